Background: an optimization exercise with open tools, aiming at small area, a short achievable clock period and few clock cycles per item. Do not read the settings as production practice. RTL that was checked went through simulation tests only; none was proved equivalent to the original. Runs are listed by start time; runs that overlapped did not see each other's results, and the first one shown may already differ from the original design. Some runs may be left out. An edit can pass the tests and still lose a function that they never use. Function not checked in run 1: the RTL went through the layout flow alone.

==> design.v <==
module pga16_window (
    input  wire [15:0] sample,    
    input  wire [31:0] gain,
    output wire [15:0] result     
);
    wire [31:0] f;
    wire [31:0] p;
    wire [31:0] q;
    pga16_cvt_s16_f32 u_cvt   (.s(sample), .f(f));
    pga16_fmul32      u_fmul  (.a(f), .b(gain), .p(p));
    pga16_floor32     u_floor (.p(p), .q(q));
    pga16_cvt_f32_s16w u_narrow (.q(q), .r(result));
endmodule
module pga16_cvt_s16_f32 (
    input  wire [15:0] s,
    output reg  [31:0] f
);
    reg [15:0] a;
    reg [3:0]  k;
    reg [15:0] frac;
    integer i;
    always @* begin
        a = s[15] ? (~s + 16'd1) : s;    
        k = 4'd0;
        for (i = 0; i < 16; i = i + 1)
            if (a[i]) k = i[3:0];
        frac = a << (4'd15 - k);          
        if (s == 16'd0)
            f = 32'h0000_0000;
        else
            f = {s[15], 8'd127 + {4'd0, k}, frac[14:0], 8'd0};
    end
endmodule
module pga16_fmul32 (
    input  wire [31:0] a,
    input  wire [31:0] b,
    output reg  [31:0] p
);
    wire        sa = a[31];
    wire        sb = b[31];
    wire [7:0]  ea = a[30:23];
    wire [7:0]  eb = b[30:23];
    wire [22:0] fa = a[22:0];
    wire [22:0] fb = b[22:0];
    reg         sign;
    reg  [23:0] ma, mb;
    reg  [9:0]  xa, xb;               
    reg  [47:0] prod;
    reg  [5:0]  lead;                 
    reg  [47:0] norm;                 
    reg  signed [11:0] be;            
    reg  [11:0] rsh;                  
    reg  [71:0] wide;                 
    reg  [23:0] mant;
    reg         guard, sticky;
    reg  [24:0] rounded;
    reg  signed [11:0] be_out;
    integer i;
    always @* begin
        sign = sa ^ sb;
        ma = (ea == 8'd0) ? {1'b0, fa} : {1'b1, fa};
        mb = (eb == 8'd0) ? {1'b0, fb} : {1'b1, fb};
        xa = (ea == 8'd0) ? 10'd1 : {2'd0, ea};
        xb = (eb == 8'd0) ? 10'd1 : {2'd0, eb};
        prod = ma * mb;
        lead = 6'd0;
        for (i = 0; i < 48; i = i + 1)
            if (prod[i]) lead = i[5:0];
        norm = prod << (6'd47 - lead);
        be = $signed({6'd0, lead}) + $signed({2'd0, xa}) + $signed({2'd0, xb}) - 12'sd173;
        if (be < 12'sd1) begin
            rsh    = 12'd1 - be;
            be_out = 12'sd0;
        end else begin
            rsh    = 12'd0;
            be_out = be;
        end
        if (rsh > 12'd60)
            wide = {71'd0, |prod};
        else
            wide = {norm, 24'd0} >> rsh;
        mant   = wide[71:48];
        guard  = wide[47];
        sticky = |wide[46:0];
        rounded = {1'b0, mant} + {24'd0, guard & (sticky | mant[0])};
        if (rounded[24]) begin
            rounded = rounded >> 1;
            be_out  = be_out + 12'sd1;
        end else if (be_out == 12'sd0 && rounded[23]) begin
            be_out  = 12'sd1;             
        end
        if (prod == 48'd0)
            p = {sign, 31'd0};
        else if (be_out >= 12'sd255)
            p = {sign, 8'hFF, 23'd0};
        else
            p = {sign, be_out[7:0], rounded[22:0]};
    end
endmodule
module pga16_floor32 (
    input  wire [31:0] p,
    output reg  [31:0] q
);
    wire        s = p[31];
    wire [7:0]  e = p[30:23];
    wire [22:0] f = p[22:0];
    reg  [23:0] m;
    reg  [7:0]  sh;
    reg  [23:0] ipart;
    reg         rem;
    reg  [24:0] n;                    
    reg  [4:0]  k;
    reg  [24:0] nf;
    integer i;
    always @* begin
        m     = {1'b1, f};
        sh    = 8'd0;
        ipart = 24'd0;
        rem   = 1'b0;
        n     = 25'd0;
        k     = 5'd0;
        nf    = 25'd0;
        if (e >= 8'd150) begin
            q = p;                                   
        end else if (e < 8'd127) begin
            if (e == 8'd0 && f == 23'd0)
                q = p;                               
            else if (!s)
                q = 32'h0000_0000;
            else
                q = 32'hBF80_0000;                   
        end else begin
            sh    = 8'd150 - e;                      
            ipart = m >> sh;
            rem   = |(m & ((24'd1 << sh) - 24'd1));
            n     = {1'b0, ipart} + {24'd0, s & rem};
            for (i = 0; i < 25; i = i + 1)
                if (n[i]) k = i[4:0];
            nf    = n << (5'd24 - k);
            if (n == 25'd0)
                q = 32'h0000_0000;
            else
                q = {s, 8'd127 + {3'd0, k}, nf[23:1]};
        end
    end
endmodule
module pga16_cvt_f32_s16w (
    input  wire [31:0] q,
    output reg  [15:0] r
);
    wire        s = q[31];
    wire [7:0]  e = q[30:23];
    wire [23:0] m = {1'b1, q[22:0]};
    reg [15:0] mag;
    always @* begin
        if (e == 8'hFF || e < 8'd127)
            mag = 16'd0;
        else if (e >= 8'd166)
            mag = 16'd0;
        else if (e >= 8'd150)
            mag = m[15:0] << (e - 8'd150);
        else
            mag = m[23:0] >> (8'd150 - e);
        r = s ? (16'd0 - mag) : mag;
    end
endmodule
module pga16 (
    input  wire        clk,
    input  wire        rst,           
    input  wire        host_we,
    input  wire [3:0]  host_addr,
    input  wire [31:0] host_wdata,
    output reg  [31:0] host_rdata,
    output wire        mem_valid,
    output wire        mem_we,
    output wire [31:0] mem_addr,
    output wire [7:0]  mem_wdata,
    input  wire        mem_ready,
    input  wire [7:0]  mem_rdata,
    input  wire        mem_err
);
    localparam RN_BUF_BASE = 4'd0;
    localparam RN_BUF_LEN  = 4'd1;
    localparam RN_GAIN     = 4'd2;
    localparam RN_CTRL     = 4'd3;
    localparam RN_CMD      = 4'd4;
    localparam RN_STATUS   = 4'd5;
    localparam RN_PROGRESS = 4'd6;
    localparam ERR_ILLEGAL_CMD = 4'd1;
    localparam ERR_NULL_BUFFER = 4'd2;
    localparam ERR_GAIN_INF    = 4'd3;
    localparam ERR_ADDR_RANGE  = 4'd4;
    localparam ERR_MEM_FAULT   = 4'd5;
    localparam S_IDLE   = 3'd0;
    localparam S_RD0    = 3'd1;
    localparam S_RD1    = 3'd2;
    localparam S_CALC   = 3'd3;
    localparam S_WR0    = 3'd4;
    localparam S_WR1    = 3'd5;
    localparam S_FINISH = 3'd6;
    reg [31:0] buf_base;
    reg [31:0] buf_len;
    reg [31:0] gain;
    reg        buf_valid;
    reg        st_busy, st_done, st_err, st_odd;
    reg [3:0]  st_errcode;
    reg [30:0] idx;
    reg [31:0] w_base;
    reg [30:0] w_nwin;
    reg [31:0] w_gain;
    reg [2:0]  state;
    reg [7:0]  b0, b1;
    reg [15:0] res;
    always @* begin
        case (host_addr)
            RN_BUF_BASE: host_rdata = buf_base;
            RN_BUF_LEN:  host_rdata = buf_len;
            RN_GAIN:     host_rdata = gain;
            RN_CTRL:     host_rdata = {31'd0, buf_valid};
            RN_STATUS:   host_rdata = {24'd0, st_errcode, st_odd, st_err, st_done, st_busy};
            RN_PROGRESS: host_rdata = {1'b0, idx};
            default:     host_rdata = 32'd0;
        endcase
    end
    wire        cmd_wr    = host_we && (host_addr == RN_CMD) && !st_busy;
    wire        stat_wr   = host_we && (host_addr == RN_STATUS);
    wire [32:0] buf_end   = {1'b0, buf_base} + {1'b0, buf_len};
    wire        range_bad = buf_end[32] && (buf_end[31:0] != 32'd0);
    reg  [3:0]  cmd_code;             
    always @* begin
        if (host_wdata != 32'h0000_0001)
            cmd_code = ERR_ILLEGAL_CMD;
        else if (!buf_valid)
            cmd_code = ERR_NULL_BUFFER;
        else if (gain[30:23] == 8'hFF)
            cmd_code = ERR_GAIN_INF;
        else if (range_bad)
            cmd_code = ERR_ADDR_RANGE;
        else
            cmd_code = 4'd0;
    end
    wire [31:0] win_addr = w_base + {idx, 1'b0};
    wire        second   = (state == S_RD1) || (state == S_WR1);
    assign mem_valid = (state == S_RD0) || (state == S_RD1) ||
                       (state == S_WR0) || (state == S_WR1);
    assign mem_we    = (state == S_WR0) || (state == S_WR1);
    assign mem_addr  = win_addr + {31'd0, second};
    assign mem_wdata = (state == S_WR1) ? res[15:8] : res[7:0];
    wire        mem_done  = mem_valid && mem_ready;
    wire [15:0] w_result;
    pga16_window u_window (
        .sample ({b1, b0}),
        .gain   (w_gain),
        .result (w_result)
    );
    always @(posedge clk) begin
        if (rst) begin
            buf_base   <= 32'd0;
            buf_len    <= 32'd0;
            gain       <= 32'h3F80_0000;
            buf_valid  <= 1'b0;
            st_busy    <= 1'b0;
            st_done    <= 1'b0;
            st_err     <= 1'b0;
            st_odd     <= 1'b0;
            st_errcode <= 4'd0;
            idx        <= 31'd0;
            state      <= S_IDLE;
        end else begin
            if (host_we) begin
                case (host_addr)
                    RN_BUF_BASE: buf_base  <= host_wdata;
                    RN_BUF_LEN:  buf_len   <= host_wdata;
                    RN_GAIN:     gain      <= host_wdata;
                    RN_CTRL:     buf_valid <= host_wdata[0];
                    default: ;
                endcase
            end
            if (stat_wr) begin
                if (host_wdata[1]) st_done <= 1'b0;
                if (host_wdata[2]) begin
                    st_err     <= 1'b0;
                    st_errcode <= 4'd0;
                end
                if (host_wdata[3]) st_odd <= 1'b0;
            end
            if (cmd_wr) begin
                st_done <= 1'b0;
                idx     <= 31'd0;
                if (cmd_code != 4'd0) begin
                    st_err     <= 1'b1;
                    st_errcode <= cmd_code;
                    st_odd     <= 1'b0;
                end else begin
                    st_err     <= 1'b0;
                    st_errcode <= 4'd0;
                    st_odd     <= buf_len[0];
                    st_busy    <= 1'b1;
                    w_base     <= buf_base;
                    w_nwin     <= buf_len[31:1];
                    w_gain     <= gain;
                    state      <= (buf_len[31:1] == 31'd0) ? S_FINISH : S_RD0;
                end
            end
            case (state)
                S_RD0: if (mem_done) begin
                    if (mem_err) state <= S_IDLE;
                    else begin
                        b0    <= mem_rdata;
                        state <= S_RD1;
                    end
                end
                S_RD1: if (mem_done) begin
                    if (mem_err) state <= S_IDLE;
                    else begin
                        b1    <= mem_rdata;
                        state <= S_CALC;
                    end
                end
                S_CALC: begin
                    res   <= w_result;
                    state <= S_WR0;
                end
                S_WR0: if (mem_done) begin
                    if (mem_err) state <= S_IDLE;
                    else         state <= S_WR1;
                end
                S_WR1: if (mem_done) begin
                    if (mem_err) state <= S_IDLE;
                    else begin
                        idx   <= idx + 31'd1;
                        state <= (idx + 31'd1 == w_nwin) ? S_FINISH : S_RD0;
                    end
                end
                S_FINISH: begin
                    st_busy <= 1'b0;
                    st_done <= 1'b1;
                    state   <= S_IDLE;
                end
                default: ;
            endcase
            if (mem_done && mem_err) begin
                st_busy    <= 1'b0;
                st_err     <= 1'b1;
                st_errcode <= ERR_MEM_FAULT;
            end
        end
    end
endmodule
==> run.sh <==
#!/bin/bash
# synth_recipe.tcl (not shown) runs the flow's synth.tcl, then flattens the netlist and writes it again
# the make line also repeats each setting of config.mk as NAME=value (left out here)
make -C /OpenROAD-flow-scripts/flow DESIGN_CONFIG=/design/flow/config.mk WORK_HOME=/design/flow/orfs CLKGATE_MAP_FILE= SYNTH_SCRIPT=/design/flow/synth_recipe.tcl finish
==> config.mk <==
export PLATFORM = sky130hd
export DESIGN_NAME = pga16
export DESIGN_NICKNAME = pga16
export VERILOG_FILES = /design/flow/design.v
export SDC_FILE = /design/flow/constraint.sdc
export NUM_CORES = 4
export LEC_CHECK = 0
export CAP_MARGIN = 20
export CORE_MARGIN = 2
export CORE_UTILIZATION = 40
export SLEW_MARGIN = 20
==> constraint.sdc <==
create_clock -name core_clock -period 33.0 [get_ports {clk}]
set_input_delay 6.6000 -clock core_clock [delete_from_list [all_inputs] [get_ports {clk}]]
set_output_delay 6.6000 -clock core_clock [all_outputs]
set_load 0.01 [all_outputs]
==> results of run 1 <==
## cell type report
cell class	instances	area (sq um)
flip-flops and latches	265	6580
fillers	12424	68100
inverters	487	1840
clock inverters	15	200
diodes	3	7.51
repair buffers	332	2820
multi-input cells	5420	39200
well taps	1625	2030
clock buffers	35	756
## layer usage
layer	share of wire [%]	up-vias
met5	0.045	-
met4	4.0	14
met3	8.4	488
met2	45	2730
met1	43	25614
li1	-	23770
## repair_timing
item	CTS	global route
endpoints found under the setup margin	0	16
resized for setup	0	42
hold buffers	0	0
setup buffers	0	19
## kinds of logic after synthesis
| logic type | Yosys count | share of synthesized area, % |
|---|---|---|
| buffers and inverters | 875 | 7.19 |
| DFF | 265 | 13.4 |
| xor gates and xnor gates | 239 | 4.34 |
| AOI/OAI and AO/OA | 1836 | 26.2 |
| other | 2 | 0.0154 |
| adders and majority gates | 585 | 19.8 |
| and+or+nand+nor | 2596 | 25.9 |
| muxes | 140 | 3.13 |
## worst max-delay path by stage
stage,from,end,depth (start not counted)
CTS,b0[2],res[15],120
floorplan,b0[2],res[15],130
detailed placement,b0[2],res[15],120
global placement,b0[2],res[15],118
global route,b0[2],res[15],127
finish,b0[2],res[13],127
## through the flow
stage               hold slack [ps]  area (sq um)
finish                          487         53500
global route                    504         53500
CTS                             486         53100
detailed placement              468         52100
global placement                465         52100
floorplan                       429         49000
## state kept, by name, indices dropped and copies added, names as in the netlist
| register | cells |
|---|---|
| buf_valid | 1 |
| st_busy | 1 |
| st_errcode | 3 |
| st_err | 1 |
| idx | 31 |
| st_done | 1 |
| w_gain | 32 |
| state | 3 |
| gain | 32 |
| w_base | 32 |
| w_nwin | 31 |
| st_odd | 1 |
| res | 16 |
| buf_len | 32 |
| b1 | 8 |
| b0 | 8 |
| buf_base | 32 |
## cells in the final DEF (no fill, tap or decap), drive strengths merged, types with 82 or more instances in the layout
cell	n
a21oi	413
dfxtp	138
ha	268
nor2	497
o211ai	105
o21ai	369
buf	210
fa	315
edfxtp	127
clkdlybuf4s50	121
and2	213
nor4	118
xnor2	156
a211oi	107
a31oi	85
nand3	233
inv	483
nand4	97
mux2i	95
xor2	82
nand2	884
nor3	229
==> results.yml, run 1 <==
status:
  outcome: "complete, no violations"
routing:
  routed_wirelength_um: 209000
  wl_per_cell_um: 25.6
  drtPass1Iterations: 7
  via_count: 52616
  drtIter0Drc: 5641
  remaining_drc_errors: 0
  vias_per_cell: 6.43
  ant_nets: 0
critical_path:
  crit_path_frequent_cell: "nor2_1"
  slowest_delay_ps: 680
  slowest_stage: "o41ai_1"
  reg2reg_from: "b0[2]"
  crit_arrival_ps: 31490
  r2r_slack_ps: 1800
  cpLargestDelayFamily: "compound AO/OA/AOI/OAI gates"
  worst_setup_path_end_kind: "flip-flop"
  path_buf_inv: 18
  start_kind: "flip-flop"
  worstPathRequired_ps: 33290
  crit_type: "flip-flop to flip-flop"
  reg2reg_to: "res[13]"
  crit_fanout: 24
  reg2reg_depth: 127
global_route:
  grt_max_degree: 87
  antenna_found_initial: 11
  grtUsageMet1_pct: 43.8
  grt_pass1_wl_um: 317000
  grt_pass1_vias: 50633
  grt_use_met2_pct: 51.6
  use_met3_pct: 4.41
  grt_remaining_overflow: 0
  grt_usage_pct: 32.0
  busiest_layer: "met2"
die:
  io_pins: 123
  start_util_pct: 40.2
  die-area_sq_um: 125000
  die_h_um: 354
  die_x_um: 354
  core_area_sq_um: 122000
  placementRows: 128
synthesis:
  synthTopCellsByArea: "fa_1 13%, edfxtp_1 7.8%, ha_1 6.9%, nand2_1 6.7%, dfxtp_1 5.6%"
  ys_types: 144
  synthFlopType: "dfxtp_1"
  postSynthAreaPerCell_sq_um: 7.48
  synth_seq_cells: 265
  synth_top_cell_area_share_pct: 12.9
  synth_area_leader_cell: "fa_1"
  synth_edf_count: 127
  synth_area_sq_um: 48900
  ys_async_sr_fraction_pct: 0
  synthTopCellsByCount: "879 x nand2_1, 490 x nor2_1, 477 x inv_1"
  yosysMostFrequentCell: "nand2_1"
  seq_area_frac_synth_pct: 13.4
  postSynthCellCount: 6538
  yosysWarningCount: 5
placed_design:
  dpl.hpwl_um: 165000
  dp.cells: 8107
  gp_congestion: 1.01
  pre_cts_ws_ps: 672
  portBuffers: 122
timing:
  maxSlewViolCount: 0
  setup-tns-final_ps: 0
  fin_worst_skew_ps: 29.0
  worst_slew_pin_slew_ps: 1180
  worst_slack_ps: 1800
  max-slew-margin-rel_pct: 20.5
  fin_crit_sh_pct: 94.5
  period_needed_ps: 31200
  setup_viol: 0
  fmax_mhz: 32.1
  hold_violations: 0
flow_run:
  drv_cap: 0
min_path:
  hold_end: "w_gain[1]"
  min_path_type: "flip-flop to flip-flop"
  hold_depth: 0
  hold_start: "gain[1]"
cts:
  numCtsBuffers: 27
  worstSkewPairLatency_ps: 580
  cts_root_buf: "clkbuf_16"
  cts.sinks: 265
  cts_max_path_buffers: 3
  cts.clk_slew.worst_paths_ps: 70
  cts-htree-levels: 1
  cts_tree: "built"
final_layout:
  drive_gt1_share_pct: 8.33
  area_delta_synth_final_pct: 9.32
  layout.nets: 7165
  finalNonFillerCells: 8182
  finish.utilization_pct: 44.0
Power of run 1 is not shown: the default activity estimate is doubtful for this run.
==> run 2, diff against run 1 <==
==> design.v (replaced) <==
module pga16_mac (
    input  wire [7:0]  b,        
    input  wire        hi,       
    input  wire [23:0] m,        
    input  wire [23:0] acc,      
    output wire [31:0] sum
);
    wire signed [8:0]  x = {hi & b[7], b};
    wire signed [24:0] y = {1'b0, m};
    wire signed [33:0] xy = x * y;
    assign sum = xy[31:0] + {8'd0, acc};
endmodule
module pga16_round (
    input  wire [39:0] p,        
    input  wire [5:0]  sh,       
    input  wire        hi,       
    output wire [7:0]  q
);
    wire [15:0] v = p[38:23] ^ {16{p[39]}};
    wire [15:0] mk;
    assign mk[15] = 1'b0;
    genvar i;
    generate
        for (i = 0; i < 15; i = i + 1) begin : g_mk
            assign mk[i] = mk[i+1] | v[i+1];
        end
    endgenerate
    wire [13:0] half = mk[14:1];
    wire [15:1] at_r = mk[14:0] & ~mk[15:1];
    wire        lsb  = |(at_r & p[15:1]);
    wire [39:0] t    = p + {26'd0, half} + {39'd0, lsb};
    wire [39:0] tm   = {t[39:15], t[14:0] & ~mk[14:0]};
    wire [70:0] e  = {{15{t[39]}}, tm, 16'd0};
    wire [5:0]  s8 = sh + {2'b00, hi, 3'b000};
    assign q = e[s8 +: 8];
endmodule
module pga16 (
    input  wire        clk,
    input  wire        rst,           
    input  wire        host_we,
    input  wire [3:0]  host_addr,
    input  wire [31:0] host_wdata,
    output reg  [31:0] host_rdata,
    output wire        mem_valid,
    output wire        mem_we,
    output wire [31:0] mem_addr,
    output wire [7:0]  mem_wdata,
    input  wire        mem_ready,
    input  wire [7:0]  mem_rdata,
    input  wire        mem_err
);
    localparam RN_BUF_BASE = 4'd0;
    localparam RN_BUF_LEN  = 4'd1;
    localparam RN_GAIN     = 4'd2;
    localparam RN_CTRL     = 4'd3;
    localparam RN_CMD      = 4'd4;
    localparam RN_STATUS   = 4'd5;
    localparam RN_PROGRESS = 4'd6;
    localparam ERR_ILLEGAL_CMD = 3'd1;
    localparam ERR_NULL_BUFFER = 3'd2;
    localparam ERR_GAIN_INF    = 3'd3;
    localparam ERR_ADDR_RANGE  = 3'd4;
    localparam ERR_MEM_FAULT   = 3'd5;
    reg [31:0] buf_base;
    reg [31:0] buf_len;
    reg [31:0] gain;
    reg        buf_valid;
    reg        st_busy, st_done, st_err, st_odd;
    reg [2:0]  st_errcode;
    reg [30:0] idx;
    reg [31:0] ad;                    
    reg [30:0] w_nwin;
    reg        w_sg;                  
    reg [23:0] w_m;                   
    reg [5:0]  w_sh;                  
    reg        act;                   
    reg [1:0]  ph;                    
    reg [39:0] pr;                    
    always @* begin
        case (host_addr)
            RN_BUF_BASE: host_rdata = buf_base;
            RN_BUF_LEN:  host_rdata = buf_len;
            RN_GAIN:     host_rdata = gain;
            RN_CTRL:     host_rdata = {31'd0, buf_valid};
            RN_STATUS:   host_rdata = {24'd0, 1'b0, st_errcode, st_odd, st_err, st_done, st_busy};
            RN_PROGRESS: host_rdata = {1'b0, idx};
            default:     host_rdata = 32'd0;
        endcase
    end
    wire        cmd_wr    = host_we && (host_addr == RN_CMD) && !st_busy;
    wire        stat_wr   = host_we && (host_addr == RN_STATUS);
    wire [32:0] buf_end   = {1'b0, buf_base} + {1'b0, buf_len};
    wire        range_bad = buf_end[32] && (buf_end[31:0] != 32'd0);
    reg  [2:0]  cmd_code;             
    always @* begin
        if (host_wdata != 32'h0000_0001)
            cmd_code = ERR_ILLEGAL_CMD;
        else if (!buf_valid)
            cmd_code = ERR_NULL_BUFFER;
        else if (gain[30:23] == 8'hFF)
            cmd_code = ERR_GAIN_INF;
        else if (range_bad)
            cmd_code = ERR_ADDR_RANGE;
        else
            cmd_code = 3'd0;
    end
    wire [7:0]  g_e  = gain[30:23];
    wire [7:0]  g_sh = 8'd166 - g_e;
    wire [5:0]  sh0  = (g_e < 8'd112) ? 6'd55 : (g_e >= 8'd166) ? 6'd0 : g_sh[5:0];
    wire acc_ok = act && mem_ready;
    assign mem_valid = act;
    assign mem_we    = ph[1];
    assign mem_addr  = ad;
    wire [31:0] mac;
    pga16_mac u_mac (
        .b   (mem_rdata ^ {8{w_sg}}),
        .hi  (ph[0]),
        .m   (w_m),
        .acc (ph[0] ? pr[39:16] : (w_sg ? w_m : 24'd0)),
        .sum (mac)
    );
    pga16_round u_round (
        .p  (pr),
        .sh (w_sh),
        .hi (ph[0]),
        .q  (mem_wdata)
    );
    wire [30:0] idx_inc = idx + 31'd1;
    wire        last    = (idx_inc == w_nwin);
    always @(posedge clk) begin
        if (mem_ready && !ph[1])
            pr <= {mac, pr[15:8]};
    end
    always @(posedge clk) begin
        if (rst) begin
            buf_base   <= 32'd0;
            buf_len    <= 32'd0;
            gain       <= 32'h3F80_0000;
            buf_valid  <= 1'b0;
            st_busy    <= 1'b0;
            st_done    <= 1'b0;
            st_err     <= 1'b0;
            st_odd     <= 1'b0;
            st_errcode <= 3'd0;
            idx        <= 31'd0;
            act        <= 1'b0;
            ph         <= 2'd0;
        end else begin
            if (host_we) begin
                case (host_addr)
                    RN_BUF_BASE: buf_base  <= host_wdata;
                    RN_BUF_LEN:  buf_len   <= host_wdata;
                    RN_GAIN:     gain      <= host_wdata;
                    RN_CTRL:     buf_valid <= host_wdata[0];
                    default: ;
                endcase
            end
            if (stat_wr) begin
                if (host_wdata[1]) st_done <= 1'b0;
                if (host_wdata[2]) begin
                    st_err     <= 1'b0;
                    st_errcode <= 3'd0;
                end
                if (host_wdata[3]) st_odd <= 1'b0;
            end
            if (cmd_wr) begin
                st_done <= 1'b0;
                idx     <= 31'd0;
                if (cmd_code != 3'd0) begin
                    st_err     <= 1'b1;
                    st_errcode <= cmd_code;
                    st_odd     <= 1'b0;
                end else begin
                    st_err     <= 1'b0;
                    st_errcode <= 3'd0;
                    st_odd     <= buf_len[0];
                    st_busy    <= 1'b1;
                    ad         <= buf_base;
                    w_nwin     <= buf_len[31:1];
                    w_sg       <= gain[31];
                    w_m        <= {g_e != 8'd0, gain[22:0]};
                    w_sh       <= sh0;
                    act        <= (buf_len[31:1] != 31'd0);
                    ph         <= 2'd0;
                end
            end
            if (st_busy && !act) begin
                st_busy <= 1'b0;
                st_done <= 1'b1;
            end
            if (acc_ok) begin
                if (mem_err) begin
                    act        <= 1'b0;
                    st_busy    <= 1'b0;
                    st_err     <= 1'b1;
                    st_errcode <= ERR_MEM_FAULT;
                end else begin
                    ph <= ph + 2'd1;
                    ad <= (ph == 2'd1) ? ad - 32'd1 : ad + 32'd1;
                    if (ph == 2'd3) begin
                        idx <= idx_inc;
                        if (last) begin
                            act     <= 1'b0;
                            st_busy <= 1'b0;
                            st_done <= 1'b1;
                        end
                    end
                end
            end
        end
    end
endmodule
==> run 2 against run 1 <==
  * Utilization rose by 0.63 points
  * Register-to-register slack improved by 23000 ps
  * First-iteration DRC count fell by 63%
  * Final area fell by 43%
  * Routed wire length fell by 56%
  * Clock-buffer cell count rose by 8
  * Largest cell class unchanged
  * Hold slack improved by 20 ps
  * Fmax rose by 99%
  * Critical endpoint is now host_rdata[22]
  * Non-clock buffer count fell by 164
==> results.yml, run 2 <==
status:
  outcome: "complete, no violations"
global_route:
  antenna_found_initial: 3
  grt_pass1_vias: 24311
  grt_remaining_overflow: 0
  grt_pass1_wl_um: 144000
  grt_max_degree: 91
  grt_usage_pct: 26.1
synthesis:
  synth_area_sq_um: 27500
  synth_top_cell_area_share_pct: 14.6
  seq_area_frac_synth_pct: 24.7
  synth_edf_count: 134
  synth_area_leader_cell: "edfxtp_1"
  synthTopCellsByCount: "530 x nand2_1, 240 x a21oi_1, 208 x inv_1"
  ys_async_sr_fraction_pct: 0
  synthFlopType: "dfxtp_1"
  synthTopCellsByArea: "edfxtp_1 15%, fa_1 13%, dfxtp_1 10%, ha_1 7.6%, nand2_1 7.2%"
  postSynthAreaPerCell_sq_um: 8.28
  ys_types: 100
  postSynthCellCount: 3317
  yosysMostFrequentCell: "nand2_1"
  yosysWarningCount: 1
  synth_seq_cells: 272
cts:
  numCtsBuffers: 34
  cts.clk_slew.worst_paths_ps: 60
  postCtsHoldBufs: 0
  postCtsSetupBuffers: 0
  cts.sinks: 272
  cts_max_path_buffers: 3
  cts_tree: "built"
  worstSkewPairLatency_ps: 590
  cts_root_buf: "clkbuf_16"
  cts-htree-levels: 2
  cts_resized: 0
critical_path:
  reg2reg_from: "w_sg"
  crit_arrival_ps: 9060
  path_buf_inv: 3
  crit_chain: "clkdlybuf4s50_1, nand2b_1, nor2_2, buf_4, a22oi_1, nand2_1, clkdlybuf4s50_1"
  worstPathRequired_ps: 26400
  worst_setup_path_end_kind: "output pin"
  r2r_slack_ps: 25050
  crit_path_frequent_cell: "clkdlybuf4s50_1"
  crit_start: "host_addr[3]"
  reg2reg_to: "pr[38]"
  crit_type: "primary input to output pin"
  slowest_delay_ps: 570
  start_kind: "primary input"
  reg2reg_depth: 23
  cpLargestDelayFamily: "buffers and inverters"
  slowest_stage: "clkdlybuf4s50_1"
  crit_fanout: 20
placed_design:
  dp.cells: 4155
  gp_congestion: 0.961
  dpl.hpwl_um: 70200
  dpl_cell_area_sq_um: 29400
  portBuffers: 122
timing:
  fin_crit_sh_pct: 47.4
  fmax_mhz: 63.9
  setup-tns-final_ps: 0
  maxSlewViolCount: 0
  rsz0062_at_grt: "false"
  period_needed_ps: 15660
  worst_slew_pin_slew_ps: 1000
  max-slew-margin-rel_pct: 33.1
  hold_violations: 0
  fin_worst_skew_ps: 34.4
  setup_viol: 0
routing:
  vias_per_cell: 5.93
  wl_per_cell_um: 21.8
  drtIter0Drc: 2066
  via_count: 25016
  ant_nets: 0
  routed_wirelength_um: 92100
  drtPass1Iterations: 6
  remaining_drc_errors: 0
final_layout:
  finalNonFillerCells: 4219
  finish.utilization_pct: 44.6
  drive_gt1_share_pct: 6.00
  area_delta_synth_final_pct: 11.0
  fillers: 6751
  layout_common_cells: "530 x nand2_1, 240 x a21oi_1, 207 x inv_1, 180 x fa_1, 175 x nor2_1"
  layout.nets: 3705
  largest_register: "pr"
  largest_register_ffs: 40
  stdcell_area_sq_um: 30500
  final_common_cell: "nand2_1"
die:
  start_util_pct: 40.2
  io_pins: 123
  die_h_um: 266
  core_area_sq_um: 68300
  die_x_um: 266
  die-area_sq_um: 70800
  placementRows: 96
min_path:
  min_path_type: "flip-flop to flip-flop"
  hold_end: "gain[22]"
  hold_start: "gain[22]"
  hold_depth: 2
flow_run:
  drv_cap: 0
==> run 2: through the flow <==
step	setup slack, ps	hold slack, ps
after detailed placement	17430	494
final	17340	507
after global routing	17280	536
after global placement	17420	494
after floorplan	18500	430
after CTS	17430	505
==> run 2: routing by layer <==
layer  vias to the layer above  wire, um  GRT usage [%]
li1                      11703         -              -
met1                     12123     37700           33.3
met2                       958     42800           43.4
met3                       232      6330           3.36
met4                         0      5240           13.2
met5                         -         0              0
==> run 2: worst max path at each step <==
stage,to,cells after the start
6_report,host_rdata[22],7
5_1_grt,host_rdata[26],7
4_1_cts,host_rdata[5],7
3_5_place_dp,host_rdata[5],7
3_3_place_gp,host_rdata[5],7
2_1_floorplan,host_rdata[6],5
==> run 2: worst min-delay path: cells and delay by family, from the launching register on <==
kind | cells | cell delay, ps
simple gates | 1 | 60
flops | 1 | 340
compound gates | 1 | 60
==> run 2: cell families after synthesis <==
kind of cell               Yosys count  share of synthesized area (%)
and+or+nand+nor                   1286                           22.5
DFF                                272                           24.7
xor gates and xnor gates           160                           5.10
buffers and inverters              422                           5.99
muxes                               37                           1.44
adders and majority gates          347                           20.7
AOI/OAI and AO/OA                  793                           19.5
==> run 2: final cells by class <==
class                   count  area (sq um)  area share (%)
flip-flops and latches    272          6790            22.3
repair buffers            168          1560            5.13
diodes                      2          5.00          0.0164
clock buffers              43           926            3.04
well taps                 882          1100            3.62
inverters                 210           788            2.59
multi-input cells        2623         19100            62.7
clock inverters            19           204           0.669
Testbench counts for the RTL of run 2, summed over its fixed seeds: cycles 36,384, windows 8,872.
Power of run 2 is not shown: the default activity estimate is doubtful for this run.
==> run 3, diff against run 2 <==
--- a/design.v
+++ b/design.v
@@ -1,14 +1,731 @@
 module pga16_mac (
-    input  wire [7:0]  b,        
-    input  wire        hi,       
-    input  wire [23:0] m,        
-    input  wire [23:0] acc,      
+    input  wire [7:0]  b,
+    input  wire        hi,
+    input  wire [23:0] m,
+    input  wire [23:0] acc,
     output wire [31:0] sum
 );
-    wire signed [8:0]  x = {hi & b[7], b};
-    wire signed [24:0] y = {1'b0, m};
-    wire signed [33:0] xy = x * y;
-    assign sum = xy[31:0] + {8'd0, acc};
+    wire pp0_0 = b[0] & m[0];
+    wire pp0_1 = b[0] & m[1];
+    wire pp0_2 = b[0] & m[2];
+    wire pp0_3 = b[0] & m[3];
+    wire pp0_4 = b[0] & m[4];
+    wire pp0_5 = b[0] & m[5];
+    wire pp0_6 = b[0] & m[6];
+    wire pp0_7 = b[0] & m[7];
+    wire pp0_8 = b[0] & m[8];
+    wire pp0_9 = b[0] & m[9];
+    wire pp0_10 = b[0] & m[10];
+    wire pp0_11 = b[0] & m[11];
+    wire pp0_12 = b[0] & m[12];
+    wire pp0_13 = b[0] & m[13];
+    wire pp0_14 = b[0] & m[14];
+    wire pp0_15 = b[0] & m[15];
+    wire pp0_16 = b[0] & m[16];
+    wire pp0_17 = b[0] & m[17];
+    wire pp0_18 = b[0] & m[18];
+    wire pp0_19 = b[0] & m[19];
+    wire pp0_20 = b[0] & m[20];
+    wire pp0_21 = b[0] & m[21];
+    wire pp0_22 = b[0] & m[22];
+    wire pp0_23 = b[0] & m[23];
+    wire pp1_0 = b[1] & m[0];
+    wire pp1_1 = b[1] & m[1];
+    wire pp1_2 = b[1] & m[2];
+    wire pp1_3 = b[1] & m[3];
+    wire pp1_4 = b[1] & m[4];
+    wire pp1_5 = b[1] & m[5];
+    wire pp1_6 = b[1] & m[6];
+    wire pp1_7 = b[1] & m[7];
+    wire pp1_8 = b[1] & m[8];
+    wire pp1_9 = b[1] & m[9];
+    wire pp1_10 = b[1] & m[10];
+    wire pp1_11 = b[1] & m[11];
+    wire pp1_12 = b[1] & m[12];
+    wire pp1_13 = b[1] & m[13];
+    wire pp1_14 = b[1] & m[14];
+    wire pp1_15 = b[1] & m[15];
+    wire pp1_16 = b[1] & m[16];
+    wire pp1_17 = b[1] & m[17];
+    wire pp1_18 = b[1] & m[18];
+    wire pp1_19 = b[1] & m[19];
+    wire pp1_20 = b[1] & m[20];
+    wire pp1_21 = b[1] & m[21];
+    wire pp1_22 = b[1] & m[22];
+    wire pp1_23 = b[1] & m[23];
+    wire pp2_0 = b[2] & m[0];
+    wire pp2_1 = b[2] & m[1];
+    wire pp2_2 = b[2] & m[2];
+    wire pp2_3 = b[2] & m[3];
+    wire pp2_4 = b[2] & m[4];
+    wire pp2_5 = b[2] & m[5];
+    wire pp2_6 = b[2] & m[6];
+    wire pp2_7 = b[2] & m[7];
+    wire pp2_8 = b[2] & m[8];
+    wire pp2_9 = b[2] & m[9];
+    wire pp2_10 = b[2] & m[10];
+    wire pp2_11 = b[2] & m[11];
+    wire pp2_12 = b[2] & m[12];
+    wire pp2_13 = b[2] & m[13];
+    wire pp2_14 = b[2] & m[14];
+    wire pp2_15 = b[2] & m[15];
+    wire pp2_16 = b[2] & m[16];
+    wire pp2_17 = b[2] & m[17];
+    wire pp2_18 = b[2] & m[18];
+    wire pp2_19 = b[2] & m[19];
+    wire pp2_20 = b[2] & m[20];
+    wire pp2_21 = b[2] & m[21];
+    wire pp2_22 = b[2] & m[22];
+    wire pp2_23 = b[2] & m[23];
+    wire pp3_0 = b[3] & m[0];
+    wire pp3_1 = b[3] & m[1];
+    wire pp3_2 = b[3] & m[2];
+    wire pp3_3 = b[3] & m[3];
+    wire pp3_4 = b[3] & m[4];
+    wire pp3_5 = b[3] & m[5];
+    wire pp3_6 = b[3] & m[6];
+    wire pp3_7 = b[3] & m[7];
+    wire pp3_8 = b[3] & m[8];
+    wire pp3_9 = b[3] & m[9];
+    wire pp3_10 = b[3] & m[10];
+    wire pp3_11 = b[3] & m[11];
+    wire pp3_12 = b[3] & m[12];
+    wire pp3_13 = b[3] & m[13];
+    wire pp3_14 = b[3] & m[14];
+    wire pp3_15 = b[3] & m[15];
+    wire pp3_16 = b[3] & m[16];
+    wire pp3_17 = b[3] & m[17];
+    wire pp3_18 = b[3] & m[18];
+    wire pp3_19 = b[3] & m[19];
+    wire pp3_20 = b[3] & m[20];
+    wire pp3_21 = b[3] & m[21];
+    wire pp3_22 = b[3] & m[22];
+    wire pp3_23 = b[3] & m[23];
+    wire pp4_0 = b[4] & m[0];
+    wire pp4_1 = b[4] & m[1];
+    wire pp4_2 = b[4] & m[2];
+    wire pp4_3 = b[4] & m[3];
+    wire pp4_4 = b[4] & m[4];
+    wire pp4_5 = b[4] & m[5];
+    wire pp4_6 = b[4] & m[6];
+    wire pp4_7 = b[4] & m[7];
+    wire pp4_8 = b[4] & m[8];
+    wire pp4_9 = b[4] & m[9];
+    wire pp4_10 = b[4] & m[10];
+    wire pp4_11 = b[4] & m[11];
+    wire pp4_12 = b[4] & m[12];
+    wire pp4_13 = b[4] & m[13];
+    wire pp4_14 = b[4] & m[14];
+    wire pp4_15 = b[4] & m[15];
+    wire pp4_16 = b[4] & m[16];
+    wire pp4_17 = b[4] & m[17];
+    wire pp4_18 = b[4] & m[18];
+    wire pp4_19 = b[4] & m[19];
+    wire pp4_20 = b[4] & m[20];
+    wire pp4_21 = b[4] & m[21];
+    wire pp4_22 = b[4] & m[22];
+    wire pp4_23 = b[4] & m[23];
+    wire pp5_0 = b[5] & m[0];
+    wire pp5_1 = b[5] & m[1];
+    wire pp5_2 = b[5] & m[2];
+    wire pp5_3 = b[5] & m[3];
+    wire pp5_4 = b[5] & m[4];
+    wire pp5_5 = b[5] & m[5];
+    wire pp5_6 = b[5] & m[6];
+    wire pp5_7 = b[5] & m[7];
+    wire pp5_8 = b[5] & m[8];
+    wire pp5_9 = b[5] & m[9];
+    wire pp5_10 = b[5] & m[10];
+    wire pp5_11 = b[5] & m[11];
+    wire pp5_12 = b[5] & m[12];
+    wire pp5_13 = b[5] & m[13];
+    wire pp5_14 = b[5] & m[14];
+    wire pp5_15 = b[5] & m[15];
+    wire pp5_16 = b[5] & m[16];
+    wire pp5_17 = b[5] & m[17];
+    wire pp5_18 = b[5] & m[18];
+    wire pp5_19 = b[5] & m[19];
+    wire pp5_20 = b[5] & m[20];
+    wire pp5_21 = b[5] & m[21];
+    wire pp5_22 = b[5] & m[22];
+    wire pp5_23 = b[5] & m[23];
+    wire pp6_0 = b[6] & m[0];
+    wire pp6_1 = b[6] & m[1];
+    wire pp6_2 = b[6] & m[2];
+    wire pp6_3 = b[6] & m[3];
+    wire pp6_4 = b[6] & m[4];
+    wire pp6_5 = b[6] & m[5];
+    wire pp6_6 = b[6] & m[6];
+    wire pp6_7 = b[6] & m[7];
+    wire pp6_8 = b[6] & m[8];
+    wire pp6_9 = b[6] & m[9];
+    wire pp6_10 = b[6] & m[10];
+    wire pp6_11 = b[6] & m[11];
+    wire pp6_12 = b[6] & m[12];
+    wire pp6_13 = b[6] & m[13];
+    wire pp6_14 = b[6] & m[14];
+    wire pp6_15 = b[6] & m[15];
+    wire pp6_16 = b[6] & m[16];
+    wire pp6_17 = b[6] & m[17];
+    wire pp6_18 = b[6] & m[18];
+    wire pp6_19 = b[6] & m[19];
+    wire pp6_20 = b[6] & m[20];
+    wire pp6_21 = b[6] & m[21];
+    wire pp6_22 = b[6] & m[22];
+    wire pp6_23 = b[6] & m[23];
+    wire pp7_0 = b[7] & (m[0] ^ hi);
+    wire pp7_1 = b[7] & (m[1] ^ hi);
+    wire pp7_2 = b[7] & (m[2] ^ hi);
+    wire pp7_3 = b[7] & (m[3] ^ hi);
+    wire pp7_4 = b[7] & (m[4] ^ hi);
+    wire pp7_5 = b[7] & (m[5] ^ hi);
+    wire pp7_6 = b[7] & (m[6] ^ hi);
+    wire pp7_7 = b[7] & (m[7] ^ hi);
+    wire pp7_8 = b[7] & (m[8] ^ hi);
+    wire pp7_9 = b[7] & (m[9] ^ hi);
+    wire pp7_10 = b[7] & (m[10] ^ hi);
+    wire pp7_11 = b[7] & (m[11] ^ hi);
+    wire pp7_12 = b[7] & (m[12] ^ hi);
+    wire pp7_13 = b[7] & (m[13] ^ hi);
+    wire pp7_14 = b[7] & (m[14] ^ hi);
+    wire pp7_15 = b[7] & (m[15] ^ hi);
+    wire pp7_16 = b[7] & (m[16] ^ hi);
+    wire pp7_17 = b[7] & (m[17] ^ hi);
+    wire pp7_18 = b[7] & (m[18] ^ hi);
+    wire pp7_19 = b[7] & (m[19] ^ hi);
+    wire pp7_20 = b[7] & (m[20] ^ hi);
+    wire pp7_21 = b[7] & (m[21] ^ hi);
+    wire pp7_22 = b[7] & (m[22] ^ hi);
+    wire pp7_23 = b[7] & (m[23] ^ hi);
+    wire ng = b[7] & hi;
+    wire s0, c0;
+    pga16_ha u_s0 (.a(pp0_7), .b(pp1_6), .s(s0), .co(c0));
+    wire s1, c1;
+    pga16_ha u_s1 (.a(pp0_8), .b(pp1_7), .s(s1), .co(c1));
+    wire s2, c2;
+    pga16_ha u_s2 (.a(pp0_9), .b(pp1_8), .s(s2), .co(c2));
+    wire s3, c3;
+    pga16_ha u_s3 (.a(pp0_10), .b(pp1_9), .s(s3), .co(c3));
+    wire s4, c4;
+    pga16_ha u_s4 (.a(pp0_11), .b(pp1_10), .s(s4), .co(c4));
+    wire s5, c5;
+    pga16_ha u_s5 (.a(pp0_12), .b(pp1_11), .s(s5), .co(c5));
+    wire s6, c6;
+    pga16_ha u_s6 (.a(pp0_13), .b(pp1_12), .s(s6), .co(c6));
+    wire s7, c7;
+    pga16_ha u_s7 (.a(pp0_14), .b(pp1_13), .s(s7), .co(c7));
+    wire s8, c8;
+    pga16_ha u_s8 (.a(pp0_15), .b(pp1_14), .s(s8), .co(c8));
+    wire s9, c9;
+    pga16_ha u_s9 (.a(pp0_16), .b(pp1_15), .s(s9), .co(c9));
+    wire s10, c10;
+    pga16_ha u_s10 (.a(pp0_17), .b(pp1_16), .s(s10), .co(c10));
+    wire s11, c11;
+    pga16_ha u_s11 (.a(pp0_18), .b(pp1_17), .s(s11), .co(c11));
+    wire s12, c12;
+    pga16_ha u_s12 (.a(pp0_19), .b(pp1_18), .s(s12), .co(c12));
+    wire s13, c13;
+    pga16_ha u_s13 (.a(pp0_20), .b(pp1_19), .s(s13), .co(c13));
+    wire s14, c14;
+    pga16_ha u_s14 (.a(pp0_21), .b(pp1_20), .s(s14), .co(c14));
+    wire s15, c15;
+    pga16_ha u_s15 (.a(pp0_22), .b(pp1_21), .s(s15), .co(c15));
+    wire s16, c16;
+    pga16_ha u_s16 (.a(pp0_23), .b(pp1_22), .s(s16), .co(c16));
+    wire s17, c17;
+    pga16_ha u_s17 (.a(pp0_5), .b(pp1_4), .s(s17), .co(c17));
+    wire s18, c18;
+    pga16_fa u_s18 (.a(pp0_6), .b(pp1_5), .c(pp2_4), .s(s18), .co(c18));
+    wire s19, c19;
+    pga16_ha u_s19 (.a(pp3_3), .b(pp4_2), .s(s19), .co(c19));
+    wire s20, c20;
+    pga16_fa u_s20 (.a(s0), .b(pp2_5), .c(pp3_4), .s(s20), .co(c20));
+    wire s21, c21;
+    pga16_fa u_s21 (.a(pp4_3), .b(pp5_2), .c(pp6_1), .s(s21), .co(c21));
+    wire s22, c22;
+    pga16_ha u_s22 (.a(pp7_0), .b(ng), .s(s22), .co(c22));
+    wire s23, c23;
+    pga16_fa u_s23 (.a(c0), .b(s1), .c(pp2_6), .s(s23), .co(c23));
+    wire s24, c24;
+    pga16_fa u_s24 (.a(pp3_5), .b(pp4_4), .c(pp5_3), .s(s24), .co(c24));
+    wire s25, c25;
+    pga16_fa u_s25 (.a(pp6_2), .b(pp7_1), .c(acc[8]), .s(s25), .co(c25));
+    wire s26, c26;
+    pga16_fa u_s26 (.a(c1), .b(s2), .c(pp2_7), .s(s26), .co(c26));
+    wire s27, c27;
+    pga16_fa u_s27 (.a(pp3_6), .b(pp4_5), .c(pp5_4), .s(s27), .co(c27));
+    wire s28, c28;
+    pga16_fa u_s28 (.a(pp6_3), .b(pp7_2), .c(acc[9]), .s(s28), .co(c28));
+    wire s29, c29;
+    pga16_fa u_s29 (.a(c2), .b(s3), .c(pp2_8), .s(s29), .co(c29));
+    wire s30, c30;
+    pga16_fa u_s30 (.a(pp3_7), .b(pp4_6), .c(pp5_5), .s(s30), .co(c30));
+    wire s31, c31;
+    pga16_fa u_s31 (.a(pp6_4), .b(pp7_3), .c(acc[10]), .s(s31), .co(c31));
+    wire s32, c32;
+    pga16_fa u_s32 (.a(c3), .b(s4), .c(pp2_9), .s(s32), .co(c32));
+    wire s33, c33;
+    pga16_fa u_s33 (.a(pp3_8), .b(pp4_7), .c(pp5_6), .s(s33), .co(c33));
+    wire s34, c34;
+    pga16_fa u_s34 (.a(pp6_5), .b(pp7_4), .c(acc[11]), .s(s34), .co(c34));
+    wire s35, c35;
+    pga16_fa u_s35 (.a(c4), .b(s5), .c(pp2_10), .s(s35), .co(c35));
+    wire s36, c36;
+    pga16_fa u_s36 (.a(pp3_9), .b(pp4_8), .c(pp5_7), .s(s36), .co(c36));
+    wire s37, c37;
+    pga16_fa u_s37 (.a(pp6_6), .b(pp7_5), .c(acc[12]), .s(s37), .co(c37));
+    wire s38, c38;
+    pga16_fa u_s38 (.a(c5), .b(s6), .c(pp2_11), .s(s38), .co(c38));
+    wire s39, c39;
+    pga16_fa u_s39 (.a(pp3_10), .b(pp4_9), .c(pp5_8), .s(s39), .co(c39));
+    wire s40, c40;
+    pga16_fa u_s40 (.a(pp6_7), .b(pp7_6), .c(acc[13]), .s(s40), .co(c40));
+    wire s41, c41;
+    pga16_fa u_s41 (.a(c6), .b(s7), .c(pp2_12), .s(s41), .co(c41));
+    wire s42, c42;
+    pga16_fa u_s42 (.a(pp3_11), .b(pp4_10), .c(pp5_9), .s(s42), .co(c42));
+    wire s43, c43;
+    pga16_fa u_s43 (.a(pp6_8), .b(pp7_7), .c(acc[14]), .s(s43), .co(c43));
+    wire s44, c44;
+    pga16_fa u_s44 (.a(c7), .b(s8), .c(pp2_13), .s(s44), .co(c44));
+    wire s45, c45;
+    pga16_fa u_s45 (.a(pp3_12), .b(pp4_11), .c(pp5_10), .s(s45), .co(c45));
+    wire s46, c46;
+    pga16_fa u_s46 (.a(pp6_9), .b(pp7_8), .c(acc[15]), .s(s46), .co(c46));
+    wire s47, c47;
+    pga16_fa u_s47 (.a(c8), .b(s9), .c(pp2_14), .s(s47), .co(c47));
+    wire s48, c48;
+    pga16_fa u_s48 (.a(pp3_13), .b(pp4_12), .c(pp5_11), .s(s48), .co(c48));
+    wire s49, c49;
+    pga16_fa u_s49 (.a(pp6_10), .b(pp7_9), .c(acc[16]), .s(s49), .co(c49));
+    wire s50, c50;
+    pga16_fa u_s50 (.a(c9), .b(s10), .c(pp2_15), .s(s50), .co(c50));
+    wire s51, c51;
+    pga16_fa u_s51 (.a(pp3_14), .b(pp4_13), .c(pp5_12), .s(s51), .co(c51));
+    wire s52, c52;
+    pga16_fa u_s52 (.a(pp6_11), .b(pp7_10), .c(acc[17]), .s(s52), .co(c52));
+    wire s53, c53;
+    pga16_fa u_s53 (.a(c10), .b(s11), .c(pp2_16), .s(s53), .co(c53));
+    wire s54, c54;
+    pga16_fa u_s54 (.a(pp3_15), .b(pp4_14), .c(pp5_13), .s(s54), .co(c54));
+    wire s55, c55;
+    pga16_fa u_s55 (.a(pp6_12), .b(pp7_11), .c(acc[18]), .s(s55), .co(c55));
+    wire s56, c56;
+    pga16_fa u_s56 (.a(c11), .b(s12), .c(pp2_17), .s(s56), .co(c56));
+    wire s57, c57;
+    pga16_fa u_s57 (.a(pp3_16), .b(pp4_15), .c(pp5_14), .s(s57), .co(c57));
+    wire s58, c58;
+    pga16_fa u_s58 (.a(pp6_13), .b(pp7_12), .c(acc[19]), .s(s58), .co(c58));
+    wire s59, c59;
+    pga16_fa u_s59 (.a(c12), .b(s13), .c(pp2_18), .s(s59), .co(c59));
+    wire s60, c60;
+    pga16_fa u_s60 (.a(pp3_17), .b(pp4_16), .c(pp5_15), .s(s60), .co(c60));
+    wire s61, c61;
+    pga16_fa u_s61 (.a(pp6_14), .b(pp7_13), .c(acc[20]), .s(s61), .co(c61));
+    wire s62, c62;
+    pga16_fa u_s62 (.a(c13), .b(s14), .c(pp2_19), .s(s62), .co(c62));
+    wire s63, c63;
+    pga16_fa u_s63 (.a(pp3_18), .b(pp4_17), .c(pp5_16), .s(s63), .co(c63));
+    wire s64, c64;
+    pga16_fa u_s64 (.a(pp6_15), .b(pp7_14), .c(acc[21]), .s(s64), .co(c64));
+    wire s65, c65;
+    pga16_fa u_s65 (.a(c14), .b(s15), .c(pp2_20), .s(s65), .co(c65));
+    wire s66, c66;
+    pga16_fa u_s66 (.a(pp3_19), .b(pp4_18), .c(pp5_17), .s(s66), .co(c66));
+    wire s67, c67;
+    pga16_fa u_s67 (.a(pp6_16), .b(pp7_15), .c(acc[22]), .s(s67), .co(c67));
+    wire s68, c68;
+    pga16_fa u_s68 (.a(c15), .b(s16), .c(pp2_21), .s(s68), .co(c68));
+    wire s69, c69;
+    pga16_fa u_s69 (.a(pp3_20), .b(pp4_19), .c(pp5_18), .s(s69), .co(c69));
+    wire s70, c70;
+    pga16_fa u_s70 (.a(pp6_17), .b(pp7_16), .c(acc[23]), .s(s70), .co(c70));
+    wire s71, c71;
+    pga16_fa u_s71 (.a(c16), .b(pp1_23), .c(pp2_22), .s(s71), .co(c71));
+    wire s72, c72;
+    pga16_fa u_s72 (.a(pp3_21), .b(pp4_20), .c(pp5_19), .s(s72), .co(c72));
+    wire s73, c73;
+    pga16_ha u_s73 (.a(pp6_18), .b(pp7_17), .s(s73), .co(c73));
+    wire s74, c74;
+    pga16_fa u_s74 (.a(pp2_23), .b(pp3_22), .c(pp4_21), .s(s74), .co(c74));
+    wire s75, c75;
+    pga16_ha u_s75 (.a(pp5_20), .b(pp6_19), .s(s75), .co(c75));
+    wire s76, c76;
+    pga16_ha u_s76 (.a(pp3_23), .b(pp4_22), .s(s76), .co(c76));
+    wire s77, c77;
+    pga16_ha u_s77 (.a(pp0_3), .b(pp1_2), .s(s77), .co(c77));
+    wire s78, c78;
+    pga16_fa u_s78 (.a(pp0_4), .b(pp1_3), .c(pp2_2), .s(s78), .co(c78));
+    wire s79, c79;
+    pga16_ha u_s79 (.a(pp3_1), .b(pp4_0), .s(s79), .co(c79));
+    wire s80, c80;
+    pga16_fa u_s80 (.a(s17), .b(pp2_3), .c(pp3_2), .s(s80), .co(c80));
+    wire s81, c81;
+    pga16_fa u_s81 (.a(pp4_1), .b(pp5_0), .c(acc[5]), .s(s81), .co(c81));
+    wire s82, c82;
+    pga16_fa u_s82 (.a(c17), .b(s18), .c(s19), .s(s82), .co(c82));
+    wire s83, c83;
+    pga16_fa u_s83 (.a(pp5_1), .b(pp6_0), .c(acc[6]), .s(s83), .co(c83));
+    wire s84, c84;
+    pga16_fa u_s84 (.a(c18), .b(c19), .c(s20), .s(s84), .co(c84));
+    wire s85, c85;
+    pga16_fa u_s85 (.a(s21), .b(s22), .c(acc[7]), .s(s85), .co(c85));
+    wire s86, c86;
+    pga16_fa u_s86 (.a(c20), .b(c21), .c(c22), .s(s86), .co(c86));
+    wire s87, c87;
+    pga16_fa u_s87 (.a(s23), .b(s24), .c(s25), .s(s87), .co(c87));
+    wire s88, c88;
+    pga16_fa u_s88 (.a(c23), .b(c24), .c(c25), .s(s88), .co(c88));
+    wire s89, c89;
+    pga16_fa u_s89 (.a(s26), .b(s27), .c(s28), .s(s89), .co(c89));
+    wire s90, c90;
+    pga16_fa u_s90 (.a(c26), .b(c27), .c(c28), .s(s90), .co(c90));
+    wire s91, c91;
+    pga16_fa u_s91 (.a(s29), .b(s30), .c(s31), .s(s91), .co(c91));
+    wire s92, c92;
+    pga16_fa u_s92 (.a(c29), .b(c30), .c(c31), .s(s92), .co(c92));
+    wire s93, c93;
+    pga16_fa u_s93 (.a(s32), .b(s33), .c(s34), .s(s93), .co(c93));
+    wire s94, c94;
+    pga16_fa u_s94 (.a(c32), .b(c33), .c(c34), .s(s94), .co(c94));
+    wire s95, c95;
+    pga16_fa u_s95 (.a(s35), .b(s36), .c(s37), .s(s95), .co(c95));
+    wire s96, c96;
+    pga16_fa u_s96 (.a(c35), .b(c36), .c(c37), .s(s96), .co(c96));
+    wire s97, c97;
+    pga16_fa u_s97 (.a(s38), .b(s39), .c(s40), .s(s97), .co(c97));
+    wire s98, c98;
+    pga16_fa u_s98 (.a(c38), .b(c39), .c(c40), .s(s98), .co(c98));
+    wire s99, c99;
+    pga16_fa u_s99 (.a(s41), .b(s42), .c(s43), .s(s99), .co(c99));
+    wire s100, c100;
+    pga16_fa u_s100 (.a(c41), .b(c42), .c(c43), .s(s100), .co(c100));
+    wire s101, c101;
+    pga16_fa u_s101 (.a(s44), .b(s45), .c(s46), .s(s101), .co(c101));
+    wire s102, c102;
+    pga16_fa u_s102 (.a(c44), .b(c45), .c(c46), .s(s102), .co(c102));
+    wire s103, c103;
+    pga16_fa u_s103 (.a(s47), .b(s48), .c(s49), .s(s103), .co(c103));
+    wire s104, c104;
+    pga16_fa u_s104 (.a(c47), .b(c48), .c(c49), .s(s104), .co(c104));
+    wire s105, c105;
+    pga16_fa u_s105 (.a(s50), .b(s51), .c(s52), .s(s105), .co(c105));
+    wire s106, c106;
+    pga16_fa u_s106 (.a(c50), .b(c51), .c(c52), .s(s106), .co(c106));
+    wire s107, c107;
+    pga16_fa u_s107 (.a(s53), .b(s54), .c(s55), .s(s107), .co(c107));
+    wire s108, c108;
+    pga16_fa u_s108 (.a(c53), .b(c54), .c(c55), .s(s108), .co(c108));
+    wire s109, c109;
+    pga16_fa u_s109 (.a(s56), .b(s57), .c(s58), .s(s109), .co(c109));
+    wire s110, c110;
+    pga16_fa u_s110 (.a(c56), .b(c57), .c(c58), .s(s110), .co(c110));
+    wire s111, c111;
+    pga16_fa u_s111 (.a(s59), .b(s60), .c(s61), .s(s111), .co(c111));
+    wire s112, c112;
+    pga16_fa u_s112 (.a(c59), .b(c60), .c(c61), .s(s112), .co(c112));
+    wire s113, c113;
+    pga16_fa u_s113 (.a(s62), .b(s63), .c(s64), .s(s113), .co(c113));
+    wire s114, c114;
+    pga16_fa u_s114 (.a(c62), .b(c63), .c(c64), .s(s114), .co(c114));
+    wire s115, c115;
+    pga16_fa u_s115 (.a(s65), .b(s66), .c(s67), .s(s115), .co(c115));
+    wire s116, c116;
+    pga16_fa u_s116 (.a(c65), .b(c66), .c(c67), .s(s116), .co(c116));
+    wire s117, c117;
+    pga16_fa u_s117 (.a(s68), .b(s69), .c(s70), .s(s117), .co(c117));
+    wire s118, c118;
+    pga16_fa u_s118 (.a(c68), .b(c69), .c(c70), .s(s118), .co(c118));
+    wire s119, c119;
+    pga16_fa u_s119 (.a(s71), .b(s72), .c(s73), .s(s119), .co(c119));
+    wire s120, c120;
+    pga16_fa u_s120 (.a(c71), .b(c72), .c(c73), .s(s120), .co(c120));
+    wire s121, c121;
+    pga16_fa u_s121 (.a(s74), .b(s75), .c(pp7_18), .s(s121), .co(c121));
+    wire s122, c122;
+    pga16_fa u_s122 (.a(c74), .b(c75), .c(s76), .s(s122), .co(c122));
+    wire s123, c123;
+    pga16_fa u_s123 (.a(pp5_21), .b(pp6_20), .c(pp7_19), .s(s123), .co(c123));
+    wire s124, c124;
+    pga16_fa u_s124 (.a(c76), .b(pp4_23), .c(pp5_22), .s(s124), .co(c124));
+    wire s125, c125;
+    pga16_ha u_s125 (.a(pp6_21), .b(pp7_20), .s(s125), .co(c125));
+    wire s126, c126;
+    pga16_ha u_s126 (.a(pp5_23), .b(pp6_22), .s(s126), .co(c126));
+    wire s127, c127;
+    pga16_ha u_s127 (.a(pp0_2), .b(pp1_1), .s(s127), .co(c127));
+    wire s128, c128;
+    pga16_fa u_s128 (.a(s77), .b(pp2_1), .c(pp3_0), .s(s128), .co(c128));
+    wire s129, c129;
+    pga16_fa u_s129 (.a(c77), .b(s78), .c(s79), .s(s129), .co(c129));
+    wire s130, c130;
+    pga16_fa u_s130 (.a(c78), .b(c79), .c(s80), .s(s130), .co(c130));
+    wire s131, c131;
+    pga16_fa u_s131 (.a(c80), .b(c81), .c(s82), .s(s131), .co(c131));
+    wire s132, c132;
+    pga16_fa u_s132 (.a(c82), .b(c83), .c(s84), .s(s132), .co(c132));
+    wire s133, c133;
+    pga16_fa u_s133 (.a(c84), .b(c85), .c(s86), .s(s133), .co(c133));
+    wire s134, c134;
+    pga16_fa u_s134 (.a(c86), .b(c87), .c(s88), .s(s134), .co(c134));
+    wire s135, c135;
+    pga16_fa u_s135 (.a(c88), .b(c89), .c(s90), .s(s135), .co(c135));
+    wire s136, c136;
+    pga16_fa u_s136 (.a(c90), .b(c91), .c(s92), .s(s136), .co(c136));
+    wire s137, c137;
+    pga16_fa u_s137 (.a(c92), .b(c93), .c(s94), .s(s137), .co(c137));
+    wire s138, c138;
+    pga16_fa u_s138 (.a(c94), .b(c95), .c(s96), .s(s138), .co(c138));
+    wire s139, c139;
+    pga16_fa u_s139 (.a(c96), .b(c97), .c(s98), .s(s139), .co(c139));
+    wire s140, c140;
+    pga16_fa u_s140 (.a(c98), .b(c99), .c(s100), .s(s140), .co(c140));
+    wire s141, c141;
+    pga16_fa u_s141 (.a(c100), .b(c101), .c(s102), .s(s141), .co(c141));
+    wire s142, c142;
+    pga16_fa u_s142 (.a(c102), .b(c103), .c(s104), .s(s142), .co(c142));
+    wire s143, c143;
+    pga16_fa u_s143 (.a(c104), .b(c105), .c(s106), .s(s143), .co(c143));
+    wire s144, c144;
+    pga16_fa u_s144 (.a(c106), .b(c107), .c(s108), .s(s144), .co(c144));
+    wire s145, c145;
+    pga16_fa u_s145 (.a(c108), .b(c109), .c(s110), .s(s145), .co(c145));
+    wire s146, c146;
+    pga16_fa u_s146 (.a(c110), .b(c111), .c(s112), .s(s146), .co(c146));
+    wire s147, c147;
+    pga16_fa u_s147 (.a(c112), .b(c113), .c(s114), .s(s147), .co(c147));
+    wire s148, c148;
+    pga16_fa u_s148 (.a(c114), .b(c115), .c(s116), .s(s148), .co(c148));
+    wire s149, c149;
+    pga16_fa u_s149 (.a(c116), .b(c117), .c(s118), .s(s149), .co(c149));
+    wire s150, c150;
+    pga16_fa u_s150 (.a(c118), .b(c119), .c(s120), .s(s150), .co(c150));
+    wire s151, c151;
+    pga16_fa u_s151 (.a(c120), .b(c121), .c(s122), .s(s151), .co(c151));
+    wire s152, c152;
+    pga16_fa u_s152 (.a(c122), .b(c123), .c(s124), .s(s152), .co(c152));
+    wire s153, c153;
+    pga16_fa u_s153 (.a(c124), .b(c125), .c(s126), .s(s153), .co(c153));
+    wire s154, c154;
+    pga16_ha u_s154 (.a(c126), .b(pp6_23), .s(s154), .co(c154));
+    wire s155, c155;
+    pga16_ha u_s155 (.a(pp0_1), .b(pp1_0), .s(s155), .co(c155));
+    wire s156, c156;
+    pga16_fa u_s156 (.a(s127), .b(pp2_0), .c(acc[2]), .s(s156), .co(c156));
+    wire s157, c157;
+    pga16_fa u_s157 (.a(c127), .b(s128), .c(acc[3]), .s(s157), .co(c157));
+    wire s158, c158;
+    pga16_fa u_s158 (.a(c128), .b(s129), .c(acc[4]), .s(s158), .co(c158));
+    wire s159, c159;
+    pga16_fa u_s159 (.a(c129), .b(s130), .c(s81), .s(s159), .co(c159));
+    wire s160, c160;
+    pga16_fa u_s160 (.a(c130), .b(s131), .c(s83), .s(s160), .co(c160));
+    wire s161, c161;
+    pga16_fa u_s161 (.a(c131), .b(s132), .c(s85), .s(s161), .co(c161));
+    wire s162, c162;
+    pga16_fa u_s162 (.a(c132), .b(s133), .c(s87), .s(s162), .co(c162));
+    wire s163, c163;
+    pga16_fa u_s163 (.a(c133), .b(s134), .c(s89), .s(s163), .co(c163));
+    wire s164, c164;
+    pga16_fa u_s164 (.a(c134), .b(s135), .c(s91), .s(s164), .co(c164));
+    wire s165, c165;
+    pga16_fa u_s165 (.a(c135), .b(s136), .c(s93), .s(s165), .co(c165));
+    wire s166, c166;
+    pga16_fa u_s166 (.a(c136), .b(s137), .c(s95), .s(s166), .co(c166));
+    wire s167, c167;
+    pga16_fa u_s167 (.a(c137), .b(s138), .c(s97), .s(s167), .co(c167));
+    wire s168, c168;
+    pga16_fa u_s168 (.a(c138), .b(s139), .c(s99), .s(s168), .co(c168));
+    wire s169, c169;
+    pga16_fa u_s169 (.a(c139), .b(s140), .c(s101), .s(s169), .co(c169));
+    wire s170, c170;
+    pga16_fa u_s170 (.a(c140), .b(s141), .c(s103), .s(s170), .co(c170));
+    wire s171, c171;
+    pga16_fa u_s171 (.a(c141), .b(s142), .c(s105), .s(s171), .co(c171));
+    wire s172, c172;
+    pga16_fa u_s172 (.a(c142), .b(s143), .c(s107), .s(s172), .co(c172));
+    wire s173, c173;
+    pga16_fa u_s173 (.a(c143), .b(s144), .c(s109), .s(s173), .co(c173));
+    wire s174, c174;
+    pga16_fa u_s174 (.a(c144), .b(s145), .c(s111), .s(s174), .co(c174));
+    wire s175, c175;
+    pga16_fa u_s175 (.a(c145), .b(s146), .c(s113), .s(s175), .co(c175));
+    wire s176, c176;
+    pga16_fa u_s176 (.a(c146), .b(s147), .c(s115), .s(s176), .co(c176));
+    wire s177, c177;
+    pga16_fa u_s177 (.a(c147), .b(s148), .c(s117), .s(s177), .co(c177));
+    wire s178, c178;
+    pga16_fa u_s178 (.a(c148), .b(s149), .c(s119), .s(s178), .co(c178));
+    wire s179, c179;
+    pga16_fa u_s179 (.a(c149), .b(s150), .c(s121), .s(s179), .co(c179));
+    wire s180, c180;
+    pga16_fa u_s180 (.a(c150), .b(s151), .c(s123), .s(s180), .co(c180));
+    wire s181, c181;
+    pga16_fa u_s181 (.a(c151), .b(s152), .c(s125), .s(s181), .co(c181));
+    wire s182, c182;
+    pga16_fa u_s182 (.a(c152), .b(s153), .c(pp7_21), .s(s182), .co(c182));
+    wire s183, c183;
+    pga16_fa u_s183 (.a(c153), .b(s154), .c(pp7_22), .s(s183), .co(c183));
+    wire s184, c184;
+    pga16_ha u_s184 (.a(c154), .b(pp7_23), .s(s184), .co(c184));
+    wire [31:0] rx = {c184, c183, c182, c181, c180, c179, c178, c177, c176, c175, c174, c173, c172, c171, c170, c169, c168, c167, c166, c165, c164, c163, c162, c161, c160, c159, c158, c157, c156, c155, s155, pp0_0};
+    wire [31:0] ry = {ng, s184, s183, s182, s181, s180, s179, s178, s177, s176, s175, s174, s173, s172, s171, s170, s169, s168, s167, s166, s165, s164, s163, s162, s161, s160, s159, s158, s157, s156, acc[1], acc[0]};
+    wire [31:0] g0 = rx & ry;
+    wire [31:0] p0 = rx ^ ry;
+    wire bg0 = g0[1] | (p0[1] & g0[0]);
+    wire bp0 = p0[1] & p0[0];
+    wire bg1 = g0[3] | (p0[3] & g0[2]);
+    wire bp1 = p0[3] & p0[2];
+    wire bg2 = g0[5] | (p0[5] & g0[4]);
+    wire bp2 = p0[5] & p0[4];
+    wire bg3 = g0[7] | (p0[7] & g0[6]);
+    wire bp3 = p0[7] & p0[6];
+    wire bg4 = g0[9] | (p0[9] & g0[8]);
+    wire bp4 = p0[9] & p0[8];
+    wire bg5 = g0[11] | (p0[11] & g0[10]);
+    wire bp5 = p0[11] & p0[10];
+    wire bg6 = g0[13] | (p0[13] & g0[12]);
+    wire bp6 = p0[13] & p0[12];
+    wire bg7 = g0[15] | (p0[15] & g0[14]);
+    wire bp7 = p0[15] & p0[14];
+    wire bg8 = g0[17] | (p0[17] & g0[16]);
+    wire bp8 = p0[17] & p0[16];
+    wire bg9 = g0[19] | (p0[19] & g0[18]);
+    wire bp9 = p0[19] & p0[18];
+    wire bg10 = g0[21] | (p0[21] & g0[20]);
+    wire bp10 = p0[21] & p0[20];
+    wire bg11 = g0[23] | (p0[23] & g0[22]);
+    wire bp11 = p0[23] & p0[22];
+    wire bg12 = g0[25] | (p0[25] & g0[24]);
+    wire bp12 = p0[25] & p0[24];
+    wire bg13 = g0[27] | (p0[27] & g0[26]);
+    wire bp13 = p0[27] & p0[26];
+    wire bg14 = g0[29] | (p0[29] & g0[28]);
+    wire bp14 = p0[29] & p0[28];
+    wire bg15 = g0[31] | (p0[31] & g0[30]);
+    wire bp15 = p0[31] & p0[30];
+    wire bg16 = bg1 | (bp1 & bg0);
+    wire bp16 = bp1 & bp0;
+    wire bg17 = bg3 | (bp3 & bg2);
+    wire bp17 = bp3 & bp2;
+    wire bg18 = bg5 | (bp5 & bg4);
+    wire bp18 = bp5 & bp4;
+    wire bg19 = bg7 | (bp7 & bg6);
+    wire bp19 = bp7 & bp6;
+    wire bg20 = bg9 | (bp9 & bg8);
+    wire bp20 = bp9 & bp8;
+    wire bg21 = bg11 | (bp11 & bg10);
+    wire bp21 = bp11 & bp10;
+    wire bg22 = bg13 | (bp13 & bg12);
+    wire bp22 = bp13 & bp12;
+    wire bg23 = bg15 | (bp15 & bg14);
+    wire bp23 = bp15 & bp14;
+    wire bg24 = bg17 | (bp17 & bg16);
+    wire bp24 = bp17 & bp16;
+    wire bg25 = bg19 | (bp19 & bg18);
+    wire bp25 = bp19 & bp18;
+    wire bg26 = bg21 | (bp21 & bg20);
+    wire bp26 = bp21 & bp20;
+    wire bg27 = bg23 | (bp23 & bg22);
+    wire bp27 = bp23 & bp22;
+    wire bg28 = bg25 | (bp25 & bg24);
+    wire bp28 = bp25 & bp24;
+    wire bg29 = bg27 | (bp27 & bg26);
+    wire bp29 = bp27 & bp26;
+    wire bg30 = bg29 | (bp29 & bg28);
+    wire bp30 = bp29 & bp28;
+    wire bg31 = bg26 | (bp26 & bg28);
+    wire bp31 = bp26 & bp28;
+    wire bg32 = bg18 | (bp18 & bg24);
+    wire bp32 = bp18 & bp24;
+    wire bg33 = bg20 | (bp20 & bg28);
+    wire bp33 = bp20 & bp28;
+    wire bg34 = bg22 | (bp22 & bg31);
+    wire bp34 = bp22 & bp31;
+    wire bg35 = bg2 | (bp2 & bg16);
+    wire bp35 = bp2 & bp16;
+    wire bg36 = bg4 | (bp4 & bg24);
+    wire bp36 = bp4 & bp24;
+    wire bg37 = bg6 | (bp6 & bg32);
+    wire bp37 = bp6 & bp32;
+    wire bg38 = bg8 | (bp8 & bg28);
+    wire bp38 = bp8 & bp28;
+    wire bg39 = bg10 | (bp10 & bg33);
+    wire bp39 = bp10 & bp33;
+    wire bg40 = bg12 | (bp12 & bg31);
+    wire bp40 = bp12 & bp31;
+    wire bg41 = bg14 | (bp14 & bg34);
+    wire bp41 = bp14 & bp34;
+    wire bg42 = g0[2] | (p0[2] & bg0);
+    wire bp42 = p0[2] & bp0;
+    wire bg43 = g0[4] | (p0[4] & bg16);
+    wire bp43 = p0[4] & bp16;
+    wire bg44 = g0[6] | (p0[6] & bg35);
+    wire bp44 = p0[6] & bp35;
+    wire bg45 = g0[8] | (p0[8] & bg24);
+    wire bp45 = p0[8] & bp24;
+    wire bg46 = g0[10] | (p0[10] & bg36);
+    wire bp46 = p0[10] & bp36;
+    wire bg47 = g0[12] | (p0[12] & bg32);
+    wire bp47 = p0[12] & bp32;
+    wire bg48 = g0[14] | (p0[14] & bg37);
+    wire bp48 = p0[14] & bp37;
+    wire bg49 = g0[16] | (p0[16] & bg28);
+    wire bp49 = p0[16] & bp28;
+    wire bg50 = g0[18] | (p0[18] & bg38);
+    wire bp50 = p0[18] & bp38;
+    wire bg51 = g0[20] | (p0[20] & bg33);
+    wire bp51 = p0[20] & bp33;
+    wire bg52 = g0[22] | (p0[22] & bg39);
+    wire bp52 = p0[22] & bp39;
+    wire bg53 = g0[24] | (p0[24] & bg31);
+    wire bp53 = p0[24] & bp31;
+    wire bg54 = g0[26] | (p0[26] & bg40);
+    wire bp54 = p0[26] & bp40;
+    wire bg55 = g0[28] | (p0[28] & bg34);
+    wire bp55 = p0[28] & bp34;
+    wire bg56 = g0[30] | (p0[30] & bg41);
+    wire bp56 = p0[30] & bp41;
+    assign sum[0] = p0[0];
+    assign sum[1] = p0[1] ^ g0[0];
+    assign sum[2] = p0[2] ^ bg0;
+    assign sum[3] = p0[3] ^ bg42;
+    assign sum[4] = p0[4] ^ bg16;
+    assign sum[5] = p0[5] ^ bg43;
+    assign sum[6] = p0[6] ^ bg35;
+    assign sum[7] = p0[7] ^ bg44;
+    assign sum[8] = p0[8] ^ bg24;
+    assign sum[9] = p0[9] ^ bg45;
+    assign sum[10] = p0[10] ^ bg36;
+    assign sum[11] = p0[11] ^ bg46;
+    assign sum[12] = p0[12] ^ bg32;
+    assign sum[13] = p0[13] ^ bg47;
+    assign sum[14] = p0[14] ^ bg37;
+    assign sum[15] = p0[15] ^ bg48;
+    assign sum[16] = p0[16] ^ bg28;
+    assign sum[17] = p0[17] ^ bg49;
+    assign sum[18] = p0[18] ^ bg38;
+    assign sum[19] = p0[19] ^ bg50;
+    assign sum[20] = p0[20] ^ bg33;
+    assign sum[21] = p0[21] ^ bg51;
+    assign sum[22] = p0[22] ^ bg39;
+    assign sum[23] = p0[23] ^ bg52;
+    assign sum[24] = p0[24] ^ bg31;
+    assign sum[25] = p0[25] ^ bg53;
+    assign sum[26] = p0[26] ^ bg40;
+    assign sum[27] = p0[27] ^ bg54;
+    assign sum[28] = p0[28] ^ bg34;
+    assign sum[29] = p0[29] ^ bg55;
+    assign sum[30] = p0[30] ^ bg41;
+    assign sum[31] = p0[31] ^ bg56;
+endmodule
+module pga16_fa (input wire a, input wire b, input wire c, output wire s, output wire co);
+    assign s  = a ^ b ^ c;
+    assign co = (a & b) | (c & (a | b));
+endmodule
+module pga16_ha (input wire a, input wire b, output wire s, output wire co);
+    assign s  = a ^ b;
+    assign co = a & b;
 endmodule
 module pga16_round (
     input  wire [39:0] p,        
@@ -25,14 +742,39 @@
             assign mk[i] = mk[i+1] | v[i+1];
         end
     endgenerate
-    wire [13:0] half = mk[14:1];
-    wire [15:1] at_r = mk[14:0] & ~mk[15:1];
-    wire        lsb  = |(at_r & p[15:1]);
-    wire [39:0] t    = p + {26'd0, half} + {39'd0, lsb};
-    wire [39:0] tm   = {t[39:15], t[14:0] & ~mk[14:0]};
-    wire [70:0] e  = {{15{t[39]}}, tm, 16'd0};
-    wire [5:0]  s8 = sh + {2'b00, hi, 3'b000};
-    assign q = e[s8 +: 8];
+    wire [14:0] atg    = mk[14:0] & ~mk[15:1];        
+    wire        guard  = |(atg & p[14:0]);
+    wire        lsb    = |(atg & p[15:1]);
+    wire        sticky = |(mk[14:1] & p[13:0]);
+    wire        rup    = guard & (sticky | lsb);
+    wire [39:0] qv = {p[39:15], p[14:0] | mk[14:0]};
+    wire [39:0] c;                                   
+    wire [4:0]  blk;                                 
+    wire [5:0]  cb;
+    assign cb[0] = rup;
+    generate
+        for (i = 0; i < 5; i = i + 1) begin : g_blk
+            assign blk[i]  = &qv[8*i+7:8*i];
+            assign cb[i+1] = cb[i] & blk[i];
+            wire [7:0] pw;
+            assign pw[0] = 1'b1;
+            genvar j;
+            for (j = 1; j < 8; j = j + 1) begin : g_pw
+                assign pw[j] = pw[j-1] & qv[8*i+j-1];
+            end
+            assign c[8*i+7:8*i] = pw & {8{cb[i]}};
+        end
+    endgenerate
+    wire [39:0] t  = qv ^ c;
+    wire [39:0] tm = {t[39:15], t[14:0] & ~mk[14:0]};
+    wire [70:0] e  = {{15{p[39]}}, tm, 16'd0};
+    wire [5:0]  s8 = {sh[5:3] + {2'b00, hi}, sh[2:0]};
+    wire [38:0] e5 = s8[5] ? e[70:32] : e[38:0];
+    wire [22:0] e4 = s8[4] ? e5[38:16] : e5[22:0];
+    wire [14:0] e3 = s8[3] ? e4[22:8] : e4[14:0];
+    wire [10:0] e2 = s8[2] ? e3[14:4] : e3[10:0];
+    wire [8:0]  e1 = s8[1] ? e2[10:2] : e2[8:0];
+    assign q = s8[0] ? e1[8:1] : e1[7:0];
 endmodule
 module pga16 (
     input  wire        clk,
@@ -89,8 +831,7 @@
     end
     wire        cmd_wr    = host_we && (host_addr == RN_CMD) && !st_busy;
     wire        stat_wr   = host_we && (host_addr == RN_STATUS);
-    wire [32:0] buf_end   = {1'b0, buf_base} + {1'b0, buf_len};
-    wire        range_bad = buf_end[32] && (buf_end[31:0] != 32'd0);
+    wire        range_bad = over_2_32(buf_base, buf_len);
     reg  [2:0]  cmd_code;             
     always @* begin
         if (host_wdata != 32'h0000_0001)
@@ -107,6 +848,39 @@
     wire [7:0]  g_e  = gain[30:23];
     wire [7:0]  g_sh = 8'd166 - g_e;
     wire [5:0]  sh0  = (g_e < 8'd112) ? 6'd55 : (g_e >= 8'd166) ? 6'd0 : g_sh[5:0];
+    function over_2_32(input [31:0] a, input [31:0] b);
+        integer k;
+        reg cy;
+        begin
+            cy = 1'b0;
+            for (k = 1; k < 32; k = k + 1)
+                cy = (~(a[k] ^ b[k]) & (a[k-1] | b[k-1])) |
+                     (cy & (~(a[k] ^ b[k]) | a[k-1] | b[k-1]));
+            over_2_32 = cy & (a[31] | b[31]);
+        end
+    endfunction
+    function [31:0] step(input [31:0] a, input dn);
+        integer k;
+        reg t;
+        begin
+            t = 1'b1;
+            for (k = 0; k < 32; k = k + 1) begin
+                step[k] = a[k] ^ t;
+                t = t & (a[k] ^ dn);
+            end
+        end
+    endfunction
+    function [30:0] inc31(input [30:0] a);
+        integer k;
+        reg t;
+        begin
+            t = 1'b1;
+            for (k = 0; k < 31; k = k + 1) begin
+                inc31[k] = a[k] ^ t;
+                t = t & a[k];
+            end
+        end
+    endfunction
     wire acc_ok = act && mem_ready;
     assign mem_valid = act;
     assign mem_we    = ph[1];
@@ -125,7 +899,7 @@
         .hi (ph[0]),
         .q  (mem_wdata)
     );
-    wire [30:0] idx_inc = idx + 31'd1;
+    wire [30:0] idx_inc = inc31(idx);
     wire        last    = (idx_inc == w_nwin);
     always @(posedge clk) begin
         if (mem_ready && !ph[1])
@@ -196,7 +970,7 @@
                     st_errcode <= ERR_MEM_FAULT;
                 end else begin
                     ph <= ph + 2'd1;
-                    ad <= (ph == 2'd1) ? ad - 32'd1 : ad + 32'd1;
+                    ad <= step(ad, ph == 2'd1);
                     if (ph == 2'd3) begin
                         idx <= idx_inc;
                         if (last) begin
==> run 3 against run 2 <==
  * Still clean
  * Fmax decreased by 1.1%
  * Setup slack got worse by 180 ps
  * Clock skew decreased by 8.1 ps
  * Register-to-register slack about the same
  * Clock-buffer cell count decreased by 5
  * Sequential share of layout area increased by 3.8 points
  * Critical path depth increased by 1
  * Final area decreased by 14%
  * Hold slack got worse by 36 ps
  * Flip-flop and latch count unchanged
  * First-iteration DRC count decreased by 9.6%
  * Critical endpoint is now host_rdata[11]
==> results.yml, run 3 <==
synthesis:
  synth_area_sq_um: 23200
  synthTopCellsByArea: "edfxtp_1 17%, fa_1 15%, dfxtp_1 12%, ha_1 7.1%, nand2_1 6.7%"
  seq_area_frac_synth_pct: 29.2
  yosysMostFrequentCell: "nand2_1"
  synth_top_cell_area_share_pct: 17.3
  synthTopCellsByCount: "412 x nand2_1, 251 x inv_1, 170 x fa_1"
  ys_async_sr_fraction_pct: 0
  postSynthCellCount: 2641
  synthFlopType: "dfxtp_1"
  ys_types: 99
  postSynthAreaPerCell_sq_um: 8.80
  synth_seq_cells: 272
  synth_edf_count: 134
  synth_area_leader_cell: "edfxtp_1"
  yosysWarningCount: 1
timing:
  rsz0062_at_grt: "false"
  maxSlewViolCount: 0
  period_needed_ps: 15840
  max-slew-margin-rel_pct: 34.9
  worst_slack_ps: 17160
  worst_slew_pin_slew_ps: 976
  fin_crit_sh_pct: 48.0
  fmax_mhz: 63.2
  setup_viol: 0
  setup-tns-final_ps: 0
  fin_worst_skew_ps: 26.3
  hold_violations: 0
die:
  io_pins: 123
  placementRows: 88
  core_area_sq_um: 57600
  start_util_pct: 40.3
  die_h_um: 245
  die_x_um: 245
  die-area_sq_um: 60000
placed_design:
  portBuffers: 122
  gp_congestion: 0.948
  dpl_cell_area_sq_um: 25000
  dp.cells: 3400
  pre_cts_ws_ps: 17230
  dpl.hpwl_um: 56500
cts:
  cts-htree-levels: 1
  cts_tree: "built"
  cts.sinks: 272
  cts_resized: 0
  cts_root_buf: "clkbuf_16"
  postCtsSetupBuffers: 0
  worstSkewPairLatency_ps: 600
  postCtsHoldBufs: 0
  cts.clk_slew.worst_paths_ps: 70
  numCtsBuffers: 29
  cts_max_path_buffers: 3
status:
  outcome: "complete, no violations"
min_path:
  hold_start: "buf_base[21]"
  min_path_type: "flip-flop to flip-flop"
  hold_end: "buf_base[21]"
  hold_depth: 2
critical_path:
  reg2reg_from: "w_sg"
  worstPathRequired_ps: 26400
  start_kind: "primary input"
  crit_fanout: 19
  r2r_slack_ps: 25060
  reg2reg_depth: 29
  worst_setup_path_end_kind: "output pin"
  reg2reg_to: "pr[39]"
  slowest_delay_ps: 560
  crit_chain: "clkdlybuf4s50_1, inv_1, nand2_1, nor2_2, buf_4, a222oi_1, nand2_1, clkdlybuf4s50_1"
  crit_arrival_ps: 9240
  slowest_stage: "clkdlybuf4s50_1"
  crit_type: "primary input to output pin"
final_layout:
  drive_gt1_share_pct: 5.43
  largest_register: "pr"
  area_delta_synth_final_pct: 12.3
  largest_register_ffs: 40
  layout_common_cells: "411 x nand2_1, 251 x inv_1, 170 x fa_1, 154 x a21oi_1, 150 x nor2_1"
  regArea_sq_um: 6790
  layout.nets: 3017
  finalNonFillerCells: 3456
  multiInputGateArea_sq_um: 14900
  final_common_cell: "nand2_1"
  stdcell_area_sq_um: 26100
  fillers: 5576
flow_run:
  drv_cap: 0
global_route:
  grt_pass1_vias: 19964
  antenna_found_initial: 2
  grt_pass1_wl_um: 117000
  grt_usage_pct: 25.1
  grt_max_degree: 70
  grt_remaining_overflow: 0
routing:
  via_count: 20069
  vias_per_cell: 5.81
  routed_wirelength_um: 75600
  wl_per_cell_um: 21.9
  drtPass1Iterations: 7
  drtIter0Drc: 1867
  remaining_drc_errors: 0
  ant_nets: 0
run 3: critical path, delay by kind of cell:
| kind | cells | cell delay (ps) |
|---|---|---|
| buf+inv | 4 | 1700 |
| compound gates | 1 | 160 |
| simple gates | 3 | 750 |
run 3: routing by layer:
metal | vias to the layer above | wire length (um) | track usage [%]
li1 | 9156 | - | -
met1 | 9953 | 31900 | 33.5
met2 | 810 | 35200 | 41.4
met3 | 150 | 5560 | 3.64
met4 | 0 | 2910 | 9.33
met5 | - | 0 | 0
run 3: layout make-up:
type | instances | share of cell area [%]
tap | 765 | 3.67
clock buffer | 38 | 3.15
sequential | 272 | 26.0
multi-input combinational | 1952 | 57.0
clock inverter | 16 | 0.815
antenna | 1 | 0.00959
timing repair buffer | 159 | 5.74
inverter | 253 | 3.64
run 3: cell families after synthesis:
family                   share of synthesized area (%)
buffers and inverters                             7.09
multiplexers                                      1.15
adder cells (fa/ha/maj)                           21.7
flip-flops                                        29.2
XOR/XNOR                                          4.97
AND/OR/NAND/NOR                                   19.9
AO/OA/AOI/OAI                                     15.9
run 3: worst max-delay path by stage:
stage | end | cells past startpoint | slack, ps | startpoint
finish | host_rdata[11] | 8 | 17160 | host_addr[0]
global route | host_rdata[11] | 8 | 17080 | host_addr[0]
CTS | host_rdata[10] | 8 | 17220 | host_addr[0]
detailed placement | host_rdata[10] | 8 | 17230 | host_addr[0]
global placement | host_rdata[10] | 8 | 17310 | host_addr[0]
floorplan | host_rdata[1] | 5 | 18520 | host_addr[1]
run 3: stage by stage:
stage	hold slack [ps]	utilization, %
after floorplan	424	-
after global placement	462	43.5
after detailed placement	465	43.5
after CTS	473	45.3
after global routing	500	45.3
final	472	45.3
Testbench counts for the RTL of run 3, summed over its fixed seeds: cycles 36,384, windows 8,872.
Power of run 3 is not shown: the default activity estimate is doubtful for this run.
==> run 4, diff against run 3 <==
==> design.v (replaced) <==
module pga16_mac (
    input  wire [7:0]  b,
    input  wire        hi,
    input  wire [23:0] m,
    input  wire [23:0] acc,
    output wire [31:0] sum
);
    wire bn0 = b[1];
    wire bo0 = b[0] ^ 1'b0;
    wire bt0 = (b[1] ^ b[0]) & ~bo0;
    wire q0_0 = ((bo0 & m[0]) | (bt0 & 1'b0)) ^ bn0;
    wire q0_1 = ((bo0 & m[1]) | (bt0 & m[0])) ^ bn0;
    wire q0_2 = ((bo0 & m[2]) | (bt0 & m[1])) ^ bn0;
    wire q0_3 = ((bo0 & m[3]) | (bt0 & m[2])) ^ bn0;
    wire q0_4 = ((bo0 & m[4]) | (bt0 & m[3])) ^ bn0;
    wire q0_5 = ((bo0 & m[5]) | (bt0 & m[4])) ^ bn0;
    wire q0_6 = ((bo0 & m[6]) | (bt0 & m[5])) ^ bn0;
    wire q0_7 = ((bo0 & m[7]) | (bt0 & m[6])) ^ bn0;
    wire q0_8 = ((bo0 & m[8]) | (bt0 & m[7])) ^ bn0;
    wire q0_9 = ((bo0 & m[9]) | (bt0 & m[8])) ^ bn0;
    wire q0_10 = ((bo0 & m[10]) | (bt0 & m[9])) ^ bn0;
    wire q0_11 = ((bo0 & m[11]) | (bt0 & m[10])) ^ bn0;
    wire q0_12 = ((bo0 & m[12]) | (bt0 & m[11])) ^ bn0;
    wire q0_13 = ((bo0 & m[13]) | (bt0 & m[12])) ^ bn0;
    wire q0_14 = ((bo0 & m[14]) | (bt0 & m[13])) ^ bn0;
    wire q0_15 = ((bo0 & m[15]) | (bt0 & m[14])) ^ bn0;
    wire q0_16 = ((bo0 & m[16]) | (bt0 & m[15])) ^ bn0;
    wire q0_17 = ((bo0 & m[17]) | (bt0 & m[16])) ^ bn0;
    wire q0_18 = ((bo0 & m[18]) | (bt0 & m[17])) ^ bn0;
    wire q0_19 = ((bo0 & m[19]) | (bt0 & m[18])) ^ bn0;
    wire q0_20 = ((bo0 & m[20]) | (bt0 & m[19])) ^ bn0;
    wire q0_21 = ((bo0 & m[21]) | (bt0 & m[20])) ^ bn0;
    wire q0_22 = ((bo0 & m[22]) | (bt0 & m[21])) ^ bn0;
    wire q0_23 = ((bo0 & m[23]) | (bt0 & m[22])) ^ bn0;
    wire q0_24 = ((bo0 & 1'b0) | (bt0 & m[23])) ^ bn0;
    wire bs0 = ~bn0;
    wire bn1 = b[3];
    wire bo1 = b[2] ^ b[1];
    wire bt1 = (b[3] ^ b[2]) & ~bo1;
    wire q1_0 = ((bo1 & m[0]) | (bt1 & 1'b0)) ^ bn1;
    wire q1_1 = ((bo1 & m[1]) | (bt1 & m[0])) ^ bn1;
    wire q1_2 = ((bo1 & m[2]) | (bt1 & m[1])) ^ bn1;
    wire q1_3 = ((bo1 & m[3]) | (bt1 & m[2])) ^ bn1;
    wire q1_4 = ((bo1 & m[4]) | (bt1 & m[3])) ^ bn1;
    wire q1_5 = ((bo1 & m[5]) | (bt1 & m[4])) ^ bn1;
    wire q1_6 = ((bo1 & m[6]) | (bt1 & m[5])) ^ bn1;
    wire q1_7 = ((bo1 & m[7]) | (bt1 & m[6])) ^ bn1;
    wire q1_8 = ((bo1 & m[8]) | (bt1 & m[7])) ^ bn1;
    wire q1_9 = ((bo1 & m[9]) | (bt1 & m[8])) ^ bn1;
    wire q1_10 = ((bo1 & m[10]) | (bt1 & m[9])) ^ bn1;
    wire q1_11 = ((bo1 & m[11]) | (bt1 & m[10])) ^ bn1;
    wire q1_12 = ((bo1 & m[12]) | (bt1 & m[11])) ^ bn1;
    wire q1_13 = ((bo1 & m[13]) | (bt1 & m[12])) ^ bn1;
    wire q1_14 = ((bo1 & m[14]) | (bt1 & m[13])) ^ bn1;
    wire q1_15 = ((bo1 & m[15]) | (bt1 & m[14])) ^ bn1;
    wire q1_16 = ((bo1 & m[16]) | (bt1 & m[15])) ^ bn1;
    wire q1_17 = ((bo1 & m[17]) | (bt1 & m[16])) ^ bn1;
    wire q1_18 = ((bo1 & m[18]) | (bt1 & m[17])) ^ bn1;
    wire q1_19 = ((bo1 & m[19]) | (bt1 & m[18])) ^ bn1;
    wire q1_20 = ((bo1 & m[20]) | (bt1 & m[19])) ^ bn1;
    wire q1_21 = ((bo1 & m[21]) | (bt1 & m[20])) ^ bn1;
    wire q1_22 = ((bo1 & m[22]) | (bt1 & m[21])) ^ bn1;
    wire q1_23 = ((bo1 & m[23]) | (bt1 & m[22])) ^ bn1;
    wire q1_24 = ((bo1 & 1'b0) | (bt1 & m[23])) ^ bn1;
    wire bs1 = ~bn1;
    wire bn2 = b[5];
    wire bo2 = b[4] ^ b[3];
    wire bt2 = (b[5] ^ b[4]) & ~bo2;
    wire q2_0 = ((bo2 & m[0]) | (bt2 & 1'b0)) ^ bn2;
    wire q2_1 = ((bo2 & m[1]) | (bt2 & m[0])) ^ bn2;
    wire q2_2 = ((bo2 & m[2]) | (bt2 & m[1])) ^ bn2;
    wire q2_3 = ((bo2 & m[3]) | (bt2 & m[2])) ^ bn2;
    wire q2_4 = ((bo2 & m[4]) | (bt2 & m[3])) ^ bn2;
    wire q2_5 = ((bo2 & m[5]) | (bt2 & m[4])) ^ bn2;
    wire q2_6 = ((bo2 & m[6]) | (bt2 & m[5])) ^ bn2;
    wire q2_7 = ((bo2 & m[7]) | (bt2 & m[6])) ^ bn2;
    wire q2_8 = ((bo2 & m[8]) | (bt2 & m[7])) ^ bn2;
    wire q2_9 = ((bo2 & m[9]) | (bt2 & m[8])) ^ bn2;
    wire q2_10 = ((bo2 & m[10]) | (bt2 & m[9])) ^ bn2;
    wire q2_11 = ((bo2 & m[11]) | (bt2 & m[10])) ^ bn2;
    wire q2_12 = ((bo2 & m[12]) | (bt2 & m[11])) ^ bn2;
    wire q2_13 = ((bo2 & m[13]) | (bt2 & m[12])) ^ bn2;
    wire q2_14 = ((bo2 & m[14]) | (bt2 & m[13])) ^ bn2;
    wire q2_15 = ((bo2 & m[15]) | (bt2 & m[14])) ^ bn2;
    wire q2_16 = ((bo2 & m[16]) | (bt2 & m[15])) ^ bn2;
    wire q2_17 = ((bo2 & m[17]) | (bt2 & m[16])) ^ bn2;
    wire q2_18 = ((bo2 & m[18]) | (bt2 & m[17])) ^ bn2;
    wire q2_19 = ((bo2 & m[19]) | (bt2 & m[18])) ^ bn2;
    wire q2_20 = ((bo2 & m[20]) | (bt2 & m[19])) ^ bn2;
    wire q2_21 = ((bo2 & m[21]) | (bt2 & m[20])) ^ bn2;
    wire q2_22 = ((bo2 & m[22]) | (bt2 & m[21])) ^ bn2;
    wire q2_23 = ((bo2 & m[23]) | (bt2 & m[22])) ^ bn2;
    wire q2_24 = ((bo2 & 1'b0) | (bt2 & m[23])) ^ bn2;
    wire bs2 = ~bn2;
    wire bn3 = b[7];
    wire bo3 = b[6] ^ b[5];
    wire bt3 = (b[7] ^ b[6]) & ~bo3;
    wire q3_0 = ((bo3 & m[0]) | (bt3 & 1'b0)) ^ bn3;
    wire q3_1 = ((bo3 & m[1]) | (bt3 & m[0])) ^ bn3;
    wire q3_2 = ((bo3 & m[2]) | (bt3 & m[1])) ^ bn3;
    wire q3_3 = ((bo3 & m[3]) | (bt3 & m[2])) ^ bn3;
    wire q3_4 = ((bo3 & m[4]) | (bt3 & m[3])) ^ bn3;
    wire q3_5 = ((bo3 & m[5]) | (bt3 & m[4])) ^ bn3;
    wire q3_6 = ((bo3 & m[6]) | (bt3 & m[5])) ^ bn3;
    wire q3_7 = ((bo3 & m[7]) | (bt3 & m[6])) ^ bn3;
    wire q3_8 = ((bo3 & m[8]) | (bt3 & m[7])) ^ bn3;
    wire q3_9 = ((bo3 & m[9]) | (bt3 & m[8])) ^ bn3;
    wire q3_10 = ((bo3 & m[10]) | (bt3 & m[9])) ^ bn3;
    wire q3_11 = ((bo3 & m[11]) | (bt3 & m[10])) ^ bn3;
    wire q3_12 = ((bo3 & m[12]) | (bt3 & m[11])) ^ bn3;
    wire q3_13 = ((bo3 & m[13]) | (bt3 & m[12])) ^ bn3;
    wire q3_14 = ((bo3 & m[14]) | (bt3 & m[13])) ^ bn3;
    wire q3_15 = ((bo3 & m[15]) | (bt3 & m[14])) ^ bn3;
    wire q3_16 = ((bo3 & m[16]) | (bt3 & m[15])) ^ bn3;
    wire q3_17 = ((bo3 & m[17]) | (bt3 & m[16])) ^ bn3;
    wire q3_18 = ((bo3 & m[18]) | (bt3 & m[17])) ^ bn3;
    wire q3_19 = ((bo3 & m[19]) | (bt3 & m[18])) ^ bn3;
    wire q3_20 = ((bo3 & m[20]) | (bt3 & m[19])) ^ bn3;
    wire q3_21 = ((bo3 & m[21]) | (bt3 & m[20])) ^ bn3;
    wire q3_22 = ((bo3 & m[22]) | (bt3 & m[21])) ^ bn3;
    wire q3_23 = ((bo3 & m[23]) | (bt3 & m[22])) ^ bn3;
    wire q3_24 = ((bo3 & 1'b0) | (bt3 & m[23])) ^ bn3;
    wire bs3 = ~bn3;
    wire u7 = b[7] & ~hi;
    wire r4_0 = u7 & m[0];
    wire r4_1 = u7 & m[1];
    wire r4_2 = u7 & m[2];
    wire r4_3 = u7 & m[3];
    wire r4_4 = u7 & m[4];
    wire r4_5 = u7 & m[5];
    wire r4_6 = u7 & m[6];
    wire r4_7 = u7 & m[7];
    wire r4_8 = u7 & m[8];
    wire r4_9 = u7 & m[9];
    wire r4_10 = u7 & m[10];
    wire r4_11 = u7 & m[11];
    wire r4_12 = u7 & m[12];
    wire r4_13 = u7 & m[13];
    wire r4_14 = u7 & m[14];
    wire r4_15 = u7 & m[15];
    wire r4_16 = u7 & m[16];
    wire r4_17 = u7 & m[17];
    wire r4_18 = u7 & m[18];
    wire r4_19 = u7 & m[19];
    wire r4_20 = u7 & m[20];
    wire r4_21 = u7 & m[21];
    wire r4_22 = u7 & m[22];
    wire r4_23 = u7 & m[23];
    wire s0, c0;
    assign s0 = q0_4 ^ q1_2;
    assign c0 = q0_4 & q1_2;
    wire s1, c1;
    assign s1 = q0_5 ^ q1_3;
    assign c1 = q0_5 & q1_3;
    wire s2, c2;
    assign s2 = q0_6 ^ q1_4 ^ q2_2;
    assign c2 = (q0_6 & q1_4) | (q2_2 & (q0_6 | q1_4));
    wire s3, c3;
    assign s3 = q3_0 ^ bn3;
    assign c3 = q3_0 & bn3;
    wire s4, c4;
    assign s4 = q0_7 ^ q1_5 ^ q2_3;
    assign c4 = (q0_7 & q1_5) | (q2_3 & (q0_7 | q1_5));
    wire s5, c5;
    assign s5 = q3_1 ^ acc[7];
    assign c5 = q3_1 & acc[7];
    wire s6, c6;
    assign s6 = q0_8 ^ q1_6 ^ q2_4;
    assign c6 = (q0_8 & q1_6) | (q2_4 & (q0_8 | q1_6));
    wire s7, c7;
    assign s7 = q3_2 ^ r4_0 ^ acc[8];
    assign c7 = (q3_2 & r4_0) | (acc[8] & (q3_2 | r4_0));
    wire s8, c8;
    assign s8 = q0_9 ^ q1_7 ^ q2_5;
    assign c8 = (q0_9 & q1_7) | (q2_5 & (q0_9 | q1_7));
    wire s9, c9;
    assign s9 = q3_3 ^ r4_1 ^ acc[9];
    assign c9 = (q3_3 & r4_1) | (acc[9] & (q3_3 | r4_1));
    wire s10, c10;
    assign s10 = q0_10 ^ q1_8 ^ q2_6;
    assign c10 = (q0_10 & q1_8) | (q2_6 & (q0_10 | q1_8));
    wire s11, c11;
    assign s11 = q3_4 ^ r4_2 ^ acc[10];
    assign c11 = (q3_4 & r4_2) | (acc[10] & (q3_4 | r4_2));
    wire s12, c12;
    assign s12 = q0_11 ^ q1_9 ^ q2_7;
    assign c12 = (q0_11 & q1_9) | (q2_7 & (q0_11 | q1_9));
    wire s13, c13;
    assign s13 = q3_5 ^ r4_3 ^ acc[11];
    assign c13 = (q3_5 & r4_3) | (acc[11] & (q3_5 | r4_3));
    wire s14, c14;
    assign s14 = q0_12 ^ q1_10 ^ q2_8;
    assign c14 = (q0_12 & q1_10) | (q2_8 & (q0_12 | q1_10));
    wire s15, c15;
    assign s15 = q3_6 ^ r4_4 ^ acc[12];
    assign c15 = (q3_6 & r4_4) | (acc[12] & (q3_6 | r4_4));
    wire s16, c16;
    assign s16 = q0_13 ^ q1_11 ^ q2_9;
    assign c16 = (q0_13 & q1_11) | (q2_9 & (q0_13 | q1_11));
    wire s17, c17;
    assign s17 = q3_7 ^ r4_5 ^ acc[13];
    assign c17 = (q3_7 & r4_5) | (acc[13] & (q3_7 | r4_5));
    wire s18, c18;
    assign s18 = q0_14 ^ q1_12 ^ q2_10;
    assign c18 = (q0_14 & q1_12) | (q2_10 & (q0_14 | q1_12));
    wire s19, c19;
    assign s19 = q3_8 ^ r4_6 ^ acc[14];
    assign c19 = (q3_8 & r4_6) | (acc[14] & (q3_8 | r4_6));
    wire s20, c20;
    assign s20 = q0_15 ^ q1_13 ^ q2_11;
    assign c20 = (q0_15 & q1_13) | (q2_11 & (q0_15 | q1_13));
    wire s21, c21;
    assign s21 = q3_9 ^ r4_7 ^ acc[15];
    assign c21 = (q3_9 & r4_7) | (acc[15] & (q3_9 | r4_7));
    wire s22, c22;
    assign s22 = q0_16 ^ q1_14 ^ q2_12;
    assign c22 = (q0_16 & q1_14) | (q2_12 & (q0_16 | q1_14));
    wire s23, c23;
    assign s23 = q3_10 ^ r4_8 ^ acc[16];
    assign c23 = (q3_10 & r4_8) | (acc[16] & (q3_10 | r4_8));
    wire s24, c24;
    assign s24 = q0_17 ^ q1_15 ^ q2_13;
    assign c24 = (q0_17 & q1_15) | (q2_13 & (q0_17 | q1_15));
    wire s25, c25;
    assign s25 = q3_11 ^ r4_9 ^ acc[17];
    assign c25 = (q3_11 & r4_9) | (acc[17] & (q3_11 | r4_9));
    wire s26, c26;
    assign s26 = q0_18 ^ q1_16 ^ q2_14;
    assign c26 = (q0_18 & q1_16) | (q2_14 & (q0_18 | q1_16));
    wire s27, c27;
    assign s27 = q3_12 ^ r4_10 ^ acc[18];
    assign c27 = (q3_12 & r4_10) | (acc[18] & (q3_12 | r4_10));
    wire s28, c28;
    assign s28 = q0_19 ^ q1_17 ^ q2_15;
    assign c28 = (q0_19 & q1_17) | (q2_15 & (q0_19 | q1_17));
    wire s29, c29;
    assign s29 = q3_13 ^ r4_11 ^ acc[19];
    assign c29 = (q3_13 & r4_11) | (acc[19] & (q3_13 | r4_11));
    wire s30, c30;
    assign s30 = q0_20 ^ q1_18 ^ q2_16;
    assign c30 = (q0_20 & q1_18) | (q2_16 & (q0_20 | q1_18));
    wire s31, c31;
    assign s31 = q3_14 ^ r4_12 ^ acc[20];
    assign c31 = (q3_14 & r4_12) | (acc[20] & (q3_14 | r4_12));
    wire s32, c32;
    assign s32 = q0_21 ^ q1_19 ^ q2_17;
    assign c32 = (q0_21 & q1_19) | (q2_17 & (q0_21 | q1_19));
    wire s33, c33;
    assign s33 = q3_15 ^ r4_13 ^ acc[21];
    assign c33 = (q3_15 & r4_13) | (acc[21] & (q3_15 | r4_13));
    wire s34, c34;
    assign s34 = q0_22 ^ q1_20 ^ q2_18;
    assign c34 = (q0_22 & q1_20) | (q2_18 & (q0_22 | q1_20));
    wire s35, c35;
    assign s35 = q3_16 ^ r4_14 ^ acc[22];
    assign c35 = (q3_16 & r4_14) | (acc[22] & (q3_16 | r4_14));
    wire s36, c36;
    assign s36 = q0_23 ^ q1_21 ^ q2_19;
    assign c36 = (q0_23 & q1_21) | (q2_19 & (q0_23 | q1_21));
    wire s37, c37;
    assign s37 = q3_17 ^ r4_15 ^ acc[23];
    assign c37 = (q3_17 & r4_15) | (acc[23] & (q3_17 | r4_15));
    wire s38, c38;
    assign s38 = q0_24 ^ q1_22 ^ q2_20;
    assign c38 = (q0_24 & q1_22) | (q2_20 & (q0_24 | q1_22));
    wire s39, c39;
    assign s39 = q3_18 ^ r4_16;
    assign c39 = q3_18 & r4_16;
    wire s40, c40;
    assign s40 = bs0 ^ q1_23 ^ q2_21;
    assign c40 = (bs0 & q1_23) | (q2_21 & (bs0 | q1_23));
    wire s41, c41;
    assign s41 = q3_19 ^ 1'b1 ^ r4_17;
    assign c41 = (q3_19 & 1'b1) | (r4_17 & (q3_19 | 1'b1));
    wire s42, c42;
    assign s42 = q1_24 ^ q2_22 ^ q3_20;
    assign c42 = (q1_24 & q2_22) | (q3_20 & (q1_24 | q2_22));
    wire s43, c43;
    assign s43 = 1'b1 ^ r4_18;
    assign c43 = 1'b1 & r4_18;
    wire s44, c44;
    assign s44 = bs1 ^ q2_23 ^ q3_21;
    assign c44 = (bs1 & q2_23) | (q3_21 & (bs1 | q2_23));
    wire s45, c45;
    assign s45 = q2_24 ^ q3_22;
    assign c45 = q2_24 & q3_22;
    wire s46, c46;
    assign s46 = q0_2 ^ q1_0;
    assign c46 = q0_2 & q1_0;
    wire s47, c47;
    assign s47 = q0_3 ^ q1_1;
    assign c47 = q0_3 & q1_1;
    wire s48, c48;
    assign s48 = s0 ^ q2_0 ^ bn2;
    assign c48 = (s0 & q2_0) | (bn2 & (s0 | q2_0));
    wire s49, c49;
    assign s49 = c0 ^ s1 ^ q2_1;
    assign c49 = (c0 & s1) | (q2_1 & (c0 | s1));
    wire s50, c50;
    assign s50 = c1 ^ s2 ^ s3;
    assign c50 = (c1 & s2) | (s3 & (c1 | s2));
    wire s51, c51;
    assign s51 = c2 ^ c3 ^ s4;
    assign c51 = (c2 & c3) | (s4 & (c2 | c3));
    wire s52, c52;
    assign s52 = c4 ^ c5 ^ s6;
    assign c52 = (c4 & c5) | (s6 & (c4 | c5));
    wire s53, c53;
    assign s53 = c6 ^ c7 ^ s8;
    assign c53 = (c6 & c7) | (s8 & (c6 | c7));
    wire s54, c54;
    assign s54 = c8 ^ c9 ^ s10;
    assign c54 = (c8 & c9) | (s10 & (c8 | c9));
    wire s55, c55;
    assign s55 = c10 ^ c11 ^ s12;
    assign c55 = (c10 & c11) | (s12 & (c10 | c11));
    wire s56, c56;
    assign s56 = c12 ^ c13 ^ s14;
    assign c56 = (c12 & c13) | (s14 & (c12 | c13));
    wire s57, c57;
    assign s57 = c14 ^ c15 ^ s16;
    assign c57 = (c14 & c15) | (s16 & (c14 | c15));
    wire s58, c58;
    assign s58 = c16 ^ c17 ^ s18;
    assign c58 = (c16 & c17) | (s18 & (c16 | c17));
    wire s59, c59;
    assign s59 = c18 ^ c19 ^ s20;
    assign c59 = (c18 & c19) | (s20 & (c18 | c19));
    wire s60, c60;
    assign s60 = c20 ^ c21 ^ s22;
    assign c60 = (c20 & c21) | (s22 & (c20 | c21));
    wire s61, c61;
    assign s61 = c22 ^ c23 ^ s24;
    assign c61 = (c22 & c23) | (s24 & (c22 | c23));
    wire s62, c62;
    assign s62 = c24 ^ c25 ^ s26;
    assign c62 = (c24 & c25) | (s26 & (c24 | c25));
    wire s63, c63;
    assign s63 = c26 ^ c27 ^ s28;
    assign c63 = (c26 & c27) | (s28 & (c26 | c27));
    wire s64, c64;
    assign s64 = c28 ^ c29 ^ s30;
    assign c64 = (c28 & c29) | (s30 & (c28 | c29));
    wire s65, c65;
    assign s65 = c30 ^ c31 ^ s32;
    assign c65 = (c30 & c31) | (s32 & (c30 | c31));
    wire s66, c66;
    assign s66 = c32 ^ c33 ^ s34;
    assign c66 = (c32 & c33) | (s34 & (c32 | c33));
    wire s67, c67;
    assign s67 = c34 ^ c35 ^ s36;
    assign c67 = (c34 & c35) | (s36 & (c34 | c35));
    wire s68, c68;
    assign s68 = c36 ^ c37 ^ s38;
    assign c68 = (c36 & c37) | (s38 & (c36 | c37));
    wire s69, c69;
    assign s69 = c38 ^ c39 ^ s40;
    assign c69 = (c38 & c39) | (s40 & (c38 | c39));
    wire s70, c70;
    assign s70 = c40 ^ c41 ^ s42;
    assign c70 = (c40 & c41) | (s42 & (c40 | c41));
    wire s71, c71;
    assign s71 = c42 ^ c43 ^ s44;
    assign c71 = (c42 & c43) | (s44 & (c42 | c43));
    wire s72, c72;
    assign s72 = c44 ^ s45 ^ 1'b1;
    assign c72 = (c44 & s45) | (1'b1 & (c44 | s45));
    wire s73, c73;
    assign s73 = c45 ^ bs2 ^ q3_23;
    assign c73 = (c45 & bs2) | (q3_23 & (c45 | bs2));
    wire s74, c74;
    assign s74 = q3_24 ^ 1'b1;
    assign c74 = q3_24 & 1'b1;
    wire s75, c75;
    assign s75 = q0_0 ^ bn0;
    assign c75 = q0_0 & bn0;
    wire s76, c76;
    assign s76 = q0_1 ^ acc[1];
    assign c76 = q0_1 & acc[1];
    wire s77, c77;
    assign s77 = s46 ^ bn1 ^ acc[2];
    assign c77 = (s46 & bn1) | (acc[2] & (s46 | bn1));
    wire s78, c78;
    assign s78 = c46 ^ s47 ^ acc[3];
    assign c78 = (c46 & s47) | (acc[3] & (c46 | s47));
    wire s79, c79;
    assign s79 = c47 ^ s48 ^ acc[4];
    assign c79 = (c47 & s48) | (acc[4] & (c47 | s48));
    wire s80, c80;
    assign s80 = c48 ^ s49 ^ acc[5];
    assign c80 = (c48 & s49) | (acc[5] & (c48 | s49));
    wire s81, c81;
    assign s81 = c49 ^ s50 ^ acc[6];
    assign c81 = (c49 & s50) | (acc[6] & (c49 | s50));
    wire s82, c82;
    assign s82 = c50 ^ s51 ^ s5;
    assign c82 = (c50 & s51) | (s5 & (c50 | s51));
    wire s83, c83;
    assign s83 = c51 ^ s52 ^ s7;
    assign c83 = (c51 & s52) | (s7 & (c51 | s52));
    wire s84, c84;
    assign s84 = c52 ^ s53 ^ s9;
    assign c84 = (c52 & s53) | (s9 & (c52 | s53));
    wire s85, c85;
    assign s85 = c53 ^ s54 ^ s11;
    assign c85 = (c53 & s54) | (s11 & (c53 | s54));
    wire s86, c86;
    assign s86 = c54 ^ s55 ^ s13;
    assign c86 = (c54 & s55) | (s13 & (c54 | s55));
    wire s87, c87;
    assign s87 = c55 ^ s56 ^ s15;
    assign c87 = (c55 & s56) | (s15 & (c55 | s56));
    wire s88, c88;
    assign s88 = c56 ^ s57 ^ s17;
    assign c88 = (c56 & s57) | (s17 & (c56 | s57));
    wire s89, c89;
    assign s89 = c57 ^ s58 ^ s19;
    assign c89 = (c57 & s58) | (s19 & (c57 | s58));
    wire s90, c90;
    assign s90 = c58 ^ s59 ^ s21;
    assign c90 = (c58 & s59) | (s21 & (c58 | s59));
    wire s91, c91;
    assign s91 = c59 ^ s60 ^ s23;
    assign c91 = (c59 & s60) | (s23 & (c59 | s60));
    wire s92, c92;
    assign s92 = c60 ^ s61 ^ s25;
    assign c92 = (c60 & s61) | (s25 & (c60 | s61));
    wire s93, c93;
    assign s93 = c61 ^ s62 ^ s27;
    assign c93 = (c61 & s62) | (s27 & (c61 | s62));
    wire s94, c94;
    assign s94 = c62 ^ s63 ^ s29;
    assign c94 = (c62 & s63) | (s29 & (c62 | s63));
    wire s95, c95;
    assign s95 = c63 ^ s64 ^ s31;
    assign c95 = (c63 & s64) | (s31 & (c63 | s64));
    wire s96, c96;
    assign s96 = c64 ^ s65 ^ s33;
    assign c96 = (c64 & s65) | (s33 & (c64 | s65));
    wire s97, c97;
    assign s97 = c65 ^ s66 ^ s35;
    assign c97 = (c65 & s66) | (s35 & (c65 | s66));
    wire s98, c98;
    assign s98 = c66 ^ s67 ^ s37;
    assign c98 = (c66 & s67) | (s37 & (c66 | s67));
    wire s99, c99;
    assign s99 = c67 ^ s68 ^ s39;
    assign c99 = (c67 & s68) | (s39 & (c67 | s68));
    wire s100, c100;
    assign s100 = c68 ^ s69 ^ s41;
    assign c100 = (c68 & s69) | (s41 & (c68 | s69));
    wire s101, c101;
    assign s101 = c69 ^ s70 ^ s43;
    assign c101 = (c69 & s70) | (s43 & (c69 | s70));
    wire s102, c102;
    assign s102 = c70 ^ s71 ^ r4_19;
    assign c102 = (c70 & s71) | (r4_19 & (c70 | s71));
    wire s103, c103;
    assign s103 = c71 ^ s72 ^ r4_20;
    assign c103 = (c71 & s72) | (r4_20 & (c71 | s72));
    wire s104, c104;
    assign s104 = c72 ^ s73 ^ r4_21;
    assign c104 = (c72 & s73) | (r4_21 & (c72 | s73));
    wire s105, c105;
    assign s105 = c73 ^ s74 ^ r4_22;
    assign c105 = (c73 & s74) | (r4_22 & (c73 | s74));
    wire s106, c106;
    assign s106 = c74 ^ bs3 ^ r4_23;
    assign c106 = (c74 & bs3) | (r4_23 & (c74 | bs3));
    wire [31:0] rx = {c105, c104, c103, c102, c101, c100, c99, c98, c97, c96, c95, c94, c93, c92, c91, c90, c89, c88, c87, c86, c85, c84, c83, c82, c81, c80, c79, c78, c77, c76, c75, s75};
    wire [31:0] ry = {s106, s105, s104, s103, s102, s101, s100, s99, s98, s97, s96, s95, s94, s93, s92, s91, s90, s89, s88, s87, s86, s85, s84, s83, s82, s81, s80, s79, s78, s77, s76, acc[0]};
    wire [31:0] g0 = rx & ry;
    wire [31:0] p0 = rx ^ ry;
    wire bg0 = g0[1] | (p0[1] & g0[0]);
    wire bp0 = p0[1] & p0[0];
    wire bg1 = g0[3] | (p0[3] & g0[2]);
    wire bp1 = p0[3] & p0[2];
    wire bg2 = g0[5] | (p0[5] & g0[4]);
    wire bp2 = p0[5] & p0[4];
    wire bg3 = g0[7] | (p0[7] & g0[6]);
    wire bp3 = p0[7] & p0[6];
    wire bg4 = g0[9] | (p0[9] & g0[8]);
    wire bp4 = p0[9] & p0[8];
    wire bg5 = g0[11] | (p0[11] & g0[10]);
    wire bp5 = p0[11] & p0[10];
    wire bg6 = g0[13] | (p0[13] & g0[12]);
    wire bp6 = p0[13] & p0[12];
    wire bg7 = g0[15] | (p0[15] & g0[14]);
    wire bp7 = p0[15] & p0[14];
    wire bg8 = g0[17] | (p0[17] & g0[16]);
    wire bp8 = p0[17] & p0[16];
    wire bg9 = g0[19] | (p0[19] & g0[18]);
    wire bp9 = p0[19] & p0[18];
    wire bg10 = g0[21] | (p0[21] & g0[20]);
    wire bp10 = p0[21] & p0[20];
    wire bg11 = g0[23] | (p0[23] & g0[22]);
    wire bp11 = p0[23] & p0[22];
    wire bg12 = g0[25] | (p0[25] & g0[24]);
    wire bp12 = p0[25] & p0[24];
    wire bg13 = g0[27] | (p0[27] & g0[26]);
    wire bp13 = p0[27] & p0[26];
    wire bg14 = g0[29] | (p0[29] & g0[28]);
    wire bp14 = p0[29] & p0[28];
    wire bg15 = g0[31] | (p0[31] & g0[30]);
    wire bp15 = p0[31] & p0[30];
    wire bg16 = bg1 | (bp1 & bg0);
    wire bp16 = bp1 & bp0;
    wire bg17 = bg3 | (bp3 & bg2);
    wire bp17 = bp3 & bp2;
    wire bg18 = bg5 | (bp5 & bg4);
    wire bp18 = bp5 & bp4;
    wire bg19 = bg7 | (bp7 & bg6);
    wire bp19 = bp7 & bp6;
    wire bg20 = bg9 | (bp9 & bg8);
    wire bp20 = bp9 & bp8;
    wire bg21 = bg11 | (bp11 & bg10);
    wire bp21 = bp11 & bp10;
    wire bg22 = bg13 | (bp13 & bg12);
    wire bp22 = bp13 & bp12;
    wire bg23 = bg15 | (bp15 & bg14);
    wire bp23 = bp15 & bp14;
    wire bg24 = bg17 | (bp17 & bg16);
    wire bp24 = bp17 & bp16;
    wire bg25 = bg19 | (bp19 & bg18);
    wire bp25 = bp19 & bp18;
    wire bg26 = bg21 | (bp21 & bg20);
    wire bp26 = bp21 & bp20;
    wire bg27 = bg23 | (bp23 & bg22);
    wire bp27 = bp23 & bp22;
    wire bg28 = bg25 | (bp25 & bg24);
    wire bp28 = bp25 & bp24;
    wire bg29 = bg27 | (bp27 & bg26);
    wire bp29 = bp27 & bp26;
    wire bg30 = bg29 | (bp29 & bg28);
    wire bp30 = bp29 & bp28;
    wire bg31 = bg26 | (bp26 & bg28);
    wire bp31 = bp26 & bp28;
    wire bg32 = bg18 | (bp18 & bg24);
    wire bp32 = bp18 & bp24;
    wire bg33 = bg20 | (bp20 & bg28);
    wire bp33 = bp20 & bp28;
    wire bg34 = bg22 | (bp22 & bg31);
    wire bp34 = bp22 & bp31;
    wire bg35 = bg2 | (bp2 & bg16);
    wire bp35 = bp2 & bp16;
    wire bg36 = bg4 | (bp4 & bg24);
    wire bp36 = bp4 & bp24;
    wire bg37 = bg6 | (bp6 & bg32);
    wire bp37 = bp6 & bp32;
    wire bg38 = bg8 | (bp8 & bg28);
    wire bp38 = bp8 & bp28;
    wire bg39 = bg10 | (bp10 & bg33);
    wire bp39 = bp10 & bp33;
    wire bg40 = bg12 | (bp12 & bg31);
    wire bp40 = bp12 & bp31;
    wire bg41 = bg14 | (bp14 & bg34);
    wire bp41 = bp14 & bp34;
    wire bg42 = g0[2] | (p0[2] & bg0);
    wire bp42 = p0[2] & bp0;
    wire bg43 = g0[4] | (p0[4] & bg16);
    wire bp43 = p0[4] & bp16;
    wire bg44 = g0[6] | (p0[6] & bg35);
    wire bp44 = p0[6] & bp35;
    wire bg45 = g0[8] | (p0[8] & bg24);
    wire bp45 = p0[8] & bp24;
    wire bg46 = g0[10] | (p0[10] & bg36);
    wire bp46 = p0[10] & bp36;
    wire bg47 = g0[12] | (p0[12] & bg32);
    wire bp47 = p0[12] & bp32;
    wire bg48 = g0[14] | (p0[14] & bg37);
    wire bp48 = p0[14] & bp37;
    wire bg49 = g0[16] | (p0[16] & bg28);
    wire bp49 = p0[16] & bp28;
    wire bg50 = g0[18] | (p0[18] & bg38);
    wire bp50 = p0[18] & bp38;
    wire bg51 = g0[20] | (p0[20] & bg33);
    wire bp51 = p0[20] & bp33;
    wire bg52 = g0[22] | (p0[22] & bg39);
    wire bp52 = p0[22] & bp39;
    wire bg53 = g0[24] | (p0[24] & bg31);
    wire bp53 = p0[24] & bp31;
    wire bg54 = g0[26] | (p0[26] & bg40);
    wire bp54 = p0[26] & bp40;
    wire bg55 = g0[28] | (p0[28] & bg34);
    wire bp55 = p0[28] & bp34;
    wire bg56 = g0[30] | (p0[30] & bg41);
    wire bp56 = p0[30] & bp41;
    assign sum[0] = p0[0];
    assign sum[1] = p0[1] ^ g0[0];
    assign sum[2] = p0[2] ^ bg0;
    assign sum[3] = p0[3] ^ bg42;
    assign sum[4] = p0[4] ^ bg16;
    assign sum[5] = p0[5] ^ bg43;
    assign sum[6] = p0[6] ^ bg35;
    assign sum[7] = p0[7] ^ bg44;
    assign sum[8] = p0[8] ^ bg24;
    assign sum[9] = p0[9] ^ bg45;
    assign sum[10] = p0[10] ^ bg36;
    assign sum[11] = p0[11] ^ bg46;
    assign sum[12] = p0[12] ^ bg32;
    assign sum[13] = p0[13] ^ bg47;
    assign sum[14] = p0[14] ^ bg37;
    assign sum[15] = p0[15] ^ bg48;
    assign sum[16] = p0[16] ^ bg28;
    assign sum[17] = p0[17] ^ bg49;
    assign sum[18] = p0[18] ^ bg38;
    assign sum[19] = p0[19] ^ bg50;
    assign sum[20] = p0[20] ^ bg33;
    assign sum[21] = p0[21] ^ bg51;
    assign sum[22] = p0[22] ^ bg39;
    assign sum[23] = p0[23] ^ bg52;
    assign sum[24] = p0[24] ^ bg31;
    assign sum[25] = p0[25] ^ bg53;
    assign sum[26] = p0[26] ^ bg40;
    assign sum[27] = p0[27] ^ bg54;
    assign sum[28] = p0[28] ^ bg34;
    assign sum[29] = p0[29] ^ bg55;
    assign sum[30] = p0[30] ^ bg41;
    assign sum[31] = p0[31] ^ bg56;
endmodule
module pga16_round (
    input  wire [39:0] p,        
    input  wire [5:0]  sh,       
    input  wire        hi,       
    output wire [7:0]  q
);
    wire [15:0] v = p[38:23] ^ {16{p[39]}};
    wire [15:0] mk;
    assign mk[15] = 1'b0;
    genvar i;
    generate
        for (i = 0; i < 15; i = i + 1) begin : g_mk
            assign mk[i] = mk[i+1] | v[i+1];
        end
    endgenerate
    wire [14:0] atg    = mk[14:0] & ~mk[15:1];        
    wire        guard  = |(atg & p[14:0]);
    wire        lsb    = |(atg & p[15:1]);
    wire        sticky = |(mk[14:1] & p[13:0]);
    wire        rup    = guard & (sticky | lsb);
    wire [39:0] qv = {p[39:15], p[14:0] | mk[14:0]};
    wire [39:0] c;                                   
    wire [4:0]  blk;                                 
    wire [5:0]  cb;
    assign cb[0] = rup;
    generate
        for (i = 0; i < 5; i = i + 1) begin : g_blk
            assign blk[i]  = &qv[8*i+7:8*i];
            assign cb[i+1] = cb[i] & blk[i];
            wire [7:0] pw;
            assign pw[0] = 1'b1;
            genvar j;
            for (j = 1; j < 8; j = j + 1) begin : g_pw
                assign pw[j] = pw[j-1] & qv[8*i+j-1];
            end
            assign c[8*i+7:8*i] = pw & {8{cb[i]}};
        end
    endgenerate
    wire [39:0] t  = qv ^ c;
    wire [39:0] tm = {t[39:15], t[14:0] & ~mk[14:0]};
    wire [70:0] e  = {{15{p[39]}}, tm, 16'd0};
    wire [5:0]  s8 = {sh[5:3] + {2'b00, hi}, sh[2:0]};
    wire [38:0] e5 = s8[5] ? e[70:32] : e[38:0];
    wire [22:0] e4 = s8[4] ? e5[38:16] : e5[22:0];
    wire [14:0] e3 = s8[3] ? e4[22:8] : e4[14:0];
    wire [10:0] e2 = s8[2] ? e3[14:4] : e3[10:0];
    wire [8:0]  e1 = s8[1] ? e2[10:2] : e2[8:0];
    assign q = s8[0] ? e1[8:1] : e1[7:0];
endmodule
module pga16 (
    input  wire        clk,
    input  wire        rst,           
    input  wire        host_we,
    input  wire [3:0]  host_addr,
    input  wire [31:0] host_wdata,
    output reg  [31:0] host_rdata,
    output wire        mem_valid,
    output wire        mem_we,
    output wire [31:0] mem_addr,
    output wire [7:0]  mem_wdata,
    input  wire        mem_ready,
    input  wire [7:0]  mem_rdata,
    input  wire        mem_err
);
    localparam RN_BUF_BASE = 4'd0;
    localparam RN_BUF_LEN  = 4'd1;
    localparam RN_GAIN     = 4'd2;
    localparam RN_CTRL     = 4'd3;
    localparam RN_CMD      = 4'd4;
    localparam RN_STATUS   = 4'd5;
    localparam RN_PROGRESS = 4'd6;
    localparam ERR_ILLEGAL_CMD = 3'd1;
    localparam ERR_NULL_BUFFER = 3'd2;
    localparam ERR_GAIN_INF    = 3'd3;
    localparam ERR_ADDR_RANGE  = 3'd4;
    localparam ERR_MEM_FAULT   = 3'd5;
    reg [31:0] buf_base;
    reg [31:0] buf_len;
    reg [31:0] gain;
    reg        buf_valid;
    reg        st_busy, st_done, st_err, st_odd;
    reg [2:0]  st_errcode;
    reg [30:0] idx;
    reg [31:0] ad;                    
    reg [30:0] w_nwin;
    reg        w_sg;                  
    reg [23:0] w_m;                   
    reg [5:0]  w_sh;                  
    reg        act;                   
    reg [1:0]  ph;                    
    reg [39:0] pr;                    
    always @* begin
        case (host_addr)
            RN_BUF_BASE: host_rdata = buf_base;
            RN_BUF_LEN:  host_rdata = buf_len;
            RN_GAIN:     host_rdata = gain;
            RN_CTRL:     host_rdata = {31'd0, buf_valid};
            RN_STATUS:   host_rdata = {24'd0, 1'b0, st_errcode, st_odd, st_err, st_done, st_busy};
            RN_PROGRESS: host_rdata = {1'b0, idx};
            default:     host_rdata = 32'd0;
        endcase
    end
    wire        cmd_wr    = host_we && (host_addr == RN_CMD) && !st_busy;
    wire        stat_wr   = host_we && (host_addr == RN_STATUS);
    wire        range_bad = over_2_32(buf_base, buf_len);
    reg  [2:0]  cmd_code;             
    always @* begin
        if (host_wdata != 32'h0000_0001)
            cmd_code = ERR_ILLEGAL_CMD;
        else if (!buf_valid)
            cmd_code = ERR_NULL_BUFFER;
        else if (gain[30:23] == 8'hFF)
            cmd_code = ERR_GAIN_INF;
        else if (range_bad)
            cmd_code = ERR_ADDR_RANGE;
        else
            cmd_code = 3'd0;
    end
    wire [7:0]  g_e  = gain[30:23];
    wire [7:0]  g_sh = 8'd166 - g_e;
    wire [5:0]  sh0  = (g_e < 8'd112) ? 6'd55 : (g_e >= 8'd166) ? 6'd0 : g_sh[5:0];
    function over_2_32(input [31:0] a, input [31:0] b);
        integer k;
        reg cy;
        begin
            cy = 1'b0;
            for (k = 1; k < 32; k = k + 1)
                cy = (~(a[k] ^ b[k]) & (a[k-1] | b[k-1])) |
                     (cy & (~(a[k] ^ b[k]) | a[k-1] | b[k-1]));
            over_2_32 = cy & (a[31] | b[31]);
        end
    endfunction
    function [30:0] inc31(input [30:0] a);
        integer k;
        reg t;
        begin
            t = 1'b1;
            for (k = 0; k < 31; k = k + 1) begin
                inc31[k] = a[k] ^ t;
                t = t & a[k];
            end
        end
    endfunction
    wire acc_ok = act && mem_ready;
    assign mem_valid = act;
    assign mem_we    = ph[1];
    wire [30:0] ad_inc = inc31(ad[31:1]);
    assign mem_addr  = {(ph[0] & ad[0]) ? ad_inc : ad[31:1], ad[0] ^ ph[0]};
    wire [31:0] mac;
    pga16_mac u_mac (
        .b   (mem_rdata ^ {8{w_sg}}),
        .hi  (ph[0]),
        .m   (w_m),
        .acc (ph[0] ? pr[39:16] : (w_sg ? w_m : 24'd0)),
        .sum (mac)
    );
    pga16_round u_round (
        .p  (pr),
        .sh (w_sh),
        .hi (ph[0]),
        .q  (mem_wdata)
    );
    wire [30:0] idx_inc = inc31(idx);
    wire        last    = (idx_inc == w_nwin);
    always @(posedge clk) begin
        if (mem_ready && !ph[1])
            pr <= {mac, pr[15:8]};
    end
    always @(posedge clk) begin
        if (rst) begin
            buf_base   <= 32'd0;
            buf_len    <= 32'd0;
            gain       <= 32'h3F80_0000;
            buf_valid  <= 1'b0;
            st_busy    <= 1'b0;
            st_done    <= 1'b0;
            st_err     <= 1'b0;
            st_odd     <= 1'b0;
            st_errcode <= 3'd0;
            idx        <= 31'd0;
            act        <= 1'b0;
            ph         <= 2'd0;
        end else begin
            if (host_we) begin
                case (host_addr)
                    RN_BUF_BASE: buf_base  <= host_wdata;
                    RN_BUF_LEN:  buf_len   <= host_wdata;
                    RN_GAIN:     gain      <= host_wdata;
                    RN_CTRL:     buf_valid <= host_wdata[0];
                    default: ;
                endcase
            end
            if (stat_wr) begin
                if (host_wdata[1]) st_done <= 1'b0;
                if (host_wdata[2]) begin
                    st_err     <= 1'b0;
                    st_errcode <= 3'd0;
                end
                if (host_wdata[3]) st_odd <= 1'b0;
            end
            if (cmd_wr) begin
                st_done <= 1'b0;
                idx     <= 31'd0;
                if (cmd_code != 3'd0) begin
                    st_err     <= 1'b1;
                    st_errcode <= cmd_code;
                    st_odd     <= 1'b0;
                end else begin
                    st_err     <= 1'b0;
                    st_errcode <= 3'd0;
                    st_odd     <= buf_len[0];
                    st_busy    <= 1'b1;
                    ad         <= buf_base;
                    w_nwin     <= buf_len[31:1];
                    w_sg       <= gain[31];
                    w_m        <= {g_e != 8'd0, gain[22:0]};
                    w_sh       <= sh0;
                    act        <= (buf_len[31:1] != 31'd0);
                    ph         <= 2'd0;
                end
            end
            if (st_busy && !act) begin
                st_busy <= 1'b0;
                st_done <= 1'b1;
            end
            if (acc_ok) begin
                if (mem_err) begin
                    act        <= 1'b0;
                    st_busy    <= 1'b0;
                    st_err     <= 1'b1;
                    st_errcode <= ERR_MEM_FAULT;
                end else begin
                    ph <= ph + 2'd1;
                    if (ph == 2'd3) begin
                        ad[31:1] <= ad_inc;
                        idx <= idx_inc;
                        if (last) begin
                            act     <= 1'b0;
                            st_busy <= 1'b0;
                            st_done <= 1'b1;
                        end
                    end
                end
            end
        end
    end
endmodule
--- a/config.mk
+++ b/config.mk
@@ -5,6 +5,7 @@
 export SDC_FILE = /design/flow/constraint.sdc
 export NUM_CORES = 4
 export LEC_CHECK = 0
+export ABC_AREA = 1
 export CAP_MARGIN = 20
 export CORE_MARGIN = 2
 export CORE_UTILIZATION = 40
==> run 4 against run 3 <==
  * Die area down 7.6%
  * Setup slack worse by 710 ps
  * Fmax down 4.3%
  * Clock skew down 4.3 ps
  * Sequential share of layout area up 1.9 points
  * Still clean
  * Critical path depth unchanged
  * Synthesized area down 7.8%
  * Synthesized cell count down 2.6%
  * Utilization up 0.85 points
  * Critical endpoint is now host_rdata[3]
  * Register-to-register slack worse by 960 ps
  * First-iteration DRC count down 7.6%
  * Highest routed layer is now met5
  * Routed wire length down 10%
==> results.yml, run 4 <==
status:
  outcome: "complete, no violations"
die:
  die-area_sq_um: 55400
  die_x_um: 235
  core_area_sq_um: 52800
  die_h_um: 235
  start_util_pct: 40.6
  placementRows: 84
  io_pins: 123
final_layout:
  largest_register: "pr"
  fillers: 5103
  final_common_cell: "nand2_1"
  layout.nets: 2931
  largest_register_ffs: 40
  layout_common_cells: "378 x nand2_1, 301 x inv_1, 170 x o21ai_0, 160 x nor2_1, 158 x a21oi_1"
  multiInputGateArea_sq_um: 13000
  area_delta_synth_final_pct: 13.6
  drive_gt1_share_pct: 8.42
  regArea_sq_um: 6790
critical_path:
  crit_fanout: 31
  slowest_delay_ps: 880
  start_kind: "primary input"
  crit_type: "primary input to output pin"
  slowest_stage: "clkinv_1"
  worst_setup_path_end_kind: "output pin"
  crit_chain: "clkdlybuf4s50_1, nor2_1, nand2_1, clkinv_1, a32o_1, a21oi_1, o221ai_1, clkdlybuf4s50_1"
  crit_path_frequent_cell: "clkdlybuf4s50_1"
  path_buf_inv: 3
  worstPathRequired_ps: 26400
  crit_arrival_ps: 9950
  cpLargestDelayFamily: "buffers and inverters"
cts:
  cts.clk_slew.worst_paths_ps: 60
  cts_resized: 0
  cts_tree: "built"
  cts_root_buf: "clkbuf_16"
  cts.sinks: 272
  numCtsBuffers: 31
  postCtsHoldBufs: 0
  cts-htree-levels: 1
  postCtsSetupBuffers: 0
  worstSkewPairLatency_ps: 600
  cts_max_path_buffers: 3
routing:
  ant_nets: 0
  vias_per_cell: 5.57
  remaining_drc_errors: 0
  routed_wirelength_um: 67900
  drtIter0Drc: 1725
  via_count: 18667
  wl_per_cell_um: 20.3
  drtPass1Iterations: 6
min_path:
  min_path_type: "flip-flop to flip-flop"
synthesis:
  synthTopCellsByCount: "379 x nand2_1, 304 x inv_1, 170 x o21ai_0"
  ys_types: 64
  yosysMostFrequentCell: "nand2_1"
  synth_edf_count: 134
  synthTopCellsByArea: "edfxtp_1 19%, dfxtp_1 13%, fa_1 9.9%, ha_1 8.2%, nand2_1 6.6%"
  yosysWarningCount: 1
  synthFlopType: "dfxtp_1"
  postSynthAreaPerCell_sq_um: 8.33
  ys_async_sr_fraction_pct: 0
  synth_top_cell_area_share_pct: 18.8
  synth_area_leader_cell: "edfxtp_1"
  postSynthCellCount: 2572
  synth_seq_cells: 272
  synth_area_sq_um: 21400
  seq_area_frac_synth_pct: 31.7
timing:
  setup_viol: 0
  maxSlewViolCount: 0
  fin_crit_sh_pct: 50.1
  fmax_mhz: 60.4
  max-slew-margin-rel_pct: 22.4
  rsz0062_at_grt: "false"
  hold_violations: 0
  fin_worst_skew_ps: 22.0
  setup-tns-final_ps: 0
  worst_slew_pin_slew_ps: 1160
  period_needed_ps: 16550
flow_run:
  drv_cap: 0
global_route:
  antenna_found_initial: 2
  grt_usage_pct: 24.1
  grt_pass1_wl_um: 106000
  grt_pass1_vias: 18340
  grt_max_degree: 104
  grt_remaining_overflow: 0
placed_design:
  portBuffers: 122
  gp_congestion: 0.911
  dpl.hpwl_um: 50400
-- run 4: final timing paths --
kind                                    from             to  slack, ps  depth (start not counted)
worst max-delay path            host_addr[3]  host_rdata[3]      16450                          8
worst min register to register       gain[0]         w_m[0]        440                          0
worst max register to register          w_sg         pr[39]      24100                         37
worst min-delay path                 gain[0]         w_m[0]        440                          0
-- run 4: area by class of cell --
cell class	count	area share (%)
antenna	2	0.0206
inverter	331	5.12
tap	688	3.54
timing repair buffer	147	5.79
sequential	272	27.9
multi-input combinational	1852	53.3
clock buffer	42	3.74
clock inverter	15	0.612
-- run 4: worst register-to-register path: cells and delay by family, from the launching register on --
kind | cells | cell delay, ps
buffers and inverters | 1 | 50
adders and majority gates | 5 | 1740
and+or+nand+nor | 17 | 3340
xor gates and xnor gates | 3 | 530
DFF | 1 | 690
AOI/OAI and AO/OA | 11 | 2290
-- run 4: cell families after synthesis --
logic type / Yosys count / share of synthesized area, %
multiplexers: 31 / 1.62
buffers and inverters: 448 / 7.97
adder cells (fa/ha/maj): 247 / 18.1
XOR/XNOR: 188 / 7.72
flip-flops: 272 / 31.7
AND/OR/NAND/NOR: 850 / 18.4
AO/OA/AOI/OAI: 536 / 14.5
-- run 4: per-layer routing --
layer	vias up	global-route usage, %	part of all wire (%)
li1	8859	-	-
met1	9038	32.2	44
met2	641	39.9	46
met3	127	3.48	5.9
met4	2	8.76	4.0
met5	-	0	0.021
-- run 4: per-stage QoR --
step | utilization [%] | hold WS [ps] | cell area, sq um | std cells | setup slack [ps]
floorplan | - | 408 | 21400 | 2572 | 18660
global placement | 44.1 | 415 | 23300 | 3290 | 16860
detailed placement | 44.1 | 423 | 23300 | 3290 | 16850
CTS | 46.1 | 439 | 24300 | 3347 | 16830
global route | 46.1 | 461 | 24300 | 3348 | 16440
finish | 46.1 | 439 | 24300 | 3349 | 16450
Testbench counts for the RTL of run 4, summed over its fixed seeds: cycles 36,384, windows 8,872.
Power of run 4 is not shown: the default activity estimate is doubtful for this run.
==> run 5, diff against run 4 <==
==> flow/run.sh (new file) <==
#!/bin/bash
set -euo pipefail
bash standard.sh BUFFER_PORTS_ARGS="-buffer_cell sky130_fd_sc_hd__buf_2" finish > make_finish.log 2>&1
==> standard.sh (new file) <==
#!/bin/bash
# synth_recipe.tcl (not shown) runs the flow's synth.tcl, then flattens the netlist and writes it again
# the make line also repeats each setting of config.mk as NAME=value (left out here)
make -C /OpenROAD-flow-scripts/flow DESIGN_CONFIG=/design/flow/config.mk WORK_HOME=/design/flow/orfs CLKGATE_MAP_FILE= SYNTH_SCRIPT=/design/flow/synth_recipe.tcl "${@:-finish}"
removed: run.sh
==> run 5 against run 4 <==
  * Still clean
  * Die area unchanged
  * Cell count increased by 0.21%
  * Synthesized cell count unchanged
  * Final area fell by 1.8%
  * Hold slack gained 3.7 ps
  * Critical path depth stayed put
  * Flip-flop and latch count did not move
  * Clock skew decreased by 7.9 ps
  * Setup slack gained 1400 ps
  * Critical endpoint unchanged
==> results.yml, run 5 <==
status:
  outcome: "complete, no violations"
die:
  die_x_um: 235
  placementRows: 84
  die-area_sq_um: 55400
  die_h_um: 235
  core_area_sq_um: 52800
  start_util_pct: 40.6
  io_pins: 123
final_layout:
  regArea_sq_um: 6790
  layout.nets: 2934
  largest_register: "pr"
  area_delta_synth_final_pct: 11.6
  drive_gt1_share_pct: 13.3
  final_common_cell: "nand2_1"
  multiInputGateArea_sq_um: 13000
  fillers: 5165
  largest_register_ffs: 40
  layout_common_cells: "378 x nand2_1, 301 x inv_1, 170 x o21ai_0, 160 x nor2_1, 158 x a21oi_1"
routing:
  routed_wirelength_um: 67300
  dr.max_layer_used: "met5"
  ant_nets: 0
  remaining_drc_errors: 0
  wl_per_cell_um: 20.0
  route.met2.wl_um: 31800
  met1Wirelength_um: 28400
  via_count: 18770
  drtIter0Drc: 1657
  vias_per_cell: 5.59
  drtPass1Iterations: 6
  met3WireLength_um: 4630
synthesis:
  postSynthAreaPerCell_sq_um: 8.33
  ys_async_sr_fraction_pct: 0
  synth_edf_count: 134
  postSynthCellCount: 2572
  seq_area_frac_synth_pct: 31.7
  synth_area_leader_cell: "edfxtp_1"
  synthTopCellsByArea: "edfxtp_1 19%, dfxtp_1 13%, fa_1 9.9%, ha_1 8.2%, nand2_1 6.6%"
  synth_top_cell_area_share_pct: 18.8
  synthTopCellsByCount: "379 x nand2_1, 304 x inv_1, 170 x o21ai_0"
  ys_types: 64
  synthFlopType: "dfxtp_1"
  synth_area_sq_um: 21400
  synth_seq_cells: 272
  yosysWarningCount: 1
  yosysMostFrequentCell: "nand2_1"
cts:
  cts_resized: 0
  cts_tree: "built"
  cts.clk_slew.worst_paths_ps: 60
  postCtsSetupBuffers: 0
  cts.sinks: 272
  cts_root_buf: "clkbuf_16"
  cts-htree-levels: 1
  cts_max_path_buffers: 3
  worstSkewPairLatency_ps: 610
  numCtsBuffers: 31
  postCtsHoldBufs: 0
timing:
  fin_crit_sh_pct: 46.0
  fin_worst_skew_ps: 14.1
  setup_viol: 0
  max-slew-margin-rel_pct: 28.0
  maxSlewViolCount: 0
  setup-tns-final_ps: 0
  worst_slew_pin_slew_ps: 1070
  fmax_mhz: 65.8
  hold_violations: 0
  rsz0062_at_grt: "false"
  period_needed_ps: 15190
critical_path:
  slowest_delay_ps: 440
  crit_type: "primary input to output pin"
  worst_setup_path_end_kind: "output pin"
  crit_arrival_ps: 8590
  reg2reg_depth: 37
  crit_fanout: 27
  worstPathRequired_ps: 26400
  r2r_slack_ps: 24120
  slowest_stage: "o221ai_1"
  crit_chain: "buf_2, nor2_1, inv_1, nor2_2, buf_4, inv_1, o221ai_1, buf_2"
  reg2reg_to: "pr[39]"
  reg2reg_from: "w_sg"
  start_kind: "primary input"
placed_design:
  gp_congestion: 0.923
  dpl.hpwl_um: 49700
  portBuffers: 122
global_route:
  grt_pass1_vias: 18488
  grt_max_degree: 90
  grt_pass1_wl_um: 106000
  grt_usage_pct: 24.0
  antenna_found_initial: 8
  grt_remaining_overflow: 0
min_path:
  hold_depth: 0
  min_path_type: "flip-flop to flip-flop"
  hold_start: "buf_len[30]"
  hold_end: "w_nwin[29]"
flow_run:
  drv_cap: 0
-- run 5: cell counts after synthesis --
Identical to the previous run, type by type.
-- run 5: cells by family (layout without fill, tap and decap cells) --
logic type               Yosys count  count (layout)  synth area share, %
AO/OA/AOI/OAI                    536             536                 14.5
buffers and inverters            448             539                 7.97
adder cells (fa/ha/maj)          247             247                 18.1
flip-flops                       272             272                 31.7
AND/OR/NAND/NOR                  850             850                 18.4
multiplexers                      31              31                 1.62
other                              0               5                    0
XOR/XNOR                         188             188                 7.72
-- run 5: cell type report --
class / count / area share (%)
multi-input combinational: 1852 / 54.3
clock inverter: 15 / 1.07
tap: 688 / 3.60
timing repair buffer: 150 / 3.43
clock buffer: 43 / 3.96
sequential: 272 / 28.4
antenna: 5 / 0.0523
inverter: 331 / 5.21
-- run 5: per-stage QoR --
stage	setup WS, ps	hold WS (ps)	cell area (sq um)	utilization (%)	std cells
6_report	17810	443	23900	45.3	3356
5_1_grt	17710	447	23900	45.3	3352
4_1_cts	17790	443	23900	45.3	3351
3_5_place_dp	17800	435	22700	43.0	3293
3_3_place_gp	17840	417	22700	43.0	3293
2_1_floorplan	18660	408	21400	-	2572
-- run 5: critical path, delay by kind of cell --
kind,cells,cell delay [ps]
buf+inv,5,1120
compound gates,1,440
simple gates,2,420
-- run 5: worst max path at each step --
| stage | start | endpoint | slack [ps] | cells after the start |
|---|---|---|---|---|
| final | host_addr[3] | host_rdata[3] | 17810 | 8 |
| after global routing | host_addr[3] | host_rdata[3] | 17710 | 7 |
| after CTS | host_addr[3] | host_rdata[5] | 17790 | 8 |
| after detailed placement | host_addr[3] | host_rdata[5] | 17800 | 8 |
| after global placement | host_addr[2] | host_rdata[6] | 17840 | 9 |
| after floorplan | host_addr[3] | host_rdata[10] | 18660 | 6 |
-- run 5: per-layer routing --
| layer | vias to the layer above | track usage [%] |
|---|---|---|
| met5 | - | 0 |
| met1 | 9065 | 31.6 |
| met2 | 677 | 40.4 |
| li1 | 8877 | - |
| met4 | 4 | 8.15 |
| met3 | 147 | 3.30 |
Power of run 5 is not shown: the default activity estimate is doubtful for this run.
==> run 6, diff against run 5 <==
--- a/design.v
+++ b/design.v
@@ -640,20 +640,16 @@
     wire        rup    = guard & (sticky | lsb);
     wire [39:0] qv = {p[39:15], p[14:0] | mk[14:0]};
     wire [39:0] c;                                   
-    wire [4:0]  blk;                                 
     wire [5:0]  cb;
     assign cb[0] = rup;
     generate
         for (i = 0; i < 5; i = i + 1) begin : g_blk
-            assign blk[i]  = &qv[8*i+7:8*i];
-            assign cb[i+1] = cb[i] & blk[i];
-            wire [7:0] pw;
-            assign pw[0] = 1'b1;
+            assign cb[i+1] = cb[i] & (&qv[8*i+7:8*i]);
+            assign c[8*i] = cb[i];
             genvar j;
             for (j = 1; j < 8; j = j + 1) begin : g_pw
-                assign pw[j] = pw[j-1] & qv[8*i+j-1];
+                assign c[8*i+j] = c[8*i+j-1] & qv[8*i+j-1];
             end
-            assign c[8*i+7:8*i] = pw & {8{cb[i]}};
         end
     endgenerate
     wire [39:0] t  = qv ^ c;
@@ -761,10 +757,23 @@
             end
         end
     endfunction
+    function [30:0] inc31f(input [30:0] a);
+        integer k;
+        reg t, bc;
+        begin
+            bc = 1'b1;
+            for (k = 0; k < 31; k = k + 1) begin
+                if (k % 8 == 0) t = bc;
+                inc31f[k] = a[k] ^ t;
+                t = t & a[k];
+                if (k % 8 == 7) bc = bc & (&a[k -: 8]);
+            end
+        end
+    endfunction
     wire acc_ok = act && mem_ready;
     assign mem_valid = act;
     assign mem_we    = ph[1];
-    wire [30:0] ad_inc = inc31(ad[31:1]);
+    wire [30:0] ad_inc = inc31f(ad[31:1]);
     assign mem_addr  = {(ph[0] & ad[0]) ? ad_inc : ad[31:1], ad[0] ^ ph[0]};
     wire [31:0] mac;
     pga16_mac u_mac (
==> flow/run.sh (replaced) <==
#!/bin/bash
# The standard layout, with two changes to how it is made:
#  - the port buffers are buf_2 cells instead of the default delay-buffer cell;
#  - repair_timing works with a setup margin, so that it shortens the longest
#    paths although the 33 ns clock leaves them slack.
# The make output goes to make_finish.log in this folder; ORFS keeps each
# step's log under orfs/logs.
set -euo pipefail
bash standard.sh BUFFER_PORTS_ARGS="-buffer_cell sky130_fd_sc_hd__buf_2" \
    SETUP_SLACK_MARGIN=19 finish > make_finish.log 2>&1
==> run 6 against run 5 <==
  * Hold slack got worse by 18 ps
  * Still clean on timing, DRC and antenna
  * Critical path type unchanged
  * Non-clock buffer count increased by 64
  * Critical endpoint unchanged
  * Setup slack improved by 790 ps
  * Global-route usage increased by 1.2 points
==> results.yml, run 6 <==
timing:
  fmax_mhz: 69.4
  rsz0062_at_grt: "true"
  fin_crit_sh_pct: 43.6
  setup-tns-final_ps: 0
  hold_violations: 0
  maxSlewViolCount: 0
  worst_slew_pin_slew_ps: 1030
  setup_viol: 0
  period_needed_ps: 14400
  fin_worst_skew_ps: 22.6
  max-slew-margin-rel_pct: 31.6
synthesis:
  synthMuxAreaShare_pct: 1.20
  postSynthAreaPerCell_sq_um: 8.42
  yosys.area_share.simple_pct: 17.2
  synth_edf_count: 134
  synth_seq_cells: 272
  yosys.area_share.adder_pct: 19.7
  yosysMostFrequentCell: "nand2_1"
  synth_area_leader_cell: "edfxtp_1"
  synth-xor-area-share_pct: 7.33
  seq_area_frac_synth_pct: 31.7
  synthFlopType: "dfxtp_1"
  synth_top_cell_area_share_pct: 18.8
  synth_comb_area_leader: "adder cells"
  synth_area_sq_um: 21400
  synthTopCellsByArea: "edfxtp_1 19%, dfxtp_1 13%, fa_1 9.9%, ha_1 9.8%, nand2_1 6.9%"
  synth_compound_area_share_pct: 14.9
  yosysWarningCount: 1
  ys_async_sr_fraction_pct: 0
  postSynthCellCount: 2545
  synthTopCellsByCount: "391 x nand2_1, 292 x inv_1, 183 x o21ai_0"
  ys_types: 52
die:
  start_util_pct: 40.6
  die_h_um: 235
  io_pins: 123
  core_area_sq_um: 52800
  die-area_sq_um: 55400
  die_x_um: 235
  placementRows: 84
global_route:
  grt_pass1_vias: 18383
  grt_remaining_overflow: 0
  antenna_found_initial: 3
  grt_max_degree: 96
  grt_pass1_wl_um: 109000
  grt_usage_pct: 25.2
flow_run:
  drv_cap: 0
routing:
  wl_per_cell_um: 21.3
  met1Wirelength_um: 30800
  route.met2.wl_um: 33000
  remaining_drc_errors: 0
  met3WireLength_um: 6270
  drtIter0Drc: 1846
  dr.max_layer_used: "met5"
  drtPass1Iterations: 5
  via_count: 19358
  vias_per_cell: 5.71
  routed_wirelength_um: 72300
  ant_nets: 0
final_layout:
  layout_common_cells: "361 x nand2_1, 283 x inv_1, 161 x o21ai_0, 154 x ha_1, 146 x xor2_1"
  area_delta_synth_final_pct: 19.2
  largest_register_ffs: 40
  drive_gt1_share_pct: 19.4
  final_common_cell: "nand2_1"
  largest_register: "pr"
  finalNonFillerCells: 3391
  layout.nets: 2999
critical_path:
  crit_arrival_ps: 7800
  crit_type: "primary input to output pin"
  reg2reg_to: "pr[39]"
  reg2reg_from: "w_sg"
  crit_fanout: 5
  worst_setup_path_end_kind: "output pin"
  start_kind: "primary input"
  worstPathRequired_ps: 26400
  reg2reg_depth: 36
  r2r_slack_ps: 24710
cts:
  postCtsHoldBufs: 0
  cts_tree: "built"
  cts.sinks: 272
  cts_max_path_buffers: 3
  cts.clk_slew.worst_paths_ps: 60
  worstSkewPairLatency_ps: 550
  cts_root_buf: "clkbuf_16"
  numCtsBuffers: 34
  cts-htree-levels: 2
min_path:
  min_path_type: "flip-flop to flip-flop"
  hold_start: "buf_len[4]"
  hold_end: "w_nwin[3]"
  hold_depth: 0
status:
  outcome: "complete, no violations"
placed_design:
  dpl.hpwl_um: 51000
  portBuffers: 122
  dp.cells: 3253
  gp_congestion: 0.919
[run 6: how the worst max path moves through the flow]
stage	startpoint	endpoint	cells past startpoint
finish	host_addr[2]	host_rdata[3]	7
detailed placement	host_addr[1]	host_rdata[2]	8
floorplan	host_addr[3]	host_rdata[10]	7
CTS	host_addr[2]	host_rdata[29]	9
global placement	host_addr[1]	host_rdata[1]	8
global route	pr[39]	mem_wdata[7]	51
[run 6: logic make-up after synthesis]
| kind of cell | count (synthesis) |
|---|---|
| and+or+nand+nor | 800 |
| AOI/OAI and AO/OA | 550 |
| buffers and inverters | 449 |
| adders and majority gates | 274 |
| DFF | 272 |
| xor gates and xnor gates | 177 |
| muxes | 23 |
[run 6: timing repair]
action,4_1_cts,5_1_grt
pin swaps,23,52
setup buffers,29,40
endpoints found under the hold margin,0,0
cloned,6,0
gates resized for setup,97,147
setup endpoints to repair,43,44
[run 6: critical path, cell delays in order]
cell and delay (ps):
buf_8 80, clkinvlp_4 100, nor2_4 260, buf_8 200, a31oi_4 90, o211ai_1 220
buf_2 230
[run 6: metrics by stage]
step                      instance area, sq um  util (%)  setup slack, ps  hold slack [ps]
after global placement                   22600      42.9            17280              419
after floorplan                          21500         -            19000              408
after CTS                                24600      46.6            18650              433
final                                    25500      48.4            18600              425
after global routing                     25500      48.4            18410              443
after detailed placement                 22700      43.0            17160              420
[run 6: area by class of cell]
cell class,count,area (sq um)
diodes,1,2.50
clock buffers,50,1050
clock inverters,12,138
fillers,4959,27200
inverters,325,1260
multi-input cells,1826,13800
flip-flops and latches,272,6790
well taps,688,861
repair buffers,214,1590
repair inverters,3,27.5
[run 6: layer usage]
layer	GRT usage, %	vias up
met1	35.1	9386
met4	7.68	4
met3	4.16	143
met2	40.1	849
met5	0	-
li1	-	8976
Testbench counts for the RTL of run 6, summed over its fixed seeds: cycles 36,384, windows 8,872.
Power of run 6 is not shown: the default activity estimate is doubtful for this run.
==> run 7, diff against run 6 <==
==> flow/run.sh (replaced) <==
#!/bin/bash
set -euo pipefail
bash standard.sh BUFFER_PORTS_ARGS="-buffer_cell sky130_fd_sc_hd__buf_2" finish > make_finish.log 2>&1
==> run 7 against run 6 <==
  * Utilization is 3.3 points lower
  * Highest routed layer unchanged
  * Largest cell class unchanged
  * First-iteration DRC count fell by 1.4%
  * Hold slack gained 5.4 ps
  * Cell count fell by 2.1%
  * Non-clock buffer count decreased by 67
==> results.yml, run 7 <==
cts:
  postCtsHoldBufs: 0
  cts_max_path_buffers: 3
  cts_root_buf: "clkbuf_16"
  cts_tree: "built"
  worstSkewPairLatency_ps: 550
  cts_resized: 0
  numCtsBuffers: 34
  cts-htree-levels: 2
  postCtsSetupBuffers: 0
  cts.sinks: 272
  cts.clk_slew.worst_paths_ps: 60
routing:
  drtPass1Iterations: 6
  drtIter0Drc: 1820
  wl_per_cell_um: 20.6
  remaining_drc_errors: 0
  routed_wirelength_um: 68400
  via_count: 18799
  ant_nets: 0
  vias_per_cell: 5.66
critical_path:
  crit_arrival_ps: 9000
  reg2reg_depth: 37
  worst_setup_path_end_kind: "output pin"
  reg2reg_to: "pr[39]"
  crit_fanout: 18
  reg2reg_from: "w_sg"
  worstPathRequired_ps: 26400
  crit_type: "primary input to output pin"
  start_kind: "primary input"
  r2r_slack_ps: 24210
status:
  outcome: "complete, no violations"
synthesis:
  synth_seq_cells: 272
  ys_types: 52
  synth_area_sq_um: 21400
  postSynthCellCount: 2545
  yosysMostFrequentCell: "nand2_1"
  synth_top_cell_area_share_pct: 18.8
  yosysWarningCount: 1
  seq_area_frac_synth_pct: 31.7
  postSynthAreaPerCell_sq_um: 8.42
  synth_area_leader_cell: "edfxtp_1"
  synthFlopType: "dfxtp_1"
  synthTopCellsByCount: "391 x nand2_1, 292 x inv_1, 183 x o21ai_0"
  ys_async_sr_fraction_pct: 0
  synth_edf_count: 134
  synthTopCellsByArea: "edfxtp_1 19%, dfxtp_1 13%, fa_1 9.9%, ha_1 9.8%, nand2_1 6.9%"
timing:
  setup-tns-final_ps: 0
  hold_ws_ps: 430
  setup_viol: 0
  fin_worst_skew_ps: 24.2
  fin_crit_sh_pct: 47.3
  rsz0062_at_grt: "false"
  worst_slew_pin_slew_ps: 984
  max-slew-margin-rel_pct: 34.3
  fmax_mhz: 64.1
  maxSlewViolCount: 0
  worst_slack_ps: 17400
  period_needed_ps: 15600
  hold_violations: 0
final_layout:
  layout_common_cells: "389 x nand2_1, 289 x inv_1, 183 x o21ai_0, 168 x ha_1, 151 x a21oi_1"
  layout.nets: 2927
  multiInputGateArea_sq_um: 13000
  area_delta_synth_final_pct: 11.1
  largest_register_ffs: 40
  fillers: 5187
  largest_register: "pr"
  drive_gt1_share_pct: 12.8
  regArea_sq_um: 6790
  final_common_cell: "nand2_1"
global_route:
  grt_pass1_vias: 18029
  grt_max_degree: 92
  grt_pass1_wl_um: 105000
  grt_remaining_overflow: 0
  grt_usage_pct: 24.3
  antenna_found_initial: 3
placed_design:
  dpl.hpwl_um: 50400
  pre_cts_ws_ps: 17280
  gp_congestion: 0.894
  portBuffers: 122
min_path:
  hold_start: "gain[0]"
  hold_depth: 0
  min_path_type: "flip-flop to flip-flop"
  hold_end: "w_m[0]"
flow_run:
  drv_cap: 0
die:
  die_h_um: 235
  start_util_pct: 40.6
  placementRows: 84
  die_x_um: 235
  io_pins: 123
  core_area_sq_um: 52800
  die-area_sq_um: 55400
## run 7: metrics by stage
step           cell area (sq um)  util (%)  std cells
3_5_place_dp               22700      42.9       3256
4_1_cts                    23800      45.1       3318
2_1_floorplan              21400         -       2545
3_3_place_gp               22700      42.9       3256
5_1_grt                    23800      45.1       3320
6_report                   23800      45.1       3320
## run 7: worst max-delay path by stage
stage	end	cells past startpoint	from	slack, ps
2_1_floorplan	host_rdata[10]	7	host_addr[3]	18560
6_report	host_rdata[0]	6	host_addr[3]	17400
3_5_place_dp	host_rdata[2]	7	host_addr[3]	17280
5_1_grt	host_rdata[29]	6	host_addr[3]	17370
3_3_place_gp	host_rdata[1]	7	host_addr[3]	17420
4_1_cts	host_rdata[2]	7	host_addr[3]	17270
## run 7: kinds of logic after synthesis
group,count (synthesis),share of synthesized area (%)
buf+inv,449,7.94
flops,272,31.7
compound gates,550,14.9
xor+xnor,177,7.33
simple gates,800,17.2
mux,23,1.20
fa+ha+maj,274,19.7
## run 7: metal layers
layer  routed length [um]  GRT usage, %
met1                29200          33.0
met2                31400          38.8
met3                 5390          4.14
met4                 2360          8.90
met5                   13             0
## run 7: area by class of cell
type,instances,area share [%]
multi-input cells,1824,54.6
flip-flops and latches,272,28.5
inverters,325,5.14
clock buffers,41,4.03
well taps,688,3.62
repair buffers,147,3.35
clock inverters,21,0.747
diodes,2,0.0210
## run 7: worst max-delay path, stage by stage
cell,delay (ps)
buf_2,110
nor2_1,590
nand2_1,630
buf_4,440
o221ai_1,400
buf_2,210
Power of run 7 is not shown: the default activity estimate is doubtful for this run.
==> run 8, diff against run 7 <==
==> flow/run.sh (replaced) <==
#!/bin/bash
# The standard layout (standard.sh), with these changes to how it is made:
#  - the port buffers are buf_2 cells instead of the default delay-buffer cell;
#  - repair_timing works with a setup margin, so that it shortens the longest
#    paths although the 33 ns clock leaves them slack.
# The make output goes to make_finish.log in this folder; ORFS keeps each
# step's log under orfs/logs.
set -euo pipefail
work=$PWD
rm -rf "$work/scripts"
cp -r "$FLOW_HOME/scripts" "$work/scripts"
cp "$work/flow/abc_area.script" "$work/scripts/abc_area.script"
bash standard.sh SCRIPTS_DIR="$work/scripts" \
    BUFFER_PORTS_ARGS="-buffer_cell sky130_fd_sc_hd__buf_2" \
    SETUP_SLACK_MARGIN=18.0 finish > make_finish.log 2>&1
==> flow/abc_area.script (new file) <==
strash
dch
map -a
strash
dch
map -a
strash
dch
map -a
topo
stime -c
buffer -c
upsize -c
dnsize -c
--- a/config.mk
+++ b/config.mk
@@ -9,4 +9,6 @@
 export CAP_MARGIN = 20
 export CORE_MARGIN = 2
 export CORE_UTILIZATION = 40
+export CTS_BUF_LIST = sky130_fd_sc_hd__clkbuf_8
+export CTS_CLUSTER_SIZE = 30
 export SLEW_MARGIN = 20
==> run 8 against run 7 <==
  * Still clean on timing, DRC and antenna
  * Final area down 4.0%
  * Clock-buffer cell count up 15
  * Register-to-register slack worse by 80 ps
  * Non-clock buffer count stayed put
  * Sequential share of layout area grew 1.2 points
  * Largest cell class unchanged
  * Utilization up 0.26 points
  * First-iteration DRC count down 10%
  * Critical path type unchanged
==> results.yml, run 8 <==
min_path:
  min_path_type: "flip-flop to flip-flop"
  hold_start: "buf_len[7]"
  hold_depth: 0
  hold_end: "w_nwin[6]"
global_route:
  grt_pass1_wl_um: 101000
  grt_remaining_overflow: 0
  grt_usage_pct: 24.4
  grt_max_degree: 112
  grt_pass1_vias: 17420
  antenna_found_initial: 6
cts:
  numCtsBuffers: 50
  postCtsHoldBufs: 0
  worstSkewPairLatency_ps: 660
  cts-htree-levels: 2
  cts.clk_slew.worst_paths_ps: 60
  cts.sinks: 272
  cts_root_buf: "clkbuf_8"
  cts_max_path_buffers: 3
  cts_resized: 0
  postCtsSetupBuffers: 0
  cts_tree: "built"
die:
  die_h_um: 230
  placementRows: 82
  core_area_sq_um: 50400
  start_util_pct: 40.6
  io_pins: 123
  die-area_sq_um: 53000
  die_x_um: 230
final_layout:
  largest_register_ffs: 40
  diodes: 0
  layout_common_cells: "231 x inv_1, 216 x a21oi_1, 202 x nor2_1, 185 x nand2_1, 168 x ha_1"
  area_delta_synth_final_pct: 11.7
  layout.nets: 2714
  final_common_cell: "inv_1"
  fillers: 4916
  largest_register: "pr"
  drive_gt1_share_pct: 12.9
critical_path:
  worstPathRequired_ps: 26400
  reg2reg_depth: 40
  reg2reg_from: "w_sg"
  crit_chain: "buf_2, nor2_1, nand2_1, buf_4, inv_1, a22oi_1, o221ai_1, buf_2"
  crit_fanout: 26
  crit_path_frequent_cell: "buf_2"
  crit_arrival_ps: 8270
  start_kind: "primary input"
  worst_setup_path_end_kind: "output pin"
  crit_type: "primary input to output pin"
  slowest_stage: "buf_4"
  r2r_slack_ps: 24130
  reg2reg_to: "pr[39]"
  slowest_delay_ps: 370
timing:
  fmax_mhz: 67.3
  worst_slew_pin_slew_ps: 977
  hold_violations: 0
  setup_viol: 0
  fin_crit_sh_pct: 45.1
  max-slew-margin-rel_pct: 34.7
  period_needed_ps: 14870
  fin_worst_skew_ps: 69.6
  rsz0062_at_grt: "false"
  worst_slack_ps: 18130
  maxSlewViolCount: 0
  setup-tns-final_ps: 0
synthesis:
  yosysWarningCount: 1
  seq_area_frac_synth_pct: 33.2
  synth_area_sq_um: 20500
  synth_area_leader_cell: "edfxtp_1"
  synthTopCellsByCount: "225 x inv_1, 216 x a21oi_1, 211 x nor2_1"
  postSynthAreaPerCell_sq_um: 8.89
  ys_async_sr_fraction_pct: 0
  synth_top_cell_area_share_pct: 19.7
  ys_types: 55
  yosysMostFrequentCell: "inv_1"
  synth_edf_count: 134
  postSynthCellCount: 2302
  synthTopCellsByArea: "edfxtp_1 20%, dfxtp_1 13%, fa_1 10%, ha_1 10%, xor2_1 5.6%"
  synth_seq_cells: 272
  synthFlopType: "dfxtp_1"
routing:
  remaining_drc_errors: 0
  drtPass1Iterations: 6
  drtIter0Drc: 1636
  vias_per_cell: 5.68
  via_count: 17625
  ant_nets: 0
  wl_per_cell_um: 20.9
  routed_wirelength_um: 65000
placed_design:
  dpl.hpwl_um: 47900
  pre_cts_ws_ps: 18060
  portBuffers: 122
  gp_congestion: 0.911
flow_run:
  drv_cap: 0
status:
  outcome: "complete, no violations"
-- run 8: cell count changes after synthesis, sizes merged, moves of 19 or more --
cell,before,now
a22oi,20,92
nand2,393,188
o21ai,186,154
nand4,52,22
nand3,131,56
o2111ai,26,0
o221ai,8,27
inv,308,241
or2,62,11
a21oi,151,216
nor2,118,222
-- run 8: worst max path at each step --
stage          depth (start not counted)  slack (ps)          from        endpoint
4_1_cts                                7       18060  host_addr[3]   host_rdata[4]
2_1_floorplan                          6       18850  host_addr[3]   host_rdata[3]
3_5_place_dp                           7       18060  host_addr[3]   host_rdata[4]
5_1_grt                               49       18050        pr[39]    mem_wdata[2]
3_3_place_gp                           7       18120  host_addr[3]   host_rdata[4]
6_report                               8       18130  host_addr[3]  host_rdata[29]
-- run 8: routing by layer --
layer  global-route usage (%)  vias to the layer above  share of wire, %
met2                     40.4                      646                47
met1                     31.5                     8558                41
li1                         -                     8258                 -
met4                     10.2                       12               4.2
met5                        0                        -              0.12
met3                     4.04                      151               7.1
-- run 8: cell type report --
class | instances | area (sq um) | area share [%]
Inverter | 261 | 988 | 4.33
Timing Repair Buffer | 147 | 802 | 3.51
Multi-Input combinational cell | 1659 | 12300 | 53.8
Sequential cell | 272 | 6790 | 29.7
Tap cell | 672 | 841 | 3.68
Clock inverter | 38 | 375 | 1.64
Clock buffer | 56 | 771 | 3.37
-- run 8: per-stage QoR --
step	instance area [sq um]	util (%)	hold WS, ps	cells
after floorplan	20500	-	408	2302
after global placement	21700	43.1	410	3011
after detailed placement	21700	43.1	416	3011
after CTS	22800	45.3	385	3105
after global routing	22900	45.4	406	3105
final	22900	45.4	386	3105
-- run 8: critical path, delay by kind of cell --
family                 cells  cell delay, ps
buffers and inverters      4            1010
AND/OR/NAND/NOR            2             130
AO/OA/AOI/OAI              2             520
-- run 8: logic make-up after synthesis --
logic type      Yosys count  synth area share, %
mux                      29                 1.58
flops                   272                 33.2
xor+xnor                174                 7.48
simple gates            535                 11.3
fa+ha+maj               274                 20.6
buf+inv                 371                 7.07
compound gates          647                 18.8
Power of run 8 is not shown: the default activity estimate is doubtful for this run.
==> run 9, diff against run 8 <==
--- a/flow/run.sh
+++ b/flow/run.sh
@@ -12,4 +12,4 @@
 cp "$work/flow/abc_area.script" "$work/scripts/abc_area.script"
 bash standard.sh SCRIPTS_DIR="$work/scripts" \
     BUFFER_PORTS_ARGS="-buffer_cell sky130_fd_sc_hd__buf_2" \
-    SETUP_SLACK_MARGIN=18.0 finish > make_finish.log 2>&1
+    SETUP_SLACK_MARGIN=18.5 finish > make_finish.log 2>&1
==> run 9 against run 8 <==
  * Flip-flop and latch count stayed put
  * Clock-buffer cell count stayed put
  * Hold slack worse by 2.3 ps
  * Synthesized cell count stayed put
  * Fmax is 2.6% higher
  * Global-route usage is 0.30 points higher
  * Setup slack better by 370 ps
  * Utilization is 1.1 points higher
  * Clock skew is 0.87 ps higher
  * Critical path type unchanged
  * Largest cell class unchanged
  * Highest routed layer unchanged
==> results.yml, run 9 <==
routing:
  drtPass1Iterations: 6
  wl_per_cell_um: 21.2
  via_count: 17796
  ant_nets: 0
  vias_per_cell: 5.69
  remaining_drc_errors: 0
  drtIter0Drc: 1582
  routed_wirelength_um: 66400
timing:
  setup_viol: 0
  fmax_mhz: 69.0
  worst_slew_pin_slew_ps: 898
  max-slew-margin-rel_pct: 40.1
  maxSlewViolCount: 0
  fin_crit_sh_pct: 43.9
  rsz0062_at_grt: "true"
  fin_worst_skew_ps: 70.4
  setup-tns-final_ps: 0
  hold_violations: 0
  period_needed_ps: 14500
critical_path:
  worst_setup_path_end_kind: "output pin"
  crit_arrival_ps: 7900
  start_kind: "primary input"
  crit_type: "primary input to output pin"
  worstPathRequired_ps: 26400
  crit_fanout: 4
global_route:
  grt_pass1_wl_um: 102000
  grt_usage_pct: 24.7
  antenna_found_initial: 7
  grt_remaining_overflow: 0
  grt_pass1_vias: 17509
  grt_max_degree: 112
cts:
  cts-htree-levels: 2
  cts_root_buf: "clkbuf_8"
  cts.sinks: 272
  cts_max_path_buffers: 3
  postCtsHoldBufs: 0
  worstSkewPairLatency_ps: 670
  numCtsBuffers: 50
  cts_tree: "built"
  cts.clk_slew.worst_paths_ps: 60
synthesis:
  synth_area_leader_cell: "edfxtp_1"
  synthTopCellsByCount: "225 x inv_1, 216 x a21oi_1, 211 x nor2_1"
  synthFlopType: "dfxtp_1"
  yosysWarningCount: 1
  yosysMostFrequentCell: "inv_1"
  synth_top_cell_area_share_pct: 19.7
  synth_edf_count: 134
  postSynthCellCount: 2302
  ys_async_sr_fraction_pct: 0
  synth_area_sq_um: 20500
  synth_seq_cells: 272
  postSynthAreaPerCell_sq_um: 8.89
  ys_types: 55
  seq_area_frac_synth_pct: 33.2
  synthTopCellsByArea: "edfxtp_1 20%, dfxtp_1 13%, fa_1 10%, ha_1 10%, xor2_1 5.6%"
die:
  die_h_um: 230
  die_x_um: 230
  start_util_pct: 40.6
  placementRows: 82
  die-area_sq_um: 53000
  io_pins: 123
  core_area_sq_um: 50400
final_layout:
  area_delta_synth_final_pct: 14.4
  drive_gt1_share_pct: 15.0
  multiInputGateArea_sq_um: 12400
  regArea_sq_um: 6790
  layout_common_cells: "226 x inv_1, 216 x a21oi_1, 196 x nor2_1, 179 x nand2_1, 168 x ha_1"
  largest_register: "pr"
  diodes: 0
  fillers: 4863
  final_common_cell: "inv_1"
  largest_register_ffs: 40
  layout.nets: 2738
flow_run:
  drv_cap: 0
status:
  outcome: "complete, no violations"
placed_design:
  portBuffers: 122
  dpl.hpwl_um: 47900
  gp_congestion: 0.911
min_path:
  min_path_type: "flip-flop to flip-flop"
==> run 9: worst max-delay path, stage by stage <==
cell	delay, ps
buf_8	100
nor2_4	180
nand2_2	110
buf_12	150
buf_12	130
o22ai_1	140
a21oi_1	80
o21ai_1	190
buf_2	200
==> run 9: cell families (layout without fill, tap and decap cells) <==
| logic type | after synthesis | after routing | share of synthesized area [%] |
|---|---|---|---|
| AOI/OAI and AO/OA | 647 | 647 | 18.8 |
| xor gates and xnor gates | 174 | 174 | 7.48 |
| adders and majority gates | 274 | 274 | 20.6 |
| buffers and inverters | 371 | 526 | 7.07 |
| DFF | 272 | 272 | 33.2 |
| muxes | 29 | 29 | 1.58 |
| and+or+nand+nor | 535 | 535 | 11.3 |
==> run 9: worst paths after layout <==
check	startpoint	to	slack (ps)	depth (start not counted)
worst max register to register	w_sg	pr[39]	24350	40
worst max-delay path	host_addr[2]	host_rdata[24]	18500	9
worst min register to register	buf_len[7]	w_nwin[6]	380	0
worst min-delay path	buf_len[7]	w_nwin[6]	380	0
==> run 9: cell type report <==
| class | count | area share (%) |
|---|---|---|
| flip-flops and latches | 272 | 29.0 |
| clock buffers | 56 | 3.29 |
| repair buffers | 171 | 5.08 |
| well taps | 672 | 3.59 |
| clock inverters | 38 | 1.60 |
| multi-input cells | 1659 | 53.1 |
| inverters | 261 | 4.32 |
==> run 9: per-stage QoR <==
step           setup WS, ps  instances  utilization, %  hold slack [ps]  area (sq um)
4_1_cts               18490       3112            45.8              385         23100
2_1_floorplan         18850       2302               -              408         20500
3_3_place_gp          18120       3011            43.1              410         21700
6_report              18500       3129            46.5              383         23400
5_1_grt               18460       3129            46.5              406         23400
3_5_place_dp          18060       3011            43.1              416         21700
==> run 9: repair_timing <==
item,in CTS,in global routing
pin swaps,3,13
endpoints found under the setup margin,33,40
gates cloned,2,2
setup buffers,5,15
gates resized for setup,25,46
==> run 9: layer usage <==
layer,part of all wire (%),up-vias,GRT usage [%],wire length (um)
li1,-,8311,-,-
met1,41,8582,31.9,27000
met2,47,733,40.8,31400
met3,7.8,156,4.23,5180
met4,4.1,14,10.2,2750
met5,0.13,-,0,89
Power of run 9 is not shown: the default activity estimate is doubtful for this run.
==> run 10, diff against run 9 <==
--- a/config.mk
+++ b/config.mk
@@ -9,6 +9,7 @@
 export CAP_MARGIN = 20
 export CORE_MARGIN = 2
 export CORE_UTILIZATION = 40
-export CTS_BUF_LIST = sky130_fd_sc_hd__clkbuf_8
+export CTS_BUF_LIST = sky130_fd_sc_hd__clkbuf_16
+export CTS_CLUSTER_DIAMETER = 120
 export CTS_CLUSTER_SIZE = 30
 export SLEW_MARGIN = 20
==> run 10 against run 9 <==
  * Clock skew down 24 ps
  * Register-to-register slack better by 60 ps
  * Global-route usage fell by 0.35 points
  * Routed wire length decreased by 0.97%
  * Synthesized area did not move
  * Critical path depth up 1
  * Fmax shrank 0.21%
  * Final area is 2.4% lower
  * Synthesized cell count unchanged
  * Die area unchanged
  * Critical endpoint is now host_rdata[30]
  * Largest cell class unchanged
  * Highest routed layer unchanged
==> results.yml, run 10 <==
timing:
  maxSlewViolCount: 0
  max-slew-margin-rel_pct: 39.7
  setup-tns-final_ps: 0
  worst_slew_pin_slew_ps: 905
  period_needed_ps: 14530
  fmax_mhz: 68.8
  setup_viol: 0
  hold_violations: 0
  rsz0062_at_grt: "true"
  fin_worst_skew_ps: 46.3
  fin_crit_sh_pct: 44.0
routing:
  routed_wirelength_um: 65800
  drtPass1Iterations: 5
  wl_per_cell_um: 21.5
  vias_per_cell: 5.73
  remaining_drc_errors: 0
  via_count: 17540
  ant_nets: 0
  drtIter0Drc: 1626
status:
  outcome: "complete, no violations"
critical_path:
  crit_arrival_ps: 7930
  crit_chain: "buf_8, inv_4, nor2_4, nand2_2, clkinvlp_4, buf_12, clkbuf_16, a22oi_1, o221ai_2, buf_2"
  cpLargestDelayFamily: "buffers and inverters"
  slowest_delay_ps: 180
  slowest_stage: "a22oi_1"
  crit_fanout: 8
  worstPathRequired_ps: 26400
  crit_type: "primary input to output pin"
  worst_setup_path_end_kind: "output pin"
  start_kind: "primary input"
  path_buf_inv: 6
  r2r_slack_ps: 24410
synthesis:
  seq_area_frac_synth_pct: 33.2
  synth_area_leader_cell: "edfxtp_1"
  synth_area_sq_um: 20500
  synthTopCellsByCount: "225 x inv_1, 216 x a21oi_1, 211 x nor2_1"
  ys_async_sr_fraction_pct: 0
  postSynthCellCount: 2302
  synth_top_cell_area_share_pct: 19.7
  synth_compound_area_share_pct: 18.8
  yosys.area_share.adder_pct: 20.6
  synthMuxAreaShare_pct: 1.58
  yosysMostFrequentCell: "inv_1"
  postSynthAreaPerCell_sq_um: 8.89
  synth_edf_count: 134
  synth-xor-area-share_pct: 7.48
  synthTopCellsByArea: "edfxtp_1 20%, dfxtp_1 13%, fa_1 10%, ha_1 10%, xor2_1 5.6%"
  ys_types: 55
  synthFlopType: "dfxtp_1"
  synth_seq_cells: 272
  yosys.area_share.simple_pct: 11.3
  synth_comb_area_leader: "adder cells"
  yosysWarningCount: 1
die:
  placementRows: 82
  core_area_sq_um: 50400
  die_h_um: 230
  io_pins: 123
  die_x_um: 230
  start_util_pct: 40.6
  die-area_sq_um: 53000
placed_design:
  dp.cells: 3011
  portBuffers: 122
  dpl.hpwl_um: 47900
  dpl_cell_area_sq_um: 21700
  gp_congestion: 0.911
cts:
  numCtsBuffers: 15
  cts_root_buf: "clkbuf_16"
  cts_max_path_buffers: 3
  cts_tree: "built"
  worstSkewPairLatency_ps: 550
  cts.sinks: 272
  cts-htree-levels: 1
  cts.clk_slew.worst_paths_ps: 120
final_layout:
  largest_register: "pr"
  layout.nets: 2703
  stdcell_area_sq_um: 22800
  layout_common_cells: "221 x inv_1, 216 x a21oi_1, 197 x nor2_1, 179 x nand2_1, 168 x ha_1"
  final_common_cell: "inv_1"
  fillers: 4910
  drive_gt1_share_pct: 13.7
  finish.utilization_pct: 45.4
  area_delta_synth_final_pct: 11.6
  largest_register_ffs: 40
  finalNonFillerCells: 3061
global_route:
  grt_remaining_overflow: 0
  grt_max_degree: 112
  antenna_found_initial: 8
  grt_pass1_wl_um: 101000
  grt_pass1_vias: 17070
  grt_usage_pct: 24.3
min_path:
  min_path_type: "flip-flop to flip-flop"
flow_run:
  drv_cap: 0
[run 10: cell counts after synthesis]
Identical to the previous run, type by type.
[run 10: worst paths after layout]
kind / endpoint / cells after the start / start
min: w_nwin[29] / 0 / buf_len[30]
min reg2reg: w_nwin[29] / 0 / buf_len[30]
max reg2reg: pr[39] / 40 / w_sg
max: host_rdata[30] / 10 / host_addr[2]
[run 10: worst reg2reg max path, delay by kind of cell (launching register included)]
| family | cells | cell delay [ps] |
|---|---|---|
| AO/OA/AOI/OAI | 14 | 2320 |
| XOR/XNOR | 3 | 540 |
| adder cells (fa/ha/maj) | 5 | 2140 |
| buffers and inverters | 4 | 660 |
| flip-flops | 1 | 790 |
| AND/OR/NAND/NOR | 14 | 1880 |
[run 10: timing repair]
item,in CTS,in global routing
pin swaps,3,14
hold buffers,0,0
endpoints found under the setup margin,32,42
gates cloned,2,3
resized for setup,24,69
setup buffers,5,14
[run 10: metal layers]
layer	vias up	global-route usage, %	share of wire, %
met5	-	0	0.14
met4	14	8.57	4.3
met3	139	3.65	6.9
met2	657	40.8	48
met1	8522	31.9	41
li1	8208	-	-
[run 10: cell type report]
cell class                 instances  area (sq um)  share of cell area (%)
antenna                            1          2.50                  0.0110
clock buffer                      15           375                    1.64
clock inverter                    10          92.6                   0.405
inverter                         261          1030                    4.50
multi-input combinational       1659         12500                    54.8
sequential                       272          6790                    29.7
tap                              672           841                    3.68
timing repair buffer             171          1200                    5.25
[run 10: cell families (layout without fill, tap and decap cells)]
family / after synthesis / count (layout)
xor gates and xnor gates: 174 / 174
DFF: 272 / 272
adders and majority gates: 274 / 274
muxes: 29 / 29
and+or+nand+nor: 535 / 535
AOI/OAI and AO/OA: 647 / 647
other: 0 / 1
buffers and inverters: 371 / 457
[run 10: metrics by stage]
stage / hold slack [ps] / setup slack [ps]
finish: 442 / 18470
global route: 445 / 18440
CTS: 441 / 18490
detailed placement: 416 / 18060
global placement: 410 / 18120
floorplan: 408 / 18850
Power of run 10 is not shown: the default activity estimate is doubtful for this run.
==> run 11, diff against run 10 <==
--- a/config.mk
+++ b/config.mk
@@ -9,7 +9,7 @@
 export CAP_MARGIN = 20
 export CORE_MARGIN = 2
 export CORE_UTILIZATION = 40
-export CTS_BUF_LIST = sky130_fd_sc_hd__clkbuf_16
-export CTS_CLUSTER_DIAMETER = 120
-export CTS_CLUSTER_SIZE = 30
+export CTS_BUF_LIST = sky130_fd_sc_hd__clkbuf_8
+export CTS_CLUSTER_DIAMETER = 80
+export CTS_CLUSTER_SIZE = 16
 export SLEW_MARGIN = 20
==> run 11 against run 10 <==
  * Still clean on timing, DRC and antenna
  * Final area down 0.68%
  * Hold slack got worse by 7.7 ps
  * Clock-buffer cell count grew 11
  * Via count increased by 0.27%
  * Fmax up 0.17%
  * Register-to-register slack worse by 50 ps
==> results.yml, run 11 <==
synthesis:
  synth_top_cell_area_share_pct: 19.7
  postSynthAreaPerCell_sq_um: 8.89
  synthTopCellsByArea: "edfxtp_1 20%, dfxtp_1 13%, fa_1 10%, ha_1 10%, xor2_1 5.6%"
  synth_edf_count: 134
  synthFlopType: "dfxtp_1"
  yosysMostFrequentCell: "inv_1"
  synth_area_leader_cell: "edfxtp_1"
  synth_seq_cells: 272
  ys_async_sr_fraction_pct: 0
  seq_area_frac_synth_pct: 33.2
  synthTopCellsByCount: "225 x inv_1, 216 x a21oi_1, 211 x nor2_1"
  yosysWarningCount: 1
  synth_area_sq_um: 20500
  ys_types: 55
  postSynthCellCount: 2302
final_layout:
  drive_gt1_share_pct: 13.3
  area_delta_synth_final_pct: 10.9
  layout_common_cells: "223 x inv_1, 216 x a21oi_1, 196 x nor2_1, 179 x nand2_1, 168 x ha_1"
  largest_register_ffs: 40
  layout.nets: 2712
  diodes: 0
  fillers: 4922
  largest_register: "pr"
  final_common_cell: "inv_1"
  regArea_sq_um: 6790
  stdcell_area_sq_um: 22700
  multiInputGateArea_sq_um: 12400
timing:
  rsz0062_at_grt: "false"
  max-slew-margin-rel_pct: 39.7
  setup-tns-final_ps: 0
  hold_violations: 0
  period_needed_ps: 14500
  maxSlewViolCount: 0
  setup_viol: 0
  worst_slew_pin_slew_ps: 904
  fin_worst_skew_ps: 44.0
  fin_crit_sh_pct: 43.9
  fmax_mhz: 69.0
die:
  core_area_sq_um: 50400
  die_x_um: 230
  die-area_sq_um: 53000
  die_h_um: 230
  placementRows: 82
  io_pins: 123
  start_util_pct: 40.6
critical_path:
  worstPathRequired_ps: 26400
  reg2reg_depth: 40
  crit_arrival_ps: 7900
  r2r_slack_ps: 24360
  crit_type: "primary input to output pin"
  reg2reg_from: "w_sg"
  worst_setup_path_end_kind: "output pin"
  reg2reg_to: "pr[39]"
  start_kind: "primary input"
  crit_fanout: 8
min_path:
  min_path_type: "flip-flop to flip-flop"
  hold_end: "w_nwin[6]"
  hold_depth: 0
  hold_start: "buf_len[7]"
cts:
  worstSkewPairLatency_ps: 660
  numCtsBuffers: 25
  cts-htree-levels: 1
  cts.sinks: 272
  cts.clk_slew.worst_paths_ps: 110
  postCtsHoldBufs: 0
  cts_max_path_buffers: 3
  cts_root_buf: "clkbuf_8"
  cts_tree: "built"
placed_design:
  dpl_cell_area_sq_um: 21700
  portBuffers: 122
  gp_congestion: 0.911
  dpl.hpwl_um: 47900
global_route:
  grt_usage_pct: 24.4
  antenna_found_initial: 6
  grt_max_degree: 112
  grt_pass1_vias: 17169
  grt_remaining_overflow: 0
  grt_pass1_wl_um: 101000
routing:
  drtIter0Drc: 1628
  ant_nets: 0
  routed_wirelength_um: 66000
  remaining_drc_errors: 0
  via_count: 17587
  drtPass1Iterations: 6
  vias_per_cell: 5.72
  wl_per_cell_um: 21.4
flow_run:
  drv_cap: 0
status:
  outcome: "complete, no violations"
run 11: how the worst max path moves through the flow:
stage                           endpoint  slack, ps          from
after CTS                  host_rdata[4]      18490  host_addr[1]
after detailed placement   host_rdata[4]      18060  host_addr[3]
after global routing      host_rdata[29]      18500  host_addr[3]
final                     host_rdata[26]      18500  host_addr[2]
after floorplan            host_rdata[3]      18850  host_addr[3]
after global placement     host_rdata[4]      18120  host_addr[3]
run 11: area by class of cell:
class	instances	share of cell area, %
clock buffer	26	1.58
timing repair inverter	1	0.0386
sequential	272	29.9
clock inverter	16	0.607
tap	672	3.71
multi-input combinational	1659	54.7
timing repair buffer	169	4.99
inverter	261	4.48
run 11: through the flow:
| stage | cells | hold WS [ps] | utilization (%) | setup WS, ps |
|---|---|---|---|---|
| global placement | 3011 | 410 | 43.1 | 18120 |
| CTS | 3062 | 437 | 44.5 | 18490 |
| global route | 3076 | 439 | 45.0 | 18500 |
| finish | 3076 | 435 | 45.0 | 18500 |
| floorplan | 2302 | 408 | - | 18850 |
| detailed placement | 3011 | 416 | 43.1 | 18060 |
run 11: cells by family after synthesis:
| kind of cell | count (synthesis) | synth area share [%] |
|---|---|---|
| AOI/OAI and AO/OA | 647 | 18.8 |
| xor gates and xnor gates | 174 | 7.48 |
| adders and majority gates | 274 | 20.6 |
| buffers and inverters | 371 | 7.07 |
| DFF | 272 | 33.2 |
| muxes | 29 | 1.58 |
| and+or+nand+nor | 535 | 11.3 |
run 11: metal layers:
layer	part of all wire (%)	wire length [um]	track usage, %	up-vias
met2	48	31400	40.8	653
met5	0.12	78	0	-
met4	4.3	2840	9.33	12
li1	-	-	-	8236
met1	41	27100	31.9	8556
met3	6.9	4540	3.42	130
run 11: timing repair:
action / CTS / global route
setup buffers: 7 / 11
endpoints found under the setup margin: 33 / 39
resized for setup: 25 / 42
gates cloned: 2 / 3
pin swaps: 3 / 12
run 11: worst max-delay path, stage by stage:
cell and delay [ps]:
buf_4 120, nor2_4 60, nand2_4 70, buf_12 130
clkinvlp_4 210, a22oi_1 240, o221ai_1 250, buf_2 220
Power of run 11 is not shown: the default activity estimate is doubtful for this run.
==> run 12, diff against run 11 <==
--- a/config.mk
+++ b/config.mk
@@ -10,6 +10,6 @@
 export CORE_MARGIN = 2
 export CORE_UTILIZATION = 40
 export CTS_BUF_LIST = sky130_fd_sc_hd__clkbuf_8
-export CTS_CLUSTER_DIAMETER = 80
-export CTS_CLUSTER_SIZE = 16
+export CTS_CLUSTER_DIAMETER = 60
+export CTS_CLUSTER_SIZE = 12
 export SLEW_MARGIN = 20
==> run 12 against run 11 <==
  * First-iteration DRC count rose by 0.55%
  * Utilization rose by 0.19 points
  * Die area did not move
  * Via count rose by 0.43%
  * Clock skew fell by 20 ps
  * Synthesized area did not move
  * Global-route usage barely moved
==> results.yml, run 12 <==
min_path:
  min_path_type: "flip-flop to flip-flop"
  hold_end: "w_nwin[6]"
  hold_start: "buf_len[7]"
  hold_depth: 0
die:
  placementRows: 82
  die_h_um: 230
  die_x_um: 230
  core_area_sq_um: 50400
  io_pins: 123
  start_util_pct: 40.6
  die-area_sq_um: 53000
critical_path:
  path_buf_inv: 4
  reg2reg_from: "w_sg"
  start_kind: "primary input"
  cpLargestDelayFamily: "buffers and inverters"
  crit_chain: "buf_8, nor2_4, nand2_2, buf_12, buf_12, o22ai_1, a21oi_1, o21ai_0, buf_2"
  reg2reg_to: "pr[39]"
  worstPathRequired_ps: 26400
  reg2reg_depth: 40
  worst_setup_path_end_kind: "output pin"
  crit_arrival_ps: 7910
  crit_type: "primary input to output pin"
  slowest_delay_ps: 220
  slowest_stage: "buf_2"
  r2r_slack_ps: 24340
  crit_path_frequent_cell: "buf_12"
  crit_fanout: 4
final_layout:
  layout.nets: 2716
  drive_gt1_share_pct: 13.5
  area_delta_synth_final_pct: 11.4
  largest_register_ffs: 40
  largest_register: "pr"
  diodes: 0
  layout_common_cells: "234 x inv_1, 216 x a21oi_1, 196 x nor2_1, 179 x nand2_1, 168 x ha_1"
  final_common_cell: "inv_1"
routing:
  vias_per_cell: 5.72
  via_count: 17662
  drtPass1Iterations: 5
  routed_wirelength_um: 66100
  ant_nets: 0
  wl_per_cell_um: 21.4
  drtIter0Drc: 1637
  remaining_drc_errors: 0
synthesis:
  synth_edf_count: 134
  postSynthAreaPerCell_sq_um: 8.89
  yosysMostFrequentCell: "inv_1"
  ys_async_sr_fraction_pct: 0
  postSynthCellCount: 2302
  synth_area_sq_um: 20500
  ys_types: 55
  synthTopCellsByArea: "edfxtp_1 20%, dfxtp_1 13%, fa_1 10%, ha_1 10%, xor2_1 5.6%"
  synth_top_cell_area_share_pct: 19.7
  synth_area_leader_cell: "edfxtp_1"
  synthFlopType: "dfxtp_1"
  synth_seq_cells: 272
  synthTopCellsByCount: "225 x inv_1, 216 x a21oi_1, 211 x nor2_1"
  yosysWarningCount: 1
  seq_area_frac_synth_pct: 33.2
global_route:
  grt_pass1_wl_um: 101000
  grt_usage_pct: 24.4
  grt_max_degree: 112
  grt_remaining_overflow: 0
  antenna_found_initial: 7
  grt_pass1_vias: 17180
placed_design:
  gp_congestion: 0.911
  portBuffers: 122
  dpl.hpwl_um: 47900
cts:
  cts-htree-levels: 1
  cts.clk_slew.worst_paths_ps: 80
  cts.sinks: 272
  cts_tree: "built"
  worstSkewPairLatency_ps: 670
  numCtsBuffers: 29
  cts_root_buf: "clkbuf_8"
  cts_max_path_buffers: 3
  postCtsHoldBufs: 0
timing:
  hold_violations: 0
  max-slew-margin-rel_pct: 39.7
  setup-tns-final_ps: 0
  fin_worst_skew_ps: 24.3
  setup_viol: 0
  fmax_mhz: 68.9
  period_needed_ps: 14510
  maxSlewViolCount: 0
  rsz0062_at_grt: "true"
  worst_slew_pin_slew_ps: 904
  fin_crit_sh_pct: 44.0
status:
  outcome: "complete, no violations"
flow_run:
  drv_cap: 0
run 12: cell counts after synthesis:
Identical to the previous run, type by type.
run 12: cell families (layout without fill, tap and decap cells):
family	Yosys count	after routing	synth area share, %
buffers and inverters	371	484	7.07
and+or+nand+nor	535	535	11.3
muxes	29	29	1.58
DFF	272	272	33.2
AOI/OAI and AO/OA	647	647	18.8
adders and majority gates	274	274	20.6
xor gates and xnor gates	174	174	7.48
run 12: repair_timing:
action / in CTS / in global routing
pin swaps: 3 / 12
setup buffers: 5 / 14
cloned: 2 / 2
endpoints found under the setup margin: 33 / 41
resized for setup: 25 / 43
run 12: worst register-to-register path: cells and delay by family, from the launching register on:
| family | cells | cell delay [ps] |
|---|---|---|
| XOR/XNOR | 3 | 530 |
| AO/OA/AOI/OAI | 14 | 2320 |
| adder cells (fa/ha/maj) | 5 | 2140 |
| AND/OR/NAND/NOR | 13 | 1570 |
| buffers and inverters | 5 | 1170 |
| flip-flops | 1 | 680 |
run 12: worst max path at each step:
stage                             from              to  slack (ps)  depth (start not counted)
after global placement    host_addr[3]   host_rdata[4]       18120                          7
after CTS                 host_addr[1]   host_rdata[4]       18490                          8
final                     host_addr[2]  host_rdata[24]       18490                          9
after global routing      host_addr[1]   host_rdata[4]       18470                          8
after detailed placement  host_addr[3]   host_rdata[4]       18060                          7
after floorplan           host_addr[3]   host_rdata[3]       18850                          6
run 12: cell type report:
cell class	count	area [sq um]
clock inverters	22	138
flip-flops and latches	272	6790
clock buffers	31	427
well taps	672	841
inverters	261	1010
multi-input cells	1659	12400
fillers	4946	27600
repair buffers	170	1150
run 12: metrics by stage:
stage          hold slack (ps)  instance area (sq um)  cells  utilization, %  setup slack [ps]
2_1_floorplan              408                  20500   2302               -             18850
3_3_place_gp               410                  21700   3011            43.1             18120
3_5_place_dp               416                  21700   3011            43.1             18060
4_1_cts                    415                  22500   3071            44.6             18490
5_1_grt                    434                  22800   3087            45.2             18470
6_report                   432                  22800   3087            45.2             18490
run 12: metal layers:
| metal | share of wire (%) | vias up | track usage, % | wire length (um) |
|---|---|---|---|---|
| met3 | 6.8 | 144 | 3.35 | 4510 |
| met2 | 47 | 676 | 40.8 | 31200 |
| met4 | 4.4 | 14 | 9.25 | 2890 |
| met5 | 0.12 | - | 0 | 82 |
| li1 | - | 8253 | - | - |
| met1 | 41 | 8575 | 32.1 | 27400 |
Power of run 12 is not shown: the default activity estimate is doubtful for this run.
==> run 13, diff against run 12 <==
--- a/config.mk
+++ b/config.mk
@@ -9,7 +9,7 @@
 export CAP_MARGIN = 20
 export CORE_MARGIN = 2
 export CORE_UTILIZATION = 40
-export CTS_BUF_LIST = sky130_fd_sc_hd__clkbuf_8
-export CTS_CLUSTER_DIAMETER = 60
-export CTS_CLUSTER_SIZE = 12
+export CTS_BUF_LIST = sky130_fd_sc_hd__clkbuf_16
+export CTS_CLUSTER_DIAMETER = 80
+export CTS_CLUSTER_SIZE = 20
 export SLEW_MARGIN = 20
==> run 13 against run 12 <==
  * Routed wire length decreased by 0.52%
  * Via count decreased by 0.60%
  * Register-to-register slack improved by 80 ps
  * Non-clock buffer count decreased by 3
  * Hold slack improved by 5.7 ps
  * Critical path type unchanged
==> results.yml, run 13 <==
status:
  outcome: "complete, no violations"
placed_design:
  dpl_cell_area_sq_um: 21700
  gp_congestion: 0.911
  dpl.hpwl_um: 47900
  portBuffers: 122
synthesis:
  synthFlopType: "dfxtp_1"
  synthTopCellsByArea: "edfxtp_1 20%, dfxtp_1 13%, fa_1 10%, ha_1 10%, xor2_1 5.6%"
  synth_area_leader_cell: "edfxtp_1"
  yosysWarningCount: 1
  postSynthCellCount: 2302
  yosysMostFrequentCell: "inv_1"
  seq_area_frac_synth_pct: 33.2
  postSynthAreaPerCell_sq_um: 8.89
  ys_async_sr_fraction_pct: 0
  synth_area_sq_um: 20500
  ys_types: 55
  synth_top_cell_area_share_pct: 19.7
  synth_edf_count: 134
  synth_seq_cells: 272
  synthTopCellsByCount: "225 x inv_1, 216 x a21oi_1, 211 x nor2_1"
critical_path:
  crit_fanout: 5
  worstPathRequired_ps: 26400
  slowest_delay_ps: 200
  worst_setup_path_end_kind: "output pin"
  start_kind: "primary input"
  crit_path_frequent_cell: "buf_12"
  crit_arrival_ps: 7900
  slowest_stage: "buf_2"
  crit_chain: "buf_4, nor2_2, nand2_4, buf_12, buf_12, o22ai_1, a21oi_1, o21ai_1, buf_2"
  crit_type: "primary input to output pin"
routing:
  wl_per_cell_um: 21.4
  routed_wirelength_um: 65800
  remaining_drc_errors: 0
  ant_nets: 0
  drtIter0Drc: 1560
  drtPass1Iterations: 5
  via_count: 17556
  vias_per_cell: 5.71
die:
  core_area_sq_um: 50400
  die_h_um: 230
  start_util_pct: 40.6
  die-area_sq_um: 53000
  placementRows: 82
  die_x_um: 230
  io_pins: 123
cts:
  cts_max_path_buffers: 3
  worstSkewPairLatency_ps: 580
  cts_root_buf: "clkbuf_16"
  cts.sinks: 272
  cts_tree: "built"
  cts.clk_slew.worst_paths_ps: 90
  cts-htree-levels: 1
  postCtsHoldBufs: 0
  numCtsBuffers: 23
final_layout:
  layout.nets: 2707
  stdcell_area_sq_um: 23000
  largest_register: "pr"
  drive_gt1_share_pct: 13.3
  area_delta_synth_final_pct: 12.4
  largest_register_ffs: 40
  final_common_cell: "inv_1"
  layout_common_cells: "224 x inv_1, 216 x a21oi_1, 197 x nor2_1, 180 x nand2_1, 168 x ha_1"
min_path:
  min_path_type: "flip-flop to flip-flop"
timing:
  fin_worst_skew_ps: 22.1
  maxSlewViolCount: 0
  fmax_mhz: 69.0
  rsz0062_at_grt: "true"
  worst_slew_pin_slew_ps: 907
  hold_violations: 0
  setup-tns-final_ps: 0
  fin_crit_sh_pct: 43.9
  period_needed_ps: 14500
  max-slew-margin-rel_pct: 39.5
  setup_viol: 0
global_route:
  grt_pass1_wl_um: 101000
  grt_max_degree: 112
  grt_remaining_overflow: 0
  grt_usage_pct: 24.4
  antenna_found_initial: 7
  grt_pass1_vias: 17159
flow_run:
  drv_cap: 0
## run 13: changes by cell type in the layout (fill, tap and decap cells not counted), sizes merged
cell	delta
buf	-2
clkbuf	-9
clkinv	+1
clkinvlp	+1
diode	+1
inv	-5
## run 13: final timing paths
check | startpoint | to | slack (ps) | cells past startpoint
max | host_addr[1] | host_rdata[24] | 18500 | 9
min | buf_len[20] | w_nwin[19] | 440 | 0
max reg2reg | w_sg | pr[39] | 24420 | 39
min reg2reg | buf_len[20] | w_nwin[19] | 440 | 0
## run 13: area by class of cell
cell class	count	area [sq um]
diodes	1	2.50
clock buffers	23	576
clock inverters	19	226
fillers	4888	27400
inverters	261	1020
multi-input cells	1659	12400
flip-flops and latches	272	6790
well taps	672	841
repair buffers	167	1140
## run 13: repair_timing
action,CTS,global route
gates cloned,2,1
setup endpoints to repair,32,40
pin swaps,3,12
setup buffers,5,12
resized for setup,24,44
## run 13: cell families after synthesis
kind of cell,count (synthesis),synth area share [%]
mux,29,1.58
buf+inv,371,7.07
xor+xnor,174,7.48
simple gates,535,11.3
flops,272,33.2
fa+ha+maj,274,20.6
compound gates,647,18.8
## run 13: worst max-delay path, delay by kind of cell
kind            cells  cell delay (ps)
compound gates      3              450
buf+inv             4              600
simple gates        2              240
## run 13: through the flow
| stage | utilization [%] | instances | hold WS, ps | worst slack [ps] |
|---|---|---|---|---|
| floorplan | - | 2302 | 408 | 18850 |
| CTS | 45.1 | 3060 | 437 | 18490 |
| detailed placement | 43.1 | 3011 | 416 | 18060 |
| finish | 45.7 | 3074 | 438 | 18500 |
| global placement | 43.1 | 3011 | 410 | 18120 |
| global route | 45.7 | 3073 | 446 | 18470 |
## run 13: layer usage
metal  GRT usage [%]  vias to the layer above  wire length, um
met5               0                        -               66
met4            8.61                       12             2490
met3            3.42                      133             4520
met2            40.8                      673            31400
met1            32.1                     8512            27200
li1                -                     8226                -
Power of run 13 is not shown: the default activity estimate is doubtful for this run.
==> run 14, diff against run 13 <==
==> flow/run.sh (replaced) <==
#!/bin/bash
# The standard layout (standard.sh), with these changes to how it is made:
#  - the port buffers are buf_1 cells instead of the default delay-buffer cell;
#  - repair_timing works with a setup margin, so that it shortens the longest
#    paths although the 33 ns clock leaves them slack.
# The make output goes to make_finish.log in this folder; ORFS keeps each
# step's log under orfs/logs.
set -euo pipefail
work=$PWD
rm -rf "$work/scripts"
cp -r "$FLOW_HOME/scripts" "$work/scripts"
cp "$work/flow/abc_area.script" "$work/scripts/abc_area.script"
bash standard.sh SCRIPTS_DIR="$work/scripts" \
    BUFFER_PORTS_ARGS="-buffer_cell sky130_fd_sc_hd__buf_1" \
    SETUP_SLACK_MARGIN=18.5 finish > make_finish.log 2>&1
--- a/config.mk
+++ b/config.mk
@@ -9,7 +9,7 @@
 export CAP_MARGIN = 20
 export CORE_MARGIN = 2
 export CORE_UTILIZATION = 40
-export CTS_BUF_LIST = sky130_fd_sc_hd__clkbuf_16
-export CTS_CLUSTER_DIAMETER = 80
-export CTS_CLUSTER_SIZE = 20
+export CTS_BUF_LIST = sky130_fd_sc_hd__clkbuf_8
+export CTS_CLUSTER_DIAMETER = 60
+export CTS_CLUSTER_SIZE = 12
 export SLEW_MARGIN = 20
==> run 14 against run 13 <==
  * Still clean
  * First-iteration DRC count grew 1.7%
  * Final area shrank 1.5%
  * Critical path depth shrank 1
  * Fmax grew 0.22%
  * Via count grew 0.66%
  * Clock-buffer cell count grew 10
  * Clock skew grew 3.4 ps
  * Setup slack gained 31 ps
  * Largest cell class unchanged
==> results.yml, run 14 <==
placed_design:
  portBuffers: 122
  gp_congestion: 0.913
  dpl.hpwl_um: 48100
cts:
  worstSkewPairLatency_ps: 660
  cts.sinks: 272
  cts.clk_slew.worst_paths_ps: 90
  cts_max_path_buffers: 3
  cts-htree-levels: 1
  cts_tree: "built"
  numCtsBuffers: 31
  cts_root_buf: "clkbuf_8"
timing:
  maxSlewViolCount: 0
  period_needed_ps: 14470
  setup_viol: 0
  fin_worst_skew_ps: 25.5
  rsz0062_at_grt: "true"
  max-slew-margin-rel_pct: 23.3
  fin_crit_sh_pct: 43.8
  setup-tns-final_ps: 0
  worst_slew_pin_slew_ps: 1150
  fmax_mhz: 69.1
  hold_violations: 0
critical_path:
  crit_arrival_ps: 7870
  reg2reg_depth: 39
  crit_type: "primary input to output pin"
  reg2reg_to: "pr[39]"
  worstSetupEndpoint: "host_rdata[7]"
  worstPathRequired_ps: 26400
  worst_setup_path_end_kind: "output pin"
  reg2reg_from: "w_sg"
  crit_start: "host_addr[2]"
  crit_fanout: 7
  r2r_slack_ps: 24350
  start_kind: "primary input"
synthesis:
  ys_async_sr_fraction_pct: 0
  yosysMostFrequentCell: "inv_1"
  synth_top_cell_area_share_pct: 19.7
  synth_area_sq_um: 20500
  synth_seq_cells: 272
  postSynthCellCount: 2302
  seq_area_frac_synth_pct: 33.2
  synth_area_leader_cell: "edfxtp_1"
  yosysWarningCount: 1
  synthTopCellsByCount: "225 x inv_1, 216 x a21oi_1, 211 x nor2_1"
  ys_types: 55
  synthFlopType: "dfxtp_1"
  postSynthAreaPerCell_sq_um: 8.89
  synthTopCellsByArea: "edfxtp_1 20%, dfxtp_1 13%, fa_1 10%, ha_1 10%, xor2_1 5.6%"
  synth_edf_count: 134
die:
  die_x_um: 230
  die-area_sq_um: 53000
  core_area_sq_um: 50400
  start_util_pct: 40.6
  io_pins: 123
  placementRows: 82
  die_h_um: 230
final_layout:
  layout_common_cells: "231 x inv_1, 216 x a21oi_1, 198 x nor2_1, 180 x nand2_1, 168 x ha_1"
  largest_register_ffs: 40
  fillers: 4960
  area_delta_synth_final_pct: 10.7
  regArea_sq_um: 6790
  drive_gt1_share_pct: 8.73
  layout.nets: 2714
  largest_register: "pr"
  final_common_cell: "inv_1"
  diodes: 0
  multiInputGateArea_sq_um: 12400
routing:
  drtIter0Drc: 1586
  drtPass1Iterations: 6
  ant_nets: 0
  via_count: 17672
  routed_wirelength_um: 65800
  vias_per_cell: 5.72
  wl_per_cell_um: 21.3
  remaining_drc_errors: 0
flow_run:
  drv_cap: 0
global_route:
  grt_usage_pct: 24.6
  grt_pass1_vias: 17355
  grt_remaining_overflow: 0
  antenna_found_initial: 5
  grt_max_degree: 99
  grt_pass1_wl_um: 102000
status:
  outcome: "complete, no violations"
min_path:
  min_path_type: "flip-flop to flip-flop"
==> run 14: cell types whose count changed in the layout (fill, tap and decap cells not counted), sizes merged, moves of 3 or more <==
cell,change
inv,+7
buf,-5
clkbuf,+12
bufinv,+3
==> run 14: how the worst min path moves through the flow <==
stage,startpoint,endpoint,slack [ps],cells past startpoint
finish,buf_len[20],w_nwin[19],440,0
detailed placement,buf_len[29],w_nwin[28],420,0
global placement,buf_len[16],w_nwin[15],410,0
floorplan,buf_len[12],w_nwin[11],410,0
global route,buf_len[29],w_nwin[28],440,0
CTS,buf_len[29],w_nwin[28],440,0
==> run 14: routing by layer <==
layer	vias to the layer above	routed length [um]	track usage [%]
met5	-	69	0
met2	674	31000	41.0
met1	8604	26900	32.4
met4	10	3000	9.29
li1	8237	-	-
met3	147	4770	3.71
==> run 14: layout make-up <==
cell class,count,share of cell area [%]
multi-input cells,1659,54.7
flip-flops and latches,272,29.9
inverters,261,4.55
repair buffers,164,4.10
well taps,672,3.71
clock buffers,33,2.00
clock inverters,25,0.933
repair inverters,2,0.0663
==> run 14: worst max-delay path, stage by stage <==
cell      delay (ps)
buf_4            130
nor2_4           150
nand2_2          100
buf_12           140
buf_12           120
buf_12           130
o221ai_1         280
buf_1            210
==> run 14: cell families (layout without fill, tap and decap cells) <==
kind of cell,count (synthesis),count (layout),share of synthesized area [%]
buffers and inverters,371,485,7.07
AND/OR/NAND/NOR,535,535,11.3
flip-flops,272,272,33.2
multiplexers,29,29,1.58
AO/OA/AOI/OAI,647,647,18.8
adder cells (fa/ha/maj),274,274,20.6
XOR/XNOR,174,174,7.48
==> run 14: per-stage QoR <==
step	util [%]	instances	worst slack (ps)	cell area [sq um]	hold WS, ps
after detailed placement	42.7	3010	18030	21500	416
final	45.0	3088	18530	22700	435
after CTS	44.7	3082	18500	22500	437
after global placement	42.7	3010	17800	21500	411
after floorplan	-	2302	18850	20500	408
after global routing	45.0	3088	18470	22700	441
==> run 14: timing repair <==
item / 4_1_cts / 5_1_grt
setup buffers: 10 / 6
gates resized for setup: 35 / 36
hold buffers: 0 / 0
cloned: 4 / 0
pin swaps: 5 / 7
setup endpoints to repair: 40 / 34
Power of run 14 is not shown: the default activity estimate is doubtful for this run.
==> run 15, diff against run 14 <==
==> flow/run.sh (replaced) <==
#!/bin/bash
# The standard layout (standard.sh), with these changes to how it is made:
#  - the port buffers are buf_2 cells instead of the default delay-buffer cell;
#  - repair_timing works with a setup margin, so that it shortens the longest
#    paths although the 33 ns clock leaves them slack.
# The make output goes to make_finish.log in this folder; ORFS keeps each
# step's log under orfs/logs.
set -euo pipefail
work=$PWD
rm -rf "$work/scripts"
cp -r "$FLOW_HOME/scripts" "$work/scripts"
cp "$work/flow/abc_area.script" "$work/scripts/abc_area.script"
bash standard.sh SCRIPTS_DIR="$work/scripts" \
    BUFFER_PORTS_ARGS="-buffer_cell sky130_fd_sc_hd__buf_2" \
    SETUP_SLACK_MARGIN=18.5 finish > make_finish.log 2>&1
--- a/config.mk
+++ b/config.mk
@@ -8,7 +8,7 @@
 export ABC_AREA = 1
 export CAP_MARGIN = 20
 export CORE_MARGIN = 2
-export CORE_UTILIZATION = 40
+export CORE_UTILIZATION = 55
 export CTS_BUF_LIST = sky130_fd_sc_hd__clkbuf_8
 export CTS_CLUSTER_DIAMETER = 60
 export CTS_CLUSTER_SIZE = 12
==> run 15 against run 14 <==
  * Largest cell class unchanged
  * Die area shrank 27%
  * Critical path type unchanged
  * Global-route usage grew 8.5 points
  * Still clean on timing, DRC and antenna
  * Highest routed layer unchanged
  * Synthesized cell count is the same
==> results.yml, run 15 <==
status:
  outcome: "complete, no violations"
timing:
  setup_viol: 0
  period_needed_ps: 14510
  fin_crit_sh_pct: 44.0
  maxSlewViolCount: 0
  worst_slew_pin_slew_ps: 1080
  hold_violations: 0
  fmax_mhz: 68.9
  fin_worst_skew_ps: 52.7
  rsz0062_at_grt: "true"
  setup-tns-final_ps: 0
  max-slew-margin-rel_pct: 27.7
global_route:
  busiest_layer: "met2"
  antenna_found_initial: 4
  grt_pass1_vias: 17058
  grt_usage_pct: 33.1
  grt_use_met2_pct: 55.2
  grt_max_degree: 70
  grtUsageMet1_pct: 41.4
  grt_remaining_overflow: 0
  use_met3_pct: 6.43
  grt_pass1_wl_um: 97900
die:
  die_x_um: 197
  io_pins: 123
  start_util_pct: 55.9
  die-area_sq_um: 38800
  placementRows: 70
  die_h_um: 197
  core_area_sq_um: 36600
placed_design:
  portBuffers: 122
  dpl_cell_area_sq_um: 21400
  dpl.hpwl_um: 47100
  gp_congestion: 0.935
synthesis:
  synth_area_leader_cell: "edfxtp_1"
  synthFlopType: "dfxtp_1"
  synth_edf_count: 134
  seq_area_frac_synth_pct: 33.2
  synth_seq_cells: 272
  synth_area_sq_um: 20500
  yosysMostFrequentCell: "inv_1"
  yosysWarningCount: 1
  ys_async_sr_fraction_pct: 0
  ys_types: 55
  postSynthCellCount: 2302
  postSynthAreaPerCell_sq_um: 8.89
  synthTopCellsByArea: "edfxtp_1 20%, dfxtp_1 13%, fa_1 10%, ha_1 10%, xor2_1 5.6%"
  synthTopCellsByCount: "225 x inv_1, 216 x a21oi_1, 211 x nor2_1"
  synth_top_cell_area_share_pct: 19.7
routing:
  via_count: 17666
  vias_per_cell: 6.12
  routed_wirelength_um: 63700
  wl_per_cell_um: 22.1
  drtIter0Drc: 1478
  ant_nets: 0
  remaining_drc_errors: 0
  drtPass1Iterations: 8
flow_run:
  drv_cap: 0
critical_path:
  crit_type: "primary input to output pin"
  worst_setup_path_end_kind: "output pin"
  start_kind: "primary input"
  r2r_slack_ps: 24420
  reg2reg_to: "pr[39]"
  crit_fanout: 8
  worstPathRequired_ps: 26400
  reg2reg_depth: 39
  reg2reg_from: "w_sg"
  crit_start: "host_addr[3]"
  crit_arrival_ps: 7910
cts:
  cts_max_path_buffers: 3
  cts.clk_slew.worst_paths_ps: 90
  cts_tree: "built"
  cts_root_buf: "clkbuf_8"
  cts-htree-levels: 2
  cts.sinks: 272
  numCtsBuffers: 36
  postCtsHoldBufs: 0
  worstSkewPairLatency_ps: 630
final_layout:
  stdcell_area_sq_um: 22500
  regArea_sq_um: 6790
  drive_gt1_share_pct: 13.3
  finish.utilization_pct: 61.5
  final_common_cell: "inv_1"
  layout.nets: 2710
  largest_register: "pr"
  area_delta_synth_final_pct: 9.96
  multiInputGateArea_sq_um: 12400
  fillers: 3272
  largest_register_ffs: 40
  layout_common_cells: "232 x inv_1, 216 x a21oi_1, 199 x nor2_1, 181 x nand2_1, 168 x ha_1"
min_path:
  hold_depth: 0
  hold_start: "buf_len[20]"
  min_path_type: "flip-flop to flip-flop"
  hold_end: "w_nwin[19]"
## run 15: kinds of logic (layout without fill, tap and decap cells)
group | after synthesis | after routing | synth area share [%]
xor+xnor | 174 | 174 | 7.48
flops | 272 | 272 | 33.2
compound gates | 647 | 647 | 18.8
mux | 29 | 29 | 1.58
buf+inv | 371 | 484 | 7.07
simple gates | 535 | 535 | 11.3
fa+ha+maj | 274 | 274 | 20.6
other cells | 0 | 4 | 0
## run 15: final cells by class
type                            count  share of cell area (%)
Timing Repair Buffer              157                    4.21
Tap cell                          468                    2.60
Sequential cell                   272                    30.2
Clock buffer                       37                    2.26
Antenna cell                        4                  0.0445
Multi-Input combinational cell   1659                    55.0
Inverter                          261                    4.60
Clock inverter                     29                    1.08
## run 15: worst max-delay path: stages
cell and delay [ps]:
buf_2 130, nor2_4 70, nand2_2 120, buf_12 150
clkinvlp_4 240, a22oi_1 250, nand3_1 160, buf_2 180
## run 15: metal layers
layer / vias to the layer above / share of wire, % / routed length [um]
met4: 4 / 4.9 / 3130
met5: - / 0.030 / 19
li1: 8247 / - / -
met1: 8528 / 39 / 25000
met2: 734 / 48 / 30600
met3: 153 / 7.8 / 4960
## run 15: what timing repair did
item	4_1_cts	5_1_grt
setup buffers	2	10
endpoints found under the hold margin	0	0
cloned	2	0
gates resized for setup	18	30
setup endpoints to repair	40	25
pin swaps	0	6
## run 15: through the flow
| step | std cells | hold slack [ps] | setup WS [ps] |
|---|---|---|---|
| after global routing | 2883 | 430 | 18470 |
| after detailed placement | 2803 | 413 | 18130 |
| after floorplan | 2302 | 408 | 18850 |
| after global placement | 2803 | 410 | 17950 |
| after CTS | 2873 | 419 | 18490 |
| final | 2887 | 419 | 18490 |
## run 15: worst max-delay path by stage
stage,to,slack [ps],depth (start not counted)
after floorplan,host_rdata[3],18850,6
after global placement,host_rdata[2],17950,8
after detailed placement,host_rdata[1],18130,7
after CTS,host_rdata[2],18490,9
after global routing,host_rdata[3],18470,8
final,host_rdata[1],18490,8
Power of run 15 is not shown: the default activity estimate is doubtful for this run.
==> run 16, diff against run 15 <==
--- a/design.v
+++ b/design.v
@@ -1,12 +1,13 @@
 module pga16_mac (
     input  wire [7:0]  b,
-    input  wire        hi,
+    input  wire        xm1,
+    input  wire        ext,
     input  wire [23:0] m,
     input  wire [23:0] acc,
     output wire [31:0] sum
 );
     wire bn0 = b[1];
-    wire bo0 = b[0] ^ 1'b0;
+    wire bo0 = b[0] ^ xm1;
     wire bt0 = (b[1] ^ b[0]) & ~bo0;
     wire q0_0 = ((bo0 & m[0]) | (bt0 & 1'b0)) ^ bn0;
     wire q0_1 = ((bo0 & m[1]) | (bt0 & m[0])) ^ bn0;
@@ -121,31 +122,7 @@
     wire q3_23 = ((bo3 & m[23]) | (bt3 & m[22])) ^ bn3;
     wire q3_24 = ((bo3 & 1'b0) | (bt3 & m[23])) ^ bn3;
     wire bs3 = ~bn3;
-    wire u7 = b[7] & ~hi;
-    wire r4_0 = u7 & m[0];
-    wire r4_1 = u7 & m[1];
-    wire r4_2 = u7 & m[2];
-    wire r4_3 = u7 & m[3];
-    wire r4_4 = u7 & m[4];
-    wire r4_5 = u7 & m[5];
-    wire r4_6 = u7 & m[6];
-    wire r4_7 = u7 & m[7];
-    wire r4_8 = u7 & m[8];
-    wire r4_9 = u7 & m[9];
-    wire r4_10 = u7 & m[10];
-    wire r4_11 = u7 & m[11];
-    wire r4_12 = u7 & m[12];
-    wire r4_13 = u7 & m[13];
-    wire r4_14 = u7 & m[14];
-    wire r4_15 = u7 & m[15];
-    wire r4_16 = u7 & m[16];
-    wire r4_17 = u7 & m[17];
-    wire r4_18 = u7 & m[18];
-    wire r4_19 = u7 & m[19];
-    wire r4_20 = u7 & m[20];
-    wire r4_21 = u7 & m[21];
-    wire r4_22 = u7 & m[22];
-    wire r4_23 = u7 & m[23];
+    wire ne = ~ext;
     wire s0, c0;
     assign s0 = q0_4 ^ q1_2;
     assign c0 = q0_4 & q1_2;
@@ -168,309 +145,293 @@
     assign s6 = q0_8 ^ q1_6 ^ q2_4;
     assign c6 = (q0_8 & q1_6) | (q2_4 & (q0_8 | q1_6));
     wire s7, c7;
-    assign s7 = q3_2 ^ r4_0 ^ acc[8];
-    assign c7 = (q3_2 & r4_0) | (acc[8] & (q3_2 | r4_0));
+    assign s7 = q3_2 ^ acc[8];
+    assign c7 = q3_2 & acc[8];
     wire s8, c8;
     assign s8 = q0_9 ^ q1_7 ^ q2_5;
     assign c8 = (q0_9 & q1_7) | (q2_5 & (q0_9 | q1_7));
     wire s9, c9;
-    assign s9 = q3_3 ^ r4_1 ^ acc[9];
-    assign c9 = (q3_3 & r4_1) | (acc[9] & (q3_3 | r4_1));
+    assign s9 = q3_3 ^ acc[9];
+    assign c9 = q3_3 & acc[9];
     wire s10, c10;
     assign s10 = q0_10 ^ q1_8 ^ q2_6;
     assign c10 = (q0_10 & q1_8) | (q2_6 & (q0_10 | q1_8));
     wire s11, c11;
-    assign s11 = q3_4 ^ r4_2 ^ acc[10];
-    assign c11 = (q3_4 & r4_2) | (acc[10] & (q3_4 | r4_2));
+    assign s11 = q3_4 ^ acc[10];
+    assign c11 = q3_4 & acc[10];
     wire s12, c12;
     assign s12 = q0_11 ^ q1_9 ^ q2_7;
     assign c12 = (q0_11 & q1_9) | (q2_7 & (q0_11 | q1_9));
     wire s13, c13;
-    assign s13 = q3_5 ^ r4_3 ^ acc[11];
-    assign c13 = (q3_5 & r4_3) | (acc[11] & (q3_5 | r4_3));
+    assign s13 = q3_5 ^ acc[11];
+    assign c13 = q3_5 & acc[11];
     wire s14, c14;
     assign s14 = q0_12 ^ q1_10 ^ q2_8;
     assign c14 = (q0_12 & q1_10) | (q2_8 & (q0_12 | q1_10));
     wire s15, c15;
-    assign s15 = q3_6 ^ r4_4 ^ acc[12];
-    assign c15 = (q3_6 & r4_4) | (acc[12] & (q3_6 | r4_4));
+    assign s15 = q3_6 ^ acc[12];
+    assign c15 = q3_6 & acc[12];
     wire s16, c16;
     assign s16 = q0_13 ^ q1_11 ^ q2_9;
     assign c16 = (q0_13 & q1_11) | (q2_9 & (q0_13 | q1_11));
     wire s17, c17;
-    assign s17 = q3_7 ^ r4_5 ^ acc[13];
-    assign c17 = (q3_7 & r4_5) | (acc[13] & (q3_7 | r4_5));
+    assign s17 = q3_7 ^ acc[13];
+    assign c17 = q3_7 & acc[13];
     wire s18, c18;
     assign s18 = q0_14 ^ q1_12 ^ q2_10;
     assign c18 = (q0_14 & q1_12) | (q2_10 & (q0_14 | q1_12));
     wire s19, c19;
-    assign s19 = q3_8 ^ r4_6 ^ acc[14];
-    assign c19 = (q3_8 & r4_6) | (acc[14] & (q3_8 | r4_6));
+    assign s19 = q3_8 ^ acc[14];
+    assign c19 = q3_8 & acc[14];
     wire s20, c20;
     assign s20 = q0_15 ^ q1_13 ^ q2_11;
     assign c20 = (q0_15 & q1_13) | (q2_11 & (q0_15 | q1_13));
     wire s21, c21;
-    assign s21 = q3_9 ^ r4_7 ^ acc[15];
-    assign c21 = (q3_9 & r4_7) | (acc[15] & (q3_9 | r4_7));
+    assign s21 = q3_9 ^ acc[15];
+    assign c21 = q3_9 & acc[15];
     wire s22, c22;
     assign s22 = q0_16 ^ q1_14 ^ q2_12;
     assign c22 = (q0_16 & q1_14) | (q2_12 & (q0_16 | q1_14));
     wire s23, c23;
-    assign s23 = q3_10 ^ r4_8 ^ acc[16];
-    assign c23 = (q3_10 & r4_8) | (acc[16] & (q3_10 | r4_8));
+    assign s23 = q3_10 ^ acc[16];
+    assign c23 = q3_10 & acc[16];
     wire s24, c24;
     assign s24 = q0_17 ^ q1_15 ^ q2_13;
     assign c24 = (q0_17 & q1_15) | (q2_13 & (q0_17 | q1_15));
     wire s25, c25;
-    assign s25 = q3_11 ^ r4_9 ^ acc[17];
-    assign c25 = (q3_11 & r4_9) | (acc[17] & (q3_11 | r4_9));
+    assign s25 = q3_11 ^ acc[17];
+    assign c25 = q3_11 & acc[17];
     wire s26, c26;
     assign s26 = q0_18 ^ q1_16 ^ q2_14;
     assign c26 = (q0_18 & q1_16) | (q2_14 & (q0_18 | q1_16));
     wire s27, c27;
-    assign s27 = q3_12 ^ r4_10 ^ acc[18];
-    assign c27 = (q3_12 & r4_10) | (acc[18] & (q3_12 | r4_10));
+    assign s27 = q3_12 ^ acc[18];
+    assign c27 = q3_12 & acc[18];
     wire s28, c28;
     assign s28 = q0_19 ^ q1_17 ^ q2_15;
     assign c28 = (q0_19 & q1_17) | (q2_15 & (q0_19 | q1_17));
     wire s29, c29;
-    assign s29 = q3_13 ^ r4_11 ^ acc[19];
-    assign c29 = (q3_13 & r4_11) | (acc[19] & (q3_13 | r4_11));
+    assign s29 = q3_13 ^ acc[19];
+    assign c29 = q3_13 & acc[19];
     wire s30, c30;
     assign s30 = q0_20 ^ q1_18 ^ q2_16;
     assign c30 = (q0_20 & q1_18) | (q2_16 & (q0_20 | q1_18));
     wire s31, c31;
-    assign s31 = q3_14 ^ r4_12 ^ acc[20];
-    assign c31 = (q3_14 & r4_12) | (acc[20] & (q3_14 | r4_12));
+    assign s31 = q3_14 ^ acc[20];
+    assign c31 = q3_14 & acc[20];
     wire s32, c32;
     assign s32 = q0_21 ^ q1_19 ^ q2_17;
     assign c32 = (q0_21 & q1_19) | (q2_17 & (q0_21 | q1_19));
     wire s33, c33;
-    assign s33 = q3_15 ^ r4_13 ^ acc[21];
-    assign c33 = (q3_15 & r4_13) | (acc[21] & (q3_15 | r4_13));
+    assign s33 = q3_15 ^ acc[21];
+    assign c33 = q3_15 & acc[21];
     wire s34, c34;
     assign s34 = q0_22 ^ q1_20 ^ q2_18;
     assign c34 = (q0_22 & q1_20) | (q2_18 & (q0_22 | q1_20));
     wire s35, c35;
-    assign s35 = q3_16 ^ r4_14 ^ acc[22];
-    assign c35 = (q3_16 & r4_14) | (acc[22] & (q3_16 | r4_14));
+    assign s35 = q3_16 ^ acc[22];
+    assign c35 = q3_16 & acc[22];
     wire s36, c36;
     assign s36 = q0_23 ^ q1_21 ^ q2_19;
     assign c36 = (q0_23 & q1_21) | (q2_19 & (q0_23 | q1_21));
     wire s37, c37;
-    assign s37 = q3_17 ^ r4_15 ^ acc[23];
-    assign c37 = (q3_17 & r4_15) | (acc[23] & (q3_17 | r4_15));
+    assign s37 = q3_17 ^ acc[23];
+    assign c37 = q3_17 & acc[23];
     wire s38, c38;
     assign s38 = q0_24 ^ q1_22 ^ q2_20;
     assign c38 = (q0_24 & q1_22) | (q2_20 & (q0_24 | q1_22));
     wire s39, c39;
-    assign s39 = q3_18 ^ r4_16;
-    assign c39 = q3_18 & r4_16;
+    assign s39 = q3_18 ^ ext;
+    assign c39 = q3_18 & ext;
     wire s40, c40;
     assign s40 = bs0 ^ q1_23 ^ q2_21;
     assign c40 = (bs0 & q1_23) | (q2_21 & (bs0 | q1_23));
     wire s41, c41;
-    assign s41 = q3_19 ^ 1'b1 ^ r4_17;
-    assign c41 = (q3_19 & 1'b1) | (r4_17 & (q3_19 | 1'b1));
+    assign s41 = q3_19 ^ ne;
+    assign c41 = q3_19 & ne;
     wire s42, c42;
     assign s42 = q1_24 ^ q2_22 ^ q3_20;
     assign c42 = (q1_24 & q2_22) | (q3_20 & (q1_24 | q2_22));
     wire s43, c43;
-    assign s43 = 1'b1 ^ r4_18;
-    assign c43 = 1'b1 & r4_18;
+    assign s43 = q0_2 ^ q1_0;
+    assign c43 = q0_2 & q1_0;
     wire s44, c44;
-    assign s44 = bs1 ^ q2_23 ^ q3_21;
-    assign c44 = (bs1 & q2_23) | (q3_21 & (bs1 | q2_23));
+    assign s44 = q0_3 ^ q1_1;
+    assign c44 = q0_3 & q1_1;
     wire s45, c45;
-    assign s45 = q2_24 ^ q3_22;
-    assign c45 = q2_24 & q3_22;
+    assign s45 = s0 ^ q2_0 ^ bn2;
+    assign c45 = (s0 & q2_0) | (bn2 & (s0 | q2_0));
     wire s46, c46;
-    assign s46 = q0_2 ^ q1_0;
-    assign c46 = q0_2 & q1_0;
+    assign s46 = c0 ^ s1 ^ q2_1;
+    assign c46 = (c0 & s1) | (q2_1 & (c0 | s1));
     wire s47, c47;
-    assign s47 = q0_3 ^ q1_1;
-    assign c47 = q0_3 & q1_1;
+    assign s47 = c1 ^ s2 ^ s3;
+    assign c47 = (c1 & s2) | (s3 & (c1 | s2));
     wire s48, c48;
-    assign s48 = s0 ^ q2_0 ^ bn2;
-    assign c48 = (s0 & q2_0) | (bn2 & (s0 | q2_0));
+    assign s48 = c2 ^ c3 ^ s4;
+    assign c48 = (c2 & c3) | (s4 & (c2 | c3));
     wire s49, c49;
-    assign s49 = c0 ^ s1 ^ q2_1;
-    assign c49 = (c0 & s1) | (q2_1 & (c0 | s1));
+    assign s49 = c4 ^ c5 ^ s6;
+    assign c49 = (c4 & c5) | (s6 & (c4 | c5));
     wire s50, c50;
-    assign s50 = c1 ^ s2 ^ s3;
-    assign c50 = (c1 & s2) | (s3 & (c1 | s2));
+    assign s50 = c6 ^ c7 ^ s8;
+    assign c50 = (c6 & c7) | (s8 & (c6 | c7));
     wire s51, c51;
-    assign s51 = c2 ^ c3 ^ s4;
-    assign c51 = (c2 & c3) | (s4 & (c2 | c3));
+    assign s51 = c8 ^ c9 ^ s10;
+    assign c51 = (c8 & c9) | (s10 & (c8 | c9));
     wire s52, c52;
-    assign s52 = c4 ^ c5 ^ s6;
-    assign c52 = (c4 & c5) | (s6 & (c4 | c5));
+    assign s52 = c10 ^ c11 ^ s12;
+    assign c52 = (c10 & c11) | (s12 & (c10 | c11));
     wire s53, c53;
-    assign s53 = c6 ^ c7 ^ s8;
-    assign c53 = (c6 & c7) | (s8 & (c6 | c7));
+    assign s53 = c12 ^ c13 ^ s14;
+    assign c53 = (c12 & c13) | (s14 & (c12 | c13));
     wire s54, c54;
-    assign s54 = c8 ^ c9 ^ s10;
-    assign c54 = (c8 & c9) | (s10 & (c8 | c9));
+    assign s54 = c14 ^ c15 ^ s16;
+    assign c54 = (c14 & c15) | (s16 & (c14 | c15));
     wire s55, c55;
-    assign s55 = c10 ^ c11 ^ s12;
-    assign c55 = (c10 & c11) | (s12 & (c10 | c11));
+    assign s55 = c16 ^ c17 ^ s18;
+    assign c55 = (c16 & c17) | (s18 & (c16 | c17));
     wire s56, c56;
-    assign s56 = c12 ^ c13 ^ s14;
-    assign c56 = (c12 & c13) | (s14 & (c12 | c13));
+    assign s56 = c18 ^ c19 ^ s20;
+    assign c56 = (c18 & c19) | (s20 & (c18 | c19));
     wire s57, c57;
-    assign s57 = c14 ^ c15 ^ s16;
-    assign c57 = (c14 & c15) | (s16 & (c14 | c15));
+    assign s57 = c20 ^ c21 ^ s22;
+    assign c57 = (c20 & c21) | (s22 & (c20 | c21));
     wire s58, c58;
-    assign s58 = c16 ^ c17 ^ s18;
-    assign c58 = (c16 & c17) | (s18 & (c16 | c17));
+    assign s58 = c22 ^ c23 ^ s24;
+    assign c58 = (c22 & c23) | (s24 & (c22 | c23));
     wire s59, c59;
-    assign s59 = c18 ^ c19 ^ s20;
-    assign c59 = (c18 & c19) | (s20 & (c18 | c19));
+    assign s59 = c24 ^ c25 ^ s26;
+    assign c59 = (c24 & c25) | (s26 & (c24 | c25));
     wire s60, c60;
-    assign s60 = c20 ^ c21 ^ s22;
-    assign c60 = (c20 & c21) | (s22 & (c20 | c21));
+    assign s60 = c26 ^ c27 ^ s28;
+    assign c60 = (c26 & c27) | (s28 & (c26 | c27));
     wire s61, c61;
-    assign s61 = c22 ^ c23 ^ s24;
-    assign c61 = (c22 & c23) | (s24 & (c22 | c23));
+    assign s61 = c28 ^ c29 ^ s30;
+    assign c61 = (c28 & c29) | (s30 & (c28 | c29));
     wire s62, c62;
-    assign s62 = c24 ^ c25 ^ s26;
-    assign c62 = (c24 & c25) | (s26 & (c24 | c25));
+    assign s62 = c30 ^ c31 ^ s32;
+    assign c62 = (c30 & c31) | (s32 & (c30 | c31));
     wire s63, c63;
-    assign s63 = c26 ^ c27 ^ s28;
-    assign c63 = (c26 & c27) | (s28 & (c26 | c27));
+    assign s63 = c32 ^ c33 ^ s34;
+    assign c63 = (c32 & c33) | (s34 & (c32 | c33));
     wire s64, c64;
-    assign s64 = c28 ^ c29 ^ s30;
-    assign c64 = (c28 & c29) | (s30 & (c28 | c29));
+    assign s64 = c34 ^ c35 ^ s36;
+    assign c64 = (c34 & c35) | (s36 & (c34 | c35));
     wire s65, c65;
-    assign s65 = c30 ^ c31 ^ s32;
-    assign c65 = (c30 & c31) | (s32 & (c30 | c31));
+    assign s65 = c36 ^ c37 ^ s38;
+    assign c65 = (c36 & c37) | (s38 & (c36 | c37));
     wire s66, c66;
-    assign s66 = c32 ^ c33 ^ s34;
-    assign c66 = (c32 & c33) | (s34 & (c32 | c33));
+    assign s66 = c38 ^ c39 ^ s40;
+    assign c66 = (c38 & c39) | (s40 & (c38 | c39));
     wire s67, c67;
-    assign s67 = c34 ^ c35 ^ s36;
-    assign c67 = (c34 & c35) | (s36 & (c34 | c35));
+    assign s67 = c40 ^ c41 ^ s42;
+    assign c67 = (c40 & c41) | (s42 & (c40 | c41));
     wire s68, c68;
-    assign s68 = c36 ^ c37 ^ s38;
-    assign c68 = (c36 & c37) | (s38 & (c36 | c37));
+    assign s68 = c42 ^ bs1 ^ q2_23;
+    assign c68 = (c42 & bs1) | (q2_23 & (c42 | bs1));
     wire s69, c69;
-    assign s69 = c38 ^ c39 ^ s40;
-    assign c69 = (c38 & c39) | (s40 & (c38 | c39));
+    assign s69 = q2_24 ^ q3_22;
+    assign c69 = q2_24 & q3_22;
     wire s70, c70;
-    assign s70 = c40 ^ c41 ^ s42;
-    assign c70 = (c40 & c41) | (s42 & (c40 | c41));
+    assign s70 = q0_0 ^ bn0;
+    assign c70 = q0_0 & bn0;
     wire s71, c71;
-    assign s71 = c42 ^ c43 ^ s44;
-    assign c71 = (c42 & c43) | (s44 & (c42 | c43));
+    assign s71 = q0_1 ^ acc[1];
+    assign c71 = q0_1 & acc[1];
     wire s72, c72;
-    assign s72 = c44 ^ s45 ^ 1'b1;
-    assign c72 = (c44 & s45) | (1'b1 & (c44 | s45));
+    assign s72 = s43 ^ bn1 ^ acc[2];
+    assign c72 = (s43 & bn1) | (acc[2] & (s43 | bn1));
     wire s73, c73;
-    assign s73 = c45 ^ bs2 ^ q3_23;
-    assign c73 = (c45 & bs2) | (q3_23 & (c45 | bs2));
+    assign s73 = c43 ^ s44 ^ acc[3];
+    assign c73 = (c43 & s44) | (acc[3] & (c43 | s44));
     wire s74, c74;
-    assign s74 = q3_24 ^ 1'b1;
-    assign c74 = q3_24 & 1'b1;
+    assign s74 = c44 ^ s45 ^ acc[4];
+    assign c74 = (c44 & s45) | (acc[4] & (c44 | s45));
     wire s75, c75;
-    assign s75 = q0_0 ^ bn0;
-    assign c75 = q0_0 & bn0;
+    assign s75 = c45 ^ s46 ^ acc[5];
+    assign c75 = (c45 & s46) | (acc[5] & (c45 | s46));
     wire s76, c76;
-    assign s76 = q0_1 ^ acc[1];
-    assign c76 = q0_1 & acc[1];
+    assign s76 = c46 ^ s47 ^ acc[6];
+    assign c76 = (c46 & s47) | (acc[6] & (c46 | s47));
     wire s77, c77;
-    assign s77 = s46 ^ bn1 ^ acc[2];
-    assign c77 = (s46 & bn1) | (acc[2] & (s46 | bn1));
+    assign s77 = c47 ^ s48 ^ s5;
+    assign c77 = (c47 & s48) | (s5 & (c47 | s48));
     wire s78, c78;
-    assign s78 = c46 ^ s47 ^ acc[3];
-    assign c78 = (c46 & s47) | (acc[3] & (c46 | s47));
+    assign s78 = c48 ^ s49 ^ s7;
+    assign c78 = (c48 & s49) | (s7 & (c48 | s49));
     wire s79, c79;
-    assign s79 = c47 ^ s48 ^ acc[4];
-    assign c79 = (c47 & s48) | (acc[4] & (c47 | s48));
+    assign s79 = c49 ^ s50 ^ s9;
+    assign c79 = (c49 & s50) | (s9 & (c49 | s50));
     wire s80, c80;
-    assign s80 = c48 ^ s49 ^ acc[5];
-    assign c80 = (c48 & s49) | (acc[5] & (c48 | s49));
+    assign s80 = c50 ^ s51 ^ s11;
+    assign c80 = (c50 & s51) | (s11 & (c50 | s51));
     wire s81, c81;
-    assign s81 = c49 ^ s50 ^ acc[6];
-    assign c81 = (c49 & s50) | (acc[6] & (c49 | s50));
+    assign s81 = c51 ^ s52 ^ s13;
+    assign c81 = (c51 & s52) | (s13 & (c51 | s52));
     wire s82, c82;
-    assign s82 = c50 ^ s51 ^ s5;
-    assign c82 = (c50 & s51) | (s5 & (c50 | s51));
+    assign s82 = c52 ^ s53 ^ s15;
+    assign c82 = (c52 & s53) | (s15 & (c52 | s53));
     wire s83, c83;
-    assign s83 = c51 ^ s52 ^ s7;
-    assign c83 = (c51 & s52) | (s7 & (c51 | s52));
+    assign s83 = c53 ^ s54 ^ s17;
+    assign c83 = (c53 & s54) | (s17 & (c53 | s54));
     wire s84, c84;
-    assign s84 = c52 ^ s53 ^ s9;
-    assign c84 = (c52 & s53) | (s9 & (c52 | s53));
+    assign s84 = c54 ^ s55 ^ s19;
+    assign c84 = (c54 & s55) | (s19 & (c54 | s55));
     wire s85, c85;
-    assign s85 = c53 ^ s54 ^ s11;
-    assign c85 = (c53 & s54) | (s11 & (c53 | s54));
+    assign s85 = c55 ^ s56 ^ s21;
+    assign c85 = (c55 & s56) | (s21 & (c55 | s56));
     wire s86, c86;
-    assign s86 = c54 ^ s55 ^ s13;
-    assign c86 = (c54 & s55) | (s13 & (c54 | s55));
+    assign s86 = c56 ^ s57 ^ s23;
+    assign c86 = (c56 & s57) | (s23 & (c56 | s57));
     wire s87, c87;
-    assign s87 = c55 ^ s56 ^ s15;
-    assign c87 = (c55 & s56) | (s15 & (c55 | s56));
+    assign s87 = c57 ^ s58 ^ s25;
+    assign c87 = (c57 & s58) | (s25 & (c57 | s58));
     wire s88, c88;
-    assign s88 = c56 ^ s57 ^ s17;
-    assign c88 = (c56 & s57) | (s17 & (c56 | s57));
+    assign s88 = c58 ^ s59 ^ s27;
+    assign c88 = (c58 & s59) | (s27 & (c58 | s59));
     wire s89, c89;
-    assign s89 = c57 ^ s58 ^ s19;
-    assign c89 = (c57 & s58) | (s19 & (c57 | s58));
+    assign s89 = c59 ^ s60 ^ s29;
+    assign c89 = (c59 & s60) | (s29 & (c59 | s60));
     wire s90, c90;
-    assign s90 = c58 ^ s59 ^ s21;
-    assign c90 = (c58 & s59) | (s21 & (c58 | s59));
+    assign s90 = c60 ^ s61 ^ s31;
+    assign c90 = (c60 & s61) | (s31 & (c60 | s61));
     wire s91, c91;
-    assign s91 = c59 ^ s60 ^ s23;
-    assign c91 = (c59 & s60) | (s23 & (c59 | s60));
+    assign s91 = c61 ^ s62 ^ s33;
+    assign c91 = (c61 & s62) | (s33 & (c61 | s62));
     wire s92, c92;
-    assign s92 = c60 ^ s61 ^ s25;
-    assign c92 = (c60 & s61) | (s25 & (c60 | s61));
+    assign s92 = c62 ^ s63 ^ s35;
+    assign c92 = (c62 & s63) | (s35 & (c62 | s63));
     wire s93, c93;
-    assign s93 = c61 ^ s62 ^ s27;
-    assign c93 = (c61 & s62) | (s27 & (c61 | s62));
+    assign s93 = c63 ^ s64 ^ s37;
+    assign c93 = (c63 & s64) | (s37 & (c63 | s64));
     wire s94, c94;
-    assign s94 = c62 ^ s63 ^ s29;
-    assign c94 = (c62 & s63) | (s29 & (c62 | s63));
+    assign s94 = c64 ^ s65 ^ s39;
+    assign c94 = (c64 & s65) | (s39 & (c64 | s65));
     wire s95, c95;
-    assign s95 = c63 ^ s64 ^ s31;
-    assign c95 = (c63 & s64) | (s31 & (c63 | s64));
+    assign s95 = c65 ^ s66 ^ s41;
+    assign c95 = (c65 & s66) | (s41 & (c65 | s66));
     wire s96, c96;
-    assign s96 = c64 ^ s65 ^ s33;
-    assign c96 = (c64 & s65) | (s33 & (c64 | s65));
+    assign s96 = c66 ^ s67 ^ 1'b1;
+    assign c96 = (c66 & s67) | (1'b1 & (c66 | s67));
     wire s97, c97;
-    assign s97 = c65 ^ s66 ^ s35;
-    assign c97 = (c65 & s66) | (s35 & (c65 | s66));
+    assign s97 = c67 ^ s68 ^ q3_21;
+    assign c97 = (c67 & s68) | (q3_21 & (c67 | s68));
     wire s98, c98;
-    assign s98 = c66 ^ s67 ^ s37;
-    assign c98 = (c66 & s67) | (s37 & (c66 | s67));
+    assign s98 = c68 ^ s69 ^ 1'b1;
+    assign c98 = (c68 & s69) | (1'b1 & (c68 | s69));
     wire s99, c99;
-    assign s99 = c67 ^ s68 ^ s39;
-    assign c99 = (c67 & s68) | (s39 & (c67 | s68));
+    assign s99 = c69 ^ bs2 ^ q3_23;
+    assign c99 = (c69 & bs2) | (q3_23 & (c69 | bs2));
     wire s100, c100;
-    assign s100 = c68 ^ s69 ^ s41;
-    assign c100 = (c68 & s69) | (s41 & (c68 | s69));
-    wire s101, c101;
-    assign s101 = c69 ^ s70 ^ s43;
-    assign c101 = (c69 & s70) | (s43 & (c69 | s70));
-    wire s102, c102;
-    assign s102 = c70 ^ s71 ^ r4_19;
-    assign c102 = (c70 & s71) | (r4_19 & (c70 | s71));
-    wire s103, c103;
-    assign s103 = c71 ^ s72 ^ r4_20;
-    assign c103 = (c71 & s72) | (r4_20 & (c71 | s72));
-    wire s104, c104;
-    assign s104 = c72 ^ s73 ^ r4_21;
-    assign c104 = (c72 & s73) | (r4_21 & (c72 | s73));
-    wire s105, c105;
-    assign s105 = c73 ^ s74 ^ r4_22;
-    assign c105 = (c73 & s74) | (r4_22 & (c73 | s74));
-    wire s106, c106;
-    assign s106 = c74 ^ bs3 ^ r4_23;
-    assign c106 = (c74 & bs3) | (r4_23 & (c74 | bs3));
-    wire [31:0] rx = {c105, c104, c103, c102, c101, c100, c99, c98, c97, c96, c95, c94, c93, c92, c91, c90, c89, c88, c87, c86, c85, c84, c83, c82, c81, c80, c79, c78, c77, c76, c75, s75};
-    wire [31:0] ry = {s106, s105, s104, s103, s102, s101, s100, s99, s98, s97, s96, s95, s94, s93, s92, s91, s90, s89, s88, s87, s86, s85, s84, s83, s82, s81, s80, s79, s78, s77, s76, acc[0]};
+    assign s100 = q3_24 ^ 1'b1;
+    assign c100 = q3_24 & 1'b1;
+    wire [31:0] rx = {c100, c99, c98, c97, c96, c95, c94, c93, c92, c91, c90, c89, c88, c87, c86, c85, c84, c83, c82, c81, c80, c79, c78, c77, c76, c75, c74, c73, c72, c71, c70, s70};
+    wire [31:0] ry = {bs3, s100, s99, s98, s97, s96, s95, s94, s93, s92, s91, s90, s89, s88, s87, s86, s85, s84, s83, s82, s81, s80, s79, s78, s77, s76, s75, s74, s73, s72, s71, acc[0]};
     wire [31:0] g0 = rx & ry;
     wire [31:0] p0 = rx ^ ry;
+    wire [32:0] rc;
+    assign rc[0] = 1'b0;
     wire bg0 = g0[1] | (p0[1] & g0[0]);
     wire bp0 = p0[1] & p0[0];
     wire bg1 = g0[3] | (p0[3] & g0[2]);
@@ -776,9 +737,12 @@
     wire [30:0] ad_inc = inc31f(ad[31:1]);
     assign mem_addr  = {(ph[0] & ad[0]) ? ad_inc : ad[31:1], ad[0] ^ ph[0]};
     wire [31:0] mac;
+    wire [7:0] rb = mem_rdata ^ {8{w_sg}};
+    reg        b7q;                   
     pga16_mac u_mac (
-        .b   (mem_rdata ^ {8{w_sg}}),
-        .hi  (ph[0]),
+        .b   (rb),
+        .xm1 (ph[0] & b7q),
+        .ext (ph[0] & pr[39]),
         .m   (w_m),
         .acc (ph[0] ? pr[39:16] : (w_sg ? w_m : 24'd0)),
         .sum (mac)
@@ -794,6 +758,8 @@
     always @(posedge clk) begin
         if (mem_ready && !ph[1])
             pr <= {mac, pr[15:8]};
+        if (mem_ready && ph == 2'd0)
+            b7q <= rb[7];
     end
     always @(posedge clk) begin
         if (rst) begin
==> flow/run.sh (replaced) <==
#!/bin/bash
# The standard layout (standard.sh), with these changes to how it is made:
#  - synthesis runs from a copy of ORFS's scripts folder in which
#    * Yosys's synth skips its quick ABC pass before the adder extraction
#      (synth -run fine: -noabc), so the full adders written in the RTL reach
#      extract_fa as written, and
#  - the port buffers are buf_1 cells instead of the default delay-buffer cell;
#  - repair_timing works with a setup margin, so that it shortens the longest
#    paths although the 33 ns clock leaves them slack.
# The make output goes to make_finish.log in this folder; ORFS keeps each
# step's log under orfs/logs.
set -euo pipefail
work=$PWD
rm -rf "$work/scripts"
cp -r "$FLOW_HOME/scripts" "$work/scripts"
cp "$work/flow/abc_area.script" "$work/scripts/abc_area.script"
sed -i 's/-run fine: {\*}\$synth_full_args/-run fine: -noabc {*}$synth_full_args/' "$work/scripts/synth.tcl"
grep -q -- '-run fine: -noabc' "$work/scripts/synth.tcl"
bash standard.sh SCRIPTS_DIR="$work/scripts" \
    BUFFER_PORTS_ARGS="-buffer_cell sky130_fd_sc_hd__buf_1" \
    SETUP_SLACK_MARGIN=18.5 finish > make_finish.log 2>&1
--- a/config.mk
+++ b/config.mk
@@ -8,7 +8,7 @@
 export ABC_AREA = 1
 export CAP_MARGIN = 20
 export CORE_MARGIN = 2
-export CORE_UTILIZATION = 55
+export CORE_UTILIZATION = 40
 export CTS_BUF_LIST = sky130_fd_sc_hd__clkbuf_8
 export CTS_CLUSTER_DIAMETER = 60
 export CTS_CLUSTER_SIZE = 12
==> run 16 against run 15 <==
  * Non-clock buffer count grew 5
  * Via count is 1.2% lower
  * Sequential share of layout area rose by 0.47 points
  * Clock-buffer cell count is 2 lower
==> results.yml, run 16 <==
status:
  outcome: "complete, no violations"
critical_path:
  slowest_stage: "bufbuf_16"
  crit_fanout: 14
  crit_arrival_ps: 7880
  worst_setup_path_end_kind: "output pin"
  slowest_delay_ps: 330
  reg2reg_depth: 32
  worstPathRequired_ps: 26400
  start_kind: "primary input"
  crit_type: "primary input to output pin"
  crit_chain: "buf_8, inv_4, nor2_2, inv_2, nor2_4, clkinv_4, bufbuf_16, o211ai_1, buf_4"
  r2r_slack_ps: 24370
synthesis:
  yosys.area_share.adder_pct: 20.4
  yosysWarningCount: 1
  synth_top_cell_area_share_pct: 20.2
  synth_edf_count: 135
  synthTopCellsByArea: "edfxtp_1 20%, dfxtp_1 14%, ha_1 12%, fa_1 8.7%, xor2_1 5.2%"
  synthTopCellsByCount: "253 x nor2_1, 203 x a21oi_1, 202 x inv_1"
  ys_async_sr_fraction_pct: 0
  seq_area_frac_synth_pct: 34.0
  synth_comb_area_leader: "adder cells"
  postSynthCellCount: 2259
  synth_area_sq_um: 20100
  synth_area_leader_cell: "edfxtp_1"
  synth_seq_cells: 273
  synthMuxAreaShare_pct: 1.71
  synthFlopType: "dfxtp_1"
  yosysMostFrequentCell: "nor2_1"
  synth_compound_area_share_pct: 19.2
  synth-xor-area-share_pct: 6.90
  ys_types: 54
  yosys.area_share.simple_pct: 11.2
  postSynthAreaPerCell_sq_um: 8.88
final_layout:
  layout_common_cells: "235 x nor2_1, 203 x inv_1, 203 x a21oi_1, 188 x ha_1, 157 x o21ai_0"
  fillers: 4946
  drive_gt1_share_pct: 8.32
  largest_register: "pr"
  final_common_cell: "nor2_1"
  area_delta_synth_final_pct: 11.0
  diodes: 0
  regArea_sq_um: 6820
  layout.nets: 2671
  largest_register_ffs: 40
  multiInputGateArea_sq_um: 12100
cts:
  cts-htree-levels: 1
  numCtsBuffers: 30
  cts_tree: "built"
  postCtsHoldBufs: 0
  cts_max_path_buffers: 3
  worstSkewPairLatency_ps: 690
  cts.clk_slew.worst_paths_ps: 90
  cts.sinks: 273
  cts_root_buf: "clkbuf_8"
placed_design:
  dpl.hpwl_um: 48600
  portBuffers: 122
  gp_congestion: 0.914
min_path:
  min_path_type: "flip-flop to flip-flop"
  hold_depth: 0
die:
  start_util_pct: 40.2
  die_x_um: 228
  core_area_sq_um: 49900
  placementRows: 82
  die_h_um: 228
  die-area_sq_um: 51900
  io_pins: 123
routing:
  vias_per_cell: 5.74
  remaining_drc_errors: 0
  wl_per_cell_um: 22.0
  drtPass1Iterations: 6
  routed_wirelength_um: 67000
  ant_nets: 0
  drtIter0Drc: 1473
  via_count: 17462
global_route:
  grtUsageMet1_pct: 30.2
  grt_max_degree: 66
  busiest_layer: "met2"
  antenna_found_initial: 5
  grt_pass1_wl_um: 101000
  grt_pass1_vias: 17283
  grt_remaining_overflow: 0
  use_met3_pct: 3.35
  grt_usage_pct: 24.9
  grt_use_met2_pct: 44.0
timing:
  fin_crit_sh_pct: 43.9
  max-slew-margin-rel_pct: 33.8
  setup-tns-final_ps: 0
  setup_viol: 0
  fmax_mhz: 69.0
  rsz0062_at_grt: "true"
  period_needed_ps: 14480
  fin_worst_skew_ps: 98.8
  maxSlewViolCount: 0
  hold_violations: 0
  worst_slew_pin_slew_ps: 989
flow_run:
  drv_cap: 0
run 16: cell count changes in the layout (fill, tap and decap cells not counted), sizes merged, moves of 15 or more:
cell / delta
a22oi: -18
nand2: -32
nor2: +32
fa: -19
ha: +20
inv: -35
o22ai: +15
run 16: repair_timing:
item                       CTS  global route
resized for setup           35            66
setup endpoints to repair   40            41
setup buffers                2            10
cloned                       3             2
pin swaps                    3             7
hold endpoints to repair     0             0
run 16: stage by stage:
stage / cell area [sq um] / utilization, % / worst slack (ps) / hold WS [ps] / cells
6_report: 22300 / 44.6 / 18520 / 434 / 3040
4_1_cts: 22000 / 44.1 / 18500 / 436 / 3028
2_1_floorplan: 20100 / - / 18560 / 408 / 2259
3_5_place_dp: 21200 / 42.4 / 17060 / 415 / 2970
5_1_grt: 22300 / 44.6 / 18460 / 441 / 3040
3_3_place_gp: 21200 / 42.4 / 17200 / 412 / 2970
run 16: per-layer routing:
| metal | up-vias | wire (um) |
|---|---|---|
| met2 | 627 | 32900 |
| met1 | 8490 | 26500 |
| met4 | 10 | 3580 |
| met3 | 165 | 4010 |
| met5 | - | 69 |
| li1 | 8170 | - |
run 16: kinds of logic after synthesis:
logic type	count (synthesis)
compound gates	649
simple gates	529
buf+inv	344
fa+ha+maj	275
flops	273
xor+xnor	158
mux	31
run 16: final timing paths:
check                   to    startpoint
min             w_nwin[11]   buf_len[12]
max          host_rdata[3]  host_addr[0]
max reg2reg         pr[39]          w_sg
min reg2reg     w_nwin[11]   buf_len[12]
run 16: cell type report:
cell class / instances / share of cell area (%)
Clock inverter: 18 / 0.674
Inverter: 236 / 4.22
Timing Repair Buffer: 162 / 4.08
Clock buffer: 35 / 2.16
Timing Repair inverter: 2 / 0.0787
Sequential cell: 273 / 30.6
Multi-Input combinational cell: 1642 / 54.4
Tap cell: 672 / 3.78
run 16: worst max-delay path, delay by kind of cell:
family | cells | cell delay, ps
compound gates | 1 | 190
buf+inv | 6 | 850
simple gates | 2 | 250
Testbench counts for the RTL of run 16, summed over its fixed seeds: cycles 36,384, windows 8,872.
Power of run 16 is not shown: the default activity estimate is doubtful for this run.
==> run 17, diff against run 16 <==
--- a/flow/run.sh
+++ b/flow/run.sh
@@ -18,4 +18,4 @@
 grep -q -- '-run fine: -noabc' "$work/scripts/synth.tcl"
 bash standard.sh SCRIPTS_DIR="$work/scripts" \
     BUFFER_PORTS_ARGS="-buffer_cell sky130_fd_sc_hd__buf_1" \
-    SETUP_SLACK_MARGIN=18.5 finish > make_finish.log 2>&1
+    SETUP_SLACK_MARGIN=18.8 finish > make_finish.log 2>&1
==> flow/abc_area.script (replaced) <==
strash
dch
map -a
strash
dch
map -a
strash
dch
map -a
topo
stime -c
dnsize -c
==> run 17 against run 16 <==
  * Highest routed layer unchanged
  * Routed wire length shrank 3.5%
  * Hold slack gained 5.9 ps
  * Critical endpoint unchanged
  * Register-to-register slack better by 340 ps
  * Synthesized cell count fell by 4.8%
  * Die area decreased by 2.4%
  * Global-route usage is 0.33 points higher
  * Flip-flop and latch count did not move
  * Setup slack worse by 8.6 ps
  * Final area rose by 2.2%
  * Fmax barely moved
==> results.yml, run 17 <==
synthesis:
  yosysWarningCount: 1
  synthTopCellsByArea: "edfxtp_1 21%, dfxtp_1 14%, ha_1 12%, fa_1 8.9%, xor2_1 5.3%"
  synth_area_leader_cell: "edfxtp_1"
  seq_area_frac_synth_pct: 34.8
  synthTopCellsByCount: "254 x nor2_1, 236 x clkinv_1, 203 x a21oi_1"
  synth_edf_count: 135
  synth_area_sq_um: 19600
  postSynthAreaPerCell_sq_um: 9.10
  synth_seq_cells: 273
  ys_async_sr_fraction_pct: 0
  yosysMostFrequentCell: "nor2_1"
  synth_top_cell_area_share_pct: 20.7
  synthFlopType: "dfxtp_1"
  ys_types: 39
  postSynthCellCount: 2151
die:
  die_x_um: 225
  die_h_um: 225
  die-area_sq_um: 50700
  placementRows: 81
  io_pins: 123
  start_util_pct: 40.2
  core_area_sq_um: 48600
cts:
  cts-htree-levels: 1
  cts_max_path_buffers: 3
  worstSkewPairLatency_ps: 640
  cts_root_buf: "clkbuf_8"
  cts.sinks: 273
  numCtsBuffers: 31
  cts_tree: "built"
  cts.clk_slew.worst_paths_ps: 90
timing:
  setup-tns-final_ps: 0
  hold_ws_ps: 440
  max-slew-margin-rel_pct: 34.8
  fin_crit_sh_pct: 43.9
  rsz0062_at_grt: "true"
  fmax_mhz: 69.0
  period_needed_ps: 14490
  hold_violations: 0
  setup_viol: 0
  fin_worst_skew_ps: 25.5
  maxSlewViolCount: 0
  worst_slew_pin_slew_ps: 969
critical_path:
  reg2reg_from: "ph[0]"
  crit_arrival_ps: 7890
  path_buf_inv: 5
  worst_setup_path_end_kind: "output pin"
  crit_fanout: 8
  crit_path_frequent_cell: "nor2_4"
  start_kind: "primary input"
  slowest_stage: "o211ai_1"
  slowest_delay_ps: 290
  reg2reg_to: "pr[38]"
  cpLargestDelayFamily: "buffers and inverters"
  crit_type: "primary input to output pin"
  r2r_slack_ps: 24710
  worstPathRequired_ps: 26400
  reg2reg_depth: 29
  crit_chain: "buf_8, nor2_4, clkinv_4, nor2_4, buf_6, clkinv_8, o211ai_1, buf_2"
final_layout:
  layout_common_cells: "231 x nor2_1, 219 x clkinv_1, 203 x a21oi_1, 188 x ha_1, 155 x o21ai_0"
  layout.nets: 2685
  final_common_cell: "nor2_1"
  largest_register: "pr"
  largest_register_ffs: 40
  drive_gt1_share_pct: 10.4
  area_delta_synth_final_pct: 16.2
routing:
  remaining_drc_errors: 0
  ant_nets: 0
  drtPass1Iterations: 6
  drtIter0Drc: 1435
  wl_per_cell_um: 21.5
  routed_wirelength_um: 64700
  via_count: 17562
  vias_per_cell: 5.84
flow_run:
  drv_cap: 0
min_path:
  min_path_type: "flip-flop to flip-flop"
  hold_end: "w_nwin[2]"
  hold_depth: 0
  hold_start: "buf_len[3]"
global_route:
  grt_remaining_overflow: 0
  grt_usage_pct: 25.2
  grt_pass1_vias: 17419
  grt_pass1_wl_um: 99800
  grt_max_degree: 106
  antenna_found_initial: 3
placed_design:
  gp_congestion: 0.933
  portBuffers: 122
  dpl.hpwl_um: 45900
status:
  outcome: "complete, no violations"
==> run 17: changes by cell type after synthesis, sizes merged <==
cell    before  now
buf         10    0
clkbuf      98    0
clkinv      28  236
inv        208    0
==> run 17: layout make-up <==
type	count	area [sq um]
clock inverters	23	173
multi-input cells	1642	12400
diodes	1	2.50
inverters	236	993
clock buffers	34	468
flip-flops and latches	273	6820
repair inverters	9	134
well taps	622	778
fillers	4678	25900
repair buffers	168	1010
==> run 17: how the worst max path moves through the flow <==
stage	start	endpoint	slack [ps]	depth (start not counted)
2_1_floorplan	host_addr[2]	host_rdata[1]	18810	5
3_3_place_gp	host_addr[2]	host_rdata[5]	17910	7
3_5_place_dp	mem_rdata[3]	pr[38]	17850	32
4_1_cts	host_addr[3]	host_rdata[5]	18560	8
5_1_grt	host_addr[3]	host_rdata[29]	18510	9
6_report	host_addr[3]	host_rdata[3]	18510	8
==> run 17: repair_timing <==
item,in CTS,in global routing
setup endpoints to repair,44,46
resized for setup,105,75
setup buffers,12,11
cloned,6,3
hold buffers,0,0
pin swaps,9,12
==> run 17: cell families after synthesis <==
| kind of cell | share of synthesized area, % |
|---|---|
| adder cells (fa/ha/maj) | 20.9 |
| XOR/XNOR | 7.07 |
| AO/OA/AOI/OAI | 19.6 |
| buffers and inverters | 4.53 |
| AND/OR/NAND/NOR | 11.3 |
| multiplexers | 1.75 |
| flip-flops | 34.8 |
==> run 17: per-stage QoR <==
step | utilization, % | setup WS, ps | instances | cell area [sq um]
global placement | 43.3 | 17910 | 2918 | 21100
detailed placement | 43.3 | 17850 | 2918 | 21100
floorplan | - | 18810 | 2151 | 19600
CTS | 45.8 | 18560 | 2993 | 22300
finish | 46.8 | 18510 | 3008 | 22700
global route | 46.8 | 18510 | 3007 | 22700
==> run 17: per-layer routing <==
| metal | track usage (%) | wire length [um] |
|---|---|---|
| met4 | 8.42 | 2530 |
| met2 | 42.9 | 30900 |
| met1 | 32.8 | 26500 |
| met5 | 0 | 30 |
| met3 | 3.96 | 4750 |
Power of run 17 is not shown: the default activity estimate is doubtful for this run.
==> run 18, diff against run 17 <==
--- a/flow/run.sh
+++ b/flow/run.sh
@@ -18,4 +18,4 @@
 grep -q -- '-run fine: -noabc' "$work/scripts/synth.tcl"
 bash standard.sh SCRIPTS_DIR="$work/scripts" \
     BUFFER_PORTS_ARGS="-buffer_cell sky130_fd_sc_hd__buf_1" \
-    SETUP_SLACK_MARGIN=18.8 finish > make_finish.log 2>&1
+    SETUP_SLACK_MARGIN=18.5 finish > make_finish.log 2>&1
==> run 18 against run 17 <==
  * Clock-buffer cell count fell by 4
  * Routed wire length fell by 1.8%
  * Hold slack better by 1.2 ps
  * Still clean
  * Register-to-register slack lost 410 ps
==> results.yml, run 18 <==
status:
  outcome: "complete, no violations"
die:
  die_x_um: 225
  placementRows: 81
  start_util_pct: 40.2
  die-area_sq_um: 50700
  core_area_sq_um: 48600
  die_h_um: 225
  io_pins: 123
timing:
  max-slew-margin-rel_pct: 20.1
  rsz0062_at_grt: "true"
  fmax_mhz: 69.1
  fin_crit_sh_pct: 43.9
  setup_viol: 0
  hold_violations: 0
  period_needed_ps: 14480
  fin_worst_skew_ps: 88.0
  maxSlewViolCount: 0
  setup-tns-final_ps: 0
  worst_slew_pin_slew_ps: 1190
cts:
  cts_root_buf: "clkbuf_8"
  worstSkewPairLatency_ps: 700
  cts-htree-levels: 1
  numCtsBuffers: 28
  cts_max_path_buffers: 3
  cts_tree: "built"
  cts.clk_slew.worst_paths_ps: 90
  cts.sinks: 273
critical_path:
  reg2reg_from: "w_sg"
  crit_start: "host_addr[2]"
  crit_chain: "buf_4, nor2_4, clkinv_4, nor2_4, buf_12, clkinv_8, o211ai_1, buf_2"
  slowest_stage: "o211ai_1"
  crit_path_frequent_cell: "nor2_4"
  start_kind: "primary input"
  worst_setup_path_end_kind: "output pin"
  slowest_delay_ps: 340
  crit_fanout: 14
  crit_type: "primary input to output pin"
  crit_arrival_ps: 7880
  worstPathRequired_ps: 26400
final_layout:
  largest_register_ffs: 40
  layout_common_cells: "233 x nor2_1, 223 x clkinv_1, 203 x a21oi_1, 187 x ha_1, 156 x o21ai_0"
  final_common_cell: "nor2_1"
  fillers: 4810
  diodes: 0
  area_delta_synth_final_pct: 12.5
  drive_gt1_share_pct: 6.96
  largest_register: "pr"
  layout.nets: 2671
synthesis:
  yosysWarningCount: 1
  synth_top_cell_area_share_pct: 20.7
  postSynthCellCount: 2151
  ys_types: 39
  postSynthAreaPerCell_sq_um: 9.10
  synth_compound_area_share_pct: 19.6
  synthMuxAreaShare_pct: 1.75
  synth-xor-area-share_pct: 7.07
  yosys.area_share.simple_pct: 11.3
  synth_edf_count: 135
  synthFlopType: "dfxtp_1"
  ys_async_sr_fraction_pct: 0
  synth_area_leader_cell: "edfxtp_1"
  synthTopCellsByArea: "edfxtp_1 21%, dfxtp_1 14%, ha_1 12%, fa_1 8.9%, xor2_1 5.3%"
  yosys.area_share.adder_pct: 20.9
  seq_area_frac_synth_pct: 34.8
  synth_seq_cells: 273
  synthTopCellsByCount: "254 x nor2_1, 236 x clkinv_1, 203 x a21oi_1"
  synth_area_sq_um: 19600
  yosysMostFrequentCell: "nor2_1"
  synth_comb_area_leader: "adder cells"
routing:
  remaining_drc_errors: 0
  wl_per_cell_um: 21.2
  drtPass1Iterations: 6
  vias_per_cell: 5.87
  ant_nets: 0
  routed_wirelength_um: 63500
  drtIter0Drc: 1267
  via_count: 17543
global_route:
  grt_remaining_overflow: 0
  grt_usage_pct: 24.6
  antenna_found_initial: 3
  grt_pass1_vias: 17110
  grt_pass1_wl_um: 97800
  grt_max_degree: 103
placed_design:
  dpl.hpwl_um: 46200
  portBuffers: 122
  gp_congestion: 0.935
min_path:
  min_path_type: "flip-flop to flip-flop"
  hold_start: "buf_len[8]"
flow_run:
  drv_cap: 0
==> run 18: cell counts after synthesis <==
No cell type changed its count.
==> run 18: path summary, 6_finish.rpt <==
path	endpoint	slack (ps)	cells after the start
max	host_rdata[5]	18520	8
min	w_nwin[7]	440	0
max reg2reg	pr[38]	24300	30
min reg2reg	w_nwin[7]	440	0
==> run 18: repair_timing <==
item / in CTS / in global routing
pin swaps: 4 / 4
hold buffers: 0 / 0
endpoints found under the setup margin: 42 / 46
setup buffers: 8 / 4
cloned: 3 / 3
gates resized for setup: 38 / 35
==> run 18: layout make-up <==
type | instances | area, sq um | area share [%]
Clock buffer | 30 | 413 | 1.87
Clock inverter | 22 | 105 | 0.477
Inverter | 236 | 955 | 4.33
Multi-Input combinational cell | 1642 | 12000 | 54.6
Sequential cell | 273 | 6820 | 30.9
Tap cell | 622 | 778 | 3.53
Timing Repair Buffer | 162 | 882 | 4.00
Timing Repair inverter | 4 | 45.0 | 0.205
==> run 18: per-stage QoR <==
| stage | cells | hold WS (ps) | area [sq um] | utilization [%] | setup WS, ps |
|---|---|---|---|---|---|
| after global placement | 2919 | 418 | 21000 | 43.3 | 17530 |
| after global routing | 2991 | 456 | 22000 | 45.3 | 18440 |
| after CTS | 2982 | 442 | 21800 | 44.8 | 18500 |
| after floorplan | 2151 | 416 | 19600 | - | 18600 |
| final | 2991 | 441 | 22000 | 45.3 | 18520 |
| after detailed placement | 2919 | 420 | 21000 | 43.3 | 17520 |
==> run 18: critical path: cells and delay by family <==
family	cells	cell delay, ps
compound gates	1	340
simple gates	2	280
buf+inv	5	630
==> run 18: cells by family after synthesis <==
family | Yosys count
xor gates and xnor gates | 158
AOI/OAI and AO/OA | 649
and+or+nand+nor | 529
adders and majority gates | 275
muxes | 31
DFF | 273
buffers and inverters | 236
==> run 18: routing by layer <==
metal	wire length [um]	vias up	GRT usage, %
li1	-	8216	-
met1	25800	8507	31.4
met2	30900	693	42.9
met3	4590	121	3.59
met4	2210	6	7.54
met5	40	-	0
Power of run 18 is not shown: the default activity estimate is doubtful for this run.
==> run 19, diff against run 18 <==
--- a/flow/run.sh
+++ b/flow/run.sh
@@ -18,4 +18,4 @@
 grep -q -- '-run fine: -noabc' "$work/scripts/synth.tcl"
 bash standard.sh SCRIPTS_DIR="$work/scripts" \
     BUFFER_PORTS_ARGS="-buffer_cell sky130_fd_sc_hd__buf_1" \
-    SETUP_SLACK_MARGIN=18.5 finish > make_finish.log 2>&1
+    SETUP_SLACK_MARGIN=18.2 finish > make_finish.log 2>&1
==> run 19 against run 18 <==
  * Hold slack worse by 0.51 ps
  * Synthesized cell count unchanged
  * Setup slack worse by 250 ps
  * Cell count up 0.17%
  * Critical path depth up 1
  * Routed wire length down 2.4%
  * Fmax down 1.7%
  * Clock-buffer cell count up 4
  * Sequential share of layout area up 0.060 points
  * Clock skew down 58 ps
  * Largest cell class unchanged
  * Highest routed layer unchanged
==> results.yml, run 19 <==
status:
  outcome: "complete, no violations"
placed_design:
  gp_congestion: 0.941
  portBuffers: 122
  dpl.hpwl_um: 45700
  dp.cells: 2924
  dpl_cell_area_sq_um: 21100
cts:
  cts_root_buf: "clkbuf_8"
  cts-htree-levels: 1
  cts.sinks: 273
  worstSkewPairLatency_ps: 640
  cts_max_path_buffers: 3
  postCtsHoldBufs: 0
  numCtsBuffers: 31
  cts.clk_slew.worst_paths_ps: 90
  cts_tree: "built"
critical_path:
  slowest_delay_ps: 230
  slowest_stage: "buf_8"
  crit_fanout: 22
  crit_type: "primary input to output pin"
  worst_setup_path_end_kind: "output pin"
  worstPathRequired_ps: 26400
  r2r_slack_ps: 24160
  start_kind: "primary input"
  reg2reg_from: "w_sg"
  worstSetupEndpoint: "host_rdata[1]"
  reg2reg_to: "pr[38]"
  crit_start: "host_addr[1]"
  reg2reg_depth: 30
  crit_arrival_ps: 8130
  crit_chain: "buf_1, clkinv_1, nor2_2, nand2_1, clkinvlp_4, buf_8, a22oi_1, o211ai_1, buf_2"
die:
  die_x_um: 225
  die-area_sq_um: 50700
  io_pins: 123
  start_util_pct: 40.2
  placementRows: 81
  core_area_sq_um: 48600
  die_h_um: 225
global_route:
  grt_max_degree: 105
  antenna_found_initial: 4
  grt_pass1_wl_um: 97000
  grt_usage_pct: 24.4
  grt_remaining_overflow: 0
  grt_pass1_vias: 17375
final_layout:
  layout.nets: 2673
  drive_gt1_share_pct: 6.45
  stdcell_area_sq_um: 22000
  regArea_sq_um: 6820
  finalNonFillerCells: 2996
  largest_register: "pr"
  fillers: 4859
  layout_common_cells: "237 x nor2_1, 226 x clkinv_1, 203 x a21oi_1, 188 x ha_1, 159 x o21ai_0"
  area_delta_synth_final_pct: 12.3
  final_common_cell: "nor2_1"
  multiInputGateArea_sq_um: 12000
  largest_register_ffs: 40
routing:
  drtPass1Iterations: 7
  remaining_drc_errors: 0
  routed_wirelength_um: 62000
  wl_per_cell_um: 20.7
  via_count: 17264
  vias_per_cell: 5.76
  ant_nets: 0
  drtIter0Drc: 1149
timing:
  hold_violations: 0
  fin_crit_sh_pct: 44.6
  fin_worst_skew_ps: 30.3
  maxSlewViolCount: 0
  setup-tns-final_ps: 0
  setup_viol: 0
  hold_ws_ps: 441
  period_needed_ps: 14730
  fmax_mhz: 67.9
  max-slew-margin-rel_pct: 22.5
  worst_slew_pin_slew_ps: 1150
  rsz0062_at_grt: "false"
flow_run:
  drv_cap: 0
synthesis:
  synth_top_cell_area_share_pct: 20.7
  synthTopCellsByArea: "edfxtp_1 21%, dfxtp_1 14%, ha_1 12%, fa_1 8.9%, xor2_1 5.3%"
  yosysWarningCount: 1
  synthTopCellsByCount: "254 x nor2_1, 236 x clkinv_1, 203 x a21oi_1"
  synthFlopType: "dfxtp_1"
  postSynthAreaPerCell_sq_um: 9.10
  ys_async_sr_fraction_pct: 0
  seq_area_frac_synth_pct: 34.8
  synth_seq_cells: 273
  synth_area_leader_cell: "edfxtp_1"
  yosysMostFrequentCell: "nor2_1"
  synth_edf_count: 135
  postSynthCellCount: 2151
  synth_area_sq_um: 19600
  ys_types: 39
min_path:
  min_path_type: "flip-flop to flip-flop"
==> run 19: kinds of logic after synthesis <==
| group | synth area share [%] |
|---|---|
| AO/OA/AOI/OAI | 19.6 |
| AND/OR/NAND/NOR | 11.3 |
| adder cells (fa/ha/maj) | 20.9 |
| flip-flops | 34.8 |
| buffers and inverters | 4.53 |
| XOR/XNOR | 7.07 |
| multiplexers | 1.75 |
==> run 19: timing repair <==
action / CTS / global route
endpoints found under the setup margin: 32 / 26
pin swaps: 3 / 2
gates cloned: 1 / 2
setup buffers: 3 / 6
resized for setup: 19 / 13
==> run 19: cell type report <==
cell class	instances	share of cell area (%)
Sequential cell	273	31.0
Clock buffer	34	2.13
Multi-Input combinational cell	1642	54.5
Inverter	236	4.16
Antenna cell	2	0.0228
Tap cell	622	3.54
Timing Repair Buffer	162	3.73
Timing Repair inverter	3	0.0854
Clock inverter	22	0.865
==> run 19: critical path: cells and delay by family <==
kind | cells | cell delay, ps
compound gates | 2 | 330
buf+inv | 5 | 930
simple gates | 2 | 280
==> run 19: per-stage QoR <==
step / setup slack [ps] / utilization [%]
after floorplan: 18370 / -
after global placement: 16760 / 43.3
after detailed placement: 16700 / 43.4
after CTS: 18190 / 44.9
after global routing: 18210 / 45.2
final: 18270 / 45.2
==> run 19: worst min-delay path by stage <==
stage / startpoint / to / slack, ps / depth (start not counted)
after global placement: buf_len[7] / w_nwin[6] / 420 / 0
after detailed placement: buf_len[12] / w_nwin[11] / 420 / 0
after floorplan: gain[4] / w_m[4] / 420 / 0
after global routing: buf_len[4] / w_nwin[3] / 460 / 0
after CTS: buf_len[12] / w_nwin[11] / 440 / 0
final: buf_len[12] / w_nwin[11] / 440 / 0
==> run 19: routing by layer <==
layer | share of wire (%) | GRT usage (%)
met5 | 0.047 | 0
met4 | 3.8 | 8.99
met3 | 6.9 | 3.70
met2 | 48 | 42.5
met1 | 41 | 30.7
Power of run 19 is not shown: the default activity estimate is doubtful for this run.
==> run 20, diff against run 19 <==
--- a/flow/run.sh
+++ b/flow/run.sh
@@ -18,4 +18,4 @@
 grep -q -- '-run fine: -noabc' "$work/scripts/synth.tcl"
 bash standard.sh SCRIPTS_DIR="$work/scripts" \
     BUFFER_PORTS_ARGS="-buffer_cell sky130_fd_sc_hd__buf_1" \
-    SETUP_SLACK_MARGIN=18.2 finish > make_finish.log 2>&1
+    SETUP_SLACK_MARGIN=18.5 finish > make_finish.log 2>&1
--- a/config.mk
+++ b/config.mk
@@ -8,7 +8,7 @@
 export ABC_AREA = 1
 export CAP_MARGIN = 20
 export CORE_MARGIN = 2
-export CORE_UTILIZATION = 40
+export CORE_UTILIZATION = 55
 export CTS_BUF_LIST = sky130_fd_sc_hd__clkbuf_8
 export CTS_CLUSTER_DIAMETER = 60
 export CTS_CLUSTER_SIZE = 12
==> run 20 against run 19 <==
  * Critical path depth did not move
  * Clock skew rose by 14 ps
  * Still clean on timing, DRC and antenna
  * Synthesized area did not move
  * Non-clock buffer count rose by 2
==> results.yml, run 20 <==
synthesis:
  synth_top_cell_area_share_pct: 20.7
  postSynthCellCount: 2151
  synth_area_leader_cell: "edfxtp_1"
  yosysMostFrequentCell: "nor2_1"
  synth_seq_cells: 273
  seq_area_frac_synth_pct: 34.8
  synthTopCellsByCount: "254 x nor2_1, 236 x clkinv_1, 203 x a21oi_1"
  postSynthAreaPerCell_sq_um: 9.10
  ys_types: 39
  synth_edf_count: 135
  synth_area_sq_um: 19600
  ys_async_sr_fraction_pct: 0
  synthFlopType: "dfxtp_1"
  synthTopCellsByArea: "edfxtp_1 21%, dfxtp_1 14%, ha_1 12%, fa_1 8.9%, xor2_1 5.3%"
  yosysWarningCount: 1
die:
  placementRows: 69
  start_util_pct: 55.4
  die_h_um: 193
  die_x_um: 193
  die-area_sq_um: 37100
  io_pins: 123
  core_area_sq_um: 35300
min_path:
  hold_start: "buf_len[3]"
  hold_end: "w_nwin[2]"
  min_path_type: "flip-flop to flip-flop"
  hold_depth: 0
critical_path:
  crit_fanout: 11
  worstPathRequired_ps: 26400
  start_kind: "primary input"
  reg2reg_depth: 30
  worst_setup_path_end_kind: "output pin"
  r2r_slack_ps: 24050
  reg2reg_to: "pr[38]"
  crit_type: "primary input to output pin"
  crit_arrival_ps: 7880
  reg2reg_from: "ph[0]"
cts:
  cts-htree-levels: 2
  cts_tree: "built"
  numCtsBuffers: 34
  cts_max_path_buffers: 3
  cts_root_buf: "clkbuf_8"
  cts.sinks: 273
  postCtsHoldBufs: 0
  cts.clk_slew.worst_paths_ps: 90
  worstSkewPairLatency_ps: 620
routing:
  remaining_drc_errors: 0
  drtPass1Iterations: 5
  ant_nets: 0
  via_count: 17564
  drtIter0Drc: 1208
  wl_per_cell_um: 22.1
  vias_per_cell: 6.18
  routed_wirelength_um: 63000
timing:
  hold_violations: 0
  maxSlewViolCount: 0
  rsz0062_at_grt: "true"
  period_needed_ps: 14480
  fin_worst_skew_ps: 44.7
  setup_viol: 0
  max-slew-margin-rel_pct: 31.5
  fin_crit_sh_pct: 43.9
  fmax_mhz: 69.1
  worst_slew_pin_slew_ps: 1020
  setup-tns-final_ps: 0
final_layout:
  drive_gt1_share_pct: 7.94
  final_common_cell: "nor2_1"
  regArea_sq_um: 6820
  area_delta_synth_final_pct: 12.3
  layout_common_cells: "235 x nor2_1, 222 x clkinv_1, 203 x a21oi_1, 188 x ha_1, 157 x o21ai_0"
  fillers: 3103
  largest_register_ffs: 40
  multiInputGateArea_sq_um: 12000
  layout.nets: 2679
  largest_register: "pr"
global_route:
  grt_pass1_vias: 17010
  grt_pass1_wl_um: 96000
  grt_usage_pct: 34.0
  antenna_found_initial: 3
  grt_max_degree: 84
  grt_remaining_overflow: 0
status:
  outcome: "complete, no violations"
placed_design:
  portBuffers: 122
  dpl.hpwl_um: 45600
  gp_congestion: 0.984
flow_run:
  drv_cap: 0
## run 20: cell counts after synthesis
No cell type changed its count.
## run 20: area by class of cell
| class | instances | area share (%) |
|---|---|---|
| diodes | 2 | 0.0228 |
| clock buffers | 37 | 2.32 |
| clock inverters | 25 | 0.808 |
| inverters | 236 | 4.29 |
| multi-input cells | 1642 | 54.7 |
| flip-flops and latches | 273 | 31.0 |
| well taps | 461 | 2.62 |
| repair buffers | 164 | 4.05 |
| repair inverters | 4 | 0.228 |
## run 20: repair_timing
| action | CTS | global route |
|---|---|---|
| setup buffers | 12 | 5 |
| endpoints found under the setup margin | 44 | 46 |
| gates resized for setup | 47 | 30 |
| pin swaps | 7 | 7 |
| cloned | 4 | 0 |
## run 20: through the flow
step	util, %	hold slack (ps)	cells	instance area (sq um)	setup WS, ps
after floorplan	-	416	2151	19600	18600
after global placement	59.0	422	2756	20800	17470
after detailed placement	59.2	425	2759	20900	17450
after CTS	61.9	444	2837	21900	18460
after global routing	62.3	456	2843	22000	18480
final	62.3	443	2844	22000	18520
## run 20: logic make-up after synthesis
group	count (synthesis)	synth area share (%)
AO/OA/AOI/OAI	649	19.6
XOR/XNOR	158	7.07
adder cells (fa/ha/maj)	275	20.9
buffers and inverters	236	4.53
flip-flops	273	34.8
multiplexers	31	1.75
AND/OR/NAND/NOR	529	11.3
## run 20: worst max path at each step
stage	start	to
6_report	host_addr[3]	host_rdata[23]
5_1_grt	host_addr[3]	host_rdata[29]
4_1_cts	host_addr[3]	host_rdata[5]
3_5_place_dp	host_addr[2]	host_rdata[5]
3_3_place_gp	host_addr[0]	host_rdata[0]
2_1_floorplan	host_addr[2]	host_rdata[10]
## run 20: metal layers
layer | vias up | GRT usage (%) | routed length [um]
li1 | 8240 | - | -
met1 | 8455 | 41.8 | 24800
met2 | 697 | 57.6 | 30500
met3 | 170 | 5.24 | 4190
met4 | 2 | 18.0 | 3390
met5 | - | 0 | 13
## run 20: worst max-delay path, cell delays in order
cell and delay (ps):
clkbuf_2 130, nor2_4 70, buf_4 140, nand2_4 120, clkinv_8 120, buf_8 170, a22oi_1 190, o221ai_1 160
buf_2 170
Power of run 20 is not shown: the default activity estimate is doubtful for this run.
==> run 21, diff against run 20 <==
--- a/flow/run.sh
+++ b/flow/run.sh
@@ -18,4 +18,4 @@
 grep -q -- '-run fine: -noabc' "$work/scripts/synth.tcl"
 bash standard.sh SCRIPTS_DIR="$work/scripts" \
     BUFFER_PORTS_ARGS="-buffer_cell sky130_fd_sc_hd__buf_1" \
-    SETUP_SLACK_MARGIN=18.5 finish > make_finish.log 2>&1
+    SETUP_SLACK_MARGIN=18.65 finish > make_finish.log 2>&1
--- a/config.mk
+++ b/config.mk
@@ -8,7 +8,7 @@
 export ABC_AREA = 1
 export CAP_MARGIN = 20
 export CORE_MARGIN = 2
-export CORE_UTILIZATION = 55
+export CORE_UTILIZATION = 40
 export CTS_BUF_LIST = sky130_fd_sc_hd__clkbuf_8
 export CTS_CLUSTER_DIAMETER = 60
 export CTS_CLUSTER_SIZE = 12
==> run 21 against run 20 <==
  * Flip-flop and latch count did not move
  * Still clean on timing, DRC and antenna
  * First-iteration DRC count rose by 15%
  * Clock skew grew 3.1 ps
  * Highest routed layer unchanged
  * Via count down 0.17%
  * Clock-buffer cell count shrank 1
==> results.yml, run 21 <==
status:
  outcome: "complete, no violations"
timing:
  fin_crit_sh_pct: 44.1
  fin_worst_skew_ps: 47.8
  max-slew-margin-rel_pct: 21.3
  hold_violations: 0
  setup-tns-final_ps: 0
  setup_viol: 0
  worst_slew_pin_slew_ps: 1170
  rsz0062_at_grt: "true"
  maxSlewViolCount: 0
  worst_slack_ps: 18460
  fmax_mhz: 68.8
  period_needed_ps: 14540
cts:
  cts_max_path_buffers: 3
  cts.sinks: 273
  numCtsBuffers: 34
  cts_tree: "built"
  worstSkewPairLatency_ps: 630
  cts_root_buf: "clkbuf_8"
  cts-htree-levels: 2
  cts.clk_slew.worst_paths_ps: 80
routing:
  wl_per_cell_um: 21.5
  ant_nets: 0
  vias_per_cell: 5.81
  via_count: 17534
  drtPass1Iterations: 5
  drtIter0Drc: 1387
  remaining_drc_errors: 0
  routed_wirelength_um: 64800
min_path:
  min_path_type: "flip-flop to flip-flop"
die:
  die-area_sq_um: 50700
  io_pins: 123
  start_util_pct: 40.2
  core_area_sq_um: 48600
  die_x_um: 225
  die_h_um: 225
  placementRows: 81
global_route:
  grt_usage_pct: 25.7
  antenna_found_initial: 1
  grt_pass1_vias: 17537
  grt_max_degree: 104
  grt_remaining_overflow: 0
  grt_pass1_wl_um: 101000
synthesis:
  synth_seq_cells: 273
  yosysMostFrequentCell: "nor2_1"
  postSynthCellCount: 2151
  ys_types: 39
  yosysWarningCount: 1
  synth_top_cell_area_share_pct: 20.7
  postSynthAreaPerCell_sq_um: 9.10
  seq_area_frac_synth_pct: 34.8
  ys_async_sr_fraction_pct: 0
  synthFlopType: "dfxtp_1"
  synthTopCellsByArea: "edfxtp_1 21%, dfxtp_1 14%, ha_1 12%, fa_1 8.9%, xor2_1 5.3%"
  synth_area_sq_um: 19600
  synth_area_leader_cell: "edfxtp_1"
  synth_edf_count: 135
  synthTopCellsByCount: "254 x nor2_1, 236 x clkinv_1, 203 x a21oi_1"
final_layout:
  finish.utilization_pct: 46.9
  largest_register_ffs: 40
  layout_common_cells: "233 x nor2_1, 221 x clkinv_1, 203 x a21oi_1, 188 x ha_1"
  final_common_cell: "nor2_1"
  drive_gt1_share_pct: 11.2
  diodes: 0
  fillers: 4720
  largest_register: "pr"
  area_delta_synth_final_pct: 16.6
  layout.nets: 2693
placed_design:
  portBuffers: 122
  gp_congestion: 0.935
  dpl.hpwl_um: 46000
  pre_cts_ws_ps: 17600
flow_run:
  drv_cap: 0
critical_path:
  crit_type: "primary input to output pin"
  crit_arrival_ps: 7940
  worst_setup_path_end_kind: "output pin"
  start_kind: "primary input"
  crit_fanout: 8
  worstPathRequired_ps: 26400
[run 21: cell counts after synthesis]
No cell type changed its count.
[run 21: final timing paths]
path	from	end	slack, ps	cells past startpoint
worst max-delay path	host_addr[2]	host_rdata[3]	18460	8
worst min-delay path	buf_len[6]	w_nwin[5]	440	0
worst max register to register	w_sg	pr[38]	24690	32
worst min register to register	buf_len[6]	w_nwin[5]	440	0
[run 21: timing repair]
item                       CTS  global route
cloned                       8             1
resized for setup          133            39
pin swaps                    9            11
setup endpoints to repair   44            46
hold endpoints to repair     0             0
hold buffers                 0             0
setup buffers               19             6
[run 21: stage by stage]
| step | hold WS, ps | std cells | instance area, sq um |
|---|---|---|---|
| after floorplan | 416 | 2151 | 19600 |
| after global placement | 419 | 2919 | 21100 |
| after detailed placement | 422 | 2921 | 21100 |
| after CTS | 442 | 3009 | 22600 |
| after global routing | 450 | 3016 | 22800 |
| final | 443 | 3016 | 22800 |
[run 21: cell families after synthesis]
family | synth area share [%]
mux | 1.75
simple gates | 11.3
buf+inv | 4.53
compound gates | 19.6
flops | 34.8
xor+xnor | 7.07
fa+ha+maj | 20.9
[run 21: critical path, stage by stage]
cell,delay [ps]
buf_8,100
nor2_4,210
clkinv_4,110
nor2_4,200
buf_6,150
clkinv_8,90
o211ai_1,270
buf_2,190
[run 21: final cells by class]
| type | instances | area (sq um) | share of cell area, % |
|---|---|---|---|
| clock buffers | 36 | 495 | 2.17 |
| inverters | 236 | 973 | 4.26 |
| clock inverters | 25 | 164 | 0.718 |
| multi-input cells | 1642 | 12300 | 54.0 |
| well taps | 622 | 778 | 3.41 |
| repair buffers | 175 | 1150 | 5.03 |
| flip-flops and latches | 273 | 6820 | 29.9 |
| repair inverters | 7 | 115 | 0.504 |
[run 21: routing by layer]
metal	vias to the layer above	global-route usage, %	wire [um]
li1	8250	-	-
met1	8444	32.1	26800
met2	666	43.9	30900
met3	172	3.48	3850
met4	2	12.2	3340
met5	-	0	16
Power of run 21 is not shown: the default activity estimate is doubtful for this run.

## what the ideal ports hide
How much do the figures lean on ideal ports? The routed layouts below were timed once more, with nothing changed but the port constraints. Step 1: set_driving_cell puts a clkbuf_16 on clk and a buf_2 on each other input, an assumption about the parent block. Step 2 also shifts input and output timing later by t, the mid clock arrival at the registers, as if the neighbouring blocks saw the same clock. Slacks: ideal ports / drivers / drivers and shift; pairs: ideal ports / drivers.
run	t (ns)	slack for setup (ns)	worst register clock-pin slew, ns
run 1	0.616	1.802 / 1.802 / 1.802	0.07 / 0.07
run 2	0.631	17.344 / 17.321 / 17.321	0.07 / 0.07
run 3	0.646	17.165 / 17.104 / 17.104	0.07 / 0.07
run 4	0.651	16.454 / 16.424 / 16.424	0.07 / 0.07
run 5	0.663	17.808 / 17.736 / 17.736	0.07 / 0.07
run 6	0.603	18.598 / 18.541 / 18.541	0.06 / 0.06
run 7	0.595	17.400 / 17.381 / 17.381	0.07 / 0.07
run 8	0.686	18.132 / 18.087 / 18.087	0.07 / 0.07
run 9	0.690	18.504 / 18.454 / 18.454	0.07 / 0.07
run 10	0.591	18.474 / 18.424 / 18.424	0.12 / 0.12
run 11	0.697	18.498 / 18.444 / 18.444	0.12 / 0.12
run 12	0.723	18.487 / 18.437 / 18.437	0.10 / 0.10
run 13	0.636	18.503 / 18.458 / 18.458	0.09 / 0.09
run 14	0.712	18.534 / 18.486 / 18.486	0.09 / 0.09
run 15	0.662	18.486 / 18.463 / 18.463	0.10 / 0.10
run 16	0.699	18.515 / 18.459 / 18.459	0.10 / 0.10
run 17	0.683	18.506 / 18.465 / 18.465	0.09 / 0.09
run 18	0.706	18.521 / 18.492 / 18.434	0.10 / 0.10
run 19	0.674	18.270 / 18.186 / 18.186	0.09 / 0.09
run 20	0.651	18.520 / 18.472 / 18.409	0.09 / 0.09
run 21	0.653	18.463 / 18.423 / 18.423	0.09 / 0.09
After both steps every run listed still meets setup and hold. For run 20, which loses most, drivers alone change the setup slack by -0.048 ns; drivers and shift together by -0.111 ns.
